This design comes from an exercise in tuning for small area, a short achievable clock period and few clock cycles per item on the open sky130 flow, not from production work. At most, simulation tests tie the RTL to the original design; equivalence was not proved. The runs stand in the order in which they began. Some may have run side by side, so a run need not build on the results above it, and the first need not be the original design. Some runs may be left out. An edit can pass the tests and still lose a function that they never use. No functional check of the RTL was part of runs 15 and 16.

[design/flow/run.sh]
#!/bin/bash
# synth_recipe.tcl (not shown) runs the flow's synth.tcl, then flattens the netlist and writes it again
# the make line also repeats each setting of config.mk as NAME=value (left out here)
make -C /OpenROAD-flow-scripts/flow DESIGN_CONFIG=/design/flow/config.mk WORK_HOME=/design/flow/orfs CLKGATE_MAP_FILE= SYNTH_SCRIPT=/design/flow/synth_recipe.tcl finish
[design/flow/config.mk]
export PLATFORM = sky130hd
export DESIGN_NAME = tec_tick
export DESIGN_NICKNAME = tec_tick
export VERILOG_FILES = /design/flow/design.v
export SDC_FILE = /design/flow/constraint.sdc
export NUM_CORES = 8
export LEC_CHECK = 0
export CAP_MARGIN = 20
export CORE_AREA = 5 5 445 445
export DIE_AREA = 0 0 450 450
export PLACE_DENSITY = 0.45
export SLEW_MARGIN = 20
[design/flow/constraint.sdc]
create_clock -name core_clock -period 60.0 [get_ports {clk}]
set_input_delay 12.0000 -clock core_clock [delete_from_list [all_inputs] [get_ports {clk}]]
set_output_delay 12.0000 -clock core_clock [all_outputs]
set_load 0.01 [all_outputs]
[design/flow/design.v]
module tec_fmul (
    input  wire [31:0] a,
    input  wire [31:0] b,
    output reg  [31:0] p
);
    wire        sa = a[31], sb = b[31];
    wire [7:0]  ea = a[30:23], eb = b[30:23];
    wire [22:0] fa = a[22:0],  fb = b[22:0];
    wire        a_nan  = (ea == 8'hFF) && (fa != 0);
    wire        b_nan  = (eb == 8'hFF) && (fb != 0);
    wire        a_inf  = (ea == 8'hFF) && (fa == 0);
    wire        b_inf  = (eb == 8'hFF) && (fb == 0);
    wire        a_zero = (ea == 8'h00) && (fa == 0);
    wire        b_zero = (eb == 8'h00) && (fb == 0);
    wire        sp     = sa ^ sb;
    wire [23:0] ma = {ea != 0, fa};
    wire [23:0] mb = {eb != 0, fb};
    wire [9:0]  ea_e = (ea == 0) ? 10'd1 : {2'b00, ea};
    wire [9:0]  eb_e = (eb == 0) ? 10'd1 : {2'b00, eb};
    wire [47:0] prod = ma * mb;
    reg [5:0] lz;
    integer i;
    always @* begin
        lz = 6'd48;
        for (i = 0; i < 48; i = i + 1)
            if (prod[i]) lz = 6'd47 - i[5:0];
    end
    reg signed [11:0] bexp;      
    reg [47:0]  pn;              
    reg [47:0]  ps;              
    reg         sticky_x;
    reg [11:0]  sh;
    reg [7:0]   efield;
    reg [23:0]  m24;
    reg         g, st, inc;
    reg [30:0]  mag;
    always @* begin
        pn   = prod << lz;
        bexp = $signed({2'b00, ea_e}) + $signed({2'b00, eb_e}) - 12'sd126 - $signed({6'd0, lz});
        ps = pn;
        sticky_x = 1'b0;
        efield = bexp[7:0];
        if (bexp < 12'sd1) begin
            sh = 12'd1 - bexp;
            if (sh > 12'd49) sh = 12'd49;
            ps = pn >> sh;
            sticky_x = |(pn & ~({48{1'b1}} << sh));
            efield = 8'd0;
        end else begin
            sh = 12'd0;
        end
        m24 = ps[47:24];
        g   = ps[23];
        st  = (|ps[22:0]) | sticky_x;
        inc = g & (st | m24[0]);
        mag = {efield, m24[22:0]} + {30'd0, inc};
        if (a_nan || b_nan || (a_inf && b_zero) || (b_inf && a_zero))
            p = 32'h7FC00000;
        else if (a_inf || b_inf || bexp > 12'sd254)
            p = {sp, 8'hFF, 23'd0};
        else if (a_zero || b_zero)
            p = {sp, 31'd0};
        else
            p = {sp, mag};
    end
endmodule
module tec_fadd (
    input  wire [31:0] a,
    input  wire [31:0] b,
    input  wire        sub,
    output reg  [31:0] s
);
    wire [31:0] bb = {b[31] ^ sub, b[30:0]};
    wire        a_nan = (a[30:23] == 8'hFF) && (a[22:0] != 0);
    wire        b_nan = (bb[30:23] == 8'hFF) && (bb[22:0] != 0);
    wire        a_inf = (a[30:23] == 8'hFF) && (a[22:0] == 0);
    wire        b_inf = (bb[30:23] == 8'hFF) && (bb[22:0] == 0);
    wire        swap = bb[30:0] > a[30:0];
    wire [31:0] x = swap ? bb : a;
    wire [31:0] y = swap ? a : bb;
    wire        sx = x[31], sy = y[31];
    wire [7:0]  ex = (x[30:23] == 0) ? 8'd1 : x[30:23];
    wire [7:0]  ey = (y[30:23] == 0) ? 8'd1 : y[30:23];
    wire [26:0] mx = {x[30:23] != 0, x[22:0], 3'b000};
    wire [26:0] my = {y[30:23] != 0, y[22:0], 3'b000};
    wire [7:0]  d  = ex - ey;
    wire        eff_sub = sx ^ sy;
    reg [26:0] my_al;
    reg        sticky;
    reg [27:0] r;
    reg [4:0]  lz;
    reg [9:0]  e;
    reg [26:0] n;
    reg [7:0]  efield;
    reg [23:0] m24;
    reg        inc;
    reg [30:0] mag;
    integer i;
    always @* begin
        if (d > 8'd27) begin
            my_al  = 27'd0;
            sticky = |my;
        end else begin
            my_al  = my >> d;
            sticky = |(my & ~({27{1'b1}} << d));
        end
        my_al[0] = my_al[0] | sticky;
        r = eff_sub ? ({1'b0, mx} - {1'b0, my_al}) : ({1'b0, mx} + {1'b0, my_al});
        lz = 5'd27;
        for (i = 0; i < 27; i = i + 1)
            if (r[i]) lz = 5'd26 - i[4:0];
        e = {2'b00, ex};
        if (r[27]) begin
            n = r[27:1];
            n[0] = r[1] | r[0];
            e = e + 10'd1;
        end else if ({5'd0, lz} < e) begin
            n = r[26:0] << lz;
            e = e - {5'd0, lz};
        end else begin
            n = r[26:0] << (e - 10'd1);
            e = 10'd0;
        end
        efield = e[7:0];
        m24 = n[26:3];
        inc = n[2] & (n[1] | n[0] | m24[0]);
        mag = {efield, m24[22:0]} + {30'd0, inc};
        if (a_nan || b_nan || (a_inf && b_inf && (a[31] != bb[31])))
            s = 32'h7FC00000;
        else if (a_inf)
            s = a;
        else if (b_inf)
            s = bb;
        else if (r == 28'd0)
            s = {eff_sub ? 1'b0 : sx, 31'd0};
        else if (e >= 10'd255)
            s = {sx, 8'hFF, 23'd0};
        else
            s = {sx, mag};
    end
endmodule
module tec_tick (
    input  wire         clk,
    input  wire         rst,         
    input  wire         start,       
    input  wire         on,          
    input  wire [511:0] temp,        
    input  wire [511:0] w,           
    input  wire [31:0]  b0,
    input  wire [31:0]  b1,
    input  wire [31:0]  b2,
    input  wire [31:0]  a1,
    input  wire [31:0]  a2,
    input  wire [31:0]  off,
    input  wire [31:0]  lo,
    input  wire [31:0]  hi,
    output wire         ready,       
    output reg          done,        
    output reg  [31:0]  mix,
    output reg  [31:0]  y
);
    localparam S_IDLE = 2'd0, S_MIX = 2'd1, S_FILT = 2'd2;
    reg  [1:0]  state;
    reg  [3:0]  k;           
    reg  [2:0]  fs;          
    reg  [31:0] acc;
    reg  [31:0] x1, x2, y1, y2;
    reg  [31:0] x0;
    reg  [31:0] ma, mb, add_a;
    reg         add_sub;
    wire [31:0] prod, sum;
    tec_fmul u_mul (.a(ma), .b(mb), .p(prod));
    tec_fadd u_add (.a(add_a), .b(prod), .sub(add_sub), .s(sum));
    always @* begin
        ma      = temp[32*k +: 32];
        mb      = w[32*k +: 32];
        add_a   = acc;
        add_sub = 1'b0;
        if (state == S_FILT) begin
            case (fs)
                3'd0: begin ma = acc; mb = 32'h3F800000; add_a = off; end    
                3'd1: begin ma = b0;  mb = x0; add_a = 32'h80000000; end     
                3'd2: begin ma = b1;  mb = x1; end                           
                3'd3: begin ma = b2;  mb = x2; end                           
                3'd4: begin ma = a1;  mb = y1; add_sub = 1'b1; end           
                default: begin ma = a2; mb = y2; add_sub = 1'b1; end         
            endcase
        end
    end
    function automatic is_nan(input [31:0] v);
        is_nan = (v[30:23] == 8'hFF) && (v[22:0] != 0);
    endfunction
    function automatic f_lt(input [31:0] v, input [31:0] u);
        reg [31:0] kv, ku;
        begin
            kv = v[31] ? ~v : {1'b1, v[30:0]};
            ku = u[31] ? ~u : {1'b1, u[30:0]};
            f_lt = kv < ku;
        end
    endfunction
    function automatic [31:0] max_num(input [31:0] v, input [31:0] u);
        if (is_nan(v) && is_nan(u)) max_num = 32'h7FC00000;
        else if (is_nan(v))         max_num = u;
        else if (is_nan(u))         max_num = v;
        else                        max_num = f_lt(v, u) ? u : v;
    endfunction
    function automatic [31:0] min_num(input [31:0] v, input [31:0] u);
        if (is_nan(v) && is_nan(u)) min_num = 32'h7FC00000;
        else if (is_nan(v))         min_num = u;
        else if (is_nan(u))         min_num = v;
        else                        min_num = f_lt(v, u) ? v : u;
    endfunction
    wire [31:0] y_new = min_num(max_num(sum, lo), hi);
    assign ready = (state == S_IDLE);
    always @(posedge clk) begin
        if (rst) begin
            state <= S_IDLE;
            done  <= 1'b0;
            k     <= 4'd0;
            fs    <= 3'd0;
            acc   <= 32'h00000000;
            x1    <= 32'h00000000;
            x2    <= 32'h00000000;
            y1    <= 32'h00000000;
            y2    <= 32'h00000000;
            x0    <= 32'h00000000;
            mix   <= 32'h00000000;
            y     <= 32'h00000000;
        end else begin
            done <= 1'b0;
            case (state)
                S_IDLE: begin
                    if (start) begin
                        state <= S_MIX;
                        k     <= 4'd0;
                        acc   <= 32'h00000000;    
                    end
                end
                S_MIX: begin
                    acc <= sum;
                    k   <= k + 4'd1;
                    if (k == 4'd15) begin
                        if (on) begin
                            state <= S_FILT;
                            fs    <= 3'd0;
                        end else begin
                            state <= S_IDLE;
                            mix   <= sum;
                            y     <= y1;
                            done  <= 1'b1;
                        end
                    end
                end
                default: begin  
                    fs <= fs + 3'd1;
                    case (fs)
                        3'd0: begin
                            mix <= acc;
                            x0  <= sum;
                        end
                        3'd5: begin
                            state <= S_IDLE;
                            y     <= y_new;
                            x2    <= x1;
                            x1    <= x0;
                            y2    <= y1;
                            y1    <= y_new;
                            done  <= 1'b1;
                        end
                        default: acc <= sum;
                    endcase
                end
            endcase
        end
    end
endmodule
==> impl_metrics.json, run 1 <==
{
  "outcome": "finished clean",
  "grt_setup_unrepaired": "false",
  "portBuffers": 1349,
  "insertion_delay_ps": 590,
  "drv_slew": 0,
  "setup_total_negative_slack_ps": 0,
  "vias_per_cell": 6.97,
  "route.antenna.remaining_nets": 0,
  "worstSetupPathType": "in -> reg",
  "layout.cell_area.non_filler_sq_mm": 0.0896,
  "most_common_library_cell_in_the_layout_ignoring_fill_and_taps": "clkdlybuf4s50_1",
  "hold_viol_final": 0,
  "fillCellCount": 18600,
  "critical_path_required_ps": 60490,
  "gr-total-overflow": 0,
  "cp_data_arrival_time_ps": 58110,
  "drt_iter0_drc": 15300,
  "worst_pin_slew_ps": 1320,
  "final_cell_mix": "1,345 x clkdlybuf4s50_1, 1,160 x nor2_1, 902 x nand2_1, 741 x a21oi_1, 619 x inv_1",
  "maximum_buffer_depth_of_the_clock_tree": 3,
  "synth_flop_cell": "dfxtp_1",
  "chip_width_um": 450,
  "cts_root_buffer": "clkbuf_16",
  "worst_hold_path_type": "reg -> reg",
  "slew-limit-headroom_pct": 12.0,
  "worst_path_max_delay_cell": "clkdlybuf4s50_1",
  "crit_path_max_fanout": 39,
  "routed_wirelength_um": 552000,
  "synthesis.area_per_instance_sq_um": 7.66,
  "grt_first_pass_wirelength_um": 735000,
  "synth_async_sr_flop_share_pct": 0,
  "cts.sink_count": 266,
  "cp-start-kind": "primary input",
  "fmax_mhz": 17.4,
  "design.die.area_sq_mm": 0.203,
  "routed-via-count": 91600,
  "worst-r2r-setup-slack_ps": 11630,
  "layout_worst_path_cycle_share_pct": 96.0,
  "core-area_sq_mm": 0.193,
  "worst_r2r_startpoint": "k[1]",
  "io_pins": 1350,
  "groute.usage.overall_pct": 51.8,
  "reg2reg_depth": 194,
  "detailed_place_hpwl_um": 461000,
  "cts_hold_buffers": 0,
  "critical-path-max-stage-delay_ps": 900,
  "syn_inst": 9110,
  "synth-edff-count": 0,
  "gpl.final_weighted_congestion": 1.19,
  "cts_tree": "done",
  "grt_pass1_vias": 86400,
  "crit-reg2reg-capture": "y[26]",
  "cts_post_setup_buffers_inserted": 0,
  "setup.worst_path.end_class": "register",
  "row_count": 161,
  "synth_seq_area_share_pct": 7.63,
  "remaining_drc_errors": 0,
  "min_period_ps": 57620,
  "cts_buffers": 23,
  "post_synthesis_to_final_layout_area_growth_pct": 28.3,
  "min_from": "x1[31]",
  "setup_viol": 0,
  "num-nets-final": 12600,
  "avgRoutedWirePerCell_um": 42.1,
  "antenna_found_initial": 197,
  "endpoint_of_the_worst_hold_path": "x2[31]",
  "number_of_instances_on_the_worst_hold_path": 2,
  "die_height_um": 450,
  "drive_above_1_share_pct": 13.2,
  "yosys_register_bits": 266,
  "register_clock_pin_slew_on_the_reported_worst_setup_and_hold_paths_ps": 90,
  "mappedNetlistArea_sq_mm": 0.0698,
  "cts.htree.levels": 1,
  "synthDistinctLibCells": 153,
  "grt_start_max_net_pins": 87,
  "finalClockSkew_ps": 31.0,
  "synthesis.yosys.warnings": 3,
  "drt_pre_antenna_iters": 14,
  "synth_fp_nets": 11200,
  "post_dp_cell_area_sq_mm": 0.0883,
  "initial_core_util_pct": 36.2,
  "most_repeated_library_cell_on_the_critical_path": "a21oi_1",
  "maxCapViolCount": 0
}
[Yosys cell counts (all sizes together) (49+ instances only)]
cell	count	area, sq um
mux2i	75	758
nand2	905	3400
o211ai	95	742
nand2b	132	826
a21oi	780	3950
nor2	1171	4420
a31oi	100	674
or2	124	776
o21a	51	383
nor3	206	1160
xor2	50	438
fa	487	9750
dfxtp	266	5330
o22ai	94	594
a21o	93	708
and2	80	500
buf	249	1600
mux4	323	7270
o21bai	53	402
a22oi	144	1110
nor4	81	577
and3	103	644
nand3	251	1290
inv	624	2340
clkbuf	414	1580
ha	361	4520
a221oi	52	516
or3	51	329
a2111oi	49	569
xnor2	205	1820
nand4	122	795
o221ai	50	457
o21ai	449	2270
a211oi	71	571
[cells by family (layout without fill, tap and decap cells)]
kind of cell,after synthesis,in the layout,share of synthesized area (%)
flops,266,266,7.63
compound gates,2639,2639,25.9
mux,420,420,11.9
simple gates,3384,3384,22.9
buf+inv,1297,2628,8.01
fa+ha+maj,849,849,20.5
other cells,0,167,0
xor+xnor,255,255,3.24
[registers in the layout (all words and copies together), names as in the netlist]
signal	cells
state	2
y	32
done	1
x0	32
fs	3
mix	32
x2	32
acc	32
k	4
y1	32
x1	32
y2	32
[per-stage QoR]
| stage | hold WS (ps) | worst slack [ps] | utilization (%) | instances |
|---|---|---|---|---|
| 6_report | 447 | 2380 | 46.5 | 13100 |
| 5_1_grt | 476 | 162 | 46.4 | 13100 |
| 4_1_cts | 437 | 3560 | 46.2 | 13000 |
| 3_5_place_dp | 447 | 3140 | 45.9 | 12900 |
| 3_3_place_gp | 441 | 3950 | 45.9 | 12900 |
| 2_1_floorplan | 432 | 10030 | - | 9110 |
[layer usage]
layer  vias up  wire [um]  global-route usage [%]
met3      2442      81300                    24.6
met2      8430     215000                    72.0
met4       100      64800                    45.2
li1      36100          -                       -
met5         -        816                    3.20
met1     44500     191000                    58.8
[how the worst max path moves through the flow]
stage | from | endpoint | slack, ps | depth (start not counted)
2_1_floorplan | temp[504] | y[22] | 10030 | 202
3_3_place_gp | temp[506] | y[28] | 3950 | 192
3_5_place_dp | temp[506] | y[26] | 3140 | 188
4_1_cts | temp[506] | y[26] | 3560 | 192
5_1_grt | temp[506] | y[26] | 160 | 191
6_report | temp[506] | y[26] | 2380 | 191
[final cells by class]
cell class | count | area (sq um) | share of cell area, %
Multi-Input combinational cell | 7547 | 59400 | 66.3
Timing Repair Buffer | 1958 | 18200 | 20.3
Clock buffer | 35 | 681 | 0.760
Sequential cell | 266 | 5340 | 5.96
Inverter | 628 | 2360 | 2.64
Antenna cell | 167 | 418 | 0.467
Tap cell | 2526 | 3160 | 3.53
Clock inverter | 7 | 60.1 | 0.0671
[worst max-delay path: cells and delay by family]
family | cells | cell delay, ps
xor gates and xnor gates | 6 | 1990
adders and majority gates | 17 | 6890
and+or+nand+nor | 61 | 12530
buffers and inverters | 19 | 4820
muxes | 5 | 1650
AOI/OAI and AO/OA | 83 | 17990
[repair_timing]
item | CTS | global route
endpoints found under the hold margin | 0 | 0
endpoints found under the setup margin | 0 | 3
gates resized for setup | 0 | 2
Testbench counts, summed over its fixed seeds: cycles 109,428, ticks 4,800.
Power of run 1 is left out: the tool's default activity adds up to more than one toggle a clock period on the data nets, which glitch-free logic cannot reach.
==> run 2: changes to the inputs <==
==> design/flow/design.v (replaced) <==
module tec_fadd (
    input  wire [31:0] a,
    input  wire [31:0] b,
    output reg  [31:0] s
);
    wire [7:0]  ea = a[30:23], eb = b[30:23];
    wire        a_max = &ea, b_max = &eb;
    wire        a_fz = ~|a[22:0], b_fz = ~|b[22:0];
    wire        a_nan = a_max & ~a_fz, b_nan = b_max & ~b_fz;
    wire        a_inf = a_max & a_fz,  b_inf = b_max & b_fz;
    wire        eff_sub = a[31] ^ b[31];
    wire        swap = b[30:0] > a[30:0];
    wire        same = b[30:0] == a[30:0];
    wire [7:0]  eae = {ea[7:1], ea[0] | ~|ea};       
    wire [7:0]  ebe = {eb[7:1], eb[0] | ~|eb};
    wire [7:0]  dab = eae - ebe, dba = ebe - eae;
    wire [7:0]  d   = swap ? dba : dab;
    wire [31:0] x   = swap ? b : a;
    wire [31:0] y   = swap ? a : b;
    wire [7:0]  exe = swap ? ebe : eae;
    wire [26:0] mx  = {|x[30:23], x[22:0], 3'b000};
    wire [26:0] my  = {|y[30:23], y[22:0], 3'b000};
    reg  [26:0] my_al;
    reg         sticky;
    reg  [27:0] r;
    reg  [4:0]  lz, sh;
    reg  [26:0] n;
    reg  [7:0]  xb;          
    reg  [23:0] sig;
    reg         inc, zero, ovf;
    reg  [30:0] mag;
    integer i;
    always @* begin
        if (d > 8'd26) begin
            my_al  = 27'd0;
            sticky = |y[22:0] | |y[30:23];
        end else begin
            my_al  = my >> d[4:0];
            sticky = |(my & ~({27{1'b1}} << d[4:0]));
        end
        r = eff_sub ? ({1'b0, mx} - {1'b0, my_al[26:1], my_al[0] | sticky})
                    : ({1'b0, mx} + {1'b0, my_al[26:1], my_al[0] | sticky});
        lz = 5'd27;
        for (i = 0; i < 27; i = i + 1)
            if (r[i]) lz = 5'd26 - i[4:0];
        sh = ({3'd0, lz} < exe) ? lz : (exe[4:0] - 5'd1);
        if (r[27]) begin
            n  = {r[27:2], r[1] | r[0]};
            xb = exe;
        end else begin
            n  = r[26:0] << sh;
            xb = exe - 8'd1 - {3'd0, sh};
        end
        sig = n[26:3];
        inc = n[2] & (n[1] | n[0] | sig[0]);
        mag = {xb, 23'd0} + {7'd0, sig} + {30'd0, inc};
        zero = eff_sub ? same : (~|a[30:0] & ~|b[30:0]);
        ovf  = r[27] & (exe == 8'd254);
        if (a_nan || b_nan || (a_inf && b_inf && eff_sub))
            s = 32'h7FC00000;
        else if (a_inf || b_inf || ovf)
            s = {x[31], 8'hFF, 23'd0};
        else if (zero)
            s = {x[31] & ~eff_sub, 31'd0};
        else
            s = {x[31], mag};
    end
endmodule
module tec_fmul (
    input  wire [31:0] a,
    input  wire [31:0] b,
    output reg  [31:0] p
);
    wire [7:0]  ea = a[30:23], eb = b[30:23];
    wire        a_max = &ea, b_max = &eb;
    wire        a_fz = ~|a[22:0], b_fz = ~|b[22:0];
    wire        a_nor = |ea, b_nor = |eb;
    wire        a_nan = a_max & ~a_fz, b_nan = b_max & ~b_fz;
    wire        a_inf = a_max & a_fz,  b_inf = b_max & b_fz;
    wire        a_zero = ~a_nor & a_fz, b_zero = ~b_nor & b_fz;
    wire        sp = a[31] ^ b[31];
    wire [23:0] ma = {a_nor, a[22:0]};
    wire [23:0] mb = {b_nor, b[22:0]};
    wire [26:0] mb_x = {2'b00, mb, 1'b0};
    reg  [47:0] rows [0:12];
    reg  [47:0] negs;
    reg  [47:0] prod;
    reg  [25:0] mg;
    reg         one, two, neg;
    integer i;
    always @* begin
        negs = 48'd0;
        for (i = 0; i < 13; i = i + 1) begin
            one = mb_x[2*i+1] ^ mb_x[2*i];
            two = (mb_x[2*i+2] & ~mb_x[2*i+1] & ~mb_x[2*i]) | (~mb_x[2*i+2] & mb_x[2*i+1] & mb_x[2*i]);
            neg = mb_x[2*i+2];
            mg  = one ? {2'b00, ma} : (two ? {1'b0, ma, 1'b0} : 26'd0);
            rows[i] = {21'd0, ~neg, mg ^ {26{neg}}} << (2*i);
            negs[2*i] = neg;
        end
        prod = rows[0] + rows[1] + rows[2] + rows[3] + rows[4] + rows[5] + rows[6]
             + rows[7] + rows[8] + rows[9] + rows[10] + rows[11] + rows[12]
             + negs + 48'haaaaac000000;
    end
    reg  [4:0]  lza, lzb, tza, tzb;
    always @* begin
        lza = 5'd0;
        lzb = 5'd0;
        tza = 5'd24;
        tzb = 5'd24;
        for (i = 0; i < 23; i = i + 1) begin
            if (a[i]) lza = 5'd23 - i[4:0];
            if (b[i]) lzb = 5'd23 - i[4:0];
        end
        if (a_nor) lza = 5'd0;
        if (b_nor) lzb = 5'd0;
        for (i = 23; i >= 0; i = i - 1) begin
            if (ma[i]) tza = i[4:0];
            if (mb[i]) tzb = i[4:0];
        end
    end
    wire [5:0]  tzs = {1'b0, tza} + {1'b0, tzb};     
    wire signed [10:0] e46 = $signed({3'd0, ea[7:1], ea[0] | ~a_nor})
                           + $signed({3'd0, eb[7:1], eb[0] | ~b_nor}) - 11'sd127;
    wire        [5:0]  lzs = {1'b0, lza} + {1'b0, lzb};
    reg  [5:0]  lsh;
    reg  signed [10:0] e1;
    reg  [10:0] rsh;
    reg  [6:0]  s;
    reg  [25:0] wv;
    reg  [7:0]  xb;
    reg  [23:0] sig;
    reg         g, st, inc, ovf;
    reg  [30:0] mag;
    always @* begin
        if ($signed({5'd0, lzs}) < e46)
            lsh = lzs;
        else if (e46 > 11'sd1)
            lsh = e46[5:0] - 6'd1;
        else
            lsh = 6'd0;
        e1 = e46 - $signed({5'd0, lsh});
        rsh = (e1 < 11'sd1) ? (11'd1 - e1) : 11'd0;
        s  = (rsh > 11'd50) ? 7'd74 : (7'd23 + rsh[6:0] - {1'b0, lsh});
        wv = {prod, 1'b0} >> s;
        if (wv[25]) begin
            sig = wv[25:2];
            g   = wv[1];
            st  = {1'b0, tzs} < s;
            xb  = e1[7:0];
            ovf = e1 > 11'sd253;
        end else begin
            sig = wv[24:1];
            g   = wv[0];
            st  = {1'b0, tzs} + 7'd1 < s;
            xb  = (e1 < 11'sd1) ? 8'd0 : e1[7:0] - 8'd1;
            ovf = e1 > 11'sd254;
        end
        inc = g & (st | sig[0]);
        mag = {xb, 23'd0} + {7'd0, sig} + {30'd0, inc};
        if (a_nan || b_nan || (a_inf && b_zero) || (b_inf && a_zero))
            p = 32'h7FC00000;
        else if (a_inf || b_inf || ovf)
            p = {sp, 8'hFF, 23'd0};
        else if (a_zero || b_zero)
            p = {sp, 31'd0};
        else
            p = {sp, mag};
    end
endmodule
module tec_tick (
    input  wire         clk,
    input  wire         rst,         
    input  wire         start,       
    input  wire         on,          
    input  wire [511:0] temp,        
    input  wire [511:0] w,           
    input  wire [31:0]  b0,
    input  wire [31:0]  b1,
    input  wire [31:0]  b2,
    input  wire [31:0]  a1,
    input  wire [31:0]  a2,
    input  wire [31:0]  off,
    input  wire [31:0]  lo,
    input  wire [31:0]  hi,
    output wire         ready,       
    output reg          done,        
    output reg  [31:0]  mix,
    output wire [31:0]  y
);
    reg         busy;
    reg  [4:0]  c;           
    reg         on_r;
    reg  [31:0] opa, opb, p, acc;
    reg  [31:0] x1, x2, y1, y2;
    assign ready = ~busy;
    assign y     = y1;
    reg         a_acc, b_acc, b_neg;      
    wire [31:0] add_a = a_acc ? acc : mix;
    wire [31:0] add_b0 = b_acc ? acc : p;
    wire [31:0] add_b = {add_b0[31] ^ b_neg, add_b0[30:0]};
    wire [31:0] sum;
    tec_fadd u_add (.a(add_a), .b(add_b), .s(sum));
    wire [31:0] prod;
    tec_fmul u_mul (.a(opa), .b(opb), .p(prod));
    reg  [31:0] opa_n, opb_n;
    reg         sel_f16, sel_f18, sel_f19, sel_f20, sel_f21, sel_f22;
    integer j;
    always @* begin
        sel_f16 = busy & (c == 5'd16);
        sel_f18 = busy & (c == 5'd18);
        sel_f19 = busy & (c == 5'd19);
        sel_f20 = busy & (c == 5'd20);
        sel_f21 = busy & (c == 5'd21);
        sel_f22 = busy & (c == 5'd22);
        opa_n = ({32{sel_f16}} & b1) | ({32{sel_f18}} & b0) | ({32{sel_f19}} & b2)
              | ({32{sel_f20}} & a1) | ({32{sel_f21}} & a2) | ({32{sel_f22}} & lo);
        opb_n = ({32{sel_f16}} & x1) | ({32{sel_f18}} & sum) | ({32{sel_f19}} & x2)
              | ({32{sel_f20}} & y1) | ({32{sel_f21}} & y2) | ({32{sel_f22}} & hi);
        for (j = 0; j < 16; j = j + 1)
            if (c == j) begin
                opa_n = opa_n | temp[32*j +: 32];
                opb_n = opb_n | w[32*j +: 32];
            end
    end
    function automatic is_nan(input [31:0] v);
        is_nan = (v[30:23] == 8'hFF) && (v[22:0] != 0);
    endfunction
    function automatic f_lt(input [31:0] v, input [31:0] u);
        reg [31:0] kv, ku;
        begin
            kv = v[31] ? ~v : {1'b1, v[30:0]};
            ku = u[31] ? ~u : {1'b1, u[30:0]};
            f_lt = kv < ku;
        end
    endfunction
    function automatic [31:0] max_num(input [31:0] v, input [31:0] u);
        if (is_nan(v) && is_nan(u)) max_num = 32'h7FC00000;
        else if (is_nan(v))         max_num = u;
        else if (is_nan(u))         max_num = v;
        else                        max_num = f_lt(v, u) ? u : v;
    endfunction
    function automatic [31:0] min_num(input [31:0] v, input [31:0] u);
        if (is_nan(v) && is_nan(u)) min_num = 32'h7FC00000;
        else if (is_nan(v))         min_num = u;
        else if (is_nan(u))         min_num = v;
        else                        min_num = f_lt(v, u) ? v : u;
    endfunction
    wire [31:0] y_new = min_num(max_num(sum, opa), opb);
    always @(posedge clk) begin
        opa <= opa_n;
        opb <= opb_n;
        p   <= prod;
        a_acc <= (c >= 5'd18);               
        b_acc <= (c == 5'd17);
        b_neg <= (c >= 5'd21);
        if (rst) begin
            busy <= 1'b0;
            c    <= 5'd0;
            done <= 1'b0;
            x1   <= 32'h00000000;
            x2   <= 32'h00000000;
            y1   <= 32'h00000000;
            y2   <= 32'h00000000;
        end else begin
            done <= 1'b0;
            if (!busy) begin
                if (start) begin
                    busy <= 1'b1;
                    c    <= 5'd1;
                    on_r <= on;
                    mix  <= 32'h00000000;
                    acc  <= off;
                end
            end else begin
                c <= c + 5'd1;
                if (c >= 5'd2 && c <= 5'd17)
                    mix <= sum;
                if (c == 5'd17 && !on_r) begin
                    busy <= 1'b0;
                    c    <= 5'd0;
                    done <= 1'b1;
                end
                if (c == 5'd18)
                    acc <= p;
                if (c == 5'd19) begin
                    x1 <= opb;
                    x2 <= x1;
                end
                if (c >= 5'd20 && c <= 5'd22)
                    acc <= sum;
                if (c == 5'd23) begin
                    y1   <= y_new;
                    y2   <= y1;
                    busy <= 1'b0;
                    c    <= 5'd0;
                    done <= 1'b1;
                end
            end
        end
    end
endmodule
--- a/design/flow/config.mk
+++ b/design/flow/config.mk
@@ -7,2 +7,3 @@
 export LEC_CHECK = 0
+export ABC_AREA = 1
 export CAP_MARGIN = 20
==> run 2 against run 1 <==
Still clean on timing, DRC and antenna; flip-flop and latch count increased by 33; non-clock buffer count decreased by 331; routed wire length decreased by 8.4%; setup slack improved by 38000 ps; fmax increased to 2.9 times the previous value; sequential share of layout area increased by 3.2 points; critical endpoint is now y1[9].
==> impl_metrics.json, run 2 <==
{
  "crit_path_max_fanout": 64,
  "drive_above_1_share_pct": 5.63,
  "most_common_library_cell_in_the_layout_ignoring_fill_and_taps": "nand2_1",
  "hold_viol_final": 0,
  "syn_inst": 8246,
  "cts_root_buffer": "clkbuf_16",
  "detailed_place_hpwl_um": 426000,
  "avgRoutedWirePerCell_um": 41.7,
  "outcome": "finished clean",
  "cp_data_arrival_time_ps": 20410,
  "drt_pre_antenna_iters": 7,
  "drv_slew": 0,
  "fillCellCount": 21000,
  "synth_async_sr_flop_share_pct": 0,
  "worst_pin_slew_ps": 1300,
  "synth_fp_nets": 10200,
  "routed-via-count": 72300,
  "synthDistinctLibCells": 69,
  "remaining_drc_errors": 0,
  "most_repeated_library_cell_on_the_critical_path": "nand2_1",
  "final_ws_setup_ps": 40120,
  "vias_per_cell": 5.97,
  "mappedNetlistArea_sq_mm": 0.0538,
  "groute.usage.overall_pct": 47.6,
  "cts_post_setup_buffers_inserted": 0,
  "design.die.area_sq_mm": 0.203,
  "setup.worst_path.end_class": "register",
  "route.antenna.remaining_nets": 0,
  "num-nets-final": 11300,
  "register_clock_pin_slew_on_the_reported_worst_setup_and_hold_paths_ps": 60,
  "hold_ws_ps": 468,
  "yosys_register_bits": 299,
  "footprint_of_the_multi_input_gates_sq_mm": 0.0421,
  "cp-start-kind": "register",
  "synthesis.area_per_instance_sq_um": 6.52,
  "routed_wirelength_um": 506000,
  "fmax_mhz": 50.3,
  "grt_setup_unrepaired": "false",
  "worst_path_max_delay_cell": "o21ai_0",
  "maxCapViolCount": 0,
  "core-area_sq_mm": 0.193,
  "synth.cells.most_frequent": "1,741 x nand2_1, 845 x inv_1, 642 x nor2_1",
  "slew-limit-headroom_pct": 13.4,
  "grt_pass1_vias": 68300,
  "worst_hold_path_type": "reg -> reg",
  "setup_viol": 0,
  "critical_path_required_ps": 60530,
  "synthesis.yosys.warnings": 4,
  "post_synthesis_to_final_layout_area_growth_pct": 35.1,
  "synth.top_cell.area_share_pct": 12.2,
  "grt_start_max_net_pins": 82,
  "io_pins": 1350,
  "cts.sink_count": 299,
  "synth.most_common_cell": "nand2_1",
  "cts.htree.levels": 2,
  "layout_worst_path_cycle_share_pct": 33.1,
  "min_period_ps": 19880,
  "worstSetupPathType": "reg -> reg",
  "post_cts_resize_count": 0,
  "place_ws_ps": 40740,
  "grt_first_pass_wirelength_um": 651000,
  "insertion_delay_ps": 700,
  "antenna_found_initial": 229,
  "drt_iter0_drc": 9249,
  "die_height_um": 450,
  "critical-path-max-stage-delay_ps": 760,
  "cts_hold_buffers": 0,
  "cts_buffers": 42,
  "setup_total_negative_slack_ps": 0,
  "fin_util_pct": 37.7,
  "chip_width_um": 450,
  "synth-edff-count": 65,
  "synth_flop_cell": "dfxtp_1",
  "row_count": 161,
  "synth_seq_area_share_pct": 12.3,
  "gr-total-overflow": 0,
  "cts_tree": "done",
  "synth_top_cell_by_area": "nand2_1",
  "maximum_buffer_depth_of_the_clock_tree": 3,
  "combined_flip_flop_and_latch_cell_area_sq_mm": 0.00664,
  "initial_core_util_pct": 27.9,
  "synth_top_cells_by_area": "nand2_1 12%, ha_1 9.1%, fa_1 9.0%",
  "final_cell_mix": "1,741 x nand2_1, 1,348 x clkdlybuf4s50_1, 840 x inv_1, 621 x nor2_1, 585 x nand3_1",
  "portBuffers": 1349,
  "finalClockSkew_ps": 82.7,
  "gpl.final_weighted_congestion": 1.12
}
[run 2: cell count changes after synthesis, sizes merged, moves of 132 or more]
| cell | before | now |
|---|---|---|
| nor3 | 206 | 55 |
| mux4 | 323 | 0 |
| nor2 | 1171 | 656 |
| a22o | 12 | 162 |
| nand2 | 905 | 1765 |
| inv | 624 | 879 |
| o21ai | 449 | 617 |
| nand3 | 251 | 599 |
| nand2b | 132 | 0 |
| xor2 | 50 | 413 |
| a21oi | 780 | 459 |
| o22ai | 94 | 263 |
| fa | 487 | 242 |
| a221oi | 52 | 222 |
[run 2: cells by family (layout without fill, tap and decap cells)]
kind of cell,count (synthesis),in the layout,synth area share [%]
buf+inv,1417,2595,10.3
fa+ha+maj,633,633,18.1
other cells,0,174,0
mux,13,13,0.244
xor+xnor,531,531,8.66
simple gates,3280,3280,25.8
flops,299,299,12.3
compound gates,2073,2073,24.6
[run 2: area by class of cell]
| class | count | share of cell area, % |
|---|---|---|
| Multi-Input combinational cell | 6530 | 57.9 |
| Timing Repair Buffer | 1627 | 21.5 |
| Sequential cell | 299 | 9.14 |
| Inverter | 894 | 4.62 |
| Tap cell | 2526 | 4.35 |
| Clock buffer | 58 | 1.67 |
| Antenna cell | 174 | 0.599 |
| Clock inverter | 16 | 0.217 |
[run 2: per-stage QoR]
step,instances,instance area (sq um)
after floorplan,8246,53800
after global placement,11900,70700
after detailed placement,11900,70700
after CTS,11900,72100
after global routing,12100,72600
final,12100,72700
[run 2: final timing paths]
kind,from,endpoint,slack (ps),cells past startpoint
setup / recovery,b_acc,y1[9],40120,98
hold / removal,x1[3],x2[3],470,2
setup reg to reg,b_acc,y1[9],40120,98
hold reg to reg,x1[3],x2[3],470,2
[run 2: worst max-delay path, delay by kind of cell (launching register included)]
kind | cells | cell delay (ps)
buffers and inverters | 10 | 2230
AOI/OAI and AO/OA | 15 | 3610
adders and majority gates | 6 | 1860
xor gates and xnor gates | 3 | 520
and+or+nand+nor | 64 | 11070
DFF | 1 | 310
[run 2: routing by layer]
layer  vias up  GRT usage [%]  wire, um
li1      30800              -         -
met1     35400           51.0    174000
met2      4689           68.7    207000
met3      1329           18.9     58000
met4        88           50.1     66300
met5         -          0.900       699
Testbench counts for the RTL of run 2, summed over its fixed seeds: cycles 114,228, ticks 4,800.
Power of run 2 is left out for the same reason.
==> run 3: too many edits to list; what changed since run 2 <==
design/flow/design.v: 302 -> 1487 lines; modules unchanged: 1
  tec_padd: new, 44 lines
  tec_pinc: new, 36 lines
  tec_lzc32: new, 32 lines
  tec_fmul: edited, 102 -> 81 lines
  tec_mul24cs: new, 1085 lines, shown in part
  tec_tick: edited, 132 -> 141 lines
==> module tec_padd as of run 3 <==
module tec_padd #(parameter W = 8) (
    input  wire [W-1:0] a,
    input  wire [W-1:0] b,
    input  wire         ci,
    output wire [W-1:0] s,
    output wire         co
);
    function integer lg2(input integer n);
        integer m;
        begin
            lg2 = 0;
            for (m = n - 1; m > 0; m = m >> 1)
                lg2 = lg2 + 1;
        end
    endfunction
    localparam L = lg2(W + 1);
    reg [W:0] g [0:L];
    reg [W:0] p [0:L];
    integer i, k;
    always @* begin
        g[0][0] = ci;
        p[0][0] = 1'b0;
        for (i = 0; i < W; i = i + 1) begin
            g[0][i+1] = a[i] & b[i];
            p[0][i+1] = a[i] ^ b[i];
        end
        for (k = 0; k < L; k = k + 1)
            for (i = 0; i <= W; i = i + 1)
                if ((i >> k) & 1) begin
                    g[k+1][i] = g[k][i] | (p[k][i] & g[k][((i >> k) << k) - 1]);
                    p[k+1][i] = p[k][i] & p[k][((i >> k) << k) - 1];
                end else begin
                    g[k+1][i] = g[k][i];
                    p[k+1][i] = p[k][i];
                end
    end
    genvar j;
    generate
        for (j = 0; j < W; j = j + 1) begin : sum
            assign s[j] = p[0][j+1] ^ g[L][j];
        end
    endgenerate
    assign co = g[L][W];
endmodule
==> module tec_pinc as of run 3 <==
module tec_pinc #(parameter W = 8) (
    input  wire [W-1:0] a,
    input  wire         ci,
    output wire [W-1:0] s,
    output wire         co
);
    function integer lg2(input integer n);
        integer m;
        begin
            lg2 = 0;
            for (m = n - 1; m > 0; m = m >> 1)
                lg2 = lg2 + 1;
        end
    endfunction
    localparam L = lg2(W + 1);
    reg [W:0] t [0:L];       
    integer i, k;
    always @* begin
        t[0][0] = ci;
        for (i = 0; i < W; i = i + 1)
            t[0][i+1] = a[i];
        for (k = 0; k < L; k = k + 1)
            for (i = 0; i <= W; i = i + 1)
                if ((i >> k) & 1)
                    t[k+1][i] = t[k][i] & t[k][((i >> k) << k) - 1];
                else
                    t[k+1][i] = t[k][i];
    end
    genvar j;
    generate
        for (j = 0; j < W; j = j + 1) begin : sum
            assign s[j] = a[j] ^ t[L][j];
        end
    endgenerate
    assign co = t[L][W];
endmodule
==> module tec_lzc32 as of run 3 <==
module tec_lzc32 (
    input  wire [31:0] a,
    output wire [5:0]  n
);
    reg [1:0] z1 [0:15];  reg v1 [0:15];
    reg [1:0] z2 [0:7];   reg v2 [0:7];     
    reg [2:0] z3 [0:3];   reg v3 [0:3];
    reg [3:0] z4 [0:1];   reg v4 [0:1];
    reg [4:0] z5;         reg v5;
    integer i;
    always @* begin
        for (i = 0; i < 16; i = i + 1) begin
            v1[i] = a[2*i+1] | a[2*i];
            z1[i] = {1'b0, ~a[2*i+1]};
        end
        for (i = 0; i < 8; i = i + 1) begin
            v2[i] = v1[2*i+1] | v1[2*i];
            z2[i] = v1[2*i+1] ? {1'b0, z1[2*i+1][0]} : {1'b1, z1[2*i][0]};
        end
        for (i = 0; i < 4; i = i + 1) begin
            v3[i] = v2[2*i+1] | v2[2*i];
            z3[i] = v2[2*i+1] ? {1'b0, z2[2*i+1]} : {1'b1, z2[2*i]};
        end
        for (i = 0; i < 2; i = i + 1) begin
            v4[i] = v3[2*i+1] | v3[2*i];
            z4[i] = v3[2*i+1] ? {1'b0, z3[2*i+1]} : {1'b1, z3[2*i]};
        end
        v5 = v4[1] | v4[0];
        z5 = v4[1] ? {1'b0, z4[1]} : {1'b1, z4[0]};
    end
    assign n = v5 ? {1'b0, z5} : 6'd32;
endmodule
==> module tec_fmul as of run 3 <==
module tec_fmul (
    input  wire [31:0] a,
    input  wire [31:0] b,
    output reg  [31:0] p
);
    wire [7:0]  ea = a[30:23], eb = b[30:23];
    wire        a_max = &ea, b_max = &eb;
    wire        a_fz = ~|a[22:0], b_fz = ~|b[22:0];
    wire        a_nor = |ea, b_nor = |eb;
    wire        a_nan = a_max & ~a_fz, b_nan = b_max & ~b_fz;
    wire        a_inf = a_max & a_fz,  b_inf = b_max & b_fz;
    wire        a_zero = ~a_nor & a_fz, b_zero = ~b_nor & b_fz;
    wire        sp = a[31] ^ b[31];
    wire [23:0] ma = {a_nor, a[22:0]};
    wire [23:0] mb = {b_nor, b[22:0]};
    wire [47:0] rs, rc, prod;
    tec_mul24cs u_cs (.ma(ma), .mb(mb), .s(rs), .c(rc));
    tec_padd #(48) u_cpa (.a(rs), .b(rc), .ci(1'b0), .s(prod), .co());
    wire [5:0]  lza_r, lzb_r;
    tec_lzc32 u_lza (.a({ma, 8'd0}), .n(lza_r));
    tec_lzc32 u_lzb (.a({mb, 8'd0}), .n(lzb_r));
    wire [4:0]  lza = lza_r[4:0], lzb = lzb_r[4:0];
    reg  [4:0]  tza, tzb;
    integer i;
    always @* begin
        tza = 5'd24;
        tzb = 5'd24;
        for (i = 23; i >= 0; i = i - 1) begin
            if (ma[i]) tza = i[4:0];
            if (mb[i]) tzb = i[4:0];
        end
    end
    wire [5:0]  tzs = {1'b0, tza} + {1'b0, tzb};     
    wire signed [10:0] e46 = $signed({3'd0, ea[7:1], ea[0] | ~a_nor})
                           + $signed({3'd0, eb[7:1], eb[0] | ~b_nor}) - 11'sd127;
    wire        [5:0]  lzs = {1'b0, lza} + {1'b0, lzb};
    reg  [5:0]  lsh;
    reg  signed [10:0] e1;
    reg  [10:0] rsh;
    reg  [6:0]  sw;
    reg  [7:0]  e1c;
    reg         st_hi, st_lo, ovf_hi, ovf_lo;
    always @* begin
        if ($signed({5'd0, lzs}) < e46)
            lsh = lzs;
        else if (e46 > 11'sd1)
            lsh = e46[5:0] - 6'd1;
        else
            lsh = 6'd0;
        e1 = e46 - $signed({5'd0, lsh});
        rsh = (e1 < 11'sd1) ? (11'd1 - e1) : 11'd0;
        sw  = (rsh > 11'd50) ? 7'd74 : (7'd23 + rsh[6:0] - {1'b0, lsh});
        e1c = (e1 < 11'sd1) ? 8'd1 : e1[7:0];
        st_hi  = {1'b0, tzs} < sw;
        st_lo  = {1'b0, tzs} + 7'd1 < sw;
        ovf_hi = e1 > 11'sd253;
        ovf_lo = e1 > 11'sd254;
    end
    wire [48:0] wfull = {prod, 1'b0} >> sw;
    wire [25:0] wv = wfull[25:0];
    wire        top = wv[25];
    wire [22:0] frac = top ? wv[24:2] : wv[23:1];
    wire        g    = top ? wv[1] : wv[0];
    wire        lsb  = top ? wv[2] : wv[1];
    wire        st   = top ? st_hi : st_lo;
    wire [7:0]  fe   = top ? e1c + 8'd1 : (wv[24] ? e1c : 8'd0);
    wire        ovf  = top ? ovf_hi : (wv[24] & ovf_lo);
    wire        inc  = g & (st | lsb);
    wire [30:0] mag;
    tec_pinc #(31) u_rnd (.a({fe, frac}), .ci(inc), .s(mag), .co());
    always @* begin
        if (a_nan || b_nan || (a_inf && b_zero) || (b_inf && a_zero))
            p = 32'h7FC00000;
        else if (a_inf || b_inf || ovf)
            p = {sp, 8'hFF, 23'd0};
        else if (a_zero || b_zero)
            p = {sp, 31'd0};
        else
            p = {sp, mag};
    end
endmodule
==> module tec_mul24cs as of run 3, first 30 of 1085 lines <==
module tec_mul24cs (
    input  wire [23:0] ma,
    input  wire [23:0] mb,
    output wire [47:0] s,
    output wire [47:0] c
);
    wire one0, two0, neg0, pp0_0, pp0_1, pp0_2, pp0_3, pp0_4;
    wire pp0_5, pp0_6, pp0_7, pp0_8, pp0_9, pp0_10, pp0_11, pp0_12;
    wire pp0_13, pp0_14, pp0_15, pp0_16, pp0_17, pp0_18, pp0_19, pp0_20;
    wire pp0_21, pp0_22, pp0_23, pp0_24, nneg0, one1, two1, neg1;
    wire pp1_0, pp1_1, pp1_2, pp1_3, pp1_4, pp1_5, pp1_6, pp1_7;
    wire pp1_8, pp1_9, pp1_10, pp1_11, pp1_12, pp1_13, pp1_14, pp1_15;
    wire pp1_16, pp1_17, pp1_18, pp1_19, pp1_20, pp1_21, pp1_22, pp1_23;
    wire pp1_24, nneg1, one2, two2, neg2, pp2_0, pp2_1, pp2_2;
    wire pp2_3, pp2_4, pp2_5, pp2_6, pp2_7, pp2_8, pp2_9, pp2_10;
    wire pp2_11, pp2_12, pp2_13, pp2_14, pp2_15, pp2_16, pp2_17, pp2_18;
    wire pp2_19, pp2_20, pp2_21, pp2_22, pp2_23, pp2_24, nneg2, one3;
    wire two3, neg3, pp3_0, pp3_1, pp3_2, pp3_3, pp3_4, pp3_5;
    wire pp3_6, pp3_7, pp3_8, pp3_9, pp3_10, pp3_11, pp3_12, pp3_13;
    wire pp3_14, pp3_15, pp3_16, pp3_17, pp3_18, pp3_19, pp3_20, pp3_21;
    wire pp3_22, pp3_23, pp3_24, nneg3, one4, two4, neg4, pp4_0;
    wire pp4_1, pp4_2, pp4_3, pp4_4, pp4_5, pp4_6, pp4_7, pp4_8;
    wire pp4_9, pp4_10, pp4_11, pp4_12, pp4_13, pp4_14, pp4_15, pp4_16;
    wire pp4_17, pp4_18, pp4_19, pp4_20, pp4_21, pp4_22, pp4_23, pp4_24;
    wire nneg4, one5, two5, neg5, pp5_0, pp5_1, pp5_2, pp5_3;
    wire pp5_4, pp5_5, pp5_6, pp5_7, pp5_8, pp5_9, pp5_10, pp5_11;
    wire pp5_12, pp5_13, pp5_14, pp5_15, pp5_16, pp5_17, pp5_18, pp5_19;
    wire pp5_20, pp5_21, pp5_22, pp5_23, pp5_24, nneg5, one6, two6;
    wire neg6, pp6_0, pp6_1, pp6_2, pp6_3, pp6_4, pp6_5, pp6_6;
    wire pp6_7, pp6_8, pp6_9, pp6_10, pp6_11, pp6_12, pp6_13, pp6_14;
==> module tec_tick as of run 3 <==
module tec_tick (
    input  wire         clk,
    input  wire         rst,         
    input  wire         start,       
    input  wire         on,          
    input  wire [511:0] temp,        
    input  wire [511:0] w,           
    input  wire [31:0]  b0,
    input  wire [31:0]  b1,
    input  wire [31:0]  b2,
    input  wire [31:0]  a1,
    input  wire [31:0]  a2,
    input  wire [31:0]  off,
    input  wire [31:0]  lo,
    input  wire [31:0]  hi,
    output wire         ready,       
    output reg          done,        
    output reg  [31:0]  mix,
    output wire [31:0]  y
);
    reg         idle;
    wire        busy = ~idle;
    reg  [4:0]  c;           
    reg         on_r;
    reg  [31:0] opa, opb, p, acc;
    reg  [31:0] x1, x2, y1, y2;
    assign ready = idle;
    assign y     = y1;
    reg         a_acc, b_acc, b_neg;      
    wire [31:0] add_a = a_acc ? acc : mix;
    wire [31:0] add_b0 = b_acc ? acc : p;
    wire [31:0] add_b = {add_b0[31] ^ b_neg, add_b0[30:0]};
    wire [31:0] sum;
    tec_fadd u_add (.a(add_a), .b(add_b), .s(sum));
    wire [31:0] prod;
    tec_fmul u_mul (.a(opa), .b(opb), .p(prod));
    reg  [31:0] opa_n, opb_n;
    reg  [21:0] sel;
    reg  [31:0] ta [0:21];
    reg  [31:0] tb [0:21];
    integer j;
    always @* begin
        for (j = 0; j < 16; j = j + 1) begin
            sel[j] = (c == j);
            ta[j]  = {32{sel[j]}} & temp[32*j +: 32];
            tb[j]  = {32{sel[j]}} & w[32*j +: 32];
        end
        sel[16] = (c == 5'd16) | (c == 5'd17);
        sel[17] = (c == 5'd18);
        sel[18] = (c == 5'd19);
        sel[19] = (c == 5'd20);
        sel[20] = (c == 5'd21);
        sel[21] = (c == 5'd22);
        ta[16] = {32{sel[16]}} & b1;  tb[16] = {32{sel[16]}} & x1;
        ta[17] = {32{sel[17]}} & b0;  tb[17] = {32{sel[17]}} & sum;
        ta[18] = {32{sel[18]}} & b2;  tb[18] = {32{sel[18]}} & x2;
        ta[19] = {32{sel[19]}} & a1;  tb[19] = {32{sel[19]}} & y1;
        ta[20] = {32{sel[20]}} & a2;  tb[20] = {32{sel[20]}} & y2;
        ta[21] = {32{sel[21]}} & lo;  tb[21] = {32{sel[21]}} & hi;
        opa_n = (((ta[0] | ta[1]) | (ta[2] | ta[3])) | ((ta[4] | ta[5]) | (ta[6] | ta[7])))
              | (((ta[8] | ta[9]) | (ta[10] | ta[11])) | ((ta[12] | ta[13]) | (ta[14] | ta[15])))
              | (((ta[16] | ta[17]) | (ta[18] | ta[19])) | (ta[20] | ta[21]));
        opb_n = (((tb[0] | tb[1]) | (tb[2] | tb[3])) | ((tb[4] | tb[5]) | (tb[6] | tb[7])))
              | (((tb[8] | tb[9]) | (tb[10] | tb[11])) | ((tb[12] | tb[13]) | (tb[14] | tb[15])))
              | (((tb[16] | tb[17]) | (tb[18] | tb[19])) | (tb[20] | tb[21]));
    end
    function automatic is_nan(input [31:0] v);
        is_nan = (v[30:23] == 8'hFF) && (v[22:0] != 0);
    endfunction
    function automatic f_lt(input [31:0] v, input [31:0] u);
        reg [31:0] kv, ku;
        begin
            kv = v[31] ? ~v : {1'b1, v[30:0]};
            ku = u[31] ? ~u : {1'b1, u[30:0]};
            f_lt = kv < ku;
        end
    endfunction
    wire        s_nan = is_nan(sum), l_nan = is_nan(opa), h_nan = is_nan(opb);
    wire        s_lt_l = f_lt(sum, opa);
    wire        h_lt_s = f_lt(opb, sum);
    wire        h_lt_l = f_lt(opb, opa);
    wire        z_is_l = l_nan ? 1'b0 : (s_nan | s_lt_l);              
    wire        z_nan  = s_nan & l_nan;
    wire        h_lt_z = z_is_l ? h_lt_l : h_lt_s;
    wire        y_is_h = h_nan ? 1'b0 : (z_nan | h_lt_z);              
    wire [31:0] y_new  = y_is_h ? opb : (z_is_l ? opa : sum);
    always @(posedge clk) begin
        opa <= opa_n;
        opb <= opb_n;
        p   <= prod;
        a_acc <= (c >= 5'd18);               
        b_acc <= (c == 5'd17);
        b_neg <= (c >= 5'd21);
        if (idle) begin
            on_r <= on;
            mix  <= 32'h00000000;
        end else if (c >= 5'd2 && c <= 5'd17)
            mix <= sum;
        if (idle || c <= 5'd18)
            acc <= off;                      
        else if (c == 5'd19)
            acc <= p;                        
        else
            acc <= sum;
        if (rst) begin
            idle <= 1'b1;
            c    <= 5'd0;
            done <= 1'b0;
            x1   <= 32'h00000000;
            x2   <= 32'h00000000;
            y1   <= 32'h00000000;
            y2   <= 32'h00000000;
        end else begin
            done <= 1'b0;
            if (idle) begin
                if (start) begin
                    idle <= 1'b0;
                    c    <= 5'd1;
                end
            end else begin
                c <= c + 5'd1;
                if (c == 5'd17 && !on_r) begin
                    idle <= 1'b1;
                    c    <= 5'd0;
                    done <= 1'b1;
                end
                if (c == 5'd19) begin
                    x1 <= opb;
                    x2 <= x1;
                end
                if (c == 5'd23) begin
                    y1   <= y_new;
                    y2   <= y1;
                    idle <= 1'b1;
                    c    <= 5'd0;
                    done <= 1'b1;
                end
            end
        end
    end
endmodule
removed: design/flow/run.sh
==> design/flow/flow/run.sh (new file) <==
#!/bin/bash
# Layout flow: the standard ORFS flow (standard.sh), run in two parts:
#  1. synthesis and floorplan as standard;
#  2. placement to the final layout, with
#     - plain buf_1 cells as the port buffers (instead of delay cells);
#     - the port pins placed by flow/pins.tcl before the IO placer runs, so
#       that the port bits feeding one operand-register bit sit together;
#     - a setup-slack target for the timing repair after clock-tree synthesis
#       and after global routing, so that the repair works towards the period
#       the design can reach rather than stopping at the design's 60 ns
#       clock, which every path already meets.
# Each part's full output goes to a log file of its own in this folder.
set -uo pipefail
export BUFFER_PORTS_ARGS="-buffer_cell sky130_fd_sc_hd__buf_1"
export PRE_IO_PLACEMENT_TCL="$PWD/flow/pins.tcl"
bash standard.sh synth floorplan > flow_1_synth_floorplan.log 2>&1 || exit 1
export SETUP_SLACK_MARGIN=46.5
bash standard.sh > flow_2_place_to_finish.log 2>&1 || exit 1
==> design/flow/flow/pins.tcl (new file) <==
# Places every port pin on the die's edge, in an order that keeps together
# the port bits that feed (or come from) the same bit of the operand
# registers: for bit j, TEMP[0..15] bit j, B0 B1 B2 A1 A2 bit j, W[0..15]
# bit j, LO HI OFF bit j, then MIX and Y bit j. The pins go clockwise from
# the lower left corner, spread evenly over the positions available:
# vertical-layer (met2) tracks on the bottom and top edges, every other
# horizontal-layer (met3) track on the left and right edges.
set order {}
for {set j 0} {$j < 32} {incr j} {
  for {set i 0} {$i < 16} {incr i} { lappend order "temp\[[expr {32 * $i + $j}]\]" }
  foreach p {b0 b1 b2 a1 a2} { lappend order "$p\[$j\]" }
  for {set i 0} {$i < 16} {incr i} { lappend order "w\[[expr {32 * $i + $j}]\]" }
  foreach p {lo hi off mix y} { lappend order "$p\[$j\]" }
}
foreach p {clk rst start on ready done} { lappend order $p }

set die [ord::get_die_area]
set dx [lindex $die 2]
set dy [lindex $die 3]
set m 2.0
# positions: {layer x y}, clockwise
set pos {}
set x [expr {0.23 + 0.46 * ceil(($m - 0.23) / 0.46)}]
while {$x <= $dx - $m} { lappend pos [list met2 $x 0]; set x [expr {$x + 0.46}] }
set y [expr {0.34 + 1.36 * ceil(($m - 0.34) / 1.36)}]
while {$y <= $dy - $m} { lappend pos [list met3 $dx $y]; set y [expr {$y + 1.36}] }
set xs {}
set x [expr {0.23 + 0.46 * ceil(($m - 0.23) / 0.46)}]
while {$x <= $dx - $m} { lappend xs $x; set x [expr {$x + 0.46}] }
foreach x [lreverse $xs] { lappend pos [list met2 $x $dy] }
set ys {}
set y [expr {0.34 + 1.36 * ceil(($m - 0.34) / 1.36)}]
while {$y <= $dy - $m} { lappend ys $y; set y [expr {$y + 1.36}] }
foreach y [lreverse $ys] { lappend pos [list met3 0 $y] }

set np [llength $pos]
set n [llength $order]
if {$n > $np} { error "pins.tcl: $n pins but only $np positions" }
for {set k 0} {$k < $n} {incr k} {
  set q [lindex $pos [expr {int($k * double($np) / $n)}]]
  place_pin -pin_name [lindex $order $k] -layer [lindex $q 0] \
    -location [list [lindex $q 1] [lindex $q 2]] -force_to_die_boundary
}
==> design/flow/standard.sh (new file) <==
#!/bin/bash
# synth_recipe.tcl (not shown) runs the flow's synth.tcl, then flattens the netlist and writes it again
# the make line also repeats each setting of config.mk as NAME=value (left out here)
make -C /OpenROAD-flow-scripts/flow DESIGN_CONFIG=/design/flow/config.mk WORK_HOME=/design/flow/orfs CLKGATE_MAP_FILE= SYNTH_SCRIPT=/design/flow/synth_recipe.tcl "${@:-finish}"
--- a/design/flow/config.mk
+++ b/design/flow/config.mk
@@ -9,5 +9,5 @@
 export CAP_MARGIN = 20
-export CORE_AREA = 5 5 445 445
-export DIE_AREA = 0 0 450 450
-export PLACE_DENSITY = 0.45
+export CORE_AREA = 5 5 375 375
+export DIE_AREA = 0 0 380 380
+export PLACE_DENSITY = 0.65
 export SLEW_MARGIN = 20
==> run 3 against run 2 <==
Still clean on timing, DRC and antenna; area after synthesis fell by 0.55%; core utilization rose by 12 points; flip-flop and latch count did not move.
==> impl_metrics.json, run 3 <==
{
  "outcome": "finished clean",
  "insertion_delay_ps": 670,
  "avgRoutedWirePerCell_um": 28.2,
  "synth.cells.most_frequent": "2,040 x nand2_1, 1,048 x inv_1, 584 x nand3_1",
  "num-nets-final": 11700,
  "synthesis.yosys.warnings": 19,
  "route.antenna.remaining_nets": 0,
  "routed-via-count": 71500,
  "grt_start_max_net_pins": 68,
  "finalClockSkew_ps": 47.8,
  "critical_path.n_buffers_inverters": 1,
  "synth_seq_area_share_pct": 11.2,
  "grt_pass1_vias": 67400,
  "synth.most_common_cell": "nand2_1",
  "synth_top_cell_by_area": "nand2_1",
  "synthDistinctLibCells": 74,
  "critical_path_required_ps": 48000,
  "groute.usage.overall_pct": 41.9,
  "initial_core_util_pct": 39.4,
  "synth-edff-count": 1,
  "setup_viol": 0,
  "synth_flop_cell": "dfxtp_1",
  "cts.sink_count": 299,
  "final_ws_setup_ps": 46440,
  "setup_total_negative_slack_ps": 0,
  "cp_data_arrival_time_ps": 1560,
  "worst_pin_slew_ps": 1450,
  "fillCellCount": 14300,
  "place_ws_ps": 42850,
  "maxCapViolCount": 0,
  "maximum_buffer_depth_of_the_clock_tree": 3,
  "mappedNetlistArea_sq_mm": 0.0535,
  "synth_fp_nets": 10400,
  "slew-limit-headroom_pct": 2.80,
  "cp-start-kind": "register",
  "cts_tree": "done",
  "layout_worst_path_cycle_share_pct": 22.6,
  "synth.top_cell.area_share_pct": 14.3,
  "crit_path_max_fanout": 3,
  "hold_viol_final": 0,
  "worst_path_max_delay_cell": "dfxtp_1",
  "grt_setup_unrepaired": "true",
  "core-area_sq_mm": 0.136,
  "chip_width_um": 380,
  "synthesis.area_per_instance_sq_um": 6.27,
  "row_count": 135,
  "die_height_um": 380,
  "most_common_library_cell_in_the_layout_ignoring_fill_and_taps": "nand2_1",
  "worst_hold_path_type": "reg -> reg",
  "fmax_mhz": 73.7,
  "worstSetupPathType": "reg -> out",
  "final_cell_mix": "1,956 x nand2_1, 1,344 x buf_1, 991 x inv_1, 541 x nand3_1, 506 x nor2_1",
  "synth_async_sr_flop_share_pct": 0,
  "design.die.area_sq_mm": 0.144,
  "timing.critical_path.max_delay_family": "flip-flops",
  "post_synthesis_to_final_layout_area_growth_pct": 26.5,
  "io_pins": 1350,
  "min_period_ps": 13560,
  "antenna_found_initial": 19,
  "critical-path-max-stage-delay_ps": 600,
  "cts_root_buffer": "clkbuf_16",
  "detailed_place_hpwl_um": 241000,
  "vias_per_cell": 6.13,
  "grt_first_pass_wirelength_um": 453000,
  "routed_wirelength_um": 329000,
  "portBuffers": 1349,
  "yosys_register_bits": 299,
  "remaining_drc_errors": 0,
  "drv_slew": 0,
  "drt_iter0_drc": 9199,
  "gr-total-overflow": 0,
  "cts_buffers": 44,
  "synth_top_cells_by_area": "nand2_1 14%, dfxtp_1 11%, fa_1 10%",
  "setup.worst_path.end_class": "output pin",
  "cts.htree.levels": 2,
  "register_clock_pin_slew_on_the_reported_worst_setup_and_hold_paths_ps": 70,
  "path_cells": "buf_2",
  "drt_pre_antenna_iters": 9,
  "gpl.final_weighted_congestion": 1.02,
  "syn_inst": 8525,
  "drive_above_1_share_pct": 11.5,
  "hold_ws_ps": 448,
  "fin_util_pct": 49.8
}
==> run 3: repair_timing <==
| action | in CTS | in global routing |
|---|---|---|
| resized for setup | 310 | 476 |
| cloned | 20 | 17 |
| setup buffers | 96 | 123 |
| setup endpoints to repair | 169 | 65 |
| hold buffers | 0 | 0 |
| hold endpoints to repair | 0 | 0 |
| pin swaps | 54 | 184 |
==> run 3: routing by layer <==
metal / routed length (um) / share of wire [%] / track usage, %
met5: 195 / 0.059 / 0.331
met4: 25400 / 7.7 / 26.1
met3: 40800 / 12 / 10.6
met2: 138000 / 42 / 63.1
met1: 125000 / 38 / 53.5
==> run 3: kinds of logic (layout without fill, tap and decap cells) <==
kind of cell             after synthesis  after routing  synth area share, %
other                                  0             12                    0
flip-flops                           299            299                 11.2
XOR/XNOR                             497            497                 8.15
AO/OA/AOI/OAI                       1839           1839                 21.5
buffers and inverters               1619           2958                 11.8
multiplexers                          19             19                0.358
adder cells (fa/ha/maj)              598            598                 17.8
AND/OR/NAND/NOR                     3654           3664                 29.2
==> run 3: cell type report <==
type | instances | area [sq um] | share of cell area, %
multi-input cells | 6617 | 44200 | 65.3
clock buffers | 60 | 1260 | 1.87
flip-flops and latches | 299 | 6030 | 8.91
repair buffers | 1773 | 9350 | 13.8
inverters | 1100 | 4190 | 6.19
diodes | 12 | 30.0 | 0.0444
well taps | 1781 | 2230 | 3.29
clock inverters | 20 | 332 | 0.490
repair inverters | 5 | 32.5 | 0.0481
==> run 3: worst reg2reg max path, delay by kind of cell (launching register included) <==
| kind | cells | cell delay, ps |
|---|---|---|
| and+or+nand+nor | 47 | 5380 |
| xor gates and xnor gates | 2 | 410 |
| buffers and inverters | 18 | 2640 |
| DFF | 1 | 520 |
| AOI/OAI and AO/OA | 19 | 3210 |
| adders and majority gates | 4 | 1140 |
==> run 3: final timing paths <==
kind	startpoint	end	slack (ps)	cells past startpoint
setup / recovery	mix[12]	mix[12]	46440	1
hold / removal	x2[11]	x2[11]	450	2
setup reg to reg	a_acc	y1[25]	46620	90
hold reg to reg	x2[11]	x2[11]	450	2
==> run 3: stage by stage <==
stage	cells	cell area, sq um
after floorplan	8525	53500
after detailed placement	11300	60300
final	11700	67700
after global placement	11300	60300
after CTS	11500	64200
after global routing	11700	67600
Testbench counts for the RTL of run 3, summed over its fixed seeds: cycles 114,228, ticks 4,800.
Power of run 3 is left out for the same reason.
==> run 4: changes to the inputs <==
--- a/design/flow/flow/run.sh
+++ b/design/flow/flow/run.sh
@@ -16,3 +16,3 @@
 bash standard.sh synth floorplan > flow_1_synth_floorplan.log 2>&1 || exit 1
-export SETUP_SLACK_MARGIN=46.5
+export SETUP_SLACK_MARGIN=46
 bash standard.sh > flow_2_place_to_finish.log 2>&1 || exit 1
==> run 4 against run 3 <==
Still clean; count of clock-buffer cells in the layout is the same; routed wire length down 1.0%; design area down 2.1%; global-route usage shrank 0.30 points; synthesized cell count stayed put; setup slack got worse by 120 ps; critical endpoint is now mix[10].
==> impl_metrics.json, run 4 <==
{
  "synth.most_common_cell": "nand2_1",
  "drive_above_1_share_pct": 9.78,
  "design.die.area_sq_mm": 0.144,
  "synth_top_cell_by_area": "nand2_1",
  "final_cell_mix": "1,969 x nand2_1, 1,348 x buf_1, 1,014 x inv_1, 544 x nand3_1, 512 x nor2_1",
  "num-nets-final": 11700,
  "synth_comb_area_leader": "simple AND/OR/NAND/NOR gates",
  "avgRoutedWirePerCell_um": 28.1,
  "route.antenna.remaining_nets": 0,
  "register_clock_pin_slew_on_the_reported_worst_setup_and_hold_paths_ps": 60,
  "cts_root_buffer": "clkbuf_16",
  "remaining_drc_errors": 0,
  "cts_tree": "done",
  "groute.usage.overall_pct": 41.6,
  "hold_viol_final": 0,
  "setup_total_negative_slack_ps": 0,
  "worst_path_max_delay_cell": "dfxtp_1",
  "row_count": 135,
  "cts_buffers": 44,
  "synth_seq_area_share_pct": 11.2,
  "fin_util_pct": 48.8,
  "worst-r2r-setup-slack_ps": 46350,
  "grt_start_max_net_pins": 68,
  "min_period_ps": 13690,
  "gr-total-overflow": 0,
  "timing.critical_path.max_delay_family": "flip-flops",
  "insertion_delay_ps": 680,
  "drv_slew": 0,
  "setup_viol": 0,
  "setup.worst_path.end_class": "output pin",
  "synth_flop_cell": "dfxtp_1",
  "cts_hold_buffers": 0,
  "worst_r2r_startpoint": "b_acc",
  "grt_pass1_vias": 66900,
  "finalClockSkew_ps": 48.7,
  "gpl.final_weighted_congestion": 1.02,
  "cts.htree.levels": 2,
  "post_synth_fa_ha_maj_area_fraction_pct": 17.8,
  "cp-start-kind": "register",
  "core-area_sq_mm": 0.136,
  "synthesis.yosys.warnings": 19,
  "cts.sink_count": 299,
  "synthSimpleGateAreaFrac_pct": 29.2,
  "synth_xor_area_share_pct": 8.15,
  "syn_inst": 8525,
  "routed_wirelength_um": 326000,
  "routed-via-count": 71100,
  "worstSetupPathType": "reg -> out",
  "synth_top_cells_by_area": "nand2_1 14%, dfxtp_1 11%, fa_1 10%",
  "maxCapViolCount": 0,
  "die_height_um": 380,
  "detailed_place_hpwl_um": 241000,
  "synthDistinctLibCells": 74,
  "critical_path_required_ps": 48000,
  "mappedNetlistArea_sq_mm": 0.0535,
  "path_cells": "buf_1",
  "endpoint_of_the_worst_hold_path": "x2[21]",
  "synth.top_cell.area_share_pct": 14.3,
  "outcome": "finished clean",
  "post_synthesis_to_final_layout_area_growth_pct": 23.9,
  "io_pins": 1350,
  "synthesis.area_per_instance_sq_um": 6.27,
  "worst_pin_slew_ps": 1430,
  "grt_setup_unrepaired": "true",
  "reg2reg_depth": 86,
  "yosys_register_bits": 299,
  "slew-limit-headroom_pct": 3.76,
  "drt_iter0_drc": 8851,
  "layout_worst_path_cycle_share_pct": 22.8,
  "maximum_buffer_depth_of_the_clock_tree": 3,
  "antenna_found_initial": 22,
  "initial_core_util_pct": 39.4,
  "most_common_library_cell_in_the_layout_ignoring_fill_and_taps": "nand2_1",
  "number_of_instances_on_the_worst_hold_path": 2,
  "synth_fp_nets": 10400,
  "crit_path_max_fanout": 3,
  "synth_async_sr_flop_share_pct": 0,
  "synth-edff-count": 1,
  "crit-reg2reg-capture": "y1[3]",
  "synth-compound-area-share_pct": 21.5,
  "synth.cells.most_frequent": "2,040 x nand2_1, 1,048 x inv_1, 584 x nand3_1",
  "min_from": "x2[21]",
  "chip_width_um": 380,
  "drt_pre_antenna_iters": 10,
  "critical_path.n_buffers_inverters": 1,
  "grt_first_pass_wirelength_um": 450000,
  "synth.area.mux_share_pct": 0.358,
  "vias_per_cell": 6.12,
  "critical-path-max-stage-delay_ps": 690,
  "cp_data_arrival_time_ps": 1690,
  "worst_hold_path_type": "reg -> reg",
  "fmax_mhz": 73.1,
  "portBuffers": 1349
}
-- run 4: cell counts after synthesis --
No cell type changed its count.
-- run 4: worst max-delay path by stage --
| stage | start | endpoint | slack (ps) | cells after the start |
|---|---|---|---|---|
| 6_report | mix[10] | mix[10] | 46310 | 1 |
| 3_5_place_dp | b_acc | y1[4] | 42850 | 84 |
| 2_1_floorplan | w[32] | opb[0] | 47000 | 5 |
| 5_1_grt | b_acc | y1[6] | 45700 | 103 |
| 3_3_place_gp | b_acc | y1[14] | 42890 | 92 |
| 4_1_cts | b_acc | y1[25] | 46010 | 88 |
-- run 4: area by class of cell --
class / count / area, sq um
repair buffers: 1716 / 8670
multi-input cells: 6618 / 43500
fillers: 14400 / 69600
inverters: 1100 / 4180
diodes: 9 / 22.5
flip-flops and latches: 299 / 6010
repair inverters: 3 / 17.5
clock inverters: 20 / 332
well taps: 1781 / 2230
clock buffers: 60 / 1260
-- run 4: through the flow --
step | instance area, sq um | instances | worst slack, ps | hold WS, ps
final | 66200 | 11600 | 46310 | 449
after global routing | 66200 | 11600 | 45700 | 467
after CTS | 63000 | 11500 | 46010 | 448
after detailed placement | 60300 | 11300 | 42850 | 439
after global placement | 60300 | 11300 | 42890 | 434
after floorplan | 53500 | 8525 | 47000 | 425
-- run 4: routing by layer --
metal / GRT usage (%) / share of wire, % / up-vias
li1: - / - / 31200
met1: 53.4 / 38 / 33800
met2: 62.5 / 42 / 4829
met3: 10.4 / 12 / 1216
met4: 25.8 / 7.9 / 16
met5: 0 / 0.038 / -
-- run 4: cells by family after synthesis --
kind of cell    count (synthesis)
buf+inv                      1619
xor+xnor                      497
fa+ha+maj                     598
flops                         299
mux                            19
compound gates               1839
simple gates                 3654
-- run 4: what timing repair did --
action                                  CTS  global route
resized for setup                       141           459
setup buffers                            47           121
endpoints found under the setup margin  127            64
cloned                                   13            18
pin swaps                                23           165
Power of run 4 is left out for the same reason.
==> run 5: changes to the inputs <==
--- a/design/flow/flow/run.sh
+++ b/design/flow/flow/run.sh
@@ -16,3 +16,3 @@
 bash standard.sh synth floorplan > flow_1_synth_floorplan.log 2>&1 || exit 1
-export SETUP_SLACK_MARGIN=46
+export SETUP_SLACK_MARGIN=45.5
 bash standard.sh > flow_2_place_to_finish.log 2>&1 || exit 1
==> run 5 against run 4 <==
Design area shrank 2.2%; still clean on timing, DRC and antenna; die area is the same; critical path depth grew 87; highest routed layer unchanged; setup slack lost 230 ps; flip-flop and latch count is the same; cell count shrank 0.58%; via count shrank 0.62%.
==> impl_metrics.json, run 5 <==
{
  "outcome": "finished clean",
  "detailed_place_hpwl_um": 241000,
  "crit_path_max_fanout": 16,
  "cts_root_buffer": "clkbuf_16",
  "drt_iter0_drc": 9039,
  "cts_buffers": 44,
  "grt_first_pass_wirelength_um": 447000,
  "core-area_sq_mm": 0.136,
  "maxCapViolCount": 0,
  "gpl.final_weighted_congestion": 1.02,
  "drt_pre_antenna_iters": 10,
  "row_count": 135,
  "synth_seq_area_share_pct": 11.2,
  "die_height_um": 380,
  "yosys_register_bits": 299,
  "worst_pin_slew_ps": 1270,
  "maximum_buffer_depth_of_the_clock_tree": 3,
  "synth_top_cell_by_area": "nand2_1",
  "synthesis.area_per_instance_sq_um": 6.27,
  "mappedNetlistArea_sq_mm": 0.0535,
  "hold_ws_ps": 450,
  "cts.htree.levels": 2,
  "remaining_drc_errors": 0,
  "initial_core_util_pct": 39.4,
  "worst_path_max_delay_cell": "dfxtp_4",
  "crit-reg2reg-capture": "y1[3]",
  "critical_path_required_ps": 60580,
  "most_common_library_cell_in_the_layout_ignoring_fill_and_taps": "nand2_1",
  "grt_setup_unrepaired": "false",
  "reg2reg_depth": 88,
  "endpoint_of_the_worst_hold_path": "x2[21]",
  "synth.cells.most_frequent": "2,040 x nand2_1, 1,048 x inv_1, 584 x nand3_1",
  "routed-via-count": 70600,
  "avgRoutedWirePerCell_um": 28.0,
  "grt_pass1_vias": 66600,
  "worstSetupPathType": "reg -> reg",
  "vias_per_cell": 6.12,
  "critical-path-max-stage-delay_ps": 410,
  "setup_total_negative_slack_ps": 0,
  "chip_width_um": 380,
  "num-nets-final": 11600,
  "final-instance-count-excl-fill": 11500,
  "hold_viol_final": 0,
  "finalClockSkew_ps": 51.8,
  "layout_worst_path_cycle_share_pct": 23.2,
  "synth_async_sr_flop_share_pct": 0,
  "cts.sink_count": 299,
  "design.die.area_sq_mm": 0.144,
  "portBuffers": 1349,
  "synth_flop_cell": "dfxtp_1",
  "cts_tree": "done",
  "drive_above_1_share_pct": 7.72,
  "syn_inst": 8525,
  "cp_data_arrival_time_ps": 14490,
  "gr-total-overflow": 0,
  "synthesis.yosys.warnings": 19,
  "synth_top_cells_by_area": "nand2_1 14%, dfxtp_1 11%, fa_1 10%",
  "synth.most_common_cell": "nand2_1",
  "worst_r2r_startpoint": "b_acc",
  "insertion_delay_ps": 680,
  "post_synthesis_to_final_layout_area_growth_pct": 21.2,
  "fillCellCount": 14500,
  "worst_hold_path_type": "reg -> reg",
  "synth.top_cell.area_share_pct": 14.3,
  "cp-start-kind": "register",
  "cts_hold_buffers": 0,
  "synth_fp_nets": 10400,
  "groute.usage.overall_pct": 41.3,
  "synth-edff-count": 1,
  "drv_slew": 0,
  "io_pins": 1350,
  "routed_wirelength_um": 324000,
  "final_cell_mix": "2,006 x nand2_1, 1,348 x buf_1, 1,029 x inv_1, 566 x nand3_1, 521 x nor2_1",
  "worst-r2r-setup-slack_ps": 46090,
  "grt_start_max_net_pins": 68,
  "synthDistinctLibCells": 74,
  "min_from": "x2[21]",
  "min_period_ps": 13910,
  "route.antenna.remaining_nets": 0,
  "fmax_mhz": 71.9,
  "number_of_instances_on_the_worst_hold_path": 2,
  "setup_viol": 0,
  "most_repeated_library_cell_on_the_critical_path": "nand2_1",
  "post-place-cells": 11300,
  "slew-limit-headroom_pct": 14.9,
  "register_clock_pin_slew_on_the_reported_worst_setup_and_hold_paths_ps": 60,
  "setup.worst_path.end_class": "register",
  "antenna_found_initial": 19
}
[run 5: layout make-up]
type / instances / area (sq um) / share of cell area (%)
multi-input combinational: 6616 / 42700 / 65.9
timing repair buffer: 1650 / 8030 / 12.4
sequential: 299 / 6010 / 9.27
clock inverter: 20 / 332 / 0.512
inverter: 1100 / 4170 / 6.44
tap: 1781 / 2230 / 3.44
timing repair inverter: 3 / 17.5 / 0.0270
clock buffer: 60 / 1260 / 1.95
antenna: 10 / 25.0 / 0.0386
[run 5: cells by family (layout without fill, tap and decap cells)]
| family | Yosys count | count (layout) | synth area share [%] |
|---|---|---|---|
| multiplexers | 19 | 19 | 0.358 |
| XOR/XNOR | 497 | 497 | 8.15 |
| adder cells (fa/ha/maj) | 598 | 598 | 17.8 |
| other | 0 | 10 | 0 |
| buffers and inverters | 1619 | 2833 | 11.8 |
| flip-flops | 299 | 299 | 11.2 |
| AND/OR/NAND/NOR | 3654 | 3663 | 29.2 |
| AO/OA/AOI/OAI | 1839 | 1839 | 21.5 |
[run 5: metrics by stage]
stage	setup WS [ps]	instance area, sq um	util, %
after floorplan	47000	53500	-
after global placement	42890	60300	44.4
after detailed placement	42850	60300	44.4
after CTS	45530	62600	46.1
after global routing	45300	64800	47.7
final	46090	64800	47.7
[run 5: worst max-delay path by stage]
stage                  end  startpoint  slack (ps)  depth (start not counted)
detailed placement   y1[4]       b_acc       42850                         84
floorplan           opb[0]       w[32]       47000                          5
finish               y1[3]       b_acc       46090                         88
global placement    y1[14]       b_acc       42890                         92
global route         y1[3]       b_acc       45300                         85
CTS                 y1[25]       a_acc       45530                         92
[run 5: per-layer routing]
layer	wire [um]	vias to the layer above	GRT usage, %	share of wire [%]
li1	-	31000	-	-
met1	124000	33400	53.0	38
met2	136000	5036	62.4	42
met3	39300	1115	10.3	12
met4	24100	16	25.2	7.5
met5	185	-	0.331	0.057
[run 5: critical path, delay by kind of cell, from the launching register on]
| kind | cells | cell delay [ps] |
|---|---|---|
| compound gates | 27 | 4300 |
| xor+xnor | 2 | 580 |
| fa+ha+maj | 4 | 1060 |
| buf+inv | 12 | 1840 |
| flops | 1 | 410 |
| simple gates | 43 | 5580 |
[run 5: timing repair]
| item | 4_1_cts | 5_1_grt |
|---|---|---|
| cloned | 6 | 20 |
| pin swaps | 13 | 60 |
| setup buffers | 31 | 74 |
| setup endpoints to repair | 65 | 62 |
| gates resized for setup | 69 | 322 |
Power of run 5 is left out for the same reason.
==> run 6: changes to the inputs <==
--- a/design/flow/design.v
+++ b/design/flow/design.v
@@ -118,2 +118,3 @@
     wire [7:0]  ea = a[30:23], eb = b[30:23];
+    wire        a_nor = |ea, b_nor = |eb;
     wire        a_max = &ea, b_max = &eb;
@@ -123,57 +124,83 @@
     wire        eff_sub = a[31] ^ b[31];
-    wire        swap = b[30:0] > a[30:0];
-    wire        same = b[30:0] == a[30:0];
-    wire [7:0]  eae = {ea[7:1], ea[0] | ~|ea};       
-    wire [7:0]  ebe = {eb[7:1], eb[0] | ~|eb};
-    wire [7:0]  dab = eae - ebe, dba = ebe - eae;
-    wire [7:0]  d   = swap ? dba : dab;
-    wire [31:0] x   = swap ? b : a;
-    wire [31:0] y   = swap ? a : b;
-    wire [7:0]  exe = swap ? ebe : eae;
-    wire [26:0] mx  = {|x[30:23], x[22:0], 3'b000};
-    wire [26:0] my  = {|y[30:23], y[22:0], 3'b000};
-    reg  [26:0] my_al;
-    reg         sticky;
-    reg  [27:0] r;
-    reg  [4:0]  lz, sh;
-    reg  [26:0] n;
-    reg  [7:0]  xb;          
-    reg  [23:0] sig;
-    reg         inc, zero, ovf;
-    reg  [30:0] mag;
+    wire [7:0]  eae = {ea[7:1], ea[0] | ~a_nor};     
+    wire [7:0]  ebe = {eb[7:1], eb[0] | ~b_nor};
+    wire [23:0] ma = {a_nor, a[22:0]};
+    wire [23:0] mb = {b_nor, b[22:0]};
+    wire [7:0]  dab, dba;
+    wire        a_ge, b_ge;
+    tec_padd #(8) u_dab (.a(eae), .b(~ebe), .ci(1'b1), .s(dab), .co(a_ge));
+    tec_padd #(8) u_dba (.a(ebe), .b(~eae), .ci(1'b1), .s(dba), .co(b_ge));
+    wire        d0  = a_ge & b_ge;
+    wire        dp1 = (dab == 8'd1);
+    wire        dm1 = (dba == 8'd1);
+    reg  [4:0]  tza, tzb;
     integer i;
     always @* begin
-        if (d > 8'd26) begin
-            my_al  = 27'd0;
-            sticky = |y[22:0] | |y[30:23];
-        end else begin
-            my_al  = my >> d[4:0];
-            sticky = |(my & ~({27{1'b1}} << d[4:0]));
+        tza = 5'd24;
+        tzb = 5'd24;
+        for (i = 23; i >= 0; i = i - 1) begin
+            if (ma[i]) tza = i[4:0];
+            if (mb[i]) tzb = i[4:0];
         end
-        r = eff_sub ? ({1'b0, mx} - {1'b0, my_al[26:1], my_al[0] | sticky})
-                    : ({1'b0, mx} + {1'b0, my_al[26:1], my_al[0] | sticky});
-        lz = 5'd27;
-        for (i = 0; i < 27; i = i + 1)
-            if (r[i]) lz = 5'd26 - i[4:0];
-        sh = ({3'd0, lz} < exe) ? lz : (exe[4:0] - 5'd1);
-        if (r[27]) begin
-            n  = {r[27:2], r[1] | r[0]};
-            xb = exe;
-        end else begin
-            n  = r[26:0] << sh;
-            xb = exe - 8'd1 - {3'd0, sh};
-        end
-        sig = n[26:3];
-        inc = n[2] & (n[1] | n[0] | sig[0]);
-        mag = {xb, 23'd0} + {7'd0, sig} + {30'd0, inc};
-        zero = eff_sub ? same : (~|a[30:0] & ~|b[30:0]);
-        ovf  = r[27] & (exe == 8'd254);
+    end
+    wire [23:0] mx = a_ge ? ma : mb;
+    wire [23:0] my = a_ge ? mb : ma;
+    wire [7:0]  ex = a_ge ? eae : ebe;
+    wire        sx = a_ge ? a[31] : b[31];
+    wire [7:0]  d  = a_ge ? dab : dba;
+    wire [4:0]  tzy = a_ge ? tzb : tza;
+    wire        dbig = |d[7:5] | (d[4:0] > 5'd26);
+    wire [26:0] my_sh = dbig ? 27'd0 : ({my, 3'b000} >> d[4:0]);
+    wire        fsticky = ~(tzy[4] & tzy[3]) & (d > {3'd0, tzy} + 8'd3);
+    wire [26:0] yal = {my_sh[26:1], my_sh[0] | fsticky};
+    wire [26:0] fsum;
+    wire        fco;
+    tec_padd #(27) u_far (.a({mx, 3'b000}), .b(yal ^ {27{eff_sub}}), .ci(eff_sub),
+                          .s(fsum), .co(fco));
+    wire        f_up = ~eff_sub & fco;               
+    wire        f_dn = eff_sub & ~fsum[26];          
+    wire [26:0] fn = f_up ? {1'b1, fsum[26:2], fsum[1] | fsum[0]}
+                   : f_dn ? {fsum[25:0], 1'b0} : fsum;
+    wire [7:0]  ex_p1 = ex + 8'd1, ex_m1 = ex - 8'd1;
+    wire [7:0]  fe = f_up ? ex_p1 : (f_dn ? ex_m1 : ex);       
+    wire        f_inc = fn[2] & (fn[1] | fn[0] | fn[3]);
+    wire [30:0] fmag;
+    tec_pinc #(31) u_rnd (.a({fn[26] ? fe : 8'd0, fn[25:3]}), .ci(f_inc), .s(fmag), .co());
+    wire        f_ovf = f_up & (ex == 8'd254);
+    wire [24:0] a2 = dm1 ? {1'b0, ma} : {ma, 1'b0};
+    wire [24:0] b2 = dp1 ? {1'b0, mb} : {mb, 1'b0};
+    wire [24:0] cu, cv;
+    wire        cu_ok, cv_ok;                         
+    tec_padd #(25) u_cu (.a(a2), .b(~b2), .ci(1'b1), .s(cu), .co(cu_ok));
+    tec_padd #(25) u_cv (.a(b2), .b(~a2), .ci(1'b1), .s(cv), .co(cv_ok));
+    wire [24:0] cm = cu_ok ? cu : cv;
+    wire        sc = cu_ok ? a[31] : b[31];
+    wire [7:0]  emax = a_ge ? eae : ebe;
+    reg  [24:0] sent;
+    always @* begin
+        sent = 25'd0;
+        for (i = 1; i <= 24; i = i + 1)
+            if (emax == i) sent[25 - i] = 1'b1;
+        if (emax == 8'd25) sent[0] = 1'b1;
+    end
+    wire [5:0]  clz;
+    tec_lzc32 u_lzc (.a({cm | sent, 7'd0}), .n(clz));
+    wire [24:0] cn = cm << clz[4:0];
+    wire [7:0]  ce = emax - {3'd0, clz[4:0]};
+    wire [30:0] cmag = {cn[24] ? ce : 8'd0, cn[23:1]};
+    wire        use_close = eff_sub & (d0 | ((dp1 | dm1) & ~cm[24]));
+    wire        c_zero = d0 & (a[30:0] == b[30:0]);
+    always @* begin
         if (a_nan || b_nan || (a_inf && b_inf && eff_sub))
             s = 32'h7FC00000;
-        else if (a_inf || b_inf || ovf)
-            s = {x[31], 8'hFF, 23'd0};
-        else if (zero)
-            s = {x[31] & ~eff_sub, 31'd0};
+        else if (a_inf)
+            s = a;
+        else if (b_inf)
+            s = b;
+        else if (use_close)
+            s = c_zero ? 32'h00000000 : {sc, cmag};
+        else if (f_ovf)
+            s = {sx, 8'hFF, 23'd0};
         else
-            s = {x[31], mag};
+            s = {sx, fmag};
     end
--- a/design/flow/flow/run.sh
+++ b/design/flow/flow/run.sh
@@ -16,3 +16,3 @@
 bash standard.sh synth floorplan > flow_1_synth_floorplan.log 2>&1 || exit 1
-export SETUP_SLACK_MARGIN=45.5
+export SETUP_SLACK_MARGIN=46.5
 bash standard.sh > flow_2_place_to_finish.log 2>&1 || exit 1
==> run 6 against run 5 <==
Core utilization up 0.56 points; count of clock-buffer cells in the layout down 6; still clean; critical endpoint is now y[10]; highest routed layer unchanged; synthesized cell count up 4.3%.
==> impl_metrics.json, run 6 <==
{
  "portBuffers": 1349,
  "layout_worst_path_cycle_share_pct": 22.5,
  "cts_root_buffer": "clkbuf_16",
  "critical-path-max-stage-delay_ps": 600,
  "most_common_library_cell_in_the_layout_ignoring_fill_and_taps": "nand2_1",
  "worst_hold_path_type": "reg -> reg",
  "synthDistinctLibCells": 76,
  "number_of_instances_on_the_worst_hold_path": 2,
  "min_from": "y2[7]",
  "grt_first_pass_wirelength_um": 481000,
  "drv_slew": 0,
  "synth_fp_nets": 10800,
  "finalClockSkew_ps": 45.1,
  "worstSetupPathType": "reg -> out",
  "reg2reg_depth": 62,
  "io_pins": 1350,
  "synth.area.mux_share_pct": 0.160,
  "register_clock_pin_slew_on_the_reported_worst_setup_and_hold_paths_ps": 70,
  "syn_inst": 8888,
  "timing.critical_path.max_delay_family": "flip-flops",
  "synth-edff-count": 1,
  "min_period_ps": 13510,
  "crit_path_max_fanout": 4,
  "num-nets-final": 11900,
  "grt_start_max_net_pins": 81,
  "synth_async_sr_flop_share_pct": 0,
  "routed-via-count": 73900,
  "core-area_sq_mm": 0.136,
  "groute.usage.overall_pct": 44.8,
  "design.die.area_sq_mm": 0.144,
  "synth.top_cell.area_share_pct": 14.1,
  "cts_buffers": 44,
  "synth.most_common_cell": "nand2_1",
  "synthesis.yosys.warnings": 28,
  "drive_above_1_share_pct": 5.74,
  "synth_seq_area_share_pct": 10.7,
  "synth_comb_area_leader": "simple AND/OR/NAND/NOR gates",
  "maxCapViolCount": 0,
  "cp-start-kind": "register",
  "path_cells": "buf_1",
  "critical_path_required_ps": 48000,
  "detailed_place_hpwl_um": 267000,
  "worstSetupStartpoint": "y1[10]",
  "hold_viol_final": 0,
  "final_cell_mix": "2,095 x nand2_1, 1,348 x buf_1, 1,109 x inv_1, 539 x nor2_1, 532 x nand3_1",
  "cp_data_arrival_time_ps": 1510,
  "post_synth_fa_ha_maj_area_fraction_pct": 17.6,
  "synth_top_cell_by_area": "nand2_1",
  "synth_top_cells_by_area": "nand2_1 14%, dfxtp_1 11%, fa_1 10%",
  "drt_iter0_drc": 10400,
  "synth-compound-area-share_pct": 23.3,
  "gpl.final_weighted_congestion": 1.06,
  "cts.htree.levels": 2,
  "routed_wirelength_um": 347000,
  "hold_ws_ps": 448,
  "avgRoutedWirePerCell_um": 29.3,
  "fmax_mhz": 74.0,
  "initial_core_util_pct": 41.3,
  "post_synthesis_to_final_layout_area_growth_pct": 16.8,
  "critical_path.n_buffers_inverters": 1,
  "insertion_delay_ps": 680,
  "fillCellCount": 14500,
  "yosys_register_bits": 299,
  "setup_viol": 0,
  "fin_util_pct": 48.3,
  "path_depth": 1,
  "slew-limit-headroom_pct": 20.4,
  "grt_pass1_vias": 69000,
  "antenna_found_initial": 23,
  "outcome": "finished clean",
  "setup_total_negative_slack_ps": 0,
  "worst_pin_slew_ps": 1190,
  "maximum_buffer_depth_of_the_clock_tree": 3,
  "route.antenna.remaining_nets": 0,
  "setup.worst_path.end_class": "output pin",
  "synth_flop_cell": "dfxtp_1",
  "final-instance-count-excl-fill": 11800,
  "synthesis.area_per_instance_sq_um": 6.32,
  "grt_setup_unrepaired": "false",
  "gr-total-overflow": 0,
  "drt_pre_antenna_iters": 9,
  "remaining_drc_errors": 0,
  "synth_xor_area_share_pct": 8.81,
  "worst_r2r_startpoint": "a_acc",
  "die_height_um": 380,
  "chip_width_um": 380,
  "row_count": 135,
  "vias_per_cell": 6.26,
  "worst_path_max_delay_cell": "dfxtp_1",
  "mappedNetlistArea_sq_mm": 0.0561,
  "post-place-cells": 11700,
  "synth.cells.most_frequent": "2,105 x nand2_1, 1,121 x inv_1, 572 x nor2_1",
  "synthSimpleGateAreaFrac_pct": 27.5,
  "cts.sink_count": 299,
  "cts_tree": "done"
}
run 6: cell count changes in the layout (fill, tap and decap cells not counted), sizes merged, moves of 19 or more:
| cell | before | now |
|---|---|---|
| inv | 1079 | 1152 |
| nand2 | 2071 | 2133 |
| buf | 1635 | 1578 |
| a221oi | 163 | 214 |
| xor2 | 435 | 486 |
| a22oi | 43 | 88 |
| o21ai | 588 | 632 |
| a22o | 132 | 175 |
| nand3 | 596 | 553 |
| nand4 | 250 | 209 |
| a21oi | 402 | 432 |
| nor4 | 45 | 23 |
| a32o | 5 | 25 |
| o211ai | 22 | 41 |
run 6: area by class of cell:
cell class	count	area, sq um	area share [%]
Clock buffer	54	1200	1.83
Timing Repair inverter	1	5.00	0.00763
Timing Repair Buffer	1582	7010	10.7
Antenna cell	13	32.5	0.0496
Inverter	1172	4480	6.83
Sequential cell	299	6020	9.18
Clock inverter	27	424	0.647
Tap cell	1781	2230	3.40
Multi-Input combinational cell	6884	44200	67.4
run 6: metrics by stage:
stage	cell area (sq um)	setup slack [ps]
finish	65600	46490
global route	65500	46470
CTS	64900	46500
detailed placement	63000	44210
global placement	63000	44330
floorplan	56100	46920
run 6: routing by layer:
layer  global-route usage, %  share of wire [%]  vias up
met1                    58.8                 39    34900
li1                        -                  -    32100
met2                    64.6                 40     5619
met5                       0              0.019        -
met4                    25.7                7.2       10
met3                    14.3                 13     1197
run 6: what timing repair did:
action,4_1_cts,5_1_grt
resized for setup,48,87
hold buffers,0,0
setup buffers,8,21
endpoints found under the setup margin,72,64
cloned,3,9
pin swaps,2,12
run 6: path summary, 6_finish.rpt:
path	endpoint	slack, ps
max	y[10]	46490
min	y2[7]	450
max reg2reg	y1[13]	46980
min reg2reg	y2[7]	450
run 6: logic make-up (layout without fill, tap and decap cells):
logic type / count (synthesis) / after routing
XOR/XNOR: 565 / 565
other: 1 / 14
buffers and inverters: 1714 / 2836
AND/OR/NAND/NOR: 3632 / 3641
flip-flops: 299 / 299
AO/OA/AOI/OAI: 2048 / 2048
multiplexers: 9 / 9
adder cells (fa/ha/maj): 620 / 620
Testbench counts for the RTL of run 6, summed over its fixed seeds: cycles 114,228, ticks 4,800.
Power of run 6 is left out for the same reason.
==> run 7: changes to the inputs <==
--- a/design/flow/flow/run.sh
+++ b/design/flow/flow/run.sh
@@ -16,3 +16,3 @@
 bash standard.sh synth floorplan > flow_1_synth_floorplan.log 2>&1 || exit 1
-export SETUP_SLACK_MARGIN=46.5
+export SETUP_SLACK_MARGIN=47
 bash standard.sh > flow_2_place_to_finish.log 2>&1 || exit 1
==> run 7 against run 6 <==
First-iteration DRC count grew 4.0%; hold slack improved by 2.6 ps; core utilization rose by 1.1 points; register-to-register slack improved by 460 ps; global-route usage is 0.53 points higher; synthesized cell count unchanged; clock skew decreased by 3.5 ps; fmax increased by 1.9%; die area stayed put; cell count up 0.63%; via count is 0.77% higher; count of clock-buffer cells in the layout did not move; critical endpoint is now mix[11].
==> impl_metrics.json, run 7 <==
{
  "outcome": "finished clean",
  "design.die.area_sq_mm": 0.144,
  "num-nets-final": 12000,
  "drive_above_1_share_pct": 7.98,
  "layout_worst_path_cycle_share_pct": 22.1,
  "cts_tree": "done",
  "hold_viol_final": 0,
  "synth_flop_cell": "dfxtp_1",
  "critical_path.n_buffers_inverters": 1,
  "path_depth": 1,
  "syn_inst": 8888,
  "synth.most_common_cell": "nand2_1",
  "vias_per_cell": 6.26,
  "fin_util_pct": 49.4,
  "post_synthesis_to_final_layout_area_growth_pct": 19.5,
  "antenna_found_initial": 29,
  "number_of_instances_on_the_worst_hold_path": 2,
  "cts_buffers": 44,
  "core-area_sq_mm": 0.136,
  "maximum_buffer_depth_of_the_clock_tree": 3,
  "drt_pre_antenna_iters": 8,
  "synth_xor_area_share_pct": 8.81,
  "synth_fp_nets": 10800,
  "groute.usage.overall_pct": 45.3,
  "synthesis.yosys.warnings": 28,
  "final-instance-count-excl-fill": 11900,
  "grt_pass1_vias": 69500,
  "setup_total_negative_slack_ps": 0,
  "remaining_drc_errors": 0,
  "cts_root_buffer": "clkbuf_16",
  "cts.htree.levels": 2,
  "crit_path_max_fanout": 2,
  "yosys_register_bits": 299,
  "gr-total-overflow": 0,
  "synthSimpleGateAreaFrac_pct": 27.5,
  "timing.critical_path.max_delay_family": "flip-flops",
  "min_period_ps": 13260,
  "worstSetupPathType": "reg -> out",
  "synth_comb_area_leader": "simple AND/OR/NAND/NOR gates",
  "synth.area.mux_share_pct": 0.160,
  "synth_seq_area_share_pct": 10.7,
  "synth-compound-area-share_pct": 23.3,
  "synthDistinctLibCells": 76,
  "setup.worst_path.end_class": "output pin",
  "critical_path_required_ps": 48000,
  "post_synth_fa_ha_maj_area_fraction_pct": 17.6,
  "detailed_place_hpwl_um": 267000,
  "register_clock_pin_slew_on_the_reported_worst_setup_and_hold_paths_ps": 60,
  "worst_hold_path_type": "reg -> reg",
  "mappedNetlistArea_sq_mm": 0.0561,
  "final_cell_mix": "2,091 x nand2_1, 1,282 x buf_1, 1,107 x inv_1, 535 x nor2_1, 529 x nand3_1",
  "io_pins": 1350,
  "insertion_delay_ps": 680,
  "synth.cells.most_frequent": "2,105 x nand2_1, 1,121 x inv_1, 572 x nor2_1",
  "synth_top_cell_by_area": "nand2_1",
  "synth_async_sr_flop_share_pct": 0,
  "cts_hold_buffers": 0,
  "cts.sink_count": 299,
  "reg2reg_depth": 65,
  "synth-edff-count": 1,
  "die_height_um": 380,
  "drv_slew": 0,
  "post-place-cells": 11700,
  "cp_data_arrival_time_ps": 1260,
  "synth.top_cell.area_share_pct": 14.1,
  "grt_setup_unrepaired": "true",
  "routed_wirelength_um": 351000,
  "row_count": 135,
  "worst_path_max_delay_cell": "dfxtp_4",
  "synthesis.area_per_instance_sq_um": 6.32,
  "gpl.final_weighted_congestion": 1.06,
  "route.antenna.remaining_nets": 0,
  "maxCapViolCount": 0,
  "chip_width_um": 380,
  "fmax_mhz": 75.4,
  "worst_pin_slew_ps": 1210,
  "portBuffers": 1349,
  "final_ws_setup_ps": 46740,
  "most_common_library_cell_in_the_layout_ignoring_fill_and_taps": "nand2_1",
  "avgRoutedWirePerCell_um": 29.5,
  "synth_top_cells_by_area": "nand2_1 14%, dfxtp_1 11%, fa_1 10%",
  "routed-via-count": 74500,
  "initial_core_util_pct": 41.3,
  "setup_viol": 0,
  "place_ws_ps": 44210,
  "critical-path-max-stage-delay_ps": 450,
  "grt_start_max_net_pins": 81,
  "cp-start-kind": "register",
  "finalClockSkew_ps": 41.6,
  "grt_first_pass_wirelength_um": 486000,
  "slew-limit-headroom_pct": 18.5,
  "path_cells": "buf_6",
  "drt_iter0_drc": 10800
}
run 7: changes by cell type in the layout (fill, tap and decap cells not counted), moves of 6 or more:
cell / change
a2111oi_0: -6
dfxtp_4: +50
buf_4: +63
buf_1: -66
a2111oi_2: +6
dfxtp_1: -54
buf_6: +66
run 7: repair_timing:
| action | CTS | global route |
|---|---|---|
| pin swaps | 5 | 17 |
| setup buffers | 69 | 29 |
| cloned | 6 | 9 |
| endpoints found under the setup margin | 155 | 142 |
| resized for setup | 348 | 127 |
run 7: final cells by class:
type                            instances  area, sq um
Antenna cell                           16         40.0
Clock buffer                           54         1200
Clock inverter                         27          424
Fill cell                           14300        68700
Inverter                             1172         4490
Multi-Input combinational cell       6885        44400
Sequential cell                       299         6210
Tap cell                             1781         2230
Timing Repair Buffer                 1651         8090
Timing Repair inverter                  3         15.0
run 7: stage by stage:
step                      area, sq um  hold slack, ps
after global placement          63000             434
after floorplan                 56100             425
after global routing            67100             463
after detailed placement        63000             439
final                           67100             451
after CTS                       66200             448
run 7: cells by family (layout without fill, tap and decap cells):
family                     count (synthesis)  in the layout
and+or+nand+nor                         3632           3642
AOI/OAI and AO/OA                       2048           2048
buffers and inverters                   1714           2907
adders and majority gates                620            620
xor gates and xnor gates                 565            565
DFF                                      299            299
muxes                                      9              9
other                                      1             17
run 7: final timing paths:
path / startpoint / endpoint / slack, ps
min: y2[7] / y2[7] / 450
max: mix[11] / mix[11] / 46740
min reg2reg: y2[7] / y2[7] / 450
max reg2reg: b_acc / y1[13] / 47440
run 7: routing by layer:
layer	wire length (um)	GRT usage (%)	up-vias
li1	-	-	32300
met4	26800	26.8	26
met2	141000	65.2	5657
met3	47700	15.0	1318
met5	306	0.661	-
met1	135000	58.9	35200
Power of run 7 is left out for the same reason.
==> run 8: changes to the inputs <==
--- a/design/flow/flow/run.sh
+++ b/design/flow/flow/run.sh
@@ -16,3 +16,3 @@
 bash standard.sh synth floorplan > flow_1_synth_floorplan.log 2>&1 || exit 1
-export SETUP_SLACK_MARGIN=47
+export SETUP_SLACK_MARGIN=46.5
 bash standard.sh > flow_2_place_to_finish.log 2>&1 || exit 1
--- a/design/flow/config.mk
+++ b/design/flow/config.mk
@@ -10,2 +10,3 @@
 export CORE_AREA = 5 5 375 375
+export CTS_BUF_LIST = sky130_fd_sc_hd__clkbuf_4 sky130_fd_sc_hd__clkbuf_8
 export DIE_AREA = 0 0 380 380
==> run 8 against run 7 <==
Design area shrank 2.3%; cell count shrank 0.24%; synthesized cell count is the same; area after synthesis is the same; core utilization shrank 1.2 points; first-iteration DRC count is essentially flat; via count shrank 0.35%; setup slack lost 220 ps; fmax shrank 1.6%; largest cell class unchanged; global-route usage shrank 0.48 points; critical path type unchanged; sequential share of layout area is essentially flat; hold slack lost 3.0 ps.
==> impl_metrics.json, run 8 <==
{
  "die_height_um": 380,
  "layout.cell_area.non_filler_sq_mm": 0.0655,
  "hold_viol_final": 0,
  "register_clock_pin_slew_on_the_reported_worst_setup_and_hold_paths_ps": 60,
  "synth-edff-count": 1,
  "detailed_place_hpwl_um": 267000,
  "cp_data_arrival_time_ps": 1480,
  "reg2reg_depth": 70,
  "remaining_drc_errors": 0,
  "drt_iter0_drc": 10800,
  "grt_first_pass_wirelength_um": 481000,
  "worst_hold_path_type": "reg -> reg",
  "num-nets-final": 11900,
  "row_count": 135,
  "grt_start_max_net_pins": 81,
  "grt_pass1_vias": 69200,
  "mappedNetlistArea_sq_mm": 0.0561,
  "layout_worst_path_cycle_share_pct": 22.5,
  "critical-path-max-stage-delay_ps": 490,
  "core-area_sq_mm": 0.136,
  "worst_pin_slew_ps": 1270,
  "drv_slew": 0,
  "groute.usage.overall_pct": 44.9,
  "avgRoutedWirePerCell_um": 29.3,
  "synth_async_sr_flop_share_pct": 0,
  "maxCapViolCount": 0,
  "worst_path_max_delay_cell": "dfxtp_1",
  "grt_setup_unrepaired": "false",
  "io_pins": 1350,
  "synth_flop_cell": "dfxtp_1",
  "cts_buffers": 67,
  "yosys_register_bits": 299,
  "syn_inst": 8888,
  "most_common_library_cell_in_the_layout_ignoring_fill_and_taps": "nand2_1",
  "initial_core_util_pct": 41.3,
  "outcome": "finished clean",
  "gpl.final_weighted_congestion": 1.06,
  "place_ws_ps": 44210,
  "vias_per_cell": 6.26,
  "fin_util_pct": 48.3,
  "fmax_mhz": 74.2,
  "path_cells": "buf_1",
  "endpoint_of_the_worst_hold_path": "y2[7]",
  "setup.worst_path.end_class": "output pin",
  "post_dp_cell_area_sq_mm": 0.0630,
  "number_of_instances_on_the_worst_hold_path": 2,
  "design.die.area_sq_mm": 0.144,
  "maximum_buffer_depth_of_the_clock_tree": 3,
  "drive_above_1_share_pct": 6.58,
  "cts_tree": "done",
  "timing.critical_path.max_delay_family": "flip-flops",
  "fillCellCount": 14500,
  "final_cell_mix": "2,095 x nand2_1, 1,340 x buf_1, 1,108 x inv_1, 537 x nor2_1, 533 x nand3_1",
  "synth_top_cells_by_area": "nand2_1 14%, dfxtp_1 11%, fa_1 10%",
  "min_from": "y2[7]",
  "drt_pre_antenna_iters": 8,
  "finalClockSkew_ps": 62.7,
  "synth_fp_nets": 10800,
  "synth_seq_area_share_pct": 10.7,
  "chip_width_um": 380,
  "cts_root_buffer": "clkbuf_8",
  "slew-limit-headroom_pct": 15.0,
  "worstSetupPathType": "reg -> out",
  "cts.sink_count": 299,
  "insertion_delay_ps": 800,
  "synth.most_common_cell": "nand2_1",
  "critical_path.n_buffers_inverters": 1,
  "final_ws_setup_ps": 46520,
  "critical_path_required_ps": 48000,
  "portBuffers": 1349,
  "synthesis.area_per_instance_sq_um": 6.32,
  "crit_path_max_fanout": 4,
  "cp-start-kind": "register",
  "cts.htree.levels": 3,
  "gr-total-overflow": 0,
  "setup_viol": 0,
  "synth.cells.most_frequent": "2,105 x nand2_1, 1,121 x inv_1, 572 x nor2_1",
  "crit-reg2reg-capture": "y1[19]",
  "synth.top_cell.area_share_pct": 14.1,
  "routed_wirelength_um": 347000,
  "setup_total_negative_slack_ps": 0,
  "antenna_found_initial": 27,
  "post_synthesis_to_final_layout_area_growth_pct": 16.7,
  "routed-via-count": 74200,
  "worst-r2r-setup-slack_ps": 47040,
  "synthesis.yosys.warnings": 28,
  "worst_r2r_startpoint": "a_acc",
  "route.antenna.remaining_nets": 0,
  "min_period_ps": 13480,
  "synth_top_cell_by_area": "nand2_1",
  "synthDistinctLibCells": 76
}
-- run 8: per-stage QoR --
step | instances | hold slack [ps]
CTS | 11800 | 447
floorplan | 8888 | 425
detailed placement | 11700 | 439
finish | 11900 | 448
global route | 11800 | 464
global placement | 11700 | 434
-- run 8: area by class of cell --
class | count | area, sq um | area share, %
sequential | 299 | 6060 | 9.25
clock inverter | 27 | 319 | 0.487
timing repair inverter | 2 | 10.0 | 0.0153
inverter | 1172 | 4490 | 6.84
timing repair buffer | 1583 | 7010 | 10.7
tap | 1781 | 2230 | 3.40
antenna | 21 | 52.6 | 0.0802
multi-input combinational | 6885 | 44200 | 67.5
clock buffer | 90 | 1140 | 1.75
-- run 8: cells by family after synthesis --
| logic type | Yosys count | share of synthesized area (%) |
|---|---|---|
| AOI/OAI and AO/OA | 2048 | 23.3 |
| xor gates and xnor gates | 565 | 8.81 |
| adders and majority gates | 620 | 17.6 |
| buffers and inverters | 1714 | 12.0 |
| DFF | 299 | 10.7 |
| muxes | 9 | 0.160 |
| other | 1 | 0.00668 |
| and+or+nand+nor | 3632 | 27.5 |
-- run 8: what timing repair did --
item,4_1_cts,5_1_grt
pin swaps,3,12
endpoints found under the setup margin,103,65
resized for setup,90,100
hold buffers,0,0
gates cloned,4,10
setup buffers,8,22
-- run 8: worst max path at each step --
stage                        from      end  slack (ps)  depth (start not counted)
after floorplan            w[414]  opb[30]       46920                          5
after global placement      b_acc    y1[5]       44330                         71
after detailed placement    b_acc    y1[2]       44210                         64
after CTS                   y1[7]     y[7]       46500                          1
after global routing      opa[24]    p[16]       46470                         76
final                       y1[6]     y[6]       46520                          1
-- run 8: per-layer routing --
metal  share of wire [%]  track usage (%)
met3                  14             14.8
met1                  39             58.8
met4                 7.0             25.4
met2                  40             64.5
met5               0.020                0
Power of run 8 is left out for the same reason.
==> run 9: changes to the inputs <==
--- a/design/flow/design.v
+++ b/design/flow/design.v
@@ -1409,32 +1409,9 @@
     tec_fmul u_mul (.a(opa), .b(opb), .p(prod));
-    reg  [31:0] opa_n, opb_n;
-    reg  [21:0] sel;
-    reg  [31:0] ta [0:21];
-    reg  [31:0] tb [0:21];
-    integer j;
-    always @* begin
-        for (j = 0; j < 16; j = j + 1) begin
-            sel[j] = (c == j);
-            ta[j]  = {32{sel[j]}} & temp[32*j +: 32];
-            tb[j]  = {32{sel[j]}} & w[32*j +: 32];
-        end
-        sel[16] = (c == 5'd16) | (c == 5'd17);
-        sel[17] = (c == 5'd18);
-        sel[18] = (c == 5'd19);
-        sel[19] = (c == 5'd20);
-        sel[20] = (c == 5'd21);
-        sel[21] = (c == 5'd22);
-        ta[16] = {32{sel[16]}} & b1;  tb[16] = {32{sel[16]}} & x1;
-        ta[17] = {32{sel[17]}} & b0;  tb[17] = {32{sel[17]}} & sum;
-        ta[18] = {32{sel[18]}} & b2;  tb[18] = {32{sel[18]}} & x2;
-        ta[19] = {32{sel[19]}} & a1;  tb[19] = {32{sel[19]}} & y1;
-        ta[20] = {32{sel[20]}} & a2;  tb[20] = {32{sel[20]}} & y2;
-        ta[21] = {32{sel[21]}} & lo;  tb[21] = {32{sel[21]}} & hi;
-        opa_n = (((ta[0] | ta[1]) | (ta[2] | ta[3])) | ((ta[4] | ta[5]) | (ta[6] | ta[7])))
-              | (((ta[8] | ta[9]) | (ta[10] | ta[11])) | ((ta[12] | ta[13]) | (ta[14] | ta[15])))
-              | (((ta[16] | ta[17]) | (ta[18] | ta[19])) | (ta[20] | ta[21]));
-        opb_n = (((tb[0] | tb[1]) | (tb[2] | tb[3])) | ((tb[4] | tb[5]) | (tb[6] | tb[7])))
-              | (((tb[8] | tb[9]) | (tb[10] | tb[11])) | ((tb[12] | tb[13]) | (tb[14] | tb[15])))
-              | (((tb[16] | tb[17]) | (tb[18] | tb[19])) | (tb[20] | tb[21]));
-    end
+    wire [31:0] opa_n, opb_n;
+    tec_opmux u_mux (
+        .c(c), .temp(temp), .w(w),
+        .b0(b0), .b1(b1), .b2(b2), .a1(a1), .a2(a2), .lo(lo), .hi(hi),
+        .x1(x1), .x2(x2), .y1(y1), .y2(y2), .x0(sum),
+        .opa_n(opa_n), .opb_n(opb_n)
+    );
     function automatic is_nan(input [31:0] v);
@@ -1513,2 +1490,51 @@
     end
+endmodule
+module tec_opmux (
+    input  wire [4:0]   c,
+    input  wire [511:0] temp,
+    input  wire [511:0] w,
+    input  wire [31:0]  b0,
+    input  wire [31:0]  b1,
+    input  wire [31:0]  b2,
+    input  wire [31:0]  a1,
+    input  wire [31:0]  a2,
+    input  wire [31:0]  lo,
+    input  wire [31:0]  hi,
+    input  wire [31:0]  x1,
+    input  wire [31:0]  x2,
+    input  wire [31:0]  y1,
+    input  wire [31:0]  y2,
+    input  wire [31:0]  x0,
+    output reg  [31:0]  opa_n,
+    output reg  [31:0]  opb_n
+);
+    reg  [21:0] sel;
+    reg  [31:0] ta [0:21];
+    reg  [31:0] tb [0:21];
+    integer j;
+    always @* begin
+        for (j = 0; j < 16; j = j + 1) begin
+            sel[j] = (c == j);
+            ta[j]  = {32{sel[j]}} & temp[32*j +: 32];
+            tb[j]  = {32{sel[j]}} & w[32*j +: 32];
+        end
+        sel[16] = (c == 5'd16) | (c == 5'd17);
+        sel[17] = (c == 5'd18);
+        sel[18] = (c == 5'd19);
+        sel[19] = (c == 5'd20);
+        sel[20] = (c == 5'd21);
+        sel[21] = (c == 5'd22);
+        ta[16] = {32{sel[16]}} & b1;  tb[16] = {32{sel[16]}} & x1;
+        ta[17] = {32{sel[17]}} & b0;  tb[17] = {32{sel[17]}} & x0;
+        ta[18] = {32{sel[18]}} & b2;  tb[18] = {32{sel[18]}} & x2;
+        ta[19] = {32{sel[19]}} & a1;  tb[19] = {32{sel[19]}} & y1;
+        ta[20] = {32{sel[20]}} & a2;  tb[20] = {32{sel[20]}} & y2;
+        ta[21] = {32{sel[21]}} & lo;  tb[21] = {32{sel[21]}} & hi;
+        opa_n = (((ta[0] | ta[1]) | (ta[2] | ta[3])) | ((ta[4] | ta[5]) | (ta[6] | ta[7])))
+              | (((ta[8] | ta[9]) | (ta[10] | ta[11])) | ((ta[12] | ta[13]) | (ta[14] | ta[15])))
+              | (((ta[16] | ta[17]) | (ta[18] | ta[19])) | (ta[20] | ta[21]));
+        opb_n = (((tb[0] | tb[1]) | (tb[2] | tb[3])) | ((tb[4] | tb[5]) | (tb[6] | tb[7])))
+              | (((tb[8] | tb[9]) | (tb[10] | tb[11])) | ((tb[12] | tb[13]) | (tb[14] | tb[15])))
+              | (((tb[16] | tb[17]) | (tb[18] | tb[19])) | (tb[20] | tb[21]));
+    end
 endmodule
--- a/design/flow/flow/run.sh
+++ b/design/flow/flow/run.sh
@@ -2,4 +2,3 @@
 # Layout flow: the standard ORFS flow (standard.sh), run in two parts:
-#  1. synthesis and floorplan as standard;
-#  2. placement to the final layout, with
+#  2. placement to the final layout (standard.sh), with
 #     - plain buf_1 cells as the port buffers (instead of delay cells);
@@ -13,5 +12,11 @@
 set -uo pipefail
+W=$PWD
 export BUFFER_PORTS_ARGS="-buffer_cell sky130_fd_sc_hd__buf_1"
-export PRE_IO_PLACEMENT_TCL="$PWD/flow/pins.tcl"
-bash standard.sh synth floorplan > flow_1_synth_floorplan.log 2>&1 || exit 1
+export PRE_IO_PLACEMENT_TCL="$W/flow/pins.tcl"
+export SYNTH_KEEP_MODULES=tec_opmux
+export MUX_ABC_SCRIPT="$W/flow/abc_mux.script"
+export MAIN_ABC_SCRIPT="$W/flow/abc_main.script"
+sed -e "s#SYNTH_SCRIPT=[^ ]*#SYNTH_SCRIPT=$W/flow/synth.tcl#" standard.sh > own_synth.sh
+grep -q "SYNTH_SCRIPT=$W/flow/synth.tcl" own_synth.sh || exit 1
+bash own_synth.sh synth floorplan > flow_1_synth_floorplan.log 2>&1 || exit 1
 export SETUP_SLACK_MARGIN=46.5
==> design/flow/flow/abc_main.script (new file) <==
strash
dch
map
topo
stime -c
buffer -c
upsize -c
dnsize -c
==> design/flow/flow/abc_mux.script (new file) <==
strash
&get -n
&st
&dch
&nf -R 1000
&put
topo
stime -c
==> design/flow/flow/synth.tcl (new file) <==
proc synth {args} { yosys synth -nofsm -noshare {*}$args }
proc abc {args} {
  set i [lsearch -exact $args -script]
  set margs $args
  lset margs [expr {$i + 1}] $::env(MUX_ABC_SCRIPT)
  yosys abc {*}$margs tec_opmux
  lset args [expr {$i + 1}] $::env(MAIN_ABC_SCRIPT)
  yosys abc {*}$args tec_tick
}
source $::env(SCRIPTS_DIR)/synth.tcl
# left out here: clear keep_hierarchy, flatten, clean up, hide names made inside functions, write 1_2_yosys.v
==> run 9 against run 8 <==
Area after synthesis grew 2.1%; core utilization up 0.87 points; global-route usage down 2.6 points; critical path type unchanged; still clean on timing, DRC and antenna; fmax fell by 0.14%; count of clock-buffer cells in the layout shrank 13; largest cell class unchanged; flip-flop and latch count unchanged; sequential share of layout area shrank 0.20 points; die area unchanged; non-clock buffer count is 3 lower; critical path depth did not move.
==> impl_metrics.json, run 9 <==
{
  "outcome": "finished clean",
  "synth_flop_cell": "dfxtp_1",
  "groute.usage.overall_pct": 42.3,
  "drt_iter0_drc": 10100,
  "min_period_ps": 13490,
  "cp-start-kind": "register",
  "initial_core_util_pct": 42.2,
  "crit_path_max_fanout": 4,
  "portBuffers": 1349,
  "cts_buffers": 58,
  "cts_root_buffer": "clkbuf_8",
  "design.die.area_sq_mm": 0.144,
  "hold_viol_final": 0,
  "setup_viol": 0,
  "critical_path.n_buffers_inverters": 1,
  "grt_pass1_vias": 72000,
  "synth_async_sr_flop_share_pct": 0,
  "grt_setup_unrepaired": "true",
  "synth-edff-count": 1,
  "synth_fp_nets": 10400,
  "insertion_delay_ps": 810,
  "gpl.final_weighted_congestion": 1.08,
  "synth.most_common_cell": "nand2_1",
  "detailed_place_hpwl_um": 249000,
  "synthesis.yosys.warnings": 29,
  "worstSetupPathType": "reg -> out",
  "synth_seq_area_share_pct": 10.5,
  "critical_path_required_ps": 48000,
  "antenna_found_initial": 27,
  "maximum_buffer_depth_of_the_clock_tree": 3,
  "timing.critical_path.max_delay_family": "flip-flops",
  "grt_first_pass_wirelength_um": 465000,
  "register_clock_pin_slew_on_the_reported_worst_setup_and_hold_paths_ps": 70,
  "chip_width_um": 380,
  "die_height_um": 380,
  "cts.htree.levels": 2,
  "drt_pre_antenna_iters": 12,
  "remaining_drc_errors": 0,
  "worst_pin_slew_ps": 1120,
  "synth_top_cells_by_area": "dfxtp_1 10%, fa_1 9.9%, nand2_1 7.4%",
  "synth.cells.most_frequent": "1,125 x nand2_1, 941 x inv_1, 777 x nor2_1",
  "syn_inst": 8512,
  "setup.worst_path.end_class": "output pin",
  "synth.top_cell.area_share_pct": 10.4,
  "vias_per_cell": 6.43,
  "path_cells": "buf_4",
  "route.antenna.remaining_nets": 0,
  "worst_path_max_delay_cell": "dfxtp_2",
  "gr-total-overflow": 0,
  "most_common_library_cell_in_the_layout_ignoring_fill_and_taps": "buf_1",
  "maxCapViolCount": 0,
  "fillCellCount": 14200,
  "slew-limit-headroom_pct": 24.7,
  "cp_data_arrival_time_ps": 1490,
  "avgRoutedWirePerCell_um": 28.2,
  "setup_total_negative_slack_ps": 0,
  "cts_tree": "done",
  "drive_above_1_share_pct": 7.50,
  "synth_top_cell_by_area": "dfxtp_1",
  "grt_start_max_net_pins": 70,
  "io_pins": 1350,
  "synthesis.area_per_instance_sq_um": 6.73,
  "mappedNetlistArea_sq_mm": 0.0573,
  "routed_wirelength_um": 327000,
  "fmax_mhz": 74.1,
  "row_count": 135,
  "finalClockSkew_ps": 85.2,
  "final_cell_mix": "1,320 x buf_1, 1,122 x nand2_1, 932 x inv_1, 753 x nor2_1, 739 x nand3_1",
  "cts.sink_count": 299,
  "worst_hold_path_type": "reg -> reg",
  "synthDistinctLibCells": 105,
  "core-area_sq_mm": 0.136,
  "routed-via-count": 74400,
  "drv_slew": 0,
  "yosys_register_bits": 299,
  "num-nets-final": 11600,
  "post_synthesis_to_final_layout_area_growth_pct": 16.4,
  "layout_worst_path_cycle_share_pct": 22.5,
  "critical-path-max-stage-delay_ps": 460
}
run 9: final cells by class:
class	instances	area [sq um]	area share, %
Multi-Input combinational cell	6783	46100	69.1
Timing Repair Buffer	1580	7150	10.7
Tap cell	1781	2230	3.34
Inverter	989	3740	5.60
Sequential cell	299	6040	9.05
Antenna cell	19	47.5	0.0713
Timing Repair inverter	1	7.51	0.0113
Clock inverter	32	398	0.596
Clock buffer	77	991	1.49
run 9: worst reg2reg max path: cells and delay by family (launching register included):
kind / cells / cell delay, ps
simple gates: 21 / 4080
compound gates: 19 / 3840
buf+inv: 11 / 2260
fa+ha+maj: 5 / 1930
xor+xnor: 2 / 280
flops: 1 / 520
run 9: modules after synthesis (local to each module, per instance):
module,cell area (sq um),times used
tec_opmux,6650,1
tec_tick,50700,1
run 9: final timing paths:
kind	from	end	slack, ps	cells after the start
max reg2reg	a_acc	y1[31]	46890	58
min	y2[17]	opb[17]	480	2
min reg2reg	y2[17]	opb[17]	480	2
max	mix[12]	mix[12]	46510	1
run 9: metrics by stage:
step                      setup WS [ps]  utilization (%)  instance area [sq um]  std cells  hold slack, ps
after global routing              46420             49.1                  66700      11600             493
after floorplan                   47170                -                  57300       8512             443
final                             46510             49.1                  66700      11600             479
after detailed placement          44520             47.4                  64300      11400             459
after CTS                         46480             48.6                  66000      11500             475
after global placement            44850             47.4                  64300      11400             462
run 9: metal layers:
| layer | wire length [um] | global-route usage (%) | vias up |
|---|---|---|---|
| met5 | 81 | 0 | - |
| met4 | 29700 | 31.6 | 14 |
| li1 | - | - | 32800 |
| met1 | 118000 | 50.1 | 35200 |
| met3 | 37700 | 11.2 | 1331 |
| met2 | 141000 | 65.7 | 5106 |
run 9: cells by family after synthesis:
logic type / synth area share [%]
xor+xnor: 7.70
flops: 10.5
fa+ha+maj: 17.2
compound gates: 29.2
simple gates: 25.3
mux: 0.0699
other cells: 0.00654
buf+inv: 10.1
run 9: repair_timing:
item                       CTS  global route
setup endpoints to repair   65            95
setup buffers                5            21
gates resized for setup     93            97
gates cloned                 1             3
hold buffers                 0             0
pin swaps                    2             5
Testbench counts for the RTL of run 9, summed over its fixed seeds: cycles 114,228, ticks 4,800.
Power of run 9 is left out for the same reason.
==> run 10: changes to the inputs <==
==> design/flow/flow/abc_main.script (replaced) <==
strash
dch
map -D 9000
topo
stime -c
buffer -c
upsize -c
dnsize -c
==> run 10 against run 9 <==
Setup slack gained 35 ps; die area is the same; non-clock buffer count grew 69; register-to-register slack gained 50 ps; clock skew shrank 32 ps; sequential share of layout area grew 0.46 points; cell count shrank 4.7%; flip-flop and latch count is the same; synthesized cell count shrank 8.1%; fmax grew 0.26%; area after synthesis shrank 9.0%; critical path depth is the same; critical endpoint is now mix[18].
==> impl_metrics.json, run 10 <==
{
  "outcome": "finished clean",
  "min_period_ps": 13460,
  "worst_path_max_delay_cell": "dfxtp_2",
  "synth-edff-count": 1,
  "num-nets-final": 11100,
  "finalClockSkew_ps": 52.9,
  "final_cell_mix": "1,328 x buf_1, 1,057 x nand2_1, 909 x inv_1, 734 x nor2_1, 683 x o21ai_0",
  "most_common_library_cell_in_the_layout_ignoring_fill_and_taps": "buf_1",
  "synth_flop_cell": "dfxtp_1",
  "groute.layer.met1.usage_pct": 49.3,
  "worst_pin_slew_ps": 1190,
  "groute.usage.overall_pct": 40.5,
  "syn_inst": 7819,
  "drv_slew": 0,
  "synth_async_sr_flop_share_pct": 0,
  "chip_width_um": 380,
  "cts.sink_count": 299,
  "io_pins": 1350,
  "grt_pass1_vias": 66600,
  "post_dp_cell_area_sq_mm": 0.0595,
  "routed-via-count": 68000,
  "number_of_instances_on_the_worst_hold_path": 2,
  "core-area_sq_mm": 0.136,
  "design.die.area_sq_mm": 0.144,
  "maximum_buffer_depth_of_the_clock_tree": 3,
  "setup_viol": 0,
  "avgRoutedWirePerCell_um": 28.3,
  "synthesis.area_per_instance_sq_um": 6.67,
  "row_count": 135,
  "cts.htree.levels": 3,
  "antenna_found_initial": 15,
  "drt_pre_antenna_iters": 12,
  "cts_tree": "done",
  "synthDistinctLibCells": 83,
  "fmax_mhz": 74.3,
  "setup_total_negative_slack_ps": 0,
  "cp-start-kind": "register",
  "setup.worst_path.end_class": "output pin",
  "initial_core_util_pct": 38.4,
  "layout_worst_path_cycle_share_pct": 22.4,
  "synth.most_common_cell": "nand2_1",
  "synth_top_cells_by_area": "dfxtp_1 11%, fa_1 11%, ha_1 8.0%",
  "worstSetupPathType": "reg -> out",
  "crit_path_max_fanout": 3,
  "route.antenna.remaining_nets": 0,
  "grt_use_met3_pct": 9.79,
  "grt_first_pass_wirelength_um": 442000,
  "hold_viol_final": 0,
  "mappedNetlistArea_sq_mm": 0.0521,
  "timing.critical_path.max_delay_family": "flip-flops",
  "detailed_place_hpwl_um": 237000,
  "synth_top_cell_by_area": "dfxtp_1",
  "gr-total-overflow": 0,
  "critical-path-max-stage-delay_ps": 470,
  "drive_above_1_share_pct": 9.56,
  "endpoint_of_the_worst_hold_path": "x2[13]",
  "maxCapViolCount": 0,
  "worst_hold_path_type": "reg -> reg",
  "remaining_drc_errors": 0,
  "insertion_delay_ps": 770,
  "gpl.final_weighted_congestion": 1.04,
  "synthesis.yosys.warnings": 29,
  "critical_path_required_ps": 48000,
  "critical_path.n_buffers_inverters": 1,
  "cts_buffers": 67,
  "met2_usage_pct": 64.4,
  "grt_start_max_net_pins": 91,
  "min_from": "x1[13]",
  "portBuffers": 1349,
  "path_cells": "buf_2",
  "synth_fp_nets": 9721,
  "post_synthesis_to_final_layout_area_growth_pct": 22.7,
  "crit-reg2reg-capture": "p[29]",
  "register_clock_pin_slew_on_the_reported_worst_setup_and_hold_paths_ps": 90,
  "worst-r2r-setup-slack_ps": 46940,
  "grt_setup_unrepaired": "true",
  "yosys_register_bits": 299,
  "routed_wirelength_um": 311000,
  "grt_busiest_layer": "met2",
  "synth_seq_area_share_pct": 11.5,
  "cp_data_arrival_time_ps": 1460,
  "slew-limit-headroom_pct": 20.9,
  "reg2reg_depth": 75,
  "cts_root_buffer": "clkbuf_8",
  "layout.cell_area.non_filler_sq_mm": 0.0639,
  "worst_r2r_startpoint": "opb[30]",
  "drt_iter0_drc": 8303,
  "vias_per_cell": 6.18,
  "die_height_um": 380,
  "synth.cells.most_frequent": "1,067 x nand2_1, 932 x inv_1, 793 x nor2_1",
  "synth.top_cell.area_share_pct": 11.4
}
## run 10: changes by cell type after synthesis, moves of 20 or more
cell       delta
nand3_1     -548
o21ai_0     +207
nand4_1     -114
o21ai_1      +98
o211ai_1     -88
nand2_1      -58
buf_2        -48
inv_2        +38
a21oi_1      +33
o21bai_1     -33
a41oi_2      -30
o2111ai_1    -21
xor2_1       +20
## run 10: cell type report
cell class / count / area, sq um
Antenna cell: 12 / 30.0
Clock buffer: 97 / 1230
Clock inverter: 21 / 328
Fill cell: 14500 / 71900
Inverter: 1031 / 4010
Multi-Input combinational cell: 6115 / 42100
Sequential cell: 299 / 6080
Tap cell: 1781 / 2230
Timing Repair Buffer: 1649 / 7860
Timing Repair inverter: 8 / 50.0
## run 10: stage by stage
stage | hold slack, ps | cells | worst slack [ps] | utilization, %
5_1_grt | 491 | 11000 | 46340 | 47.1
6_report | 470 | 11000 | 46540 | 47.1
4_1_cts | 468 | 10900 | 46500 | 45.9
2_1_floorplan | 443 | 7819 | 46770 | -
3_5_place_dp | 466 | 10800 | 43200 | 43.8
3_3_place_gp | 459 | 10800 | 43400 | 43.8
## run 10: worst max-delay path by stage
stage                  from  endpoint  slack (ps)  cells after the start
CTS                  mix[3]    mix[3]       46500                      1
floorplan               rst    y1[10]       46770                      3
detailed placement    a_acc     y1[6]       43200                     73
finish              mix[18]   mix[18]       46540                      1
global route        opa[26]     p[29]       46340                     79
global placement      a_acc     y1[6]       43400                     78
## run 10: cells by family after synthesis
kind of cell / Yosys count / share of synthesized area, %
xor+xnor: 538 / 9.04
simple gates: 2434 / 19.9
mux: 17 / 0.326
buf+inv: 1409 / 10.5
fa+ha+maj: 618 / 18.9
flops: 299 / 11.5
compound gates: 2503 / 29.8
other cells: 1 / 0.00719
## run 10: repair_timing
item                       CTS  global route
cloned                      17             6
resized for setup          234           256
setup endpoints to repair  113            65
pin swaps                   22            57
hold buffers                 0             0
setup buffers               44            58
## run 10: modules after synthesis (local to each module, per instance)
module / copies in the design / cells inside
tec_tick: 1 / 6891
tec_opmux: 1 / 928
## run 10: per-layer routing
layer	up-vias	share of wire, %
met4	2	7.9
met1	32300	38
met3	1111	10
li1	30000	-
met5	-	0.0029
met2	4569	44
Power of run 10 is left out for the same reason.
==> run 11: changes to the inputs <==
--- a/design/flow/config.mk
+++ b/design/flow/config.mk
@@ -10,3 +10,2 @@
 export CORE_AREA = 5 5 375 375
-export CTS_BUF_LIST = sky130_fd_sc_hd__clkbuf_4 sky130_fd_sc_hd__clkbuf_8
 export DIE_AREA = 0 0 380 380
==> run 11 against run 10 <==
Hold slack better by 11 ps; design area is 0.33% lower; routed wire length is 0.30% higher; sequential share of layout area hardly changed; count of clock-buffer cells in the layout is 48 lower; fmax is 0.11% lower; global-route usage is 0.077 points lower; synthesized cell count stayed put; critical path depth stayed put.
==> impl_metrics.json, run 11 <==
{
  "num-nets-final": 11100,
  "design.die.area_sq_mm": 0.144,
  "synthesis.area_per_instance_sq_um": 6.67,
  "drt_pre_antenna_iters": 10,
  "core-area_sq_mm": 0.136,
  "met2_usage_pct": 64.6,
  "synthesis.yosys.warnings": 29,
  "grt_use_met3_pct": 9.60,
  "cts_buffers": 41,
  "routed_wirelength_um": 312000,
  "outcome": "finished clean",
  "avgRoutedWirePerCell_um": 28.5,
  "fin_util_pct": 46.9,
  "mappedNetlistArea_sq_mm": 0.0521,
  "synth.top_cell.area_share_pct": 11.4,
  "synth_seq_area_share_pct": 11.5,
  "setup_total_negative_slack_ps": 0,
  "cp_data_arrival_time_ps": 1480,
  "routed-via-count": 68000,
  "setup_viol": 0,
  "die_height_um": 380,
  "critical_path_required_ps": 48000,
  "critical_path.n_buffers_inverters": 1,
  "worst_hold_path_type": "reg -> reg",
  "synth_async_sr_flop_share_pct": 0,
  "synth.most_common_cell": "nand2_1",
  "synth_top_cells_by_area": "dfxtp_1 11%, fa_1 11%, ha_1 8.0%",
  "grt_pass1_vias": 66300,
  "syn_inst": 7819,
  "row_count": 135,
  "cp-start-kind": "register",
  "groute.layer.met1.usage_pct": 49.2,
  "portBuffers": 1349,
  "slew-limit-headroom_pct": 11.8,
  "path_cells": "buf_1",
  "groute.usage.overall_pct": 40.4,
  "synth-edff-count": 1,
  "yosys_register_bits": 299,
  "route.antenna.remaining_nets": 0,
  "maxCapViolCount": 0,
  "crit_path_max_fanout": 3,
  "cts_tree": "done",
  "synth_flop_cell": "dfxtp_1",
  "insertion_delay_ps": 660,
  "hold_viol_final": 0,
  "grt_setup_unrepaired": "true",
  "gr-total-overflow": 0,
  "final-instance-count-excl-fill": 11000,
  "remaining_drc_errors": 0,
  "drive_above_1_share_pct": 8.79,
  "antenna_found_initial": 15,
  "detailed_place_hpwl_um": 237000,
  "worstSetupStartpoint": "mix[20]",
  "io_pins": 1350,
  "synth_fp_nets": 9721,
  "post-place-cells": 10800,
  "cts_root_buffer": "clkbuf_16",
  "grt_start_max_net_pins": 91,
  "min_period_ps": 13480,
  "final_cell_mix": "1,343 x buf_1, 1,056 x nand2_1, 907 x inv_1, 738 x nor2_1, 687 x o21ai_0",
  "setup.worst_path.end_class": "output pin",
  "cts.htree.levels": 2,
  "maximum_buffer_depth_of_the_clock_tree": 3,
  "worst_path_max_delay_cell": "dfxtp_1",
  "vias_per_cell": 6.20,
  "gpl.final_weighted_congestion": 1.04,
  "critical-path-max-stage-delay_ps": 530,
  "synthDistinctLibCells": 83,
  "grt_first_pass_wirelength_um": 441000,
  "synth_top_cell_by_area": "dfxtp_1",
  "drt_iter0_drc": 8572,
  "register_clock_pin_slew_on_the_reported_worst_setup_and_hold_paths_ps": 60,
  "most_common_library_cell_in_the_layout_ignoring_fill_and_taps": "buf_1",
  "timing.critical_path.max_delay_family": "flip-flops",
  "chip_width_um": 380,
  "worstSetupPathType": "reg -> out",
  "initial_core_util_pct": 38.4,
  "cts.sink_count": 299,
  "cts_hold_buffers": 0,
  "finalClockSkew_ps": 47.5,
  "fmax_mhz": 74.2,
  "layout_worst_path_cycle_share_pct": 22.5,
  "worst_pin_slew_ps": 1320,
  "grt_busiest_layer": "met2",
  "min_from": "y2[9]",
  "synth.cells.most_frequent": "1,067 x nand2_1, 932 x inv_1, 793 x nor2_1",
  "post_synthesis_to_final_layout_area_growth_pct": 22.3,
  "worst_r2r_startpoint": "opb[13]",
  "drv_slew": 0
}
==> run 11: metrics by stage <==
step / worst slack (ps) / hold WS, ps / instance area [sq um]
2_1_floorplan: 46770 / 443 / 52100
3_3_place_gp: 43400 / 459 / 59500
3_5_place_dp: 43200 / 466 / 59500
4_1_cts: 46500 / 479 / 62100
5_1_grt: 46360 / 508 / 63700
6_report: 46520 / 481 / 63700
==> run 11: cells by family after synthesis <==
logic type,Yosys count,share of synthesized area [%]
compound gates,2503,29.8
xor+xnor,538,9.04
fa+ha+maj,618,18.9
buf+inv,1409,10.5
flops,299,11.5
mux,17,0.326
other cells,1,0.00719
simple gates,2434,19.9
==> run 11: layout make-up <==
| type | instances | area [sq um] |
|---|---|---|
| tap | 1781 | 2230 |
| multi-input combinational | 6116 | 42100 |
| timing repair inverter | 7 | 45.0 |
| clock inverter | 25 | 274 |
| antenna | 12 | 30.0 |
| clock buffer | 49 | 1110 |
| fill | 14500 | 72100 |
| inverter | 1031 | 4000 |
| timing repair buffer | 1654 | 7880 |
| sequential | 299 | 6040 |
==> run 11: timing repair <==
action,CTS,global route
endpoints found under the setup margin,181,73
resized for setup,194,244
setup buffers,44,63
gates cloned,17,6
pin swaps,21,55
==> run 11: per-module statistics from Yosys, one instance, submodules excluded <==
module	cells inside	area [sq um]	copies in the design	flops+latches
tec_opmux	928	6650	1	0
tec_tick	6891	45500	1	299
==> run 11: worst paths after layout <==
check	to	slack [ps]	depth (start not counted)
worst max-delay path	mix[20]	46520	1
worst min-delay path	opb[9]	480	2
worst max register to register	p[14]	47000	64
worst min register to register	opb[9]	480	2
==> run 11: routing by layer <==
layer	up-vias	share of wire, %
met4	4	7.7
met3	1129	11
li1	30000	-
met2	4522	44
met5	-	0.0090
met1	32400	37
Power of run 11 is left out for the same reason.
==> run 12: changes to the inputs <==
--- a/design/flow/config.mk
+++ b/design/flow/config.mk
@@ -9,5 +9,6 @@
 export CAP_MARGIN = 20
-export CORE_AREA = 5 5 375 375
-export DIE_AREA = 0 0 380 380
-export PLACE_DENSITY = 0.65
+export CORE_AREA = 5 5 345 345
+export CTS_BUF_LIST = sky130_fd_sc_hd__clkbuf_4 sky130_fd_sc_hd__clkbuf_8
+export DIE_AREA = 0 0 350 350
+export PLACE_DENSITY = 0.7
 export SLEW_MARGIN = 20
==> run 12 against run 11 <==
Largest cell class unchanged; design area is 1.3% lower; count of clock-buffer cells in the layout increased by 31; hold slack got worse by 9.1 ps; critical endpoint is now mix[19]; still clean on timing, DRC and antenna.
==> impl_metrics.json, run 12 <==
{
  "gr-total-overflow": 0,
  "outcome": "finished clean",
  "design.die.area_sq_mm": 0.123,
  "cts_root_buffer": "clkbuf_8",
  "synth_seq_area_share_pct": 11.5,
  "hold_viol_final": 0,
  "worst-r2r-setup-slack_ps": 46910,
  "synth.most_common_cell": "nand2_1",
  "routed_wirelength_um": 292000,
  "cp-start-kind": "register",
  "final-instance-count-excl-fill": 10700,
  "drt_iter0_drc": 9815,
  "drt_pre_antenna_iters": 17,
  "cts_buffers": 57,
  "grt_pass1_vias": 65400,
  "vias_per_cell": 6.44,
  "slew-limit-headroom_pct": 20.9,
  "synthesis.area_per_instance_sq_um": 6.67,
  "finalClockSkew_ps": 57.1,
  "maximum_buffer_depth_of_the_clock_tree": 3,
  "synthesis.yosys.warnings": 29,
  "detailed_place_hpwl_um": 220000,
  "crit-reg2reg-capture": "y1[1]",
  "chip_width_um": 350,
  "synth_fp_nets": 9721,
  "portBuffers": 1349,
  "maxCapViolCount": 0,
  "yosys_register_bits": 299,
  "initial_core_util_pct": 45.5,
  "insertion_delay_ps": 800,
  "drv_slew": 0,
  "remaining_drc_errors": 0,
  "synthDistinctLibCells": 83,
  "number_of_instances_on_the_worst_hold_path": 2,
  "register_clock_pin_slew_on_the_reported_worst_setup_and_hold_paths_ps": 70,
  "synth_top_cell_by_area": "dfxtp_1",
  "mappedNetlistArea_sq_mm": 0.0521,
  "synth.cells.most_frequent": "1,067 x nand2_1, 932 x inv_1, 793 x nor2_1",
  "fillCellCount": 11700,
  "routed-via-count": 68900,
  "setup_total_negative_slack_ps": 0,
  "avgRoutedWirePerCell_um": 27.3,
  "grt_first_pass_wirelength_um": 408000,
  "row_count": 124,
  "min_from": "y2[15]",
  "cts_tree": "done",
  "post_synthesis_to_final_layout_area_growth_pct": 20.6,
  "hold_ws_ps": 471,
  "footprint_of_the_multi_input_gates_sq_mm": 0.0418,
  "die_height_um": 350,
  "synth_flop_cell": "dfxtp_1",
  "gpl.final_weighted_congestion": 1.13,
  "worst_pin_slew_ps": 1190,
  "cp_data_arrival_time_ps": 1500,
  "worst_hold_path_type": "reg -> reg",
  "cts.sink_count": 299,
  "timing.critical_path.max_delay_family": "flip-flops",
  "groute.usage.overall_pct": 43.9,
  "worst_path_max_delay_cell": "dfxtp_1",
  "synth_top_cells_by_area": "dfxtp_1 11%, fa_1 11%, ha_1 8.0%",
  "num-nets-final": 11000,
  "cts.htree.levels": 2,
  "post-place-cells": 10500,
  "combined_flip_flop_and_latch_cell_area_sq_mm": 0.00604,
  "path_depth": 1,
  "synth-edff-count": 1,
  "crit_path_max_fanout": 3,
  "layout_worst_path_cycle_share_pct": 22.5,
  "core-area_sq_mm": 0.115,
  "worstSetupPathType": "reg -> out",
  "critical_path.n_buffers_inverters": 1,
  "endpoint_of_the_worst_hold_path": "opb[15]",
  "grt_setup_unrepaired": "false",
  "final_cell_mix": "1,327 x buf_1, 1,060 x nand2_1, 910 x inv_1, 743 x nor2_1, 686 x o21ai_0",
  "antenna_found_initial": 13,
  "most_common_library_cell_in_the_layout_ignoring_fill_and_taps": "buf_1",
  "setup_viol": 0,
  "min_period_ps": 13500,
  "synth.top_cell.area_share_pct": 11.4,
  "synth_async_sr_flop_share_pct": 0,
  "syn_inst": 7819,
  "setup.worst_path.end_class": "output pin",
  "worst_r2r_startpoint": "a_acc",
  "critical_path_required_ps": 48000,
  "reg2reg_depth": 64,
  "route.antenna.remaining_nets": 0,
  "cts_hold_buffers": 0,
  "path_cells": "buf_2",
  "io_pins": 1350,
  "critical-path-max-stage-delay_ps": 490,
  "grt_start_max_net_pins": 98,
  "drive_above_1_share_pct": 8.62,
  "fmax_mhz": 74.1
}
## run 12: cell count changes in the layout (fill, tap and decap cells not counted), sizes merged
cell / change
buf: -29
bufbuf: -3
bufinv: +3
clkbuf: +39
clkinvlp: -6
diode: -1
inv: +4
nand3: +1
nor2: -2
## run 12: Yosys stat by module (local to each module, per instance)
module / copies in the design / flip-flops and latches / cells / cell area [sq um]
tec_opmux: 1 / 0 / 928 / 6650
tec_tick: 1 / 299 / 6891 / 45500
## run 12: area by class of cell
cell class / instances / area share (%)
clock buffers: 80 / 1.65
repair buffers: 1630 / 12.3
diodes: 11 / 0.0438
flip-flops and latches: 299 / 9.61
inverters: 1031 / 6.35
repair inverters: 7 / 0.0776
well taps: 1512 / 3.01
multi-input cells: 6115 / 66.5
clock inverters: 26 / 0.517
## run 12: logic make-up after synthesis
logic type                 after synthesis  share of synthesized area (%)
buffers and inverters                 1409                           10.5
and+or+nand+nor                       2434                           19.9
xor gates and xnor gates               538                           9.04
other                                    1                        0.00719
DFF                                    299                           11.5
muxes                                   17                          0.326
AOI/OAI and AO/OA                     2503                           29.8
adders and majority gates              618                           18.9
## run 12: repair_timing
action / 4_1_cts / 5_1_grt
setup endpoints to repair: 133 / 58
pin swaps: 12 / 32
gates resized for setup: 149 / 240
gates cloned: 10 / 15
setup buffers: 25 / 56
## run 12: worst max path at each step
stage / end / start / slack [ps]
3_3_place_gp: y1[7] / a_acc / 43920
5_1_grt: y1[0] / a_acc / 46300
3_5_place_dp: y1[6] / a_acc / 43670
2_1_floorplan: y1[10] / rst / 46770
6_report: mix[19] / mix[19] / 46500
4_1_cts: ready / idle / 46500
## run 12: metal layers
metal  vias to the layer above  wire length (um)  global-route usage (%)
li1                      30000                 -                       -
met1                     32300            103000                    51.3
met2                      5218            129000                    69.4
met3                      1470             34500                    11.9
met4                        12             25900                    32.1
met5                         -                97                       0
## run 12: per-stage QoR
stage	util (%)	worst slack (ps)	instance area (sq um)
floorplan	-	46770	52100
global placement	51.5	43920	59100
detailed placement	51.6	43670	59100
CTS	53.5	46500	61300
global route	54.8	46300	62900
finish	54.8	46500	62900
Power of run 12 is left out for the same reason.
==> run 13: changes to the inputs <==
--- a/design/flow/design.v
+++ b/design/flow/design.v
@@ -246,3 +246,3 @@
     reg  [10:0] rsh;
-    reg  [6:0]  sw;
+    reg  [5:0]  sw;
     reg  [7:0]  e1c;
@@ -258,6 +258,6 @@
         rsh = (e1 < 11'sd1) ? (11'd1 - e1) : 11'd0;
-        sw  = (rsh > 11'd50) ? 7'd74 : (7'd23 + rsh[6:0] - {1'b0, lsh});
+        sw  = (rsh > 11'd26) ? 6'd49 : (6'd23 + rsh[5:0] - lsh);   
         e1c = (e1 < 11'sd1) ? 8'd1 : e1[7:0];
-        st_hi  = {1'b0, tzs} < sw;
-        st_lo  = {1'b0, tzs} + 7'd1 < sw;
+        st_hi  = tzs < sw;
+        st_lo  = {1'b0, tzs} + 7'd1 < {1'b0, sw};
         ovf_hi = e1 > 11'sd253;
==> run 13 against run 12 <==
First-iteration DRC count hardly changed; fmax hardly changed; critical endpoint is now mix[10]; flip-flop and latch count stayed put; sequential share of layout area is 0.092 points higher; hold slack better by 10 ps; still clean on timing, DRC and antenna; register-to-register slack better by 200 ps; die area stayed put; highest routed layer unchanged.
==> impl_metrics.json, run 13 <==
{
  "layout_worst_path_cycle_share_pct": 22.5,
  "outcome": "finished clean",
  "timing.critical_path.max_delay_family": "flip-flops",
  "synth.most_common_cell": "nand2_1",
  "worstSetupPathType": "reg -> out",
  "worst-r2r-setup-slack_ps": 47110,
  "drv_slew": 0,
  "synth.top_cell.area_share_pct": 11.5,
  "design.die.area_sq_mm": 0.123,
  "grt_start_max_net_pins": 77,
  "synth-compound-area-share_pct": 29.7,
  "insertion_delay_ps": 760,
  "finalClockSkew_ps": 33.6,
  "path_depth": 1,
  "setup_viol": 0,
  "remaining_drc_errors": 0,
  "critical_path_required_ps": 48000,
  "synth.cells.most_frequent": "1,076 x nand2_1, 935 x inv_1, 808 x nor2_1",
  "drive_above_1_share_pct": 7.71,
  "synth-edff-count": 1,
  "grt_pass1_vias": 64500,
  "vias_per_cell": 6.41,
  "most_common_library_cell_in_the_layout_ignoring_fill_and_taps": "buf_1",
  "synthDistinctLibCells": 82,
  "critical-path-max-stage-delay_ps": 500,
  "hold_ws_ps": 482,
  "maximum_buffer_depth_of_the_clock_tree": 3,
  "post-place-cells": 10500,
  "drt_pre_antenna_iters": 14,
  "core-area_sq_mm": 0.115,
  "worstSetupStartpoint": "mix[10]",
  "cts.htree.levels": 2,
  "gr-total-overflow": 0,
  "antenna_found_initial": 13,
  "synthesis.area_per_instance_sq_um": 6.66,
  "synth_flop_cell": "dfxtp_1",
  "cts_tree": "done",
  "worst_r2r_startpoint": "b_acc",
  "syn_inst": 7788,
  "avgRoutedWirePerCell_um": 27.4,
  "die_height_um": 350,
  "cp-start-kind": "register",
  "yosys_register_bits": 299,
  "reg2reg_depth": 60,
  "synth_fp_nets": 9687,
  "routed-via-count": 68200,
  "cp_data_arrival_time_ps": 1510,
  "mappedNetlistArea_sq_mm": 0.0519,
  "io_pins": 1350,
  "num-nets-final": 11000,
  "maxCapViolCount": 0,
  "gpl.final_weighted_congestion": 1.07,
  "synthesis.yosys.warnings": 29,
  "min_period_ps": 13510,
  "setup.worst_path.end_class": "output pin",
  "synth.area.mux_share_pct": 0.514,
  "synth_top_cell_by_area": "dfxtp_1",
  "synth_seq_area_share_pct": 11.6,
  "cts.sink_count": 299,
  "portBuffers": 1349,
  "grt_setup_unrepaired": "true",
  "worst_pin_slew_ps": 1260,
  "critical_path.endpoint": "mix[10]",
  "route.antenna.remaining_nets": 0,
  "post_synthesis_to_final_layout_area_growth_pct": 19.8,
  "synth_top_cells_by_area": "dfxtp_1 11%, fa_1 11%, ha_1 8.0%",
  "cts_root_buffer": "clkbuf_8",
  "crit_path_max_fanout": 3,
  "synth_comb_area_leader": "compound AO/OA/AOI/OAI gates",
  "register_clock_pin_slew_on_the_reported_worst_setup_and_hold_paths_ps": 60,
  "path_cells": "buf_2",
  "groute.usage.overall_pct": 44.0,
  "worst_path_max_delay_cell": "dfxtp_1",
  "synthSimpleGateAreaFrac_pct": 20.0,
  "final_cell_mix": "1,333 x buf_1, 1,073 x nand2_1, 913 x inv_1, 765 x nor2_1, 618 x o21ai_0",
  "initial_core_util_pct": 45.3,
  "final-instance-count-excl-fill": 10600,
  "critical_path.n_buffers_inverters": 1,
  "slew-limit-headroom_pct": 16.1,
  "row_count": 124,
  "crit-reg2reg-capture": "y1[30]",
  "detailed_place_hpwl_um": 216000,
  "hold_viol_final": 0,
  "chip_width_um": 350,
  "cts_hold_buffers": 0,
  "synth_async_sr_flop_share_pct": 0,
  "synth_xor_area_share_pct": 9.01,
  "setup_total_negative_slack_ps": 0,
  "drt_iter0_drc": 9824,
  "post_synth_fa_ha_maj_area_fraction_pct": 18.9,
  "routed_wirelength_um": 292000,
  "fmax_mhz": 74.0,
  "worst_hold_path_type": "reg -> reg",
  "cts_buffers": 54,
  "grt_first_pass_wirelength_um": 407000
}
run 13: cell types whose count changed in the layout (fill, tap and decap cells not counted), moves of 10 or more:
| cell | delta |
|---|---|
| dfxtp_1 | +17 |
| buf_4 | -14 |
| a21oi_1 | +38 |
| nor2_1 | +22 |
| nand2_1 | +13 |
| o21ai_0 | -68 |
| o21ai_1 | -34 |
| a31oi_1 | +10 |
| inv_2 | -10 |
| o211ai_1 | +16 |
| nor2_4 | -11 |
| dfxtp_2 | -20 |
| buf_2 | -10 |
run 13: final cells by class:
| class | instances | area [sq um] |
|---|---|---|
| Fill cell | 11800 | 52500 |
| Multi-Input combinational cell | 6088 | 41600 |
| Timing Repair inverter | 7 | 41.3 |
| Clock buffer | 80 | 1000 |
| Inverter | 1024 | 3960 |
| Tap cell | 1512 | 1890 |
| Antenna cell | 11 | 27.5 |
| Clock inverter | 11 | 105 |
| Timing Repair Buffer | 1611 | 7540 |
| Sequential cell | 299 | 6030 |
run 13: per-layer routing:
metal	part of all wire [%]	global-route usage, %	vias to the layer above	routed length (um)
li1	-	-	29800	-
met5	0.042	0	-	122
met1	35	52.0	31900	103000
met2	43	68.3	5153	127000
met3	13	14.2	1378	37700
met4	8.4	29.9	6	24700
run 13: how the worst min path moves through the flow:
stage | start | to | slack [ps] | depth (start not counted)
4_1_cts | x1[4] | x2[4] | 460 | 2
2_1_floorplan | y2[0] | opb[0] | 440 | 2
5_1_grt | x1[4] | x2[4] | 500 | 2
6_report | y2[8] | opb[8] | 480 | 2
3_5_place_dp | y2[8] | opb[8] | 460 | 2
3_3_place_gp | y2[2] | opb[2] | 460 | 2
run 13: per-stage QoR:
step	area (sq um)	worst slack, ps	util [%]
floorplan	51900	47170	-
global placement	59000	43460	51.5
detailed placement	59000	43410	51.5
CTS	60800	46500	53.0
global route	62100	46370	54.2
finish	62100	46490	54.2
run 13: logic make-up after synthesis:
logic type,count (synthesis)
buf+inv,1401
compound gates,2464
other cells,1
mux,26
simple gates,2449
flops,299
fa+ha+maj,615
xor+xnor,533
run 13: repair_timing:
| action | 4_1_cts | 5_1_grt |
|---|---|---|
| setup buffers | 12 | 42 |
| hold endpoints to repair | 0 | 0 |
| endpoints found under the setup margin | 79 | 68 |
| gates resized for setup | 130 | 193 |
| gates cloned | 5 | 13 |
| pin swaps | 8 | 32 |
run 13: Yosys stat by module, one instance, submodules excluded:
module / flip-flops and latches / area (sq um) / cells inside / copies in the design
tec_opmux: 0 / 6650 / 928 / 1
tec_tick: 299 / 45200 / 6860 / 1
Testbench counts for the RTL of run 13, summed over its fixed seeds: cycles 114,228, ticks 4,800.
Power of run 13 is left out for the same reason.
==> run 14: changes to the inputs <==
--- a/design/flow/config.mk
+++ b/design/flow/config.mk
@@ -9,6 +9,6 @@
 export CAP_MARGIN = 20
-export CORE_AREA = 5 5 345 345
+export CORE_AREA = 5 5 325 325
 export CTS_BUF_LIST = sky130_fd_sc_hd__clkbuf_4 sky130_fd_sc_hd__clkbuf_8
-export DIE_AREA = 0 0 350 350
-export PLACE_DENSITY = 0.7
+export DIE_AREA = 0 0 330 330
+export PLACE_DENSITY = 0.75
 export SLEW_MARGIN = 20
==> run 14 against run 13 <==
Critical path type unchanged; still clean on timing, DRC and antenna; core utilization up 6.7 points; first-iteration DRC count up 3.7%; area after synthesis unchanged.
==> impl_metrics.json, run 14 <==
{
  "detailed_place_hpwl_um": 215000,
  "synth_seq_area_share_pct": 11.6,
  "layout_worst_path_cycle_share_pct": 22.5,
  "post_dp_cell_area_sq_mm": 0.0588,
  "min_period_ps": 13500,
  "number_of_instances_on_the_worst_hold_path": 2,
  "row_count": 117,
  "fin_util_pct": 60.9,
  "cts_tree": "done",
  "min_from": "y2[16]",
  "syn_inst": 7788,
  "insertion_delay_ps": 820,
  "synth.top_cell.area_share_pct": 11.5,
  "worst_path_max_delay_cell": "dfxtp_1",
  "critical-path-max-stage-delay_ps": 380,
  "setup_viol": 0,
  "timing.critical_path.max_delay_family": "flip-flops",
  "core-area_sq_mm": 0.102,
  "die_height_um": 330,
  "antenna_found_initial": 15,
  "drv_slew": 0,
  "grt_setup_unrepaired": "true",
  "design.die.area_sq_mm": 0.109,
  "synth_top_cell_by_area": "dfxtp_1",
  "worst_hold_path_type": "reg -> reg",
  "setup_total_negative_slack_ps": 0,
  "grt_first_pass_wirelength_um": 398000,
  "layout.cell_area.non_filler_sq_mm": 0.0619,
  "finalClockSkew_ps": 80.5,
  "worst_pin_slew_ps": 1150,
  "groute.usage.overall_pct": 48.0,
  "outcome": "finished clean",
  "synth_fp_nets": 9687,
  "critical_path.n_buffers_inverters": 1,
  "routed_wirelength_um": 286000,
  "post_synthesis_to_final_layout_area_growth_pct": 19.4,
  "mappedNetlistArea_sq_mm": 0.0519,
  "route.antenna.remaining_nets": 0,
  "crit_path_max_fanout": 3,
  "initial_core_util_pct": 51.0,
  "crit-reg2reg-capture": "y1[16]",
  "drive_above_1_share_pct": 7.59,
  "routed-via-count": 69000,
  "vias_per_cell": 6.56,
  "portBuffers": 1349,
  "critical_path_required_ps": 48000,
  "cts_hold_buffers": 0,
  "cp-start-kind": "register",
  "synth_top_cells_by_area": "dfxtp_1 11%, fa_1 11%, ha_1 8.0%",
  "setup.worst_path.end_class": "output pin",
  "final_cell_mix": "1,337 x buf_1, 1,072 x nand2_1, 918 x inv_1, 768 x nor2_1, 617 x o21ai_0",
  "drt_pre_antenna_iters": 14,
  "cts_root_buffer": "clkbuf_8",
  "cts.htree.levels": 2,
  "maximum_buffer_depth_of_the_clock_tree": 3,
  "grt_start_max_net_pins": 106,
  "yosys_register_bits": 299,
  "avgRoutedWirePerCell_um": 27.2,
  "synth_async_sr_flop_share_pct": 0,
  "path_cells": "buf_1",
  "synthesis.area_per_instance_sq_um": 6.66,
  "io_pins": 1350,
  "cts_buffers": 53,
  "grt_pass1_vias": 65800,
  "maxCapViolCount": 0,
  "gr-total-overflow": 0,
  "endpoint_of_the_worst_hold_path": "opb[16]",
  "worstSetupStartpoint": "mix[9]",
  "worst-r2r-setup-slack_ps": 47020,
  "chip_width_um": 330,
  "reg2reg_depth": 70,
  "synth.cells.most_frequent": "1,076 x nand2_1, 935 x inv_1, 808 x nor2_1",
  "synth_flop_cell": "dfxtp_1",
  "most_common_library_cell_in_the_layout_ignoring_fill_and_taps": "buf_1",
  "synth-edff-count": 1,
  "fmax_mhz": 74.1,
  "synthesis.yosys.warnings": 29,
  "synth.most_common_cell": "nand2_1",
  "cts.sink_count": 299,
  "drt_iter0_drc": 10200,
  "register_clock_pin_slew_on_the_reported_worst_setup_and_hold_paths_ps": 70,
  "worst_r2r_startpoint": "b_acc",
  "synthDistinctLibCells": 82,
  "worstSetupPathType": "reg -> out",
  "cp_data_arrival_time_ps": 1500,
  "num-nets-final": 11000,
  "hold_viol_final": 0,
  "slew-limit-headroom_pct": 22.6,
  "gpl.final_weighted_congestion": 1.09,
  "remaining_drc_errors": 0
}
## run 14: cell counts after synthesis
Identical to the previous run, type by type.
## run 14: what timing repair did
item / in CTS / in global routing
cloned: 6 / 16
setup endpoints to repair: 77 / 63
gates resized for setup: 97 / 181
setup buffers: 0 / 65
pin swaps: 1 / 26
## run 14: layer usage
metal | GRT usage [%] | routed length, um | vias up
li1 | - | - | 29800
met1 | 54.7 | 94900 | 31600
met2 | 71.6 | 119000 | 5778
met3 | 17.7 | 40800 | 1780
met4 | 39.9 | 30100 | 20
met5 | 0 | 214 | -
## run 14: kinds of logic (layout without fill, tap and decap cells)
kind of cell	count (synthesis)	count (layout)	synth area share [%]
compound gates	2464	2464	29.7
simple gates	2449	2449	20.0
buf+inv	1401	2753	10.3
fa+ha+maj	615	615	18.9
xor+xnor	533	533	9.01
flops	299	299	11.6
mux	26	26	0.514
other cells	1	8	0.00723
## run 14: per-stage QoR
stage / instances / hold slack [ps] / setup WS (ps)
floorplan: 7788 / 443 / 47170
global placement: 10300 / 460 / 44440
detailed placement: 10300 / 462 / 44170
CTS: 10400 / 480 / 46500
global route: 10500 / 511 / 46340
finish: 10500 / 478 / 46500
## run 14: layout make-up
class	count	area (sq um)
diodes	7	17.5
clock buffers	76	958
clock inverters	23	317
fillers	9886	39800
inverters	1024	3960
multi-input cells	6088	41400
flip-flops and latches	299	6030
well taps	1368	1710
repair buffers	1620	7540
repair inverters	10	57.6
## run 14: Yosys stat by module, one instance, submodules excluded
module     cells inside  cell area (sq um)
tec_tick           6860              45200
tec_opmux           928               6650
## run 14: worst max path at each step
stage / endpoint / depth (start not counted)
floorplan: x2[0] / 5
global placement: p[28] / 73
detailed placement: y1[30] / 72
CTS: y1[30] / 76
global route: p[28] / 78
finish: mix[9] / 1
Power of run 14 is left out for the same reason.
==> run 15: changes to the inputs <==
--- a/design/flow/design.v
+++ b/design/flow/design.v
@@ -1394,2 +1394,3 @@
     reg         idle;
+    reg         rst_r;       
     wire        busy = ~idle;
@@ -1458,6 +1459,2 @@
             done <= 1'b0;
-            x1   <= 32'h00000000;
-            x2   <= 32'h00000000;
-            y1   <= 32'h00000000;
-            y2   <= 32'h00000000;
         end else begin
@@ -1489,2 +1486,9 @@
         end
+        rst_r <= rst;
+        if (rst_r) begin
+            x1   <= 32'h00000000;
+            x2   <= 32'h00000000;
+            y1   <= 32'h00000000;
+            y2   <= 32'h00000000;
+        end
     end
--- a/design/flow/config.mk
+++ b/design/flow/config.mk
@@ -9,6 +9,6 @@
 export CAP_MARGIN = 20
-export CORE_AREA = 5 5 325 325
+export CORE_AREA = 5 5 345 345
 export CTS_BUF_LIST = sky130_fd_sc_hd__clkbuf_4 sky130_fd_sc_hd__clkbuf_8
-export DIE_AREA = 0 0 330 330
-export PLACE_DENSITY = 0.75
+export DIE_AREA = 0 0 350 350
+export PLACE_DENSITY = 0.7
 export SLEW_MARGIN = 20
==> run 15 against run 14 <==
Still clean; sequential share of layout area barely moved; routed wire length rose by 6.2%; synthesized cell count barely moved; first-iteration DRC count rose by 7.3%; clock skew rose by 21 ps; hold slack got worse by 14 ps; largest cell class unchanged; highest routed layer unchanged.
==> impl_metrics.json, run 15 <==
{
  "mappedNetlistArea_sq_mm": 0.0521,
  "synthesis.yosys.warnings": 29,
  "critical-path-max-stage-delay_ps": 450,
  "layout_worst_path_cycle_share_pct": 22.5,
  "synth-edff-count": 1,
  "synth_top_cells_by_area": "dfxtp_1 11%, fa_1 11%, nand2_1 8.7%",
  "drt_iter0_drc": 10900,
  "synth_fp_nets": 9686,
  "finalClockSkew_ps": 102,
  "worst_hold_path_type": "reg -> reg",
  "reg2reg_depth": 73,
  "grt_setup_unrepaired": "false",
  "endpoint_of_the_worst_hold_path": "y2[23]",
  "cp_data_arrival_time_ps": 1500,
  "gpl.final_weighted_congestion": 1.08,
  "insertion_delay_ps": 830,
  "cp-start-kind": "register",
  "final_cell_mix": "1,331 x buf_1, 1,194 x nand2_1, 906 x inv_1, 683 x nor2_1, 524 x a22oi_1",
  "register_clock_pin_slew_on_the_reported_worst_setup_and_hold_paths_ps": 60,
  "slew-limit-headroom_pct": 17.4,
  "post_synthesis_to_final_layout_area_growth_pct": 21.0,
  "worst_path_max_delay_cell": "dfxtp_4",
  "portBuffers": 1349,
  "routed-via-count": 68800,
  "synth_top_cell_by_area": "dfxtp_1",
  "grt_pass1_vias": 64400,
  "path_cells": "buf_4",
  "design.die.area_sq_mm": 0.123,
  "cts_hold_buffers": 0,
  "synth.most_common_cell": "nand2_1",
  "cts_buffers": 59,
  "fmax_mhz": 74.0,
  "number_of_instances_on_the_worst_hold_path": 2,
  "initial_core_util_pct": 45.5,
  "cts_tree": "done",
  "avgRoutedWirePerCell_um": 28.4,
  "critical_path.n_buffers_inverters": 1,
  "crit-reg2reg-capture": "y1[28]",
  "synthesis.area_per_instance_sq_um": 6.70,
  "worst-r2r-setup-slack_ps": 46860,
  "drv_slew": 0,
  "cts.htree.levels": 2,
  "cts_root_buffer": "clkbuf_8",
  "route.antenna.remaining_nets": 0,
  "drive_above_1_share_pct": 9.18,
  "num-nets-final": 11000,
  "setup.worst_path.end_class": "output pin",
  "min_period_ps": 13500,
  "synth.cells.most_frequent": "1,205 x nand2_1, 931 x inv_1, 735 x nor2_1",
  "min_from": "y2[23]",
  "remaining_drc_errors": 0,
  "worst_pin_slew_ps": 1230,
  "die_height_um": 350,
  "worstSetupPathType": "reg -> out",
  "detailed_place_hpwl_um": 226000,
  "syn_inst": 7787,
  "cts.sink_count": 300,
  "drt_pre_antenna_iters": 16,
  "gr-total-overflow": 0,
  "synth_async_sr_flop_share_pct": 0,
  "timing.critical_path.max_delay_family": "flip-flops",
  "synth.top_cell.area_share_pct": 11.5,
  "setup_total_negative_slack_ps": 0,
  "synth_seq_area_share_pct": 11.5,
  "most_common_library_cell_in_the_layout_ignoring_fill_and_taps": "buf_1",
  "antenna_found_initial": 17,
  "row_count": 124,
  "worst_r2r_startpoint": "b_acc",
  "chip_width_um": 350,
  "synthDistinctLibCells": 85,
  "yosys_register_bits": 300,
  "hold_ws_ps": 464,
  "maximum_buffer_depth_of_the_clock_tree": 3,
  "core-area_sq_mm": 0.115,
  "synth_flop_cell": "dfxtp_1",
  "setup_viol": 0,
  "grt_start_max_net_pins": 72,
  "grt_first_pass_wirelength_um": 420000,
  "outcome": "finished clean",
  "io_pins": 1350,
  "groute.usage.overall_pct": 45.7,
  "hold_viol_final": 0,
  "vias_per_cell": 6.44,
  "routed_wirelength_um": 303000,
  "critical_path_required_ps": 48000,
  "crit_path_max_fanout": 3,
  "maxCapViolCount": 0
}
-- run 15: what timing repair did --
action,CTS,global route
pin swaps,4,50
gates cloned,7,20
endpoints found under the setup margin,105,118
resized for setup,149,302
endpoints found under the hold margin,0,0
setup buffers,18,66
-- run 15: final cells by class --
class | instances | area (sq um)
clock inverters | 22 | 402
repair buffers | 1627 | 7770
multi-input cells | 6088 | 41800
flip-flops and latches | 300 | 6110
clock buffers | 84 | 1110
fillers | 11700 | 51500
diodes | 11 | 27.5
well taps | 1512 | 1890
repair inverters | 8 | 50.0
inverters | 1024 | 3970
-- run 15: worst max-delay path by stage --
stage | start | end | slack (ps) | cells after the start
3_3_place_gp | a_acc | y1[10] | 44010 | 71
5_1_grt | opb[15] | p[28] | 46410 | 81
3_5_place_dp | a_acc | y1[1] | 44090 | 71
2_1_floorplan | rst | x2[0] | 46690 | 7
4_1_cts | opb[24] | p[28] | 46500 | 83
6_report | mix[11] | mix[11] | 46500 | 1
-- run 15: cell families after synthesis --
| logic type | synth area share, % |
|---|---|
| and+or+nand+nor | 20.0 |
| DFF | 11.5 |
| xor gates and xnor gates | 8.98 |
| other | 0.00719 |
| AOI/OAI and AO/OA | 29.6 |
| muxes | 0.432 |
| adders and majority gates | 18.8 |
| buffers and inverters | 10.6 |
-- run 15: routing by layer --
| layer | global-route usage, % | up-vias | share of wire [%] | wire length (um) |
|---|---|---|---|---|
| met4 | 32.6 | 10 | 9.0 | 27300 |
| met3 | 15.5 | 1470 | 14 | 41200 |
| met2 | 67.9 | 5498 | 42 | 127000 |
| met5 | 1.00 | - | 0.030 | 91 |
| li1 | - | 29800 | - | - |
| met1 | 55.2 | 32000 | 35 | 107000 |
-- run 15: metrics by stage --
| stage | util (%) | instance area [sq um] | setup slack [ps] | cells |
|---|---|---|---|---|
| finish | 55.0 | 63100 | 46500 | 10700 |
| CTS | 53.4 | 61200 | 46500 | 10600 |
| floorplan | - | 52100 | 46690 | 7787 |
| detailed placement | 51.4 | 59000 | 44090 | 10400 |
| global route | 55.0 | 63100 | 46410 | 10700 |
| global placement | 51.4 | 59000 | 44010 | 10400 |
-- run 15: per-module statistics from Yosys, one instance, submodules excluded --
module	flops+latches	cell area (sq um)	copies in the design
tec_opmux	0	6650	1
tec_tick	300	45500	1
Power of run 15 is left out for the same reason.
==> run 16: changes to the inputs <==
--- a/design/flow/flow/run.sh
+++ b/design/flow/flow/run.sh
@@ -21,3 +21,3 @@
 bash own_synth.sh synth floorplan > flow_1_synth_floorplan.log 2>&1 || exit 1
-export SETUP_SLACK_MARGIN=46.5
+export SETUP_SLACK_MARGIN=47
 bash standard.sh > flow_2_place_to_finish.log 2>&1 || exit 1
==> run 16 against run 15 <==
Setup slack better by 100 ps; critical path depth stayed put; still clean on timing, DRC and antenna; cell count increased by 1.5%; core utilization is 2.7 points higher; flip-flop and latch count stayed put; critical endpoint unchanged; sequential share of layout area is 0.22 points lower.
==> impl_metrics.json, run 16 <==
{
  "remaining_drc_errors": 0,
  "cp_data_arrival_time_ps": 1400,
  "drv_slew": 0,
  "grt_pass1_vias": 65200,
  "drive_above_1_share_pct": 13.3,
  "post-place-cells": 10400,
  "avgRoutedWirePerCell_um": 29.0,
  "routed-via-count": 70600,
  "path_cells": "buf_12",
  "grt_setup_unrepaired": "true",
  "cts_buffers": 59,
  "worst_path_max_delay_cell": "dfxtp_4",
  "finalClockSkew_ps": 89.7,
  "gr-total-overflow": 0,
  "core-area_sq_mm": 0.115,
  "layout.cell_area.non_filler_sq_mm": 0.0662,
  "gpl.final_weighted_congestion": 1.08,
  "critical_path_required_ps": 48000,
  "worst_hold_path_type": "reg -> reg",
  "portBuffers": 1349,
  "final_cell_mix": "1,282 x buf_1, 1,180 x nand2_1, 896 x inv_1, 667 x nor2_1, 524 x a22oi_1",
  "worst_pin_slew_ps": 1180,
  "register_clock_pin_slew_on_the_reported_worst_setup_and_hold_paths_ps": 60,
  "routed_wirelength_um": 314000,
  "cts_root_buffer": "clkbuf_8",
  "final-instance-count-excl-fill": 10800,
  "synthesis.area_per_instance_sq_um": 6.70,
  "setup_viol": 0,
  "route.antenna.remaining_nets": 0,
  "yosys_register_bits": 300,
  "fmax_mhz": 74.6,
  "synthesis.yosys.warnings": 29,
  "synth.top_cell.area_share_pct": 11.5,
  "synth.most_common_cell": "nand2_1",
  "grt_start_max_net_pins": 72,
  "cp-start-kind": "register",
  "groute.usage.overall_pct": 46.3,
  "crit_path_max_fanout": 2,
  "hold_ws_ps": 464,
  "drt_iter0_drc": 11400,
  "hold_viol_final": 0,
  "num-nets-final": 11200,
  "insertion_delay_ps": 820,
  "syn_inst": 7787,
  "slew-limit-headroom_pct": 20.5,
  "drt_pre_antenna_iters": 10,
  "most_common_library_cell_in_the_layout_ignoring_fill_and_taps": "buf_1",
  "setup.worst_path.end_class": "output pin",
  "timing.critical_path.max_delay_family": "flip-flops",
  "cts_tree": "done",
  "row_count": 124,
  "post_dp_cell_area_sq_mm": 0.0590,
  "synth_seq_area_share_pct": 11.5,
  "design.die.area_sq_mm": 0.123,
  "initial_core_util_pct": 45.5,
  "maximum_buffer_depth_of_the_clock_tree": 3,
  "synthDistinctLibCells": 85,
  "layout_worst_path_cycle_share_pct": 22.3,
  "worst-r2r-setup-slack_ps": 47220,
  "die_height_um": 350,
  "synth-edff-count": 1,
  "fillCellCount": 11500,
  "cts.sink_count": 300,
  "setup_total_negative_slack_ps": 0,
  "synth_top_cells_by_area": "dfxtp_1 11%, fa_1 11%, nand2_1 8.7%",
  "detailed_place_hpwl_um": 226000,
  "cts_hold_buffers": 0,
  "critical-path-max-stage-delay_ps": 440,
  "antenna_found_initial": 12,
  "synth_fp_nets": 9686,
  "synth_flop_cell": "dfxtp_1",
  "maxCapViolCount": 0,
  "synth_async_sr_flop_share_pct": 0,
  "post_synthesis_to_final_layout_area_growth_pct": 27.0,
  "synth.cells.most_frequent": "1,205 x nand2_1, 931 x inv_1, 735 x nor2_1",
  "critical_path.n_buffers_inverters": 1,
  "outcome": "finished clean",
  "mappedNetlistArea_sq_mm": 0.0521,
  "cts.htree.levels": 2,
  "chip_width_um": 350,
  "worstSetupPathType": "reg -> out",
  "min_period_ps": 13400,
  "grt_first_pass_wirelength_um": 426000,
  "io_pins": 1350,
  "synth_top_cell_by_area": "dfxtp_1",
  "vias_per_cell": 6.51
}
-- run 16: layer usage --
| layer | track usage [%] | vias to the layer above | wire length, um |
|---|---|---|---|
| met2 | 68.5 | 5756 | 131000 |
| met3 | 15.6 | 1585 | 44400 |
| met5 | 0.270 | - | 144 |
| li1 | - | 30200 | - |
| met4 | 33.8 | 14 | 28900 |
| met1 | 56.1 | 33100 | 109000 |
-- run 16: tightest hold or removal path, cell delays in order (launching register included) --
cell and delay (ps):
dfxtp_1 310, nand2_1 60, a21oi_1 50
-- run 16: worst paths after layout --
path | startpoint | to | cells past startpoint
worst max-delay path | mix[11] | mix[11] | 1
worst min-delay path | x2[12] | x2[12] | 2
worst max register to register | b_acc | y1[29] | 70
worst min register to register | x2[12] | x2[12] | 2
-- run 16: timing repair --
action	in CTS	in global routing
gates cloned	12	35
setup buffers	81	144
gates resized for setup	482	453
endpoints found under the setup margin	193	184
pin swaps	8	109
-- run 16: final cells by class --
class	instances	area, sq um	area share [%]
multi-input combinational	6088	42600	64.3
clock buffer	84	1110	1.67
timing repair inverter	12	85.1	0.128
clock inverter	22	402	0.607
sequential	300	6270	9.47
tap	1512	1890	2.86
inverter	1024	4010	6.05
antenna	8	20.0	0.0302
timing repair buffer	1785	9870	14.9
-- run 16: kinds of logic (layout without fill, tap and decap cells) --
logic type / count (synthesis) / count (layout) / synth area share, %
AO/OA/AOI/OAI: 2430 / 2430 / 29.6
XOR/XNOR: 534 / 534 / 8.98
adder cells (fa/ha/maj): 615 / 615 / 18.8
buffers and inverters: 1400 / 2927 / 10.6
flip-flops: 300 / 300 / 11.5
multiplexers: 22 / 22 / 0.432
other: 1 / 9 / 0.00719
AND/OR/NAND/NOR: 2485 / 2486 / 20.0
-- run 16: per-module statistics from Yosys, one instance, submodules excluded --
module / copies in the design / cells inside
tec_tick: 1 / 6859
tec_opmux: 1 / 928
-- run 16: through the flow --
| step | utilization, % | setup WS, ps |
|---|---|---|
| after floorplan | - | 46690 |
| after global placement | 51.4 | 44010 |
| after detailed placement | 51.4 | 44090 |
| after CTS | 54.7 | 46600 |
| after global routing | 57.7 | 46590 |
| final | 57.8 | 46600 |
Power of run 16 is left out for the same reason.

[what the ideal ports hide]
Ports are ideal in the flow. The routed layouts listed here were re-timed in OpenROAD. Step 1 assumes that a clkbuf_16 drives the clock port and a buf_2 every other input. Step 2 times the ports against the registers' clock, not the clock port: input delays grow and output delays shrink by t, the midpoint of the rising clock arrivals with the driver on. a / b / c = ideal / step 1 / step 2; a / b = the first two.
run	t (ns)	setup slack, ns	worst hold slack (ns)	worst register clock-pin slew, ns	cell pins on the clock port's net
run 1	0.641	2.381 / 2.399 / 1.759	0.447 / 0.447 / 0.447	0.09 / 0.09	1
run 2	0.762	40.118 / 40.118 / 40.118	0.468 / 0.468 / 0.468	0.08 / 0.08	1
run 3	0.733	46.437 / 46.353 / 46.036	0.448 / 0.448 / 0.448	0.07 / 0.07	1
run 4	0.736	46.312 / 46.228 / 46.062	0.449 / 0.449 / 0.449	0.07 / 0.07	1
run 5	0.738	46.087 / 46.087 / 46.066	0.450 / 0.450 / 0.450	0.07 / 0.07	1
run 6	0.742	46.490 / 46.405 / 45.983	0.448 / 0.448 / 0.448	0.07 / 0.07	1
run 7	0.738	46.740 / 46.657 / 46.371	0.451 / 0.451 / 0.451	0.07 / 0.07	1
run 8	0.861	46.524 / 46.433 / 45.999	0.448 / 0.448 / 0.448	0.08 / 0.08	1
run 9	0.857	46.505 / 46.416 / 45.898	0.479 / 0.479 / 0.479	0.07 / 0.07	1
run 10	0.828	46.540 / 46.456 / 45.778	0.470 / 0.470 / 0.470	0.09 / 0.09	1
run 11	0.718	46.525 / 46.440 / 45.931	0.481 / 0.481 / 0.481	0.08 / 0.08	1
run 12	0.843	46.503 / 46.424 / 45.781	0.471 / 0.471 / 0.471	0.08 / 0.08	1
run 13	0.831	46.494 / 46.408 / 45.878	0.482 / 0.482 / 0.482	0.07 / 0.07	1
run 14	0.861	46.502 / 46.421 / 46.224	0.478 / 0.478 / 0.478	0.10 / 0.10	1
run 15	0.859	46.495 / 46.415 / 45.854	0.464 / 0.464 / 0.464	0.10 / 0.10	1
run 16	0.866	46.596 / 46.508 / 46.284	0.464 / 0.464 / 0.464	0.10 / 0.10	1
After both steps every run listed still meets setup and hold. The setup slack of run 10, which loses most, moves by -0.084 ns with the drivers and by -0.762 ns with both steps.
